Background: an optimization exercise with open tools, aiming at small area, a short achievable clock period and few clock cycles per item. Do not read the settings as production practice.
Where RTL was checked, it was by simulation tests only, not by an equivalence proof against the original.
Order is by start time. A run may have started before the one above it ended, and the first run may already hold edits.
Some runs may be left out. An edit can pass the tests and still lose a function that they never use.
The RTL of runs 4 to 7, 10, 12 and 13 was laid out without a check of its function.

### flow/design.v
module qrle (
    input  wire        clk,
    input  wire        rst,
    input  wire        in_valid,
    output wire        in_ready,
    input  wire [31:0] in_x,
    input  wire [31:0] in_delta,
    input  wire        in_last,
    output wire        out_valid,
    input  wire        out_ready,
    output wire [7:0]  out_data,
    output wire        out_last
);
    localparam [31:0] QNAN = 32'h7FC00000;
    localparam S_IDLE = 3'd0;
    localparam S_PREP = 3'd1;
    localparam S_DIV  = 3'd2;
    localparam S_RLE  = 3'd3;
    localparam S_EMIT = 3'd4;
    reg [2:0]  state;
    reg [31:0] x_r;
    reg [31:0] d_r;
    reg        last_r;
    reg [31:0] qv;         
    reg [24:0] rem;
    reg [23:0] dvs;
    reg [26:0] quo;
    reg [4:0]  cnt;
    reg signed [10:0] qexp;
    reg        qsign;
    reg [15:0] run;        
    reg [63:0] obuf;       
    reg [3:0]  ocnt;       
    reg        olast;      
    assign in_ready  = (state == S_IDLE);
    assign out_valid = (state == S_EMIT);
    assign out_data  = obuf[63:56];
    assign out_last  = olast && (ocnt == 4'd1);
    function [4:0] lz24(input [23:0] v);
        integer i;
        reg found;
        begin
            lz24 = 5'd24;
            found = 1'b0;
            for (i = 23; i >= 0; i = i - 1) begin
                if (!found && v[i]) begin
                    lz24 = 23 - i;
                    found = 1'b1;
                end
            end
        end
    endfunction
    function [31:0] round_pack(input sgn, input signed [10:0] bexp, input [25:0] sig);
        reg [25:0] v;
        reg        st;
        reg [10:0] sh;
        reg [30:0] mag;
        reg        rup;
        integer    i;
        begin
            v  = sig;
            st = 1'b0;
            if (bexp < 11'sd1) begin
                sh = 11'sd1 - bexp;
                if (sh > 11'd26) sh = 11'd26;
                for (i = 0; i < 26; i = i + 1) begin
                    if (i < sh) begin
                        st = st | v[0];
                        v  = v >> 1;
                    end
                end
            end
            st  = st | v[0];
            rup = v[1] & (st | v[2]);
            if (bexp >= 11'sd255) begin
                mag = 31'h7F800000;
            end else if (bexp < 11'sd1) begin
                mag = {8'd0, v[24:2]} + {30'd0, rup};
            end else begin
                mag = {bexp[7:0] - 8'd1, 23'd0} + {7'd0, v[25:2]} + {30'd0, rup};
            end
            round_pack = {sgn, mag};
        end
    endfunction
    function [34:0] unpack(input [31:0] f);   
        reg [4:0]  lz;
        reg [23:0] m;
        reg signed [10:0] e;
        begin
            if (f[30:23] == 8'd0) begin
                m  = {1'b0, f[22:0]};
                lz = lz24(m);
                m  = m << lz;
                e  = -11'sd126 - {6'd0, lz};
            end else begin
                m = {1'b1, f[22:0]};
                e = {3'd0, f[30:23]} - 11'sd127;
            end
            unpack = {e, m};
        end
    endfunction
    function [31:0] rha(input [31:0] q);
        reg [7:0]  e;
        reg [23:0] sig;
        reg [24:0] sum;
        reg [31:0] n;
        begin
            e   = q[30:23];
            sig = {1'b1, q[22:0]};
            n   = 32'd0;
            if (e == 8'd255 && q[22:0] != 23'd0) begin
                n = 32'd0;                                    
            end else if (e >= 8'd158) begin
                n = q[31] ? 32'h80000000 : 32'h7FFFFFFF;      
            end else if (e >= 8'd151) begin
                n = {8'd0, sig} << (e - 8'd150);             
            end else if (e == 8'd150) begin
                n = {8'd0, sig} + {31'd0, sig[0]};            
            end else if (e >= 8'd126) begin
                sum = {1'b0, sig} + (25'd1 << (149 - e));
                sum = sum >> (150 - e);
                n   = {7'd0, sum};
            end else if (q[30:0] == 31'h3EFFFFFF) begin
                n = 32'd1;                                    
            end
            rha = (q[31] && e < 8'd158) ? -n : n;
        end
    endfunction
    function [25:0] run_code(input [15:0] r);   
        begin
            if (r <= 16'd100)      run_code = {2'd1, r[7:0], 16'd0};
            else if (r <= 16'd255) run_code = {2'd2, 8'd101, r[7:0], 8'd0};
            else                   run_code = {2'd3, 8'd102, r[15:8], r[7:0]};
        end
    endfunction
    function [42:0] lit_code(input [31:0] v);   
        reg [31:0] nv;
        begin
            nv = -v;
            if ($signed(v) > -32'sd75 && $signed(v) < 32'sd75)
                lit_code = {3'd1, v[7:0] + 8'd180, 32'd0};
            else if ($signed(v) >= 32'sd75 && $signed(v) <= 32'sd255)
                lit_code = {3'd2, 8'd103, v[7:0], 24'd0};
            else if ($signed(v) >= -32'sd255 && $signed(v) <= -32'sd75)
                lit_code = {3'd2, 8'd104, nv[7:0], 24'd0};
            else if ($signed(v) >= -32'sd32768 && $signed(v) <= 32'sd32767)
                lit_code = {3'd3, 8'd105, v[15:8], v[7:0], 16'd0};
            else
                lit_code = {3'd5, 8'd255, v};
        end
    endfunction
    wire [31:0] dx = x_r;
    wire [31:0] dy = d_r;
    wire x_nan  = (dx[30:23] == 8'hFF) && (dx[22:0] != 23'd0);
    wire y_nan  = (dy[30:23] == 8'hFF) && (dy[22:0] != 23'd0);
    wire x_inf  = (dx[30:0] == 31'h7F800000);
    wire y_inf  = (dy[30:0] == 31'h7F800000);
    wire x_zero = (dx[30:0] == 31'd0);
    wire y_zero = (dy[30:0] == 31'd0);
    wire d_sign = dx[31] ^ dy[31];
    wire [34:0] ux = unpack(dx);
    wire [34:0] uy = unpack(dy);
    wire        q_st   = (rem != 25'd0);
    wire [25:0] q_sig  = quo[26] ? {quo[26:2], quo[1] | quo[0] | q_st}
                                 : {quo[25:1], quo[0] | q_st};
    wire signed [10:0] q_bexp = qexp + 11'sd127 - (quo[26] ? 11'sd0 : 11'sd1);
    wire [31:0] q_val  = round_pack(qsign, q_bexp, q_sig);
    wire [25:0] trial   = {1'b0, rem} - {2'b0, dvs};
    wire        q_bit   = !trial[25];
    wire [24:0] rem_nxt = q_bit ? trial[24:0] : rem;
    wire [25:0] rc_pend = run_code(run);             
    wire [25:0] rc_end  = run_code(run + 16'd1);     
    wire [42:0] lc      = lit_code(qv);
    always @(posedge clk) begin
        if (rst) begin
            state <= S_IDLE;
            run   <= 16'd0;
            ocnt  <= 4'd0;
            olast <= 1'b0;
        end else begin
            case (state)
                S_IDLE: begin
                    if (in_valid) begin
                        x_r    <= in_x;
                        d_r    <= in_delta;
                        last_r <= in_last;
                        state  <= S_PREP;
                    end
                end
                S_PREP: begin
                    if (x_nan || y_nan || (x_inf && y_inf) || (x_zero && y_zero)) begin
                        qv    <= rha(QNAN);
                        state <= S_RLE;
                    end else if (x_inf || y_zero) begin
                        qv    <= rha({d_sign, 31'h7F800000});
                        state <= S_RLE;
                    end else if (x_zero || y_inf) begin
                        qv    <= 32'd0;
                        state <= S_RLE;
                    end else begin
                        rem   <= {1'b0, ux[23:0]};
                        dvs   <= uy[23:0];
                        qexp  <= $signed(ux[34:24]) - $signed(uy[34:24]);
                        qsign <= d_sign;
                        quo   <= 27'd0;
                        cnt   <= 5'd0;
                        state <= S_DIV;
                    end
                end
                S_DIV: begin
                    if (cnt == 5'd27) begin
                        qv    <= rha(q_val);
                        state <= S_RLE;
                    end else begin
                        quo <= {quo[25:0], q_bit};
                        rem <= {rem_nxt[23:0], 1'b0};
                        cnt <= cnt + 5'd1;
                    end
                end
                S_RLE: begin
                    olast <= last_r;
                    if (qv == 32'd0) begin
                        if (run == 16'hFFFF) begin
                            if (last_r) begin
                                obuf  <= {8'd102, 8'hFF, 8'hFF, 8'd1, 32'd0};
                                ocnt  <= 4'd4;
                                run   <= 16'd0;
                            end else begin
                                obuf  <= {8'd102, 8'hFF, 8'hFF, 40'd0};
                                ocnt  <= 4'd3;
                                run   <= 16'd1;
                            end
                            state <= S_EMIT;
                        end else if (last_r) begin
                            obuf  <= {rc_end[23:0], 40'd0};
                            ocnt  <= {2'd0, rc_end[25:24]};
                            run   <= 16'd0;
                            state <= S_EMIT;
                        end else begin
                            run   <= run + 16'd1;
                            state <= S_IDLE;
                        end
                    end else begin
                        if (run == 16'd0) begin
                            obuf <= {lc[39:0], 24'd0};
                            ocnt <= {1'b0, lc[42:40]};
                        end else begin
                            obuf <= ({rc_pend[23:0], 40'd0}) |
                                    ({24'd0, lc[39:0]} << (8 * (3 - rc_pend[25:24])));
                            ocnt <= {2'd0, rc_pend[25:24]} + {1'b0, lc[42:40]};
                        end
                        run   <= 16'd0;
                        state <= S_EMIT;
                    end
                end
                S_EMIT: begin
                    if (out_ready) begin
                        obuf <= {obuf[55:0], 8'd0};
                        ocnt <= ocnt - 4'd1;
                        if (ocnt == 4'd1) state <= S_IDLE;
                    end
                end
                default: state <= S_IDLE;
            endcase
        end
    end
endmodule
### flow/run.sh
#!/bin/bash
# synth_recipe.tcl (not shown) runs the flow's synth.tcl, then flattens the netlist and writes it again
# the make line also repeats each setting of config.mk as NAME=value (left out here)
make -C /OpenROAD-flow-scripts/flow DESIGN_CONFIG=/design/flow/config.mk WORK_HOME=/design/flow/orfs CLKGATE_MAP_FILE= SYNTH_SCRIPT=/design/flow/synth_recipe.tcl finish
### flow/config.mk
export PLATFORM = sky130hd
export DESIGN_NAME = qrle
export DESIGN_NICKNAME = qrle
export VERILOG_FILES = /design/flow/design.v
export SDC_FILE = /design/flow/constraint.sdc
export NUM_CORES = 4
export LEC_CHECK = 0
export CAP_MARGIN = 20
export CORE_MARGIN = 2
export CORE_UTILIZATION = 40
export SLEW_MARGIN = 20
### flow/constraint.sdc
create_clock -name core_clock -period 16.0 [get_ports {clk}]
set_input_delay 3.2000 -clock core_clock [delete_from_list [all_inputs] [get_ports {clk}]]
set_output_delay 3.2000 -clock core_clock [all_outputs]
set_load 0.01 [all_outputs]
==> notes.md, run 1 <==
layout cell share with drive strength beyond 1=10.80%; core area=83420 µm²; detailed router's first-iteration violation count=4670; sequential cell area=8108 µm²; Clk Latency, worst-skew pair=560 ps; H-tree depth=2; Final ANT Viol Nets=0; most used flip-flop cell after synthesis=edfxtp_1; hpwl dp=116500 µm; commonest cells after routing, fill and taps aside=nand2_1, nor2_1, a21oi_1; final critical-path share of the clock period=94.75%; Max Cap Viol=0; Unique masters post-synth=124; RSZ-0062 raised after global routing=false; IO buf count=79; highest metal used=met5; Final Setup Violations=0; TritonCTS clock tree=built; # IOs=80; CTS Buf Count=34; die height=294.0 µm; status=timing/DRC/antenna clean; Post-synth ARST share=0%; WL per Instance=27.27 µm; initial antenna violation count=2; root buf cell=clkbuf_16; ant diodes=0; most common cell after layout, fill and taps aside=nand2_1; Critical-path top delay cell=fa_2; gr ovfl total=0; initial core utilization=40.34%; Fill cells=8481; Seq/Total Area, Yosys=24.09%; DR vias=37650; syn avg cell area=7.577 µm²; Worst EP arrival=15550 ps; FP Rows=106; final cell area excluding filler cells=37600 µm²; slowest stage delay, CP=620 ps; # DRC=0; Fmax=0.06597 GHz; Die Span X=294.0 µm; TritonRoute pass-1 iters=9; Final Max Slew Viols=0; Mapped Nets=4618; Die Area=86460 µm²; CTS sink cnt=278; Hold Violations, Final=0; Hold Crit Class=flip-flop to flip-flop; vias in the first global route=35040; Worst EP required=16390 ps; worst slew pin tran=1179 ps; Crit Path Max Fanout=14; Mapped Area=33650 µm²; synthesized flop and latch total=278; WS Path Type=flip-flop to flip-flop; Relative slew margins=19.16%; area of the multi-input gates=23950 µm²; yosys warns=1; clock skew=36.21 ps; CP Launch Type=flip-flop; Clock Path Buffers=3; total track usage=33.98%; Placer Congestion=1.019; Final TNS setup=0 ps; Area Growth Syn to Fin=11.73%; fin crit period=15160 ps; wirelength, routed=152200 µm; Post-Syn Instances=4441; Post-synth EDFFs=254; # nets final=4652; clock-pin slew on the worst setup and hold paths=60 ps; most frequent CP cell=a21oi_1; met3 wire length=14170 µm; Via density=6.745; Post-CTS Hold Fix Bufs=0; dpl cell area=36160 µm²; met2 routed WL=66410 µm; first-pass GRT wire length=227500 µm; CP endpoint kind=flip-flop; largest net degree at the start of global routing=73; WHS=511.7 ps; WL met1=64690 µm
-- metal layers --
layer  vias up  GRT usage, %
li1      17000             -
met3       423         5.536
met5         -             0
met2      2242         52.31
met4         2         13.36
met1     17980         47.33
-- Yosys cell counts (19+ instances only) --
cell type / n / share of area, %
nand2_1: 492 / 5.5
nor2_1: 462 / 5.2
a21oi_1: 337 / 5.0
o21ai_0: 297 / 4.4
edfxtp_1: 254 / 23
clkbuf_1: 212 / 2.4
mux2i_1: 198 / 5.9
nand3_1: 174 / 2.6
nor3_1: 163 / 2.4
inv_1: 137 / 1.5
xnor2_1: 107 / 2.8
ha_1: 103 / 3.8
a211oi_1: 78 / 1.7
a31oi_1: 78 / 1.5
and3_1: 77 / 1.4
nor4_1: 72 / 1.3
o211ai_1: 67 / 1.5
nand4_1: 66 / 1.2
o22ai_1: 56 / 1.0
a21o_1: 53 / 1.2
mux2_2: 50 / 1.7
xor2_1: 47 / 1.2
o31ai_1: 44 / 0.98
buf_2: 42 / 0.62
a22oi_1: 35 / 0.78
and2_1: 33 / 0.61
buf_1: 32 / 0.36
nand2b_1: 31 / 0.58
or3_1: 31 / 0.58
or4_1: 31 / 0.69
a221oi_1: 30 / 0.78
o221ai_1: 26 / 0.68
dfxtp_1: 24 / 1.4
o21ai_1: 24 / 0.36
a211o_1: 19 / 0.49
a21boi_0: 19 / 0.42
nor2b_1: 19 / 0.35
-- repair_timing --
action | 4_1_cts | 5_1_grt
endpoints found under the setup margin | 0 | 32
setup buffers | 0 | 16
gates resized for setup | 0 | 38
-- worst paths after layout --
check / startpoint / endpoint / slack (ps) / depth (start not counted)
worst max-delay path: qexp[1] / qv[27] / 840 / 68
worst max register to register: qexp[1] / qv[27] / 840 / 68
worst min-delay path: obuf[40] / obuf[48] / 510 / 2
worst min register to register: obuf[40] / obuf[48] / 510 / 2
-- metrics by stage --
step                      std cells  util (%)  worst slack [ps]
final                          5581     45.07             840.8
after global routing           5581     45.07             11.05
after CTS                      5564     44.72             314.5
after detailed placement       5502     43.34             390.4
after global placement         5502     43.34             461.1
after floorplan                4441         -             814.0
-- registers in the layout, summed over array words and instances (netlist names) --
| register | count |
|---|---|
| qsign | 1 |
| cnt | 5 |
| rem | 25 |
| olast | 1 |
| ocnt | 4 |
| x_r | 32 |
| qv | 32 |
| qexp | 11 |
| quo | 27 |
| d_r | 32 |
| dvs | 24 |
| last_r | 1 |
| run | 16 |
| obuf | 64 |
| state | 3 |
-- cell type report --
class                   count  share of cell area (%)
inverters                 142                   1.418
repair buffers            307                   6.666
clock buffers              41                   2.503
clock inverters            21                  0.5425
flip-flops and latches    278                   21.57
well taps                1080                   3.594
multi-input cells        3712                   63.71
-- worst max-delay path, delay by kind of cell (launching register included) --
| family | cells | cell delay [ps] |
|---|---|---|
| AND/OR/NAND/NOR | 20 | 4440 |
| adder cells (fa/ha/maj) | 7 | 2380 |
| AO/OA/AOI/OAI | 33 | 6560 |
| buffers and inverters | 7 | 1020 |
| XOR/XNOR | 1 | 160 |
| flip-flops | 1 | 390 |
-- kinds of logic (layout without fill, tap and decap cells) --
| group | after synthesis | after routing | share of synthesized area (%) |
|---|---|---|---|
| AOI/OAI and AO/OA | 1441 | 1442 | 28.72 |
| xor gates and xnor gates | 158 | 158 | 4.272 |
| adders and majority gates | 108 | 108 | 4.127 |
| buffers and inverters | 452 | 511 | 5.577 |
| DFF | 278 | 278 | 24.09 |
| muxes | 257 | 257 | 8.132 |
| and+or+nand+nor | 1747 | 1747 | 25.08 |
Testbench counts, summed over its fixed seeds: cycles 97,537, samples 7,072.
Power of run 1 is not shown: the default activity estimate is doubtful for this run.
==> inputs of run 2 (changes only) <==
==> flow/design.v (replaced) <==
module qrle (
    input  wire        clk,
    input  wire        rst,
    input  wire        in_valid,
    output wire        in_ready,
    input  wire [31:0] in_x,
    input  wire [31:0] in_delta,
    input  wire        in_last,
    output wire        out_valid,
    input  wire        out_ready,
    output wire [7:0]  out_data,
    output wire        out_last
);
    localparam ST_IDLE = 2'd0;
    localparam ST_DIV  = 2'd1;
    localparam ST_FIN  = 2'd2;
    localparam ST_SHL  = 2'd3;
    localparam EM_NONE = 2'd0;
    localparam EM_RUN  = 2'd1;
    localparam EM_LIT  = 2'd2;
    reg [1:0]  st;
    reg [24:0] rem;           
    reg [23:0] dvs;           
    reg [9:0]  k;             
    reg [4:0]  j;             
    reg        seen;          
    reg        sgn;           
    reg        lastr;         
    reg        em2;           
    reg        lastb;         
    reg        g;             
    reg        e23;           
    reg [31:0] acc;           
    reg        fin_p;         
    reg        cin_r;
    reg [15:0] run;           
    reg        run_p, lit_p;  
    reg        run_last, lit_last;
    reg        lit_older;     
    reg [1:0]  em;            
    reg [2:0]  nb;            
    reg        ov, ol;
    reg [7:0]  od;
    assign out_valid = ov;
    assign out_data  = od;
    assign out_last  = ol;
    wire idle    = (st == ST_IDLE);
    assign in_ready = idle & ~run_p & (em != EM_RUN);
    wire accept  = in_valid & in_ready;
    wire [7:0]  ex = in_x[30:23];
    wire [7:0]  ed = in_delta[30:23];
    wire        x_zero = (in_x[30:0] == 31'd0);
    wire        x_e255 = &ex;
    wire        x_man  = |in_x[22:0];
    wire        d_zero = (in_delta[30:0] == 31'd0);
    wire        d_e255 = &ed;
    wire [9:0]  k0     = {2'b00, ex[7:1], ex[0] | ~|ex} - {2'b00, ed[7:1], ed[0] | ~|ed};
    wire        k0_small = k0[9] & ~(&k0[8:2] & (k0[1:0] != 2'b00));  
    wire        in_zero  = x_zero | (x_e255 & x_man) | d_e255 | k0_small;
    wire        in_sat   = x_e255 | d_zero;
    wire [25:0] trial = {1'b0, rem} - {2'b00, dvs};
    wire        b     = ~trial[25];
    wire [24:0] rsel  = b ? trial[24:0] : rem;
    wire        knorm = ~dvs[23];
    wire k_neg  = k[9];
    wire k_ge31 = ~k[9] & (|k[8:5] | (&k[4:0]));
    wire k_m1   = (k == 10'h3FF);
    wire k_m2   = (k == 10'h3FE);
    wire k_le_m2 = k_neg & ~k_m1;
    wire k_z    = (k == 10'd0);
    wire j_23   = (j == 5'd23);
    wire j_24   = (j == 5'd24);
    wire [31:0] satv = sgn ? 32'h80000000 : 32'h7FFFFFFF;
    wire        stk   = |rem;
    wire        rbit  = g & (stk | lastb);
    wire        inc_flip = (st == ST_FIN) & e23 & rbit;
    wire        inc_cin  = (st == ST_FIN) ? (rbit ^ sgn) : cin_r;
    wire [31:0] acc_inc  = {acc[31:1], acc[0] ^ inc_flip} + {31'd0, inc_cin};
    wire run_c1 = (run[15:7] == 9'd0) & (run[6:0] <= 7'd100);
    wire run_c2 = (run[15:8] == 8'd0);
    wire [2:0] run_cnt = run_c1 ? 3'd1 : run_c2 ? 3'd2 : 3'd3;
    wire a_s8  = (acc[31:8]  == {24{acc[31]}});       
    wire a_s16 = (acc[31:15] == {17{acc[31]}});
    wire a_s7  = (acc[31:7]  == {25{acc[31]}});       
    wire lit_c1 = a_s7 & (acc[31] ? (acc[6:0] > 7'd53) : (acc[6:0] < 7'd75));
    wire lit_c3 = a_s8 & acc[31] & (acc[7:0] != 8'd0) & ~lit_c1;    
    wire lit_c2 = a_s8 & ~acc[31] & ~lit_c1;                
    wire lit_c4 = a_s16;
    wire [2:0] lit_cnt = lit_c1 ? 3'd1 : (lit_c2 | lit_c3) ? 3'd2 : lit_c4 ? 3'd3 : 3'd5;
    wire adv = ~ov | out_ready;
    wire start_lit = (em == EM_NONE) & lit_p & ~fin_p & (lit_older | ~run_p);
    wire start_run = (em == EM_NONE) & run_p & ~start_lit & ~(lit_p & lit_older);
    wire [1:0] cur_t = (em != EM_NONE) ? em : start_lit ? EM_LIT : start_run ? EM_RUN : EM_NONE;
    wire [2:0] cur_n = (em != EM_NONE) ? nb : start_lit ? lit_cnt : run_cnt;
    wire [7:0] lo8  = (lit_c1 | lit_c3) ? ((lit_c3 ? ~acc[7:0] : acc[7:0]) + (lit_c3 ? 8'd1 : 8'd180)) : acc[7:0];
    reg  [7:0] byte_n;
    always @(*) begin
        if (cur_t == EM_RUN) begin
            case (cur_n)
                3'd1:    byte_n = run[7:0];
                3'd2:    byte_n = run_c2 ? 8'd101 : run[15:8];
                default: byte_n = 8'd102;
            endcase
        end else begin
            case (cur_n)
                3'd1:    byte_n = lo8;
                3'd2:    byte_n = (lit_c2 | lit_c3) ? (lit_c2 ? 8'd103 : 8'd104) : acc[15:8];
                3'd3:    byte_n = lit_c4 ? 8'd105 : acc[23:16];
                3'd4:    byte_n = acc[31:24];
                default: byte_n = 8'd255;
            endcase
        end
    end
    wire lit_done_now = adv & (cur_t == EM_LIT) & (cur_n == 3'd1);
    wire run_done_now = adv & (cur_t == EM_RUN) & (cur_n == 3'd1);
    wire stall = (fin_p | lit_p | (em == EM_LIT)) & ~lit_done_now;
    reg  zero_ev, zero_last;      
    reg  post_run, post_lit;      
    reg  go_fin;                  
    reg  fin_cin;
    always @(*) begin
        zero_ev = 1'b0; zero_last = lastr;
        post_run = 1'b0; post_lit = 1'b0;
        go_fin = 1'b0; fin_cin = 1'b0;
        if (idle) begin
            if (accept & in_zero) begin
                zero_ev = 1'b1; zero_last = in_last;
            end
        end else if (st == ST_DIV) begin
            if (~stall & ~knorm) begin
                if (~seen) begin
                    if (b) begin
                        if (k_ge31) begin
                            post_run = 1'b1; post_lit = 1'b1;
                        end else if (k_m1) begin
                            post_run = 1'b1; post_lit = 1'b1; go_fin = 1'b1; fin_cin = ~sgn;
                        end else if (k_le_m2 & ~k_m2) begin
                            zero_ev = 1'b1;
                        end else if (~k_m2) begin
                            post_run = 1'b1;
                        end
                    end else if (k_le_m2) begin
                        zero_ev = 1'b1;
                    end
                end else if (j_24) begin
                end else if (k_m1) begin
                    if (b) begin post_lit = 1'b1; go_fin = 1'b1; fin_cin = ~sgn; end
                end else if (k_le_m2) begin
                    if (~b) begin
                        if (em2 & ~j_23) zero_ev = 1'b1;
                        else if (~em2) begin post_lit = 1'b1; go_fin = 1'b1; fin_cin = sgn; end
                    end else if (j_23 & em2) begin
                        post_run = 1'b1; post_lit = 1'b1; go_fin = 1'b1; fin_cin = ~sgn;
                    end
                end else if (k_z & j_23) begin
                    if (b) begin post_lit = 1'b1; go_fin = 1'b1; fin_cin = ~sgn; end
                end
            end
        end else if (st == ST_FIN) begin
            if (em2 & ~rbit) zero_ev = 1'b1;
            else begin
                post_run = em2;
                post_lit = ~(~k_neg | k_m1);
            end
        end else begin  
            if ((acc[31] ^ acc[30]) | k_m1) post_lit = 1'b1;
        end
    end
    wire [15:0] run_inc = run + 16'd1;
    always @(posedge clk) begin
        if (rst) begin
            st <= ST_IDLE;
            fin_p <= 1'b0;
            run <= 16'd0;
            run_p <= 1'b0; lit_p <= 1'b0; lit_older <= 1'b0;
            em <= EM_NONE; ov <= 1'b0;
        end else begin
            fin_p <= go_fin;
            if (go_fin) cin_r <= fin_cin;
            if (fin_p | (st == ST_FIN)) acc <= acc_inc;
            case (st)
                ST_IDLE: begin
                    if (accept & ~in_zero) begin
                        rem   <= {1'b0, |ex, in_x[22:0]};
                        dvs   <= d_zero ? 24'h800000 : {|ed, in_delta[22:0]};
                        k     <= in_sat ? 10'd300 : k0;
                        sgn   <= in_x[31] ^ in_delta[31];
                        lastr <= in_last;
                        seen  <= 1'b0;
                        st    <= ST_DIV;
                    end
                end
                ST_DIV: begin
                    if (~stall) begin
                        if (knorm) begin
                            dvs <= {dvs[22:0], 1'b0};
                            k   <= k + 10'd1;
                        end else begin
                            rem <= {rsel[23:0], 1'b0};
                            k   <= k - 10'd1;
                            if (~seen) begin
                                if (b) begin
                                    seen <= 1'b1;
                                    j    <= 5'd1;
                                    em2  <= k_m2;
                                    lastb <= 1'b1;
                                    if (k_ge31) begin
                                        acc <= satv;
                                        st  <= ST_IDLE;
                                    end else if (k_m1) begin
                                        acc <= {32{sgn}};
                                        st  <= ST_IDLE;
                                    end else begin
                                        acc <= k_neg ? {32{sgn}} : {{31{sgn}}, ~sgn};
                                        if (k_le_m2 & ~k_m2) st <= ST_IDLE;
                                    end
                                end else if (k_le_m2) begin
                                    st <= ST_IDLE;
                                end
                            end else begin
                                j <= j + 5'd1;
                                if (~j_24) lastb <= b;
                                if (~j_24 & ~k_neg) acc <= {acc[30:0], b ^ sgn};
                                if (j_24) begin
                                    g   <= b;
                                    e23 <= k_m1;
                                    st  <= ST_FIN;
                                end
                                if (zero_ev | go_fin) st <= ST_IDLE;
                            end
                        end
                    end
                end
                ST_FIN: begin
                    if (zero_ev | post_lit) st <= ST_IDLE;
                    else st <= ST_SHL;
                end
                default: begin  
                    if (acc[31] ^ acc[30]) acc <= satv;
                    else begin
                        acc <= {acc[30:0], 1'b0};
                        k   <= k - 10'd1;
                    end
                    if (post_lit) st <= ST_IDLE;
                end
            endcase
            if (zero_ev) begin
                run <= run_inc;
                if (zero_last | (run == 16'hFFFE)) begin
                    run_p <= 1'b1;
                    run_last <= zero_last;
                    lit_older <= lit_p & ~(start_lit & adv);
                end
            end else if (post_run & (run != 16'd0)) begin
                run_p <= 1'b1;
                run_last <= 1'b0;
                lit_older <= 1'b0;
            end
            if (post_lit) begin
                lit_p <= 1'b1;
                lit_last <= lastr;
            end
            if (adv) begin
                if (cur_t != EM_NONE) begin
                    od <= byte_n;
                    ov <= 1'b1;
                    ol <= (cur_n == 3'd1) & ((cur_t == EM_RUN) ? run_last : lit_last);
                    nb <= cur_n - 3'd1;
                    em <= (cur_n == 3'd1) ? EM_NONE : cur_t;
                end else begin
                    ov <= 1'b0;
                end
                if (start_lit & ~post_lit) lit_p <= 1'b0;
                if (start_run & ~(zero_ev | post_run)) run_p <= 1'b0;
                if (run_done_now) run <= 16'd0;
            end
        end
    end
endmodule
==> notes.md, run 2 <==
status=timing/DRC/antenna clean; Final ANT Viol Nets=0; core area=30350 µm²; Area Growth Syn to Fin=13.39%; Post-Syn Instances=1529; Unique masters post-synth=91; Fill cells=3007; H-tree depth=4; final cell area excluding filler cells=13900 µm²; CTS sink cnt=143; placed cells=1927; dpl cell area=13330 µm²; root buf cell=clkbuf_16; largest net degree at the start of global routing=77; IO buf count=79; Final TNS setup=0 ps; Via density=6.074; Mapped Area=12260 µm²; Reg2Reg Setup Slack=10370 ps; Final Setup Violations=0; worst slew pin tran=1088 ps; Worst EP required=16100 ps; Relative slew margins=27.45%; wirelength, routed=38340 µm; gr ovfl total=0; clock skew=15.46 ps; # nets final=1681; detailed router's first-iteration violation count=1077; die height=179.0 µm; share of the synthesized area in the top cell type=28.91%; final non-filler cell total=1960; synthesized flop and latch total=143; top cells by area, synth=edfxtp_1, ha_1, nor2_1; most common cell after layout, fill and taps aside=nor2_1; Hold Violations, Final=0; Post-synth EDFFs=118; Biggest register=acc; Worst EP arrival=7410 ps; RSZ-0062 raised after global routing=false; Mapped Nets=1659; initial core utilization=40.38%; ant diodes=0; layout cell share with drive strength beyond 1=5.818%; Final Max Slew Viols=0; CP endpoint kind=flip-flop; commonest cells after routing, fill and taps aside=nor2_1, a21oi_1, nand2_1; Crit Path Max Fanout=26; fin crit period=7312 ps; area leader, netlist=edfxtp_1; Clock Path Buffers=2; post-CTS sizing=0; WL per Instance=19.56 µm; # IOs=80; hpwl dp=27290 µm; first-pass GRT wire length=60430 µm; CP Launch Type=primary input; Hold Crit Class=flip-flop to flip-flop; Placer Congestion=0.9111; clock-pin slew on the worst setup and hold paths=70 ps; # DRC=0; Post-synth ARST share=0%; Seq/Total Area, Yosys=33.00%; Post-CTS Hold Fix Bufs=0; most used flip-flop cell after synthesis=edfxtp_1; Die Span X=179.0 µm; FP Rows=64; TritonCTS clock tree=built; initial antenna violation count=0; total track usage=23.99%; TritonRoute pass-1 iters=7; Fmax=0.1368 GHz; vias in the first global route=11300; Clk Latency, worst-skew pair=440 ps; postcts setup bufs=0; Max Cap Viol=0; synth cell count leaders=nor2_1, a21oi_1, nand2_1, o21ai_0, edfxtp_1; most frequent cell after synthesis=nor2_1; syn avg cell area=8.015 µm²; Die Area=32060 µm²; DR vias=11910; yosys warns=1; WS Path Type=primary input to flip-flop; final critical-path share of the clock period=45.70%; Util after Layout=45.79%; Largest register FFs=32; CTS Buf Count=17; Top Registers=acc x32, rem x25, dvs x24
## run 2: cell count changes after synthesis, sizes merged, moves of 58 or more
cell / previous run / this run
and3: 78 / 15
clkbuf: 212 / 74
nor3: 169 / 73
nor2: 465 / 179
a31oi: 80 / 15
edfxtp: 254 / 118
a21oi: 341 / 130
nand3: 176 / 35
inv: 140 / 82
buf: 98 / 23
mux2i: 198 / 8
nand2: 494 / 128
o21ai: 323 / 128
## run 2: final timing paths
kind                      from   endpoint  depth (start not counted)
hold reg to reg          lastr   lit_last                          0
hold / removal           lastr   lit_last                          0
setup / recovery  in_delta[24]     rem[6]                         16
setup reg to reg       acc[31]  lit_older                         16
## run 2: logic make-up after synthesis
family	after synthesis	share of synthesized area, %
fa+ha+maj	61	6.350
flops	143	33.00
xor+xnor	86	6.146
simple gates	567	22.38
buf+inv	180	5.717
compound gates	479	25.30
mux	13	1.113
## run 2: stage by stage
step | setup WS (ps) | hold slack (ps)
after global routing | 8299 | 486.6
after floorplan | 7731 | 426.1
after global placement | 8308 | 450.8
after detailed placement | 8253 | 445.1
after CTS | 8711 | 471.3
final | 8688 | 471.0
## run 2: critical path, cell delays in order
cell,delay [ps]
clkdlybuf4s50_1,440
nor4_1,410
nand2_1,120
nand2b_1,100
ha_1,150
inv_1,50
fa_1,390
a21o_1,190
a21oi_1,210
xnor2_1,110
or4_1,520
o41ai_2,410
a21oi_1,170
a311o_1,430
nor3_2,130
buf_4,370
## run 2: cell type report
type / count / area [µm²] / share of cell area, %
Clock buffer: 18 / 429.2 / 3.088
Clock inverter: 14 / 122.6 / 0.8823
Inverter: 83 / 311.5 / 2.242
Multi-Input combinational cell: 1206 / 7542 / 54.27
Sequential cell: 143 / 4044 / 29.10
Tap cell: 396 / 495.5 / 3.565
Timing Repair Buffer: 100 / 952.2 / 6.852
## run 2: metal layers
layer / vias up / share of wire [%] / track usage, %
met5: - / 0 / 0
met3: 79 / 6.1 / 2.714
met1: 5595 / 44 / 32.24
met4: 0 / 3.2 / 9.892
li1: 5734 / - / -
met2: 497 / 46 / 39.17
Testbench counts for the RTL of run 2, summed over its fixed seeds: cycles 22,823, samples 7,072.
Power of run 2 is not shown: the default activity estimate is doubtful for this run.
==> inputs of run 3 (changes only) <==
==> flow/design.v (replaced) <==
module qrle (
    input  wire        clk,
    input  wire        rst,
    input  wire        in_valid,
    output wire        in_ready,
    input  wire [31:0] in_x,
    input  wire [31:0] in_delta,
    input  wire        in_last,
    output wire        out_valid,
    input  wire        out_ready,
    output wire [7:0]  out_data,
    output wire        out_last
);
    localparam ST_IDLE = 2'd0;
    localparam ST_DIV  = 2'd1;
    localparam ST_FIN  = 2'd2;
    localparam ST_SHL  = 2'd3;
    localparam EM_NONE = 2'd0;
    localparam EM_RUN  = 2'd1;
    localparam EM_LIT  = 2'd2;
    reg [1:0]  st;
    reg        rdy;           
    reg [24:0] rem;           
    reg [23:0] dvs;           
    reg [9:0]  k;             
    reg [4:0]  j;             
    reg        seen;          
    reg        sgn;           
    reg        lastr;         
    reg        em2;           
    reg        lastb;         
    reg        g;             
    reg        e23;           
    reg [31:0] acc;           
    reg        finf;          
    reg [15:0] run;           
    reg        run_p, lit_p;  
    reg        run_last, lit_last;
    reg        lit_older;     
    reg [1:0]  em;            
    reg [2:0]  nb;            
    reg        ov, ol;
    reg [7:0]  od;
    assign out_valid = ov;
    assign out_data  = od;
    assign out_last  = ol;
    assign in_ready  = rdy;
    wire idle   = (st == ST_IDLE);
    wire accept = in_valid & rdy;
    wire [7:0]  ex = in_x[30:23];
    wire [7:0]  ed = in_delta[30:23];
    wire        x_zero = (in_x[30:0] == 31'd0);
    wire        x_e255 = &ex;
    wire        x_man  = |in_x[22:0];
    wire        d_zero = (in_delta[30:0] == 31'd0);
    wire        d_e255 = &ed;
    wire [9:0]  k0     = {2'b00, ex[7:1], ex[0] | ~|ex} - {2'b00, ed[7:1], ed[0] | ~|ed};
    wire        in_zero = x_zero;
    wire        in_nan  = (x_e255 & x_man) | d_e255;    
    wire        in_sat  = x_e255 | d_zero;
    wire [25:0] trial = {1'b0, rem} - {2'b00, dvs};
    wire        b     = ~trial[25];
    wire [24:0] rsel  = b ? trial[24:0] : rem;
    wire        knorm = ~dvs[23];
    wire k_neg  = k[9];
    wire k_ge31 = ~k[9] & (|k[8:5] | (&k[4:0]));
    wire k_m1   = (k == 10'h3FF);
    wire k_m2   = (k == 10'h3FE);
    wire k_le_m2 = k_neg & ~k_m1;
    wire k_z    = (k == 10'd0);
    wire j_23   = (j == 5'd23);
    wire j_24   = (j == 5'd24);
    wire [31:0] satv = sgn ? 32'h80000000 : 32'h7FFFFFFF;
    wire        stk   = |rem;
    wire        rbit  = g & (stk | lastb);
    wire        rinc  = finf | rbit;
    wire        fin_f = (st == ST_FIN) & e23 & rinc & ~finf;
    wire [31:0] acc_p1 = {acc[31:1], acc[0] | fin_f} + 32'd1;
    wire run_c1 = (run[15:7] == 9'd0) & (run[6:0] <= 7'd100);
    wire run_c2 = (run[15:8] == 8'd0);
    wire [2:0] run_cnt = run_c1 ? 3'd1 : run_c2 ? 3'd2 : 3'd3;
    wire a_s8  = (acc[31:8]  == {24{acc[31]}});       
    wire a_s16 = (acc[31:15] == {17{acc[31]}});
    wire a_s7  = (acc[31:7]  == {25{acc[31]}});       
    wire lit_c1 = a_s7 & (acc[31] ? (acc[6:0] > 7'd53) : (acc[6:0] < 7'd75));
    wire lit_c3 = a_s8 & acc[31] & (acc[7:0] != 8'd0) & ~lit_c1;    
    wire lit_c2 = a_s8 & ~acc[31] & ~lit_c1;                         
    wire lit_c4 = a_s16;
    wire [2:0] lit_cnt = lit_c1 ? 3'd1 : (lit_c2 | lit_c3) ? 3'd2 : lit_c4 ? 3'd3 : 3'd5;
    wire adv = ~ov | out_ready;
    wire em_idle   = (em == EM_NONE);
    wire start_lit = em_idle & lit_p & (lit_older | ~run_p);
    wire start_run = em_idle & run_p & ~(lit_p & lit_older);
    wire [1:0] cur_t = ~em_idle ? em : start_lit ? EM_LIT : start_run ? EM_RUN : EM_NONE;
    wire [2:0] cur_n = ~em_idle ? nb : start_lit ? lit_cnt : run_cnt;
    wire [7:0] lo8  = (lit_c1 | lit_c3) ? ((lit_c3 ? ~acc[7:0] : acc[7:0]) + (lit_c3 ? 8'd1 : 8'd180)) : acc[7:0];
    reg  [7:0] byte_n;
    always @(*) begin
        if (cur_t == EM_RUN) begin
            case (cur_n)
                3'd1:    byte_n = run[7:0];
                3'd2:    byte_n = run_c2 ? 8'd101 : run[15:8];
                default: byte_n = 8'd102;
            endcase
        end else begin
            case (cur_n)
                3'd1:    byte_n = lo8;
                3'd2:    byte_n = (lit_c2 | lit_c3) ? (lit_c2 ? 8'd103 : 8'd104) : acc[15:8];
                3'd3:    byte_n = lit_c4 ? 8'd105 : acc[23:16];
                3'd4:    byte_n = acc[31:24];
                default: byte_n = 8'd255;
            endcase
        end
    end
    wire load = adv & (cur_t != EM_NONE);
    wire run_done_now = load & (cur_t == EM_RUN) & (cur_n == 3'd1);
    wire stall = lit_p | (em == EM_LIT);
    reg  zero_ev, zero_last;      
    reg  post_run, post_lit;      
    reg  fin_now;                 
    reg  fin_cin;
    reg  [1:0] st_n;
    always @(*) begin
        zero_ev = 1'b0; zero_last = lastr;
        post_run = 1'b0; post_lit = 1'b0;
        fin_now = 1'b0; fin_cin = 1'b0;
        st_n = st;
        case (st)
            ST_IDLE: begin
                if (accept) begin
                    if (in_zero) begin
                        zero_ev = 1'b1; zero_last = in_last;
                    end else begin
                        st_n = ST_DIV;
                    end
                end
            end
            ST_DIV: begin
                if (~stall & ~knorm) begin
                    if (~seen) begin
                        if (b) begin
                            if (k_ge31) begin
                                post_run = 1'b1; post_lit = 1'b1; st_n = ST_IDLE;
                            end else if (k_m1) begin
                                post_run = 1'b1; post_lit = 1'b1; fin_now = 1'b1; fin_cin = ~sgn;
                                st_n = ST_IDLE;
                            end else if (k_le_m2 & ~k_m2) begin
                                zero_ev = 1'b1; st_n = ST_IDLE;
                            end else if (~k_m2) begin
                                post_run = 1'b1;
                            end
                        end else if (k_le_m2) begin
                            zero_ev = 1'b1; st_n = ST_IDLE;
                        end
                    end else if (j_24) begin
                        st_n = ST_FIN;
                    end else if (k_m1) begin
                        if (b) begin post_lit = 1'b1; fin_now = 1'b1; fin_cin = ~sgn; st_n = ST_IDLE; end
                    end else if (k_le_m2) begin
                        if (~b) begin
                            if (em2 & ~j_23) begin
                                zero_ev = 1'b1; st_n = ST_IDLE;
                            end else if (~em2) begin
                                post_lit = 1'b1; fin_now = 1'b1; fin_cin = sgn; st_n = ST_IDLE;
                            end
                        end else if (j_23 & em2) begin
                            post_run = 1'b1; post_lit = 1'b1; fin_now = 1'b1; fin_cin = ~sgn;
                            st_n = ST_IDLE;
                        end
                    end else if (k_z & j_23) begin
                        if (b) st_n = ST_FIN;
                    end
                end
            end
            ST_FIN: begin
                fin_now = 1'b1; fin_cin = rinc ^ sgn;
                if (em2 & ~rbit) begin
                    zero_ev = 1'b1; st_n = ST_IDLE;
                end else begin
                    post_run = em2;
                    if (~k_neg | (k_m1 & ~finf)) st_n = ST_SHL;
                    else begin post_lit = 1'b1; st_n = ST_IDLE; end
                end
            end
            default: begin  
                if ((acc[31] ^ acc[30]) | k_m1) begin post_lit = 1'b1; st_n = ST_IDLE; end
            end
        endcase
    end
    wire run_post = zero_ev ? (zero_last | (run == 16'hFFFE)) : (post_run & (run != 16'd0));
    reg  run_p_n, lit_p_n;
    reg  [1:0] em_n;
    always @(*) begin
        run_p_n = run_p;
        lit_p_n = lit_p;
        em_n    = em;
        if (adv) begin
            if (cur_t != EM_NONE) em_n = (cur_n == 3'd1) ? EM_NONE : cur_t;
            if (start_lit) lit_p_n = 1'b0;
            if (start_run) run_p_n = 1'b0;
        end
        if (run_post) run_p_n = 1'b1;
        if (post_lit) lit_p_n = 1'b1;
    end
    wire rdy_n = (st_n == ST_IDLE) & ~run_p_n & (em_n != EM_RUN);
    wire [15:0] run_inc = run + 16'd1;
    always @(posedge clk) begin
        if (rst) begin
            st <= ST_IDLE;
            rdy <= 1'b0;
            run <= 16'd0;
            run_p <= 1'b0; lit_p <= 1'b0; lit_older <= 1'b0;
            em <= EM_NONE; ov <= 1'b0;
        end else begin
            st  <= st_n;
            rdy <= rdy_n;
            run_p <= run_p_n;
            lit_p <= lit_p_n;
            em <= em_n;
            if (run_post) lit_older <= zero_ev & lit_p & ~(start_lit & adv);
            if (adv) ov <= (cur_t != EM_NONE);
            if (adv & run_done_now) run <= 16'd0;
            else if (zero_ev) run <= run_inc;
        end
    end
    always @(posedge clk) begin
        case (st)
            ST_IDLE: begin
                rem   <= {1'b0, |ex, in_x[22:0]};
                dvs   <= d_zero ? 24'h800000 : {|ed, in_delta[22:0]};
                k     <= in_nan ? -10'sd300 : in_sat ? 10'd300 : k0;
                sgn   <= in_x[31] ^ in_delta[31];
                lastr <= in_last;
                seen  <= 1'b0;
            end
            ST_DIV: begin
                if (~stall) begin
                    if (knorm) begin
                        dvs <= {dvs[22:0], 1'b0};
                        k   <= k + 10'd1;
                    end else begin
                        rem <= {rsel[23:0], 1'b0};
                        k   <= k - 10'd1;
                        if (~seen) begin
                            if (b) begin
                                seen  <= 1'b1;
                                j     <= 5'd1;
                                em2   <= k_m2;
                                lastb <= 1'b1;
                                finf  <= 1'b0;
                                if (k_ge31)     acc <= satv;
                                else if (k_m1)  acc <= {{31{sgn}}, 1'b1};
                                else if (k_neg) acc <= {32{sgn}};
                                else            acc <= {{31{sgn}}, ~sgn};
                            end
                        end else begin
                            j <= j + 5'd1;
                            if (~j_24) lastb <= b;
                            if (fin_now)                 acc <= fin_cin ? acc_p1 : acc;
                            else if (~j_24 & ~k_neg)     acc <= {acc[30:0], b ^ sgn};
                            if (j_24) begin
                                g   <= b;
                                e23 <= k_m1;
                            end
                            if (k_z & j_23 & b) begin
                                finf <= 1'b1;
                                e23  <= 1'b1;
                            end
                        end
                    end
                end
            end
            ST_FIN: begin
                acc <= fin_cin ? acc_p1 : {acc[31:1], acc[0] & ~fin_f};
            end
            default: begin  
                if (acc[31] ^ acc[30]) acc <= satv;
                else begin
                    acc <= {acc[30:0], 1'b0};
                    k   <= k - 10'd1;
                end
            end
        endcase
        if (run_post) run_last <= zero_ev & zero_last;
        if (post_lit) lit_last <= lastr;
        if (adv & (cur_t != EM_NONE)) begin
            od <= byte_n;
            ol <= (cur_n == 3'd1) & ((cur_t == EM_RUN) ? run_last : lit_last);
            nb <= cur_n - 3'd1;
        end
    end
endmodule
==> notes.md, run 3 <==
status=timing/DRC/antenna clean; most common cell after layout, fill and taps aside=nor2_1; RSZ-0062 raised after global routing=false; largest net degree at the start of global routing=62; IO buf count=79; yosys warns=1; area leader, netlist=edfxtp_1; clock skew=19.03 ps; root buf cell=clkbuf_16; FP Rows=63; top cells by area, synth=edfxtp_1, ha_1, a21oi_1; post-CTS sizing=0; Hold Crit Class=flip-flop to flip-flop; Final Setup Violations=0; Die Span X=178.6 µm; Die Area=31890 µm²; hpwl dp=28110 µm; detailed router's first-iteration violation count=1262; setup ws final=9743 ps; Clock Path Buffers=2; Seq/Total Area, Yosys=33.17%; highest metal used=met4; postcts setup bufs=0; Fmax=0.1598 GHz; # DRC=0; Placer Congestion=0.9519; Post-synth EDFFs=118; Post-synth ARST share=0%; met2 routed WL=17240 µm; gr ovfl total=0; Top Registers=acc x32, rem x25, dvs x24; Post-Syn Instances=1506; Max Cap Viol=0; first-pass GRT wire length=60120 µm; synthesized flop and latch total=143; clock-pin slew on the worst setup and hold paths=70 ps; Mapped Area=12190 µm²; Clk Latency, worst-skew pair=440 ps; # nets final=1654; met3 wire length=2811 µm; Fill cells=2981; final critical-path share of the clock period=39.11%; Worst EP arrival=6620 ps; Via density=6.170; Largest register FFs=32; layout cell share with drive strength beyond 1=6.177%; final non-filler cell total=1928; CP endpoint kind=flip-flop; Final Max Slew Viols=0; Hold Violations, Final=0; WS Path Type=primary input to flip-flop; Unique masters post-synth=100; total track usage=24.02%; WL met1=17080 µm; vias in the first global route=11170; placed cells=1896; syn avg cell area=8.095 µm²; DR vias=11900; Worst EP required=16360 ps; TritonRoute pass-1 iters=9; Area Growth Syn to Fin=13.36%; CP Launch Type=primary input; share of the synthesized area in the top cell type=29.06%; initial antenna violation count=0; CTS Buf Count=17; # IOs=80; core area=29800 µm²; Final ANT Viol Nets=0; Crit Path Max Fanout=21; initial core utilization=40.92%; die height=178.6 µm; final cell area excluding filler cells=13820 µm²; TritonCTS clock tree=built; CTS sink cnt=143; Mapped Nets=1635; ant diodes=0; most used flip-flop cell after synthesis=edfxtp_1; Biggest register=acc; H-tree depth=4; dpl cell area=13200 µm²; commonest cells after routing, fill and taps aside=nor2_1, nand2_1, a21oi_1; fin crit period=6257 ps; wirelength, routed=38190 µm; most frequent cell after synthesis=nor2_1; dpl ws=9300 ps; WL per Instance=19.81 µm; synth cell count leaders=nor2_1, nand2_1, a21oi_1, edfxtp_1, o21ai_0; Post-CTS Hold Fix Bufs=0; Final TNS setup=0 ps; worst slew pin tran=941.8 ps; Relative slew margins=36.98%
## run 3: cells by family (layout without fill, tap and decap cells)
logic type | Yosys count | after routing | share of synthesized area, %
AND/OR/NAND/NOR | 574 | 574 | 22.93
AO/OA/AOI/OAI | 471 | 471 | 25.66
buffers and inverters | 177 | 209 | 5.963
flip-flops | 143 | 143 | 33.17
XOR/XNOR | 68 | 68 | 4.885
adder cells (fa/ha/maj) | 60 | 60 | 6.281
multiplexers | 13 | 13 | 1.119
## run 3: critical path, stage by stage
cell	delay, ps
clkdlybuf4s50_1	430
nor4_1	760
nand4_1	400
nor4_1	600
a31oi_1	80
nor2_1	210
a21oi_1	60
buf_4	220
or4_1	510
a21oi_1	150
## run 3: routing by layer
metal  GRT usage [%]  vias to the layer above
li1                -                     5648
met3           4.433                       83
met1           32.77                     5631
met4           7.690                        0
met2           38.40                      534
met5               0                        -
## run 3: final timing paths
path,start,endpoint,slack [ps],depth (start not counted)
max,in_x[17],run[15],9740,10
min,lastr,lit_last,480,0
max reg2reg,rem[10],acc[10],11040,13
min reg2reg,lastr,lit_last,480,0
## run 3: cell type report
| type | count | area (µm²) | area share, % |
|---|---|---|---|
| well taps | 390 | 488.0 | 3.531 |
| clock buffers | 17 | 425.4 | 3.078 |
| clock inverters | 15 | 190.2 | 1.376 |
| repair buffers | 95 | 910.9 | 6.591 |
| flip-flops and latches | 143 | 4044 | 29.26 |
| inverters | 82 | 307.8 | 2.227 |
| multi-input cells | 1186 | 7455 | 53.94 |
## run 3: through the flow
step | hold slack, ps | utilization (%)
2_1_floorplan | 425.7 | -
3_3_place_gp | 458.9 | 44.28
3_5_place_dp | 449.3 | 44.31
4_1_cts | 478.3 | 46.37
5_1_grt | 492.4 | 46.38
6_report | 482.3 | 46.38
Testbench counts for the RTL of run 3, summed over its fixed seeds: cycles 23,019, samples 7,072.
Power of run 3 is not shown: the default activity estimate is doubtful for this run.
==> inputs of run 4 (changes only) <==
--- a/flow/design.v
+++ b/flow/design.v
@@ -33,6 +33,7 @@
     reg        e23;           
     reg [31:0] acc;           
     reg        finf;          
+    reg        zacc, zlast;   
     reg [15:0] run;           
     reg        run_p, lit_p;  
     reg        run_last, lit_last;
@@ -54,7 +55,7 @@
     wire        x_man  = |in_x[22:0];
     wire        d_zero = (in_delta[30:0] == 31'd0);
     wire        d_e255 = &ed;
-    wire [9:0]  k0     = {2'b00, ex[7:1], ex[0] | ~|ex} - {2'b00, ed[7:1], ed[0] | ~|ed};
+    wire [9:0]  k0     = {2'b00, ex} - {2'b00, ed};
     wire        in_zero = x_zero;
     wire        in_nan  = (x_e255 & x_man) | d_e255;    
     wire        in_sat  = x_e255 | d_zero;
@@ -127,13 +128,10 @@
         st_n = st;
         case (st)
             ST_IDLE: begin
-                if (accept) begin
-                    if (in_zero) begin
-                        zero_ev = 1'b1; zero_last = in_last;
-                    end else begin
-                        st_n = ST_DIV;
-                    end
-                end
+                if (zacc) begin
+                    zero_ev = 1'b1; zero_last = zlast;
+                end
+                if (accept & ~in_zero) st_n = ST_DIV;
             end
             ST_DIV: begin
                 if (~stall & ~knorm) begin
@@ -202,7 +200,8 @@
         if (run_post) run_p_n = 1'b1;
         if (post_lit) lit_p_n = 1'b1;
     end
-    wire rdy_n = (st_n == ST_IDLE) & ~run_p_n & (em_n != EM_RUN);
+    wire chunk_next = zacc ? (run == 16'hFFFD) : (run == 16'hFFFE);
+    wire rdy_n = (st_n == ST_IDLE) & ~run_p_n & (em_n != EM_RUN) & ~(accept & (in_last | chunk_next));
     wire [15:0] run_inc = run + 16'd1;
     always @(posedge clk) begin
         if (rst) begin
@@ -211,9 +210,11 @@
             run <= 16'd0;
             run_p <= 1'b0; lit_p <= 1'b0; lit_older <= 1'b0;
             em <= EM_NONE; ov <= 1'b0;
+            zacc <= 1'b0;
         end else begin
             st  <= st_n;
             rdy <= rdy_n;
+            zacc <= accept & in_zero;
             run_p <= run_p_n;
             lit_p <= lit_p_n;
             em <= em_n;
@@ -226,8 +227,9 @@
     always @(posedge clk) begin
         case (st)
             ST_IDLE: begin
-                rem   <= {1'b0, |ex, in_x[22:0]};
-                dvs   <= d_zero ? 24'h800000 : {|ed, in_delta[22:0]};
+                rem   <= (ex == 8'd0) ? {1'b0, in_x[22:0], 1'b0} : {2'b01, in_x[22:0]};
+                dvs   <= d_zero ? 24'h800000 : (ed == 8'd0) ? {in_delta[22:0], 1'b0} : {1'b1, in_delta[22:0]};
+                zlast <= in_last;
                 k     <= in_nan ? -10'sd300 : in_sat ? 10'd300 : k0;
                 sgn   <= in_x[31] ^ in_delta[31];
                 lastr <= in_last;
==> notes.md, run 4 <==
root buf cell=clkbuf_16; DR vias=12410; clock skew=15.43 ps; top cells by area, synth=edfxtp_1, ha_1, nand2_1; detailed router's first-iteration violation count=1420; die height=182.1 µm; # nets final=1686; Post-CTS Hold Fix Bufs=0; Largest register FFs=32; commonest cells after routing, fill and taps aside=nand2_1, nor2_1, edfxtp_1; initial antenna violation count=1; synthesized flop and latch total=144; most common cell after layout, fill and taps aside=nand2_1; IO buf count=79; CP endpoint kind=flip-flop; Util after Layout=45.91%; ant diodes=0; # IOs=80; Final Setup Violations=0; final critical-path share of the clock period=35.52%; WL per Instance=20.42 µm; FP Rows=65; H-tree depth=4; Relative slew margins=28.05%; share of the synthesized area in the top cell type=27.93%; Clock Path Buffers=2; Top Registers=acc x32, rem x25, dvs x24; Crit Path Max Fanout=44; Die Area=33160 µm²; layout cell share with drive strength beyond 1=5.672%; first-pass GRT wire length=64680 µm; Final TNS setup=0 ps; total track usage=24.47%; Via density=6.296; CTS sink cnt=144; TritonCTS clock tree=built; status=timing/DRC/antenna clean; Final Max Slew Viols=0; Die Span X=182.1 µm; Seq/Total Area, Yosys=32.03%; vias in the first global route=11640; Placer Congestion=0.9691; Post-Syn Instances=1533; yosys warns=1; clock-pin slew on the worst setup and hold paths=70 ps; CP Launch Type=flip-flop; Mapped Area=12690 µm²; Final ANT Viol Nets=0; Hold Violations, Final=0; # DRC=0; TritonRoute pass-1 iters=6; worst slew pin tran=1077 ps; Worst EP required=16130 ps; synth cell count leaders=nand2_1, nor2_1, edfxtp_1, o21ai_0, inv_1; Area Growth Syn to Fin=13.58%; wirelength, routed=40250 µm; Fill cells=3047; hpwl dp=29440 µm; largest net degree at the start of global routing=55; core area=31390 µm²; Post-synth EDFFs=118; RSZ-0062 raised after global routing=false; CTS Buf Count=17; most frequent cell after synthesis=nand2_1; Hold Crit Class=flip-flop to flip-flop; WS Path Type=flip-flop to flip-flop; post-CTS sizing=0; Mapped Nets=1663; initial core utilization=40.42%; area leader, netlist=edfxtp_1; Worst EP arrival=5820 ps; Max Cap Viol=0; postcts setup bufs=0; Fmax=0.1759 GHz; most used flip-flop cell after synthesis=edfxtp_1; Post-synth ARST share=0%; Biggest register=acc; fin crit period=5684 ps; Clk Latency, worst-skew pair=460 ps; Unique masters post-synth=95; syn avg cell area=8.277 µm²; gr ovfl total=0
-- run 4: cell types whose count changed in the layout (fill, tap and decap cells not counted), moves of 12 or more --
cell / delta
a21oi_1: -50
mux2i_1: +44
o22ai_1: +32
nor2_1: -25
o211ai_1: +13
a31oi_1: -12
-- run 4: final timing paths --
path / to / startpoint / cells after the start / slack, ps
max: acc[17] / rem[1] / 12 / 10320
max reg2reg: acc[17] / rem[1] / 12 / 10320
min reg2reg: run_p / run_p / 2 / 480
min: run_p / run_p / 2 / 480
-- run 4: critical path, stage by stage (launching register included) --
cell and delay [ps]:
edfxtp_1 480, ha_1 330, nor2b_1 150, o2111ai_1 320
a2111oi_2 150, or3_4 390, a21boi_4 660, inv_2 550
a41oi_2 620, a21oi_4 270, mux2i_1 230, a311oi_4 760
buf_4 430
-- run 4: kinds of logic after synthesis --
kind of cell	count (synthesis)	share of synthesized area (%)
buffers and inverters	177	5.404
DFF	144	32.03
adders and majority gates	61	6.134
muxes	57	4.546
AOI/OAI and AO/OA	465	25.53
and+or+nand+nor	554	21.18
xor gates and xnor gates	75	5.177
-- run 4: area by class of cell --
type / count / area (µm²) / area share [%]
multi-input combinational: 1212 / 7973 / 55.32
sequential: 144 / 4064 / 28.20
timing repair buffer: 96 / 918.4 / 6.373
tap: 402 / 503.0 / 3.490
clock buffer: 18 / 450.4 / 3.126
inverter: 85 / 319.1 / 2.214
clock inverter: 14 / 183.9 / 1.276
-- run 4: metal layers --
layer / global-route usage (%) / part of all wire (%) / vias to the layer above
met1: 33.70 / 45 / 5895
met5: 0 / 0.030 / -
met3: 4.311 / 7.2 / 86
met2: 38.05 / 45 / 572
met4: 10.03 / 3.1 / 2
li1: - / - / 5855
-- run 4: stage by stage --
step / worst slack (ps) / cell area (µm²) / cells / hold WS, ps
global placement: 10130 / 13770 / 1939 / 456.3
detailed placement: 10110 / 13770 / 1939 / 468.8
floorplan: 10380 / 12690 / 1533 / 443.1
finish: 10320 / 14410 / 1971 / 479.0
CTS: 10320 / 14400 / 1971 / 479.0
global route: 10010 / 14410 / 1971 / 515.0
Power of run 4 is not shown: the default activity estimate is doubtful for this run.
==> inputs of run 5 (changes only) <==
==> flow/design.v (replaced) <==
module qrle (
    input  wire        clk,
    input  wire        rst,
    input  wire        in_valid,
    output wire        in_ready,
    input  wire [31:0] in_x,
    input  wire [31:0] in_delta,
    input  wire        in_last,
    output wire        out_valid,
    input  wire        out_ready,
    output wire [7:0]  out_data,
    output wire        out_last
);
    localparam ST_IDLE = 2'd0;
    localparam ST_DIV  = 2'd1;
    localparam ST_FIN  = 2'd2;
    localparam ST_SHL  = 2'd3;
    localparam EM_NONE = 2'd0;
    localparam EM_RUN  = 2'd1;
    localparam EM_LIT  = 2'd2;
    reg [1:0]  st;
    reg        rdy;           
    reg [24:0] rem;           
    reg [23:0] dvs;           
    reg [9:0]  k;             
    reg [7:0]  kd;            
    reg        first, fnan, fsat;
    reg [4:0]  j;             
    reg        seen;          
    reg        sgn;           
    reg        lastr;         
    reg        em2;           
    reg        lastb;         
    reg        g;             
    reg        e23;           
    reg        finf;          
    reg [31:0] acc;           
    reg        zacc, zlast;   
    reg [15:0] run;           
    reg        run_p, lit_p;  
    reg        run_last, lit_last;
    reg        lit_older;     
    reg [1:0]  em;            
    reg [2:0]  nb;            
    reg        ov, ol;
    reg [7:0]  od;
    assign out_valid = ov;
    assign out_data  = od;
    assign out_last  = ol;
    assign in_ready  = rdy;
    wire idle   = (st == ST_IDLE);
    wire accept = in_valid & rdy;
    wire [7:0]  ex = in_x[30:23];
    wire [7:0]  ed = in_delta[30:23];
    wire        x_zero = (in_x[30:0] == 31'd0);
    wire        x_e255 = &ex;
    wire        x_man  = |in_x[22:0];
    wire        d_zero = (in_delta[30:0] == 31'd0);
    wire        d_e255 = &ed;
    wire        in_nan = (x_e255 & x_man) | d_e255;    
    wire        in_sat = x_e255 | d_zero;
    wire [31:0] pa = {6'd0, 1'b0, rem, 1'b1};           
    wire [31:0] pb = {6'd0, 2'b11, ~dvs, 1'b1};
    wire [31:0] gg0 = pa & pb;
    wire [31:0] pp0 = pa ^ pb;
    wire [31:0] gu [0:5];
    wire [31:0] pu [0:5];
    assign gu[0] = gg0;
    assign pu[0] = pp0;
    genvar gl, gi;
    generate
        for (gl = 0; gl < 5; gl = gl + 1) begin : up
            for (gi = 0; gi < 32; gi = gi + 1) begin : nd
                if ((gi % (2 << gl)) == ((2 << gl) - 1)) begin : c
                    assign gu[gl+1][gi] = gu[gl][gi] | (pu[gl][gi] & gu[gl][gi - (1 << gl)]);
                    assign pu[gl+1][gi] = pu[gl][gi] & pu[gl][gi - (1 << gl)];
                end else begin : w
                    assign gu[gl+1][gi] = gu[gl][gi];
                    assign pu[gl+1][gi] = pu[gl][gi];
                end
            end
        end
    endgenerate
    wire [31:0] gd [0:4];
    wire [31:0] pd [0:4];
    assign gd[4] = gu[5];
    assign pd[4] = pu[5];
    generate
        for (gl = 3; gl >= 0; gl = gl - 1) begin : dn
            for (gi = 0; gi < 32; gi = gi + 1) begin : nd
                if ((gi >= (3 << gl) - 1) && ((gi - ((3 << gl) - 1)) % (2 << gl) == 0)) begin : c
                    assign gd[gl][gi] = gd[gl+1][gi] | (pd[gl+1][gi] & gd[gl+1][gi - (1 << gl)]);
                    assign pd[gl][gi] = pd[gl+1][gi] & pd[gl+1][gi - (1 << gl)];
                end else begin : w
                    assign gd[gl][gi] = gd[gl+1][gi];
                    assign pd[gl][gi] = pd[gl+1][gi];
                end
            end
        end
    endgenerate
    wire [25:0] trial = pp0[26:1] ^ gd[0][25:0];
    wire        b     = ~trial[25];
    wire [24:0] rsel  = b ? trial[24:0] : rem;
    wire        knorm = ~dvs[23];
    wire [9:0] kdiff = fnan ? -10'sd300 : fsat ? 10'd300 : (k - {2'b00, kd});
    wire [9:0] kc    = first ? kdiff : k;
    wire k_neg  = kc[9];
    wire k_ge31 = ~kc[9] & (|kc[8:5] | (&kc[4:0]));
    wire k_m1   = (kc == 10'h3FF);
    wire k_m2   = (kc == 10'h3FE);
    wire k_le_m2 = k_neg & ~k_m1;
    wire k_z    = (kc == 10'd0);
    wire j_23   = (j == 5'd23);
    wire j_24   = (j == 5'd24);
    wire [31:0] satv = sgn ? 32'h80000000 : 32'h7FFFFFFF;
    wire        stk   = |rem;
    wire        rbit  = g & (stk | lastb);
    wire        rinc  = finf | rbit;
    wire        fin_f = (st == ST_FIN) & e23 & rinc & ~finf;
    wire [31:0] acc_p1 = {acc[31:1], acc[0] | fin_f} + 32'd1;
    wire run_c1 = (run[15:7] == 9'd0) & (run[6:0] <= 7'd100);
    wire run_c2 = (run[15:8] == 8'd0);
    wire [2:0] run_cnt = run_c1 ? 3'd1 : run_c2 ? 3'd2 : 3'd3;
    wire a_s8  = (acc[31:8]  == {24{acc[31]}});       
    wire a_s16 = (acc[31:15] == {17{acc[31]}});
    wire a_s7  = (acc[31:7]  == {25{acc[31]}});       
    wire lit_c1 = a_s7 & (acc[31] ? (acc[6:0] > 7'd53) : (acc[6:0] < 7'd75));
    wire lit_c3 = a_s8 & acc[31] & (acc[7:0] != 8'd0) & ~lit_c1;    
    wire lit_c2 = a_s8 & ~acc[31] & ~lit_c1;                        
    wire lit_c4 = a_s16;
    wire [2:0] lit_cnt = lit_c1 ? 3'd1 : (lit_c2 | lit_c3) ? 3'd2 : lit_c4 ? 3'd3 : 3'd5;
    wire adv = ~ov | out_ready;
    wire em_idle   = (em == EM_NONE);
    wire start_lit = em_idle & lit_p & (lit_older | ~run_p);
    wire start_run = em_idle & run_p & ~(lit_p & lit_older);
    wire [1:0] cur_t = ~em_idle ? em : start_lit ? EM_LIT : start_run ? EM_RUN : EM_NONE;
    wire [2:0] cur_n = ~em_idle ? nb : start_lit ? lit_cnt : run_cnt;
    wire [7:0] lo8  = (lit_c1 | lit_c3) ? ((lit_c3 ? ~acc[7:0] : acc[7:0]) + (lit_c3 ? 8'd1 : 8'd180)) : acc[7:0];
    reg  [7:0] byte_n;
    always @(*) begin
        if (cur_t == EM_RUN) begin
            case (cur_n)
                3'd1:    byte_n = run[7:0];
                3'd2:    byte_n = run_c2 ? 8'd101 : run[15:8];
                default: byte_n = 8'd102;
            endcase
        end else begin
            case (cur_n)
                3'd1:    byte_n = lo8;
                3'd2:    byte_n = (lit_c2 | lit_c3) ? (lit_c2 ? 8'd103 : 8'd104) : acc[15:8];
                3'd3:    byte_n = lit_c4 ? 8'd105 : acc[23:16];
                3'd4:    byte_n = acc[31:24];
                default: byte_n = 8'd255;
            endcase
        end
    end
    wire load = adv & (cur_t != EM_NONE);
    wire run_done_now = load & (cur_t == EM_RUN) & (cur_n == 3'd1);
    wire stall = lit_p | (em == EM_LIT);
    wire step  = (st == ST_DIV) & ~stall & ~knorm;
    wire l1_sat  = k_ge31;
    wire l1_one  = k_m1;                          
    wire l1_zero = k_le_m2 & ~k_m2;               
    wire l1_done = l1_sat | l1_one | l1_zero;
    wire l0_zero = k_le_m2;                       
    wire s_int   = ~j_24 & ~k_neg;                
    wire s_fin1  = ~j_24 & (k_m1 | (k_le_m2 & j_23 & em2));    
    wire s_fin0  = ~j_24 & k_le_m2 & ~em2;        
    wire s_zero0 = ~j_24 & k_le_m2 & em2 & ~j_23;
    wire s_e23   = ~j_24 & k_z & j_23;            
    wire s_tofin1 = j_24 | s_e23;
    wire s_tofin0 = j_24;
    wire d_zero_ev = step & (seen ? (~b & s_zero0) : (b ? l1_zero : l0_zero));
    wire d_fin     = step & (seen ? (b ? s_fin1 : s_fin0) : (b & l1_one));
    wire d_post_run = step & (~seen & b & ~k_m2 & ~l1_zero | seen & b & s_fin1 & em2);
    wire d_post_lit = step & (seen ? (b ? s_fin1 : s_fin0) : (b & (l1_sat | l1_one)));
    wire d_tofin   = step & seen & (b ? s_tofin1 : s_tofin0);
    wire f_zero  = (st == ST_FIN) & em2 & ~rbit;
    wire f_shl   = ~k_neg | (k_m1 & ~finf);
    wire f_post_lit = (st == ST_FIN) & ~f_zero & ~f_shl;
    wire s_done  = (acc[31] ^ acc[30]) | k_m1;
    wire h_post_lit = (st == ST_SHL) & s_done;
    wire post_lit = d_post_lit | f_post_lit | h_post_lit;
    wire post_run = d_post_run | ((st == ST_FIN) & ~f_zero & em2);
    wire div_zero = d_zero_ev | f_zero;
    reg [1:0] st_n;
    always @(*) begin
        st_n = st;
        case (st)
            ST_IDLE: if (accept & ~x_zero) st_n = ST_DIV;
            ST_DIV:  begin
                if (d_zero_ev | d_fin | (step & ~seen & b & l1_sat)) st_n = ST_IDLE;
                else if (d_tofin) st_n = ST_FIN;
            end
            ST_FIN:  st_n = (f_zero | f_post_lit) ? ST_IDLE : ST_SHL;
            default: if (s_done) st_n = ST_IDLE;
        endcase
    end
    wire run_post = zacc ? (zlast | (run == 16'hFFFE)) : (post_run & (run != 16'd0));
    reg  run_p_n, lit_p_n;
    reg  [1:0] em_n;
    always @(*) begin
        run_p_n = run_p;
        lit_p_n = lit_p;
        em_n    = em;
        if (adv) begin
            if (cur_t != EM_NONE) em_n = (cur_n == 3'd1) ? EM_NONE : cur_t;
            if (start_lit) lit_p_n = 1'b0;
            if (start_run) run_p_n = 1'b0;
        end
        if (run_post) run_p_n = 1'b1;
        if (post_lit) lit_p_n = 1'b1;
    end
    wire chunk_next = zacc ? (run == 16'hFFFD) : (run == 16'hFFFE);
    wire rdy_n = (st_n == ST_IDLE) & ~run_p_n & (em_n != EM_RUN) &
                 ~(accept & (in_last | chunk_next)) & ~(div_zero & (lastr | chunk_next));
    wire [15:0] run_inc = run + 16'd1;
    always @(posedge clk) begin
        if (rst) begin
            st <= ST_IDLE;
            rdy <= 1'b0;
            run <= 16'd0;
            run_p <= 1'b0; lit_p <= 1'b0; lit_older <= 1'b0;
            em <= EM_NONE; ov <= 1'b0;
            zacc <= 1'b0;
        end else begin
            st  <= st_n;
            rdy <= rdy_n;
            run_p <= run_p_n;
            lit_p <= lit_p_n;
            em <= em_n;
            zacc <= (accept & x_zero) | div_zero;
            if (run_post) lit_older <= zacc & lit_p & ~(start_lit & adv);
            if (adv) ov <= (cur_t != EM_NONE);
            if (adv & run_done_now) run <= 16'd0;
            else if (zacc) run <= run_inc;
        end
    end
    wire [31:0] acc_init = l1_sat ? satv : k_m1 ? {{31{sgn}}, 1'b1} : k_neg ? {32{sgn}} : {{31{sgn}}, ~sgn};
    wire [31:0] acc_b1 = ~seen ? acc_init :
                         s_fin1 ? (sgn ? acc : acc_p1) :
                         s_int  ? {acc[30:0], ~sgn} : acc;
    wire [31:0] acc_b0 = ~seen ? acc :
                         s_fin0 ? (sgn ? acc_p1 : acc) :
                         s_int  ? {acc[30:0], sgn} : acc;
    always @(posedge clk) begin
        case (st)
            ST_IDLE: begin
                rem   <= {1'b0, |ex, in_x[22:0]};
                dvs   <= d_zero ? 24'h800000 : {|ed, in_delta[22:0]};
                k     <= {2'b00, ex[7:1], ex[0] | ~|ex};
                kd    <= {ed[7:1], ed[0] | ~|ed};
                fnan  <= in_nan;
                fsat  <= in_sat;
                first <= 1'b1;
                sgn   <= in_x[31] ^ in_delta[31];
                lastr <= in_last;
                zlast <= in_last;
                seen  <= 1'b0;
            end
            ST_DIV: begin
                if (~stall) begin
                    first <= 1'b0;
                    if (knorm) begin
                        dvs <= {dvs[22:0], 1'b0};
                        k   <= kc + 10'd1;
                    end else begin
                        rem <= {rsel[23:0], 1'b0};
                        k   <= kc - 10'd1;
                        acc <= b ? acc_b1 : acc_b0;
                        zlast <= lastr;
                        if (~seen) begin
                            seen  <= b;
                            j     <= 5'd1;
                            em2   <= k_m2;
                            lastb <= 1'b1;
                            finf  <= 1'b0;
                        end else begin
                            j <= j + 5'd1;
                            if (~j_24) lastb <= b;
                            if (j_24) begin
                                g   <= b;
                                e23 <= k_m1;
                            end
                            if (s_e23 & b) begin
                                finf <= 1'b1;
                                e23  <= 1'b1;
                            end
                        end
                    end
                end
            end
            ST_FIN: begin
                acc <= (rinc ^ sgn) ? acc_p1 : {acc[31:1], acc[0] & ~fin_f};
                zlast <= lastr;
            end
            default: begin  
                if (acc[31] ^ acc[30]) acc <= satv;
                else begin
                    acc <= {acc[30:0], 1'b0};
                    k   <= k - 10'd1;
                end
            end
        endcase
        if (run_post) run_last <= zacc & zlast;
        if (post_lit) lit_last <= lastr;
        if (adv & (cur_t != EM_NONE)) begin
            od <= byte_n;
            ol <= (cur_n == 3'd1) & ((cur_t == EM_RUN) ? run_last : lit_last);
            nb <= cur_n - 3'd1;
        end
    end
endmodule
==> notes.md, run 5 <==
status=timing/DRC/antenna clean; WS Path Type=primary input to flip-flop; adder-cell share of the synthesized area=8.422%; detailed router's first-iteration violation count=969; H-tree depth=4; Final Max Slew Viols=0; CP Launch Type=primary input; worst slew pin tran=954.4 ps; CP endpoint kind=flip-flop; initial antenna violation count=0; final critical-path share of the clock period=34.44%; commonest cells after routing, fill and taps aside=nor2_1, a21oi_1, edfxtp_1; Unique masters post-synth=86; reg2reg start=acc[31]; Worst EP arrival=5880 ps; Post-Syn Instances=1465; clock skew=14.31 ps; post-CTS sizing=0; slowest stage delay, CP=500 ps; Placer Congestion=0.8929; # nets final=1651; Mapped Area=12600 µm²; DR vias=11480; vias in the first global route=11090; Hold Violations, Final=0; # IOs=80; TritonRoute pass-1 iters=6; Critical-path top delay cell=nor3_1; Biggest register=acc; top cells by area, synth=edfxtp_1, ha_1, a21oi_1; FP Rows=64; most frequent cell after synthesis=nor2_1; most common cell after layout, fill and taps aside=nor2_1; Via density=5.997; xor-xnor portion of the synthesized cell area=5.979%; Post-synth ARST share=0%; Reg2Reg Depth=16; CTS Buf Count=17; synthesized flop and latch total=156; simple-gate share of the synthesized area=21.45%; Worst EP required=16370 ps; gr ovfl total=0; ant diodes=0; RSZ-0062 raised after global routing=false; Post-CTS Hold Fix Bufs=0; Clk Latency, worst-skew pair=460 ps; yosys warns=1; postcts setup bufs=0; first-pass GRT wire length=58650 µm; wirelength, routed=36170 µm; clock-pin slew on the worst setup and hold paths=70 ps; Final ANT Viol Nets=0; CTS sink cnt=156; worst r2r dst=od[3]; layout cell share with drive strength beyond 1=6.588%; hpwl dp=26860 µm; die height=181.5 µm; main combinational cell family by area after synthesis=compound AO/OA/AOI/OAI gates; Post-synth EDFFs=130; Final TNS setup=0 ps; Seq/Total Area, Yosys=35.12%; Fmax=0.1815 GHz; core area=30830 µm²; initial core utilization=40.86%; Relative slew margins=35.95%; fin crit period=5511 ps; Crit Path Max Fanout=3; Hold Path Origin=lit_older; Reg2Reg Setup Slack=10670 ps; total track usage=22.12%; TritonCTS clock tree=built; synth cell count leaders=nor2_1, a21oi_1, edfxtp_1, nand2_1, inv_1; share of the synthesized area in the top cell type=30.99%; root buf cell=clkbuf_16; area leader, netlist=edfxtp_1; worst path cell trace=clkdlybuf4s50_1, nor4_1, nand2_1, nor3_1, o21ai_0, nand2b_1, o32ai_1, a211oi_1, o221ai_1, a21oi_1, nor4_1; syn avg cell area=8.600 µm²; Die Span X=181.5 µm; WL per Instance=18.90 µm; Compound-Gate Fraction of Synth Area=22.20%; IO buf count=79; post-synthesis mux area share=1.341%; Area Growth Syn to Fin=13.41%; Max Cap Viol=0; Top Registers=acc x32, rem x25, dvs x24; Die Area=32930 µm²; Largest register FFs=32; Hold Path Depth=2; most used flip-flop cell after synthesis=edfxtp_1; Mapped Nets=1611; largest net degree at the start of global routing=70; # DRC=0; Clock Path Buffers=2; most frequent CP cell=nor4_1; Final Setup Violations=0; Hold Crit Class=flip-flop to flip-flop; Hold Crit Endpoint=lit_older
run 5: changes by cell type after synthesis, moves of 16 or more:
cell      before  now
nor2_1       141  157
mux2i_1       52    9
a22o_1         0   22
a21oi_1       78  131
inv_1         83  100
and3_1        28   11
o21ai_0      104   76
nand2_1      157  119
o22ai_1       39   12
clkbuf_1      74   48
run 5: cells by family after synthesis:
kind of cell / after synthesis
DFF: 156
xor gates and xnor gates: 86
muxes: 16
buffers and inverters: 174
and+or+nand+nor: 542
adders and majority gates: 77
AOI/OAI and AO/OA: 414
run 5: final cells by class:
class	count	area (µm²)
inverter	102	382.9
clock inverter	12	100.1
tap	396	495.5
timing repair buffer	93	895.9
clock buffer	20	478.0
fill	2971	16540
sequential	156	4424
multi-input combinational	1135	7511
run 5: through the flow:
stage               instances  setup WS (ps)  utilization [%]  hold WS (ps)  area, µm²
finish                   1914          10490            46.34         493.0      14290
floorplan                1465           9968                -         444.9      12600
global route             1914          10210            46.34         505.0      14290
global placement         1882          10110            44.46         468.6      13710
CTS                      1914          10510            46.33         489.4      14280
detailed placement       1882          10030            44.46         475.9      13710
run 5: worst max path at each step:
stage | startpoint | to | cells past startpoint
global route | in_x[19] | rdy | 11
floorplan | k[0] | acc[10] | 15
detailed placement | in_x[27] | rdy | 11
finish | in_x[27] | rdy | 11
CTS | in_x[24] | rdy | 11
global placement | in_x[30] | rdy | 11
run 5: layer usage:
layer / up-vias / share of wire, % / wire, µm / track usage [%]
met5: - / 0 / 0 / 0
met4: 0 / 2.1 / 748 / 6.862
met3: 56 / 4.8 / 1731 / 2.808
met2: 382 / 48 / 17300 / 37.35
met1: 5501 / 45 / 16390 / 29.57
li1: 5540 / - / - / -
run 5: critical path, delay by kind of cell:
family / cells / cell delay (ps)
buffers and inverters: 1 / 460
AO/OA/AOI/OAI: 5 / 800
AND/OR/NAND/NOR: 5 / 1410
Power of run 5 is not shown: the default activity estimate is doubtful for this run.
==> inputs of run 6 (changes only) <==
--- a/flow/design.v
+++ b/flow/design.v
@@ -101,7 +101,7 @@
     wire [25:0] trial = pp0[26:1] ^ gd[0][25:0];
     wire        b     = ~trial[25];
     wire [24:0] rsel  = b ? trial[24:0] : rem;
-    wire        knorm = ~dvs[23];
+    wire        knorm = ~dvs[23] & ~fsat;    
     wire [9:0] kdiff = fnan ? -10'sd300 : fsat ? 10'd300 : (k - {2'b00, kd});
     wire [9:0] kc    = first ? kdiff : k;
     wire k_neg  = kc[9];
@@ -212,8 +212,8 @@
         if (post_lit) lit_p_n = 1'b1;
     end
     wire chunk_next = zacc ? (run == 16'hFFFD) : (run == 16'hFFFE);
-    wire rdy_n = (st_n == ST_IDLE) & ~run_p_n & (em_n != EM_RUN) &
-                 ~(accept & (in_last | chunk_next)) & ~(div_zero & (lastr | chunk_next));
+    wire rdy_n = accept ? (x_zero & ~in_last & ~chunk_next)
+                        : ((st_n == ST_IDLE) & ~run_p_n & (em_n != EM_RUN) & ~(div_zero & (lastr | chunk_next)));
     wire [15:0] run_inc = run + 16'd1;
     always @(posedge clk) begin
         if (rst) begin
@@ -247,7 +247,7 @@
         case (st)
             ST_IDLE: begin
                 rem   <= {1'b0, |ex, in_x[22:0]};
-                dvs   <= d_zero ? 24'h800000 : {|ed, in_delta[22:0]};
+                dvs   <= {|ed, in_delta[22:0]};
                 k     <= {2'b00, ex[7:1], ex[0] | ~|ex};
                 kd    <= {ed[7:1], ed[0] | ~|ed};
                 fnan  <= in_nan;
--- a/flow/config.mk
+++ b/flow/config.mk
@@ -8,4 +8,5 @@
 export CAP_MARGIN = 20
 export CORE_MARGIN = 2
 export CORE_UTILIZATION = 40
+export CTS_BUF_LIST = sky130_fd_sc_hd__clkbuf_8
 export SLEW_MARGIN = 20
==> notes.md, run 6 <==
Max Cap Viol=0; WS Path Type=primary input to flip-flop; core area=30830 µm²; Final Setup Violations=0; most used flip-flop cell after synthesis=edfxtp_1; Relative slew margins=39.80%; DR vias=11190; Final ANT Viol Nets=0; Fill cells=2967; Unique masters post-synth=93; CP endpoint kind=flip-flop; CTS sink cnt=156; Die Span X=181.4 µm; IO buf count=79; TritonCTS clock tree=built; wirelength, routed=34800 µm; synthesized flop and latch total=156; Top Registers=acc x32, rem x25, dvs x24; postcts setup bufs=0; synth cell count leaders=nor2_1, edfxtp_1, a21oi_1, nand2_1, inv_1; fin crit period=5659 ps; initial core utilization=40.84%; ant diodes=0; # nets final=1618; Area Growth Syn to Fin=11.69%; # DRC=0; status=timing/DRC/antenna clean; top cells by area, synth=edfxtp_1, ha_1, a21oi_1; Seq/Total Area, Yosys=35.14%; TritonRoute pass-1 iters=5; H-tree depth=4; layout cell share with drive strength beyond 1=7.744%; sequential cell area=4424 µm²; Post-Syn Instances=1441; Mapped Nets=1587; final cell area excluding filler cells=14060 µm²; first-pass GRT wire length=56470 µm; clock skew=17.57 ps; CP Launch Type=primary input; Clock Path Buffers=2; syn avg cell area=8.737 µm²; Worst EP required=16390 ps; largest net degree at the start of global routing=80; most frequent cell after synthesis=nor2_1; area of the multi-input gates=7526 µm²; # IOs=80; Critical-path top delay cell=or4_1; Clk Latency, worst-skew pair=480 ps; dpl cell area=13630 µm²; hpwl dp=25460 µm; FP Rows=64; vias in the first global route=10670; Hold Crit Class=flip-flop to flip-flop; share of the synthesized area in the top cell type=31.01%; slowest stage delay, CP=660 ps; Mapped Area=12590 µm²; post-CTS sizing=0; root buf cell=clkbuf_8; crit path buf inv count=1; delay-heaviest family, CP=simple AND/OR/NAND/NOR gates; Post-CTS Hold Fix Bufs=0; gr ovfl total=0; total track usage=21.26%; Final Max Slew Viols=0; Via density=5.947; Placer Congestion=0.8775; area leader, netlist=edfxtp_1; worst slew pin tran=903.0 ps; die height=181.4 µm; Largest register FFs=32; clock-pin slew on the worst setup and hold paths=80 ps; CTS Buf Count=17; yosys warns=1; Fmax=0.1767 GHz; commonest cells after routing, fill and taps aside=nor2_1, edfxtp_1, a21oi_1; final critical-path share of the clock period=35.37%; most common cell after layout, fill and taps aside=nor2_1; RSZ-0062 raised after global routing=false; worst path cell trace=clkdlybuf4s50_1, or4_1, nor4_1, nor2_1, o21ai_0, nand2_1, or3b_2, a31o_1, o31ai_2; Biggest register=acc; Post-synth ARST share=0%; Crit Path Max Fanout=3; WL per Instance=18.50 µm; initial antenna violation count=0; Post-synth EDFFs=130; detailed router's first-iteration violation count=1054; Worst EP arrival=6050 ps; Hold Violations, Final=0; Final TNS setup=0 ps; Die Area=32910 µm²
run 6: cell count changes in the layout (fill, tap and decap cells not counted), sizes merged, moves of 11 or more:
cell   change
o21a      +13
o221a     +11
mux2      +18
inv       -14
a22o      -21
nor3      -11
run 6: worst paths after layout:
check	slack [ps]	start	cells past startpoint	end
hold reg to reg	510	lastr	0	lit_last
hold / removal	510	lastr	0	lit_last
setup / recovery	10340	in_x[28]	9	rdy
setup reg to reg	10710	k[0]	15	acc[19]
run 6: cell families after synthesis:
kind of cell | share of synthesized area, %
AO/OA/AOI/OAI | 20.96
XOR/XNOR | 5.983
adder cells (fa/ha/maj) | 8.428
buffers and inverters | 5.307
flip-flops | 35.14
multiplexers | 3.429
AND/OR/NAND/NOR | 20.75
run 6: final cells by class:
class / count / share of cell area [%]
sequential: 156 / 31.46
clock inverter: 15 / 1.379
clock buffer: 17 / 1.664
inverter: 87 / 2.340
timing repair buffer: 88 / 6.104
multi-input combinational: 1122 / 53.52
tap: 396 / 3.524
run 6: metrics by stage:
stage | util [%] | worst slack, ps | hold slack (ps) | cells
2_1_floorplan | - | 9998 | 444.7 | 1441
3_3_place_gp | 44.21 | 9866 | 478.1 | 1849
5_1_grt | 45.61 | 10230 | 530.7 | 1881
3_5_place_dp | 44.21 | 9816 | 484.0 | 1849
6_report | 45.61 | 10340 | 510.1 | 1881
4_1_cts | 45.60 | 10330 | 511.7 | 1881
run 6: layer usage:
| layer | share of wire, % | GRT usage, % |
|---|---|---|
| met1 | 46 | 29.75 |
| met5 | 0 | 0 |
| met2 | 46 | 34.51 |
| met3 | 5.8 | 3.309 |
| met4 | 1.5 | 5.138 |
Power of run 6 is not shown: the default activity estimate is doubtful for this run.
==> inputs of run 7 (changes only) <==
==> flow/flow/run.sh (new file) <==
#!/bin/bash
# The standard layout (standard.sh), with plain buffers on the ports in place
# of the delay cells that buffer_ports picks by default.  The make output goes
# to flow_make.log; each ORFS step keeps its own log under orfs/logs/.
set -euo pipefail
export BUFFER_PORTS_ARGS="-buffer_cell sky130_fd_sc_hd__buf_2"
bash standard.sh > flow_make.log 2>&1
==> flow/standard.sh (new file) <==
#!/bin/bash
# synth_recipe.tcl (not shown) runs the flow's synth.tcl, then flattens the netlist and writes it again
# the make line also repeats each setting of config.mk as NAME=value (left out here)
make -C /OpenROAD-flow-scripts/flow DESIGN_CONFIG=/design/flow/config.mk WORK_HOME=/design/flow/orfs CLKGATE_MAP_FILE= SYNTH_SCRIPT=/design/flow/synth_recipe.tcl "${@:-finish}"
--- a/flow/config.mk
+++ b/flow/config.mk
@@ -8,5 +8,4 @@
 export CAP_MARGIN = 20
 export CORE_MARGIN = 2
 export CORE_UTILIZATION = 40
-export CTS_BUF_LIST = sky130_fd_sc_hd__clkbuf_8
 export SLEW_MARGIN = 20
removed: flow/run.sh
==> notes.md, run 7 <==
# IOs=80; Max Cap Viol=0; layout cell share with drive strength beyond 1=13.39%; Largest register FFs=32; post-synthesis mux area share=3.429%; most frequent cell after synthesis=nor2_1; Final TNS setup=0 ps; Fill cells=2989; xor-xnor portion of the synthesized cell area=5.983%; total track usage=21.07%; synthesized flop and latch total=156; Compound-Gate Fraction of Synth Area=20.96%; Worst EP arrival=5760 ps; Clk Latency, worst-skew pair=430 ps; syn avg cell area=8.737 µm²; fin crit period=5412 ps; largest net degree at the start of global routing=87; vias in the first global route=10390; TritonCTS clock tree=built; slowest stage delay, CP=660 ps; Via density=5.862; Unique masters post-synth=93; Final ANT Viol Nets=0; Critical-path top delay cell=or4_1; final non-filler cell total=1882; DR vias=11030; Post-Syn Instances=1441; Crit Path Max Fanout=3; # DRC=0; top cells by area, synth=edfxtp_1, ha_1, a21oi_1; CTS sink cnt=156; # nets final=1619; synth cell count leaders=nor2_1, edfxtp_1, a21oi_1, nand2_1, inv_1; post-CTS sizing=0; detailed router's first-iteration violation count=928; Placer Congestion=0.8731; ant diodes=0; clock skew=11.86 ps; Seq/Total Area, Yosys=35.14%; CTS Buf Count=17; commonest cells after routing, fill and taps aside=nor2_1, edfxtp_1, a21oi_1; Hold Violations, Final=0; final critical-path share of the clock period=33.83%; simple-gate share of the synthesized area=20.75%; Top Registers=acc x32, rem x25, dvs x24; status=timing/DRC/antenna clean; Post-synth ARST share=0%; yosys warns=1; Mapped Nets=1587; worst path cell trace=buf_2, or4_1, nor4_1, nor2_1, o21ai_0, nand2_1, or3b_2, a31o_1, o31ai_2; core area=30830 µm²; wirelength, routed=34410 µm; Area Growth Syn to Fin=9.780%; CP endpoint kind=flip-flop; Post-synth EDFFs=130; placed cells=1849; Relative slew margins=34.44%; area leader, netlist=edfxtp_1; Fmax=0.1848 GHz; TritonRoute pass-1 iters=6; adder-cell share of the synthesized area=8.428%; clock-pin slew on the worst setup and hold paths=60 ps; initial core utilization=40.84%; H-tree depth=4; most common cell after layout, fill and taps aside=nor2_1; WS Path Type=primary input to flip-flop; IO buf count=79; Worst EP required=16350 ps; Final Max Slew Viols=0; root buf cell=clkbuf_16; Die Span X=181.4 µm; main combinational cell family by area after synthesis=compound AO/OA/AOI/OAI gates; first-pass GRT wire length=56130 µm; die height=181.4 µm; Hold Crit Class=flip-flop to flip-flop; postcts setup bufs=0; Biggest register=acc; CP Launch Type=primary input; gr ovfl total=0; share of the synthesized area in the top cell type=31.01%; initial antenna violation count=0; Final Setup Violations=0; FP Rows=64; Mapped Area=12590 µm²; most used flip-flop cell after synthesis=edfxtp_1; worst slew pin tran=983.5 ps; WL per Instance=18.28 µm; Die Area=32910 µm²; hpwl dp=25230 µm; RSZ-0062 raised after global routing=false; Clock Path Buffers=2; Post-CTS Hold Fix Bufs=0
-- run 7: cell count changes in the layout (fill, tap and decap cells not counted), sizes merged --
| cell | before | now |
|---|---|---|
| buf | 9 | 88 |
| bufinv | 5 | 1 |
| clkbuf | 17 | 22 |
| clkdlybuf4s50 | 79 | 0 |
| clkinv | 3 | 8 |
| inv | 94 | 89 |
-- run 7: critical path, delay by kind of cell --
family	cells	cell delay (ps)
buf+inv	1	110
simple gates	5	1840
compound gates	3	590
-- run 7: final timing paths --
kind | start | end | slack, ps | depth (start not counted)
setup / recovery | in_x[27] | rdy | 10590 | 9
hold / removal | lastr | lit_last | 500 | 0
setup reg to reg | k[0] | acc[19] | 10730 | 15
hold reg to reg | lastr | lit_last | 500 | 0
-- run 7: cells by family after synthesis --
logic type / after synthesis
AOI/OAI and AO/OA: 395
buffers and inverters: 163
adders and majority gates: 77
and+or+nand+nor: 524
DFF: 156
muxes: 40
xor gates and xnor gates: 86
-- run 7: metal layers --
layer  GRT usage (%)  vias up  part of all wire [%]
met4           5.691        0                   1.6
li1                -     5364                     -
met3           2.487       39                   5.1
met5               0        -                     0
met2           33.78      345                    46
met1           30.11     5284                    47
-- run 7: metrics by stage --
| step | hold slack (ps) | util [%] | cell area [µm²] | worst slack, ps |
|---|---|---|---|---|
| after floorplan | 444.7 | - | 12590 | 9998 |
| after global placement | 476.1 | 42.93 | 13230 | 10220 |
| after detailed placement | 489.3 | 42.93 | 13230 | 10120 |
| after CTS | 502.2 | 44.81 | 13810 | 10590 |
| after global routing | 520.6 | 44.83 | 13820 | 10270 |
| final | 499.8 | 44.83 | 13820 | 10590 |
-- run 7: cell type report --
type                    count  area, µm²  area share [%]
clock inverters            11      86.33          0.6247
repair buffers             89      470.5           3.404
multi-input cells        1122       7522           54.43
flip-flops and latches    156       4424           32.01
well taps                 396      495.5           3.585
inverters                  87      329.1           2.381
clock buffers              21      493.0           3.567
Power of run 7 is not shown: the default activity estimate is doubtful for this run.
==> inputs of run 8 (changes only) <==
--- a/flow/design.v
+++ b/flow/design.v
@@ -35,7 +35,7 @@
     reg        e23;           
     reg        finf;          
     reg [31:0] acc;           
-    reg        zacc, zlast;   
+    reg        zacc;          
     reg [15:0] run;           
     reg        run_p, lit_p;  
     reg        run_last, lit_last;
@@ -135,22 +135,20 @@
     wire start_run = em_idle & run_p & ~(lit_p & lit_older);
     wire [1:0] cur_t = ~em_idle ? em : start_lit ? EM_LIT : start_run ? EM_RUN : EM_NONE;
     wire [2:0] cur_n = ~em_idle ? nb : start_lit ? lit_cnt : run_cnt;
-    wire [7:0] lo8  = (lit_c1 | lit_c3) ? ((lit_c3 ? ~acc[7:0] : acc[7:0]) + (lit_c3 ? 8'd1 : 8'd180)) : acc[7:0];
+    wire [7:0] lit_first = lit_c1 ? (acc[7:0] + 8'd180) :
+                           lit_c2 ? 8'd103 : lit_c3 ? 8'd104 : lit_c4 ? 8'd105 : 8'd255;
+    wire [7:0] run_first = run_c1 ? run[7:0] : run_c2 ? 8'd101 : 8'd102;
+    reg        lneg;          
     reg  [7:0] byte_n;
     always @(*) begin
-        if (cur_t == EM_RUN) begin
-            case (cur_n)
-                3'd1:    byte_n = run[7:0];
-                3'd2:    byte_n = run_c2 ? 8'd101 : run[15:8];
-                default: byte_n = 8'd102;
-            endcase
-        end else begin
-            case (cur_n)
-                3'd1:    byte_n = lo8;
-                3'd2:    byte_n = (lit_c2 | lit_c3) ? (lit_c2 ? 8'd103 : 8'd104) : acc[15:8];
-                3'd3:    byte_n = lit_c4 ? 8'd105 : acc[23:16];
-                3'd4:    byte_n = acc[31:24];
-                default: byte_n = 8'd255;
+        if (em_idle) byte_n = start_lit ? lit_first : run_first;
+        else if (em == EM_RUN) byte_n = (nb == 3'd1) ? run[7:0] : run[15:8];
+        else begin
+            case (nb)
+                3'd1:    byte_n = lneg ? (~acc[7:0] + 8'd1) : acc[7:0];
+                3'd2:    byte_n = acc[15:8];
+                3'd3:    byte_n = acc[23:16];
+                default: byte_n = acc[31:24];
             endcase
         end
     end
@@ -196,7 +194,7 @@
             default: if (s_done) st_n = ST_IDLE;
         endcase
     end
-    wire run_post = zacc ? (zlast | (run == 16'hFFFE)) : (post_run & (run != 16'd0));
+    wire run_post = zacc ? (lastr | (run == 16'hFFFE)) : (post_run & (run != 16'd0));
     reg  run_p_n, lit_p_n;
     reg  [1:0] em_n;
     always @(*) begin
@@ -255,7 +253,6 @@
                 first <= 1'b1;
                 sgn   <= in_x[31] ^ in_delta[31];
                 lastr <= in_last;
-                zlast <= in_last;
                 seen  <= 1'b0;
             end
             ST_DIV: begin
@@ -268,7 +265,6 @@
                         rem <= {rsel[23:0], 1'b0};
                         k   <= kc - 10'd1;
                         acc <= b ? acc_b1 : acc_b0;
-                        zlast <= lastr;
                         if (~seen) begin
                             seen  <= b;
                             j     <= 5'd1;
@@ -292,7 +288,6 @@
             end
             ST_FIN: begin
                 acc <= (rinc ^ sgn) ? acc_p1 : {acc[31:1], acc[0] & ~fin_f};
-                zlast <= lastr;
             end
             default: begin  
                 if (acc[31] ^ acc[30]) acc <= satv;
@@ -302,8 +297,9 @@
                 end
             end
         endcase
-        if (run_post) run_last <= zacc & zlast;
+        if (run_post) run_last <= zacc & lastr;
         if (post_lit) lit_last <= lastr;
+        if (adv & start_lit) lneg <= lit_c3;
         if (adv & (cur_t != EM_NONE)) begin
             od <= byte_n;
             ol <= (cur_n == 3'd1) & ((cur_t == EM_RUN) ? run_last : lit_last);
==> flow/run.sh (new file) <==
#!/bin/bash
# synth_recipe.tcl (not shown) runs the flow's synth.tcl, then flattens the netlist and writes it again
# the make line also repeats each setting of config.mk as NAME=value (left out here)
make -C /OpenROAD-flow-scripts/flow DESIGN_CONFIG=/design/flow/config.mk WORK_HOME=/design/flow/orfs CLKGATE_MAP_FILE= SYNTH_SCRIPT=/design/flow/synth_recipe.tcl finish
--- a/flow/config.mk
+++ b/flow/config.mk
@@ -8,4 +8,5 @@
 export CAP_MARGIN = 20
 export CORE_MARGIN = 2
 export CORE_UTILIZATION = 40
+export CTS_BUF_LIST = sky130_fd_sc_hd__clkbuf_8
 export SLEW_MARGIN = 20
removed: flow/flow/run.sh
removed: flow/standard.sh
==> notes.md, run 8 <==
WHS=508.0 ps; Placer Congestion=0.8869; Fill cells=3045; Final Max Slew Viols=0; layout cell share with drive strength beyond 1=6.883%; Hold Crit Class=flip-flop to flip-flop; Post-synth ARST share=0%; Mapped Area=12490 µm²; # IOs=80; initial antenna violation count=0; Largest register FFs=32; ant diodes=0; status=timing/DRC/antenna clean; worst path cell trace=clkdlybuf4s50_1, nor4_1, nand4_1, nor4_1, nand3b_1, a311o_1, o22ai_1, a41o_1; TritonRoute pass-1 iters=5; Top Registers=acc x32, rem x25, dvs x24; GR Util met3=3.165%; most frequent CP cell=nor4_1; RSZ-0062 raised after global routing=false; total track usage=21.88%; Die Area=32660 µm²; die height=180.7 µm; synth cell count leaders=nor2_1, a21oi_1, edfxtp_1, nand2_1, inv_1; Worst EP required=16390 ps; fin crit period=5798 ps; most common cell after layout, fill and taps aside=nor2_1; most frequent cell after synthesis=nor2_1; Post-CTS Hold Fix Bufs=0; TritonCTS clock tree=built; crit path buf inv count=1; vias in the first global route=10580; core area=30670 µm²; clock-pin slew on the worst setup and hold paths=90 ps; postcts setup bufs=0; root buf cell=clkbuf_8; Final Setup Violations=0; Fmax=0.1725 GHz; FP Rows=64; CP endpoint kind=flip-flop; Final TNS setup=0 ps; grt met2 use=34.11%; Clock Path Buffers=2; CTS Buf Count=17; Crit Path Max Fanout=2; CP Launch Type=primary input; Post-Syn Instances=1440; final critical-path share of the clock period=36.24%; Seq/Total Area, Yosys=35.42%; Worst EP arrival=6180 ps; Max Cap Viol=0; WS Path Type=primary input to flip-flop; Die Span X=180.7 µm; first-pass GRT wire length=57440 µm; yosys warns=1; gr ovfl total=0; top cells by area, synth=edfxtp_1, a21oi_1, ha_1; wirelength, routed=35810 µm; area leader, netlist=edfxtp_1; IO buf count=79; CTS sink cnt=156; Relative slew margins=36.17%; Biggest register=acc; share of the synthesized area in the top cell type=31.25%; Final ANT Viol Nets=0; Mapped Nets=1582; H-tree depth=4; Critical-path top delay cell=nor4_1; post-CTS sizing=0; Clk Latency, worst-skew pair=500 ps; hpwl dp=26140 µm; commonest cells after routing, fill and taps aside=nor2_1, a21oi_1, edfxtp_1; gr busiest metal=met2; most used flip-flop cell after synthesis=edfxtp_1; Hold Violations, Final=0; DR vias=11210; # DRC=0; Via density=5.971; delay-heaviest family, CP=simple AND/OR/NAND/NOR gates; met1 Use GR=31.07%; largest net degree at the start of global routing=65; synthesized flop and latch total=156; WL per Instance=19.07 µm; slowest stage delay, CP=770 ps; Area Growth Syn to Fin=11.69%; clock skew=23.81 ps; detailed router's first-iteration violation count=1230; Post-synth EDFFs=130; syn avg cell area=8.675 µm²; # nets final=1611; worst slew pin tran=947.4 ps; Unique masters post-synth=88; initial core utilization=40.73%
==> run 8: cell count changes in the layout (fill, tap and decap cells not counted), sizes merged, moves of 8 or more <==
cell,previous run,this run
a31o,12,3
and2,18,8
nand2,124,103
xnor2,40,52
a21oi,130,156
o221a,11,3
clkdlybuf4s50,0,79
buf,88,14
and3,8,19
o221ai,6,22
o21a,20,11
inv,89,101
mux2i,15,32
nand3,35,45
==> run 8: logic make-up after synthesis <==
kind of cell             share of synthesized area (%)
XOR/XNOR                                         6.450
buffers and inverters                            5.509
AO/OA/AOI/OAI                                    21.15
flip-flops                                       35.42
AND/OR/NAND/NOR                                  18.64
adder cells (fa/ha/maj)                          8.093
multiplexers                                     4.738
==> run 8: layout make-up <==
class / instances / area, µm² / share of cell area (%)
multi-input cells: 1108 / 7425 / 53.22
clock buffers: 19 / 261.5 / 1.874
flip-flops and latches: 156 / 4424 / 31.71
well taps: 396 / 495.5 / 3.551
inverters: 93 / 349.1 / 2.502
clock inverters: 13 / 101.3 / 0.7264
repair buffers: 93 / 895.9 / 6.421
==> run 8: final timing paths <==
kind | start | end | slack (ps) | cells past startpoint
worst max-delay path | in_x[17] | rdy | 10200 | 8
worst min-delay path | lit_older | lit_older | 510 | 2
worst max register to register | k[0] | acc[9] | 10880 | 13
worst min register to register | lit_older | lit_older | 510 | 2
==> run 8: per-layer routing <==
metal	wire, µm	share of wire [%]
met5	0	0
met2	16450	46
met1	16680	47
met4	661	1.8
met3	2015	5.6
==> run 8: per-stage QoR <==
stage	setup WS (ps)	util [%]	instances	cell area, µm²
2_1_floorplan	11250	-	1440	12490
3_3_place_gp	9832	44.31	1846	13590
3_5_place_dp	9756	44.31	1846	13590
4_1_cts	10300	45.49	1878	13950
5_1_grt	10050	45.49	1878	13950
6_report	10200	45.49	1878	13950
==> run 8: tightest hold or removal path: stages (launching register included) <==
cell and delay (ps):
dfxtp_1 340, nand2b_1 70, a21oi_1 50
Testbench counts for the RTL of run 8, summed over its fixed seeds: cycles 23,128, samples 7,072.
Power of run 8 is not shown: the default activity estimate is doubtful for this run.
==> inputs of run 9 (changes only) <==
==> flow/flow/run.sh (new file) <==
#!/bin/bash
# The standard layout (standard.sh), with plain buffers on the ports in place
# of the delay cells that buffer_ports picks by default.  The make output goes
# to flow_make.log; each ORFS step keeps its own log under orfs/logs/.
set -euo pipefail
export BUFFER_PORTS_ARGS="-buffer_cell sky130_fd_sc_hd__buf_2"
bash standard.sh > flow_make.log 2>&1
==> flow/standard.sh (new file) <==
#!/bin/bash
# synth_recipe.tcl (not shown) runs the flow's synth.tcl, then flattens the netlist and writes it again
# the make line also repeats each setting of config.mk as NAME=value (left out here)
make -C /OpenROAD-flow-scripts/flow DESIGN_CONFIG=/design/flow/config.mk WORK_HOME=/design/flow/orfs CLKGATE_MAP_FILE= SYNTH_SCRIPT=/design/flow/synth_recipe.tcl "${@:-finish}"
removed: flow/run.sh
==> notes.md, run 9 <==
status=timing/DRC/antenna clean; synth cell count leaders=nor2_1, a21oi_1, edfxtp_1, nand2_1, inv_1; RSZ-0062 raised after global routing=false; # IOs=80; Seq/Total Area, Yosys=35.42%; Area Growth Syn to Fin=8.975%; Clock Path Buffers=2; Mapped Area=12490 µm²; Mapped Nets=1582; Die Area=32660 µm²; yosys warns=1; Worst EP arrival=5720 ps; Post-Syn Instances=1440; Relative slew margins=31.90%; most common cell after layout, fill and taps aside=nor2_1; total track usage=21.49%; final critical-path share of the clock period=33.08%; slowest stage delay, CP=690 ps; area leader, netlist=edfxtp_1; Final Setup Violations=0; commonest cells after routing, fill and taps aside=nor2_1, a21oi_1, edfxtp_1; IO buf count=79; met3 wire length=2220 µm; wirelength, routed=35220 µm; Final Max Slew Viols=0; DR vias=11160; initial core utilization=40.73%; # nets final=1612; gr ovfl total=0; synthesized flop and latch total=156; root buf cell=clkbuf_8; Post-CTS Hold Fix Bufs=0; Biggest register=acc; CP endpoint kind=flip-flop; Max Cap Viol=0; post-CTS sizing=0; Post-synth ARST share=0%; Crit Path Max Fanout=2; most frequent cell after synthesis=nor2_1; WL per Instance=18.74 µm; share of the synthesized area in the top cell type=31.25%; syn avg cell area=8.675 µm²; CP Launch Type=primary input; worst path cell trace=buf_2, nor4_1, nand4_1, nor4_1, nand3b_1, inv_1, nand2_1, a21oi_1, o22ai_1, a41o_1; Final ANT Viol Nets=0; fin crit period=5292 ps; postcts setup bufs=0; Die Span X=180.7 µm; most used flip-flop cell after synthesis=edfxtp_1; Top Registers=acc x32, rem x25, dvs x24; TritonCTS clock tree=built; Clk Latency, worst-skew pair=500 ps; WL met1=16330 µm; layout cell share with drive strength beyond 1=12.41%; Hold Crit Class=flip-flop to flip-flop; largest net degree at the start of global routing=87; CTS sink cnt=156; core area=30670 µm²; Via density=5.941; worst slew pin tran=1022 ps; highest metal used=met4; clock-pin slew on the worst setup and hold paths=90 ps; Critical-path top delay cell=nor4_1; Largest register FFs=32; Worst EP required=16430 ps; vias in the first global route=10410; TritonRoute pass-1 iters=5; Post-synth EDFFs=130; CTS Buf Count=17; first-pass GRT wire length=56610 µm; Fmax=0.1890 GHz; Final TNS setup=0 ps; detailed router's first-iteration violation count=1063; initial antenna violation count=0; die height=180.7 µm; Hold Violations, Final=0; # DRC=0; WS Path Type=primary input to flip-flop; FP Rows=64; met2 routed WL=16020 µm; Placer Congestion=0.8749; H-tree depth=4; hpwl dp=25520 µm; most frequent CP cell=nor4_1; Unique masters post-synth=88; ant diodes=0; clock skew=24.28 ps; top cells by area, synth=edfxtp_1, a21oi_1, ha_1
[run 9: changes by cell type in the layout (fill, tap and decap cells not counted), sizes merged]
| cell | change |
|---|---|
| clkinv | +4 |
| bufinv | +2 |
| clkbuf | -2 |
| clkdlybuf4s50 | -79 |
| buf | +80 |
| inv | -4 |
[run 9: kinds of logic (layout without fill, tap and decap cells)]
group	after synthesis	count (layout)	synth area share, %
XOR/XNOR	92	92	6.450
adder cells (fa/ha/maj)	73	73	8.093
AND/OR/NAND/NOR	482	482	18.64
AO/OA/AOI/OAI	406	406	21.15
flip-flops	156	156	35.42
multiplexers	55	55	4.738
buffers and inverters	176	219	5.509
[run 9: per-layer routing]
| layer | global-route usage (%) | vias up |
|---|---|---|
| met4 | 6.419 | 0 |
| met5 | 0 | - |
| met3 | 3.427 | 43 |
| li1 | - | 5364 |
| met1 | 30.63 | 5333 |
| met2 | 33.52 | 424 |
[run 9: cell type report]
type                       count  area [µm²]
clock buffer                  17       234.0
tap                          396       495.5
multi-input combinational   1108        7427
sequential                   156        4424
timing repair buffer          94       508.0
fill                        3039       17060
clock inverter                15       175.2
inverter                      93       349.1
[run 9: through the flow]
step                      cells  area (µm²)  worst slack [ps]  utilization [%]  hold WS, ps
after global placement     1847       13200             10220            43.04        485.9
after CTS                  1879       13610             10700            44.39        507.7
final                      1879       13610             10710            44.39        506.5
after floorplan            1440       12490             11250                -        456.8
after global routing       1879       13610             10510            44.39        554.1
after detailed placement   1847       13200             10170            43.05        491.4
[run 9: critical path, delay by kind of cell]
kind	cells	cell delay, ps
AOI/OAI and AO/OA	3	460
buffers and inverters	2	180
and+or+nand+nor	5	1880
[run 9: path summary, 6_finish.rpt]
check | startpoint | end | slack [ps] | cells past startpoint
worst max-delay path | in_x[17] | rdy | 10710 | 10
worst min-delay path | lit_older | lit_older | 510 | 2
worst max register to register | k[0] | acc[11] | 11250 | 14
worst min register to register | lit_older | lit_older | 510 | 2
Power of run 9 is not shown: the default activity estimate is doubtful for this run.
==> inputs of run 10 (changes only) <==
--- a/flow/design.v
+++ b/flow/design.v
@@ -19,12 +19,12 @@
     localparam EM_RUN  = 2'd1;
     localparam EM_LIT  = 2'd2;
     reg [1:0]  st;
-    reg        rdy;           
     reg [24:0] rem;           
     reg [23:0] dvs;           
     reg [9:0]  k;             
-    reg [7:0]  kd;            
-    reg        first, fnan, fsat;
+    reg        go;            
+    reg        xsub, dsub;    
+    reg        rdy_z, rdy_q;  
     reg [4:0]  j;             
     reg        seen;          
     reg        sgn;           
@@ -48,7 +48,9 @@
     assign out_data  = od;
     assign out_last  = ol;
     assign in_ready  = rdy;
-    wire idle   = (st == ST_IDLE);
+    wire        rdy    = rdy_z | rdy_q;
+    wire [1:0]  ste    = go ? ST_DIV : st;      
+    wire idle   = (ste == ST_IDLE);
     wire accept = in_valid & rdy;
     wire [7:0]  ex = in_x[30:23];
     wire [7:0]  ed = in_delta[30:23];
@@ -57,6 +59,7 @@
     wire        x_man  = |in_x[22:0];
     wire        d_zero = (in_delta[30:0] == 31'd0);
     wire        d_e255 = &ed;
+    wire [9:0]  k0     = {2'b00, ex} - {2'b00, ed};
     wire        in_nan = (x_e255 & x_man) | d_e255;    
     wire        in_sat = x_e255 | d_zero;
     wire [31:0] pa = {6'd0, 1'b0, rem, 1'b1};           
@@ -101,9 +104,7 @@
     wire [25:0] trial = pp0[26:1] ^ gd[0][25:0];
     wire        b     = ~trial[25];
     wire [24:0] rsel  = b ? trial[24:0] : rem;
-    wire        knorm = ~dvs[23] & ~fsat;    
-    wire [9:0] kdiff = fnan ? -10'sd300 : fsat ? 10'd300 : (k - {2'b00, kd});
-    wire [9:0] kc    = first ? kdiff : k;
+    wire [9:0] kc    = k;
     wire k_neg  = kc[9];
     wire k_ge31 = ~kc[9] & (|kc[8:5] | (&kc[4:0]));
     wire k_m1   = (kc == 10'h3FF);
@@ -112,11 +113,12 @@
     wire k_z    = (kc == 10'd0);
     wire j_23   = (j == 5'd23);
     wire j_24   = (j == 5'd24);
+    wire knorm  = ~dvs[23] & ~k_ge31;    
     wire [31:0] satv = sgn ? 32'h80000000 : 32'h7FFFFFFF;
     wire        stk   = |rem;
     wire        rbit  = g & (stk | lastb);
     wire        rinc  = finf | rbit;
-    wire        fin_f = (st == ST_FIN) & e23 & rinc & ~finf;
+    wire        fin_f = (ste == ST_FIN) & e23 & rinc & ~finf;
     wire [31:0] acc_p1 = {acc[31:1], acc[0] | fin_f} + 32'd1;
     wire run_c1 = (run[15:7] == 9'd0) & (run[6:0] <= 7'd100);
     wire run_c2 = (run[15:8] == 8'd0);
@@ -155,7 +157,8 @@
     wire load = adv & (cur_t != EM_NONE);
     wire run_done_now = load & (cur_t == EM_RUN) & (cur_n == 3'd1);
     wire stall = lit_p | (em == EM_LIT);
-    wire step  = (st == ST_DIV) & ~stall & ~knorm;
+    wire kfix  = xsub | dsub;
+    wire step  = (ste == ST_DIV) & ~stall & ~knorm & ~kfix;
     wire l1_sat  = k_ge31;
     wire l1_one  = k_m1;                          
     wire l1_zero = k_le_m2 & ~k_m2;               
@@ -173,19 +176,19 @@
     wire d_post_run = step & (~seen & b & ~k_m2 & ~l1_zero | seen & b & s_fin1 & em2);
     wire d_post_lit = step & (seen ? (b ? s_fin1 : s_fin0) : (b & (l1_sat | l1_one)));
     wire d_tofin   = step & seen & (b ? s_tofin1 : s_tofin0);
-    wire f_zero  = (st == ST_FIN) & em2 & ~rbit;
+    wire f_zero  = (ste == ST_FIN) & em2 & ~rbit;
     wire f_shl   = ~k_neg | (k_m1 & ~finf);
-    wire f_post_lit = (st == ST_FIN) & ~f_zero & ~f_shl;
+    wire f_post_lit = (ste == ST_FIN) & ~f_zero & ~f_shl;
     wire s_done  = (acc[31] ^ acc[30]) | k_m1;
-    wire h_post_lit = (st == ST_SHL) & s_done;
+    wire h_post_lit = (ste == ST_SHL) & s_done;
     wire post_lit = d_post_lit | f_post_lit | h_post_lit;
-    wire post_run = d_post_run | ((st == ST_FIN) & ~f_zero & em2);
+    wire post_run = d_post_run | ((ste == ST_FIN) & ~f_zero & em2);
     wire div_zero = d_zero_ev | f_zero;
     reg [1:0] st_n;
     always @(*) begin
-        st_n = st;
-        case (st)
-            ST_IDLE: if (accept & ~x_zero) st_n = ST_DIV;
+        st_n = ste;
+        case (ste)
+            ST_IDLE: ;                          
             ST_DIV:  begin
                 if (d_zero_ev | d_fin | (step & ~seen & b & l1_sat)) st_n = ST_IDLE;
                 else if (d_tofin) st_n = ST_FIN;
@@ -210,20 +213,23 @@
         if (post_lit) lit_p_n = 1'b1;
     end
     wire chunk_next = zacc ? (run == 16'hFFFD) : (run == 16'hFFFE);
-    wire rdy_n = accept ? (x_zero & ~in_last & ~chunk_next)
-                        : ((st_n == ST_IDLE) & ~run_p_n & (em_n != EM_RUN) & ~(div_zero & (lastr | chunk_next)));
+    wire rdy_z_n = accept & x_zero & ~in_last & ~chunk_next;
+    wire rdy_q_n = ~accept & (st_n == ST_IDLE) & ~run_p_n & (em_n != EM_RUN) & ~(div_zero & (lastr | chunk_next));
     wire [15:0] run_inc = run + 16'd1;
     always @(posedge clk) begin
         if (rst) begin
             st <= ST_IDLE;
-            rdy <= 1'b0;
+            go <= 1'b0;
+            rdy_z <= 1'b0; rdy_q <= 1'b0;
             run <= 16'd0;
             run_p <= 1'b0; lit_p <= 1'b0; lit_older <= 1'b0;
             em <= EM_NONE; ov <= 1'b0;
             zacc <= 1'b0;
         end else begin
             st  <= st_n;
-            rdy <= rdy_n;
+            go  <= accept & ~x_zero;
+            rdy_z <= rdy_z_n;
+            rdy_q <= rdy_q_n;
             run_p <= run_p_n;
             lit_p <= lit_p_n;
             em <= em_n;
@@ -242,28 +248,30 @@
                          s_fin0 ? (sgn ? acc_p1 : acc) :
                          s_int  ? {acc[30:0], sgn} : acc;
     always @(posedge clk) begin
-        case (st)
+        case (ste)
             ST_IDLE: begin
                 rem   <= {1'b0, |ex, in_x[22:0]};
                 dvs   <= {|ed, in_delta[22:0]};
-                k     <= {2'b00, ex[7:1], ex[0] | ~|ex};
-                kd    <= {ed[7:1], ed[0] | ~|ed};
-                fnan  <= in_nan;
-                fsat  <= in_sat;
-                first <= 1'b1;
+                k     <= in_nan ? -10'sd300 : in_sat ? 10'd300 : k0;
+                xsub  <= ~|ex;
+                dsub  <= ~|ed;
                 sgn   <= in_x[31] ^ in_delta[31];
                 lastr <= in_last;
                 seen  <= 1'b0;
             end
             ST_DIV: begin
                 if (~stall) begin
-                    first <= 1'b0;
-                    if (knorm) begin
+                    if (kfix) begin
+                        if (xsub & ~dsub) k <= k + 10'd1;
+                        if (dsub & ~xsub) k <= k - 10'd1;
+                        xsub <= 1'b0;
+                        dsub <= 1'b0;
+                    end else if (knorm) begin
                         dvs <= {dvs[22:0], 1'b0};
-                        k   <= kc + 10'd1;
+                        k   <= k + 10'd1;
                     end else begin
                         rem <= {rsel[23:0], 1'b0};
-                        k   <= kc - 10'd1;
+                        k   <= k - 10'd1;
                         acc <= b ? acc_b1 : acc_b0;
                         if (~seen) begin
                             seen  <= b;
==> notes.md, run 10 <==
status=timing/DRC/antenna clean; detailed router's first-iteration violation count=1156; # DRC=0; Worst EP required=16210 ps; gr ovfl total=0; Area Growth Syn to Fin=7.440%; CTS sink cnt=149; die height=181.7 µm; TritonCTS clock tree=built; Unique masters post-synth=94; final critical-path share of the clock period=32.81%; postcts setup bufs=0; Fill cells=3115; Biggest register=acc; core area=31310 µm²; worst slew pin tran=1117 ps; initial core utilization=40.34%; vias in the first global route=11240; WS Path Type=primary input to flip-flop; synthesized flop and latch total=149; Final ANT Viol Nets=0; most common cell after layout, fill and taps aside=nor2_1; wirelength, routed=38000 µm; yosys warns=1; Die Area=33010 µm²; Die Span X=181.7 µm; Final Max Slew Viols=0; Hold Crit Class=flip-flop to flip-flop; Max Cap Viol=0; Mapped Nets=1638; sequential cell area=4194 µm²; Seq/Total Area, Yosys=33.21%; Top Registers=acc x32, rem x25, dvs x24; Largest register FFs=32; ant diodes=0; DR vias=11580; Mapped Area=12630 µm²; H-tree depth=4; Final Setup Violations=0; Post-CTS Hold Fix Bufs=0; # nets final=1642; Placer Congestion=0.9251; Via density=6.039; top cells by area, synth=edfxtp_1, ha_1, a21oi_1; WL per Instance=19.81 µm; commonest cells after routing, fill and taps aside=nor2_1, nand2_1, a21oi_1; synth cell count leaders=nor2_1, nand2_1, a21oi_1, edfxtp_1, o21ai_0; largest net degree at the start of global routing=66; Post-synth EDFFs=121; Crit Path Max Fanout=7; area leader, netlist=edfxtp_1; fin crit period=5249 ps; clock-pin slew on the worst setup and hold paths=90 ps; initial antenna violation count=0; RSZ-0062 raised after global routing=false; Worst EP arrival=5460 ps; Post-Syn Instances=1499; CP Launch Type=primary input; root buf cell=clkbuf_8; Final TNS setup=0 ps; IO buf count=79; most frequent cell after synthesis=nor2_1; clock skew=20.07 ps; total track usage=23.20%; first-pass GRT wire length=61090 µm; most used flip-flop cell after synthesis=edfxtp_1; FP Rows=65; syn avg cell area=8.425 µm²; hpwl dp=26900 µm; Clock Path Buffers=2; Relative slew margins=25.53%; area of the multi-input gates=7696 µm²; CTS Buf Count=17; post-CTS sizing=0; share of the synthesized area in the top cell type=28.77%; Clk Latency, worst-skew pair=500 ps; CP endpoint kind=flip-flop; # IOs=80; Post-synth ARST share=0%; Hold Violations, Final=0; TritonRoute pass-1 iters=6; Fmax=0.1905 GHz; layout cell share with drive strength beyond 1=13.06%
==> run 10: per-stage QoR <==
step                cells  area (µm²)  setup WS [ps]  util (%)  hold WS [ps]
global placement     1886       13200          10180     42.15         468.3
detailed placement   1886       13200          10070     42.15         476.9
finish               1918       13570          10750     43.34         488.0
floorplan            1499       12630          10850         -         424.4
CTS                  1918       13560          10620     43.32         492.3
global route         1918       13570          10410     43.34         541.5
==> run 10: layer usage <==
layer | global-route usage (%) | routed length, µm
met3 | 4.553 | 2799
met4 | 8.943 | 1103
met5 | 0 | 0
met1 | 31.02 | 16760
met2 | 37.10 | 17340
==> run 10: layout make-up <==
| type | instances | share of cell area [%] |
|---|---|---|
| Timing Repair Buffer | 93 | 3.688 |
| Inverter | 82 | 2.268 |
| Clock inverter | 15 | 0.9866 |
| Tap cell | 402 | 3.707 |
| Multi-Input combinational cell | 1160 | 56.72 |
| Clock buffer | 17 | 1.724 |
| Sequential cell | 149 | 30.91 |
==> run 10: worst paths after layout <==
kind,from,to,slack [ps],cells after the start
setup reg to reg,go,acc[30],11070,17
hold / removal,lit_older,lit_older,490,2
setup / recovery,in_delta[0],k[9],10750,7
hold reg to reg,lit_older,lit_older,490,2
==> run 10: kinds of logic (layout without fill, tap and decap cells) <==
| group | Yosys count | after routing | synth area share (%) |
|---|---|---|---|
| adder cells (fa/ha/maj) | 70 | 70 | 7.648 |
| XOR/XNOR | 92 | 92 | 6.439 |
| buffers and inverters | 190 | 207 | 6.192 |
| flip-flops | 149 | 149 | 33.21 |
| AND/OR/NAND/NOR | 515 | 515 | 19.69 |
| multiplexers | 51 | 51 | 4.349 |
| AO/OA/AOI/OAI | 432 | 432 | 22.48 |
==> run 10: critical path, stage by stage <==
cell and delay (ps):
buf_2 100, nor4_1 660, nand4_1 310, o31ai_1 690
o21ai_0 200, a22oi_1 180, o22ai_1 110
Power of run 10 is not shown: the default activity estimate is doubtful for this run.
==> inputs of run 11 (changes only) <==
--- a/flow/design.v
+++ b/flow/design.v
@@ -57,11 +57,10 @@
     wire        x_zero = (in_x[30:0] == 31'd0);
     wire        x_e255 = &ex;
     wire        x_man  = |in_x[22:0];
-    wire        d_zero = (in_delta[30:0] == 31'd0);
     wire        d_e255 = &ed;
     wire [9:0]  k0     = {2'b00, ex} - {2'b00, ed};
     wire        in_nan = (x_e255 & x_man) | d_e255;    
-    wire        in_sat = x_e255 | d_zero;
+    wire        in_sat = x_e255;    
     wire [31:0] pa = {6'd0, 1'b0, rem, 1'b1};           
     wire [31:0] pb = {6'd0, 2'b11, ~dvs, 1'b1};
     wire [31:0] gg0 = pa & pb;
@@ -113,13 +112,13 @@
     wire k_z    = (kc == 10'd0);
     wire j_23   = (j == 5'd23);
     wire j_24   = (j == 5'd24);
-    wire knorm  = ~dvs[23] & ~k_ge31;    
+    wire knorm  = ~dvs[23] & ~k_ge31 & ~(k[9] & ~k[8]);    
     wire [31:0] satv = sgn ? 32'h80000000 : 32'h7FFFFFFF;
     wire        stk   = |rem;
     wire        rbit  = g & (stk | lastb);
     wire        rinc  = finf | rbit;
-    wire        fin_f = (ste == ST_FIN) & e23 & rinc & ~finf;
-    wire [31:0] acc_p1 = {acc[31:1], acc[0] | fin_f} + 32'd1;
+    wire        fin_f = (ste == ST_FIN) & e23 & rinc & ~finf;    
+    wire [31:0] acc_p1 = acc + 32'd1;
     wire run_c1 = (run[15:7] == 9'd0) & (run[6:0] <= 7'd100);
     wire run_c2 = (run[15:8] == 8'd0);
     wire [2:0] run_cnt = run_c1 ? 3'd1 : run_c2 ? 3'd2 : 3'd3;
@@ -176,13 +175,14 @@
     wire d_post_run = step & (~seen & b & ~k_m2 & ~l1_zero | seen & b & s_fin1 & em2);
     wire d_post_lit = step & (seen ? (b ? s_fin1 : s_fin0) : (b & (l1_sat | l1_one)));
     wire d_tofin   = step & seen & (b ? s_tofin1 : s_tofin0);
+    wire f_two   = fin_f & ~sgn;            
     wire f_zero  = (ste == ST_FIN) & em2 & ~rbit;
     wire f_shl   = ~k_neg | (k_m1 & ~finf);
-    wire f_post_lit = (ste == ST_FIN) & ~f_zero & ~f_shl;
+    wire f_post_lit = (ste == ST_FIN) & ~f_zero & ~f_shl & ~f_two;
     wire s_done  = (acc[31] ^ acc[30]) | k_m1;
     wire h_post_lit = (ste == ST_SHL) & s_done;
     wire post_lit = d_post_lit | f_post_lit | h_post_lit;
-    wire post_run = d_post_run | ((ste == ST_FIN) & ~f_zero & em2);
+    wire post_run = d_post_run | ((ste == ST_FIN) & ~f_zero & em2);    
     wire div_zero = d_zero_ev | f_zero;
     reg [1:0] st_n;
     always @(*) begin
@@ -193,7 +193,7 @@
                 if (d_zero_ev | d_fin | (step & ~seen & b & l1_sat)) st_n = ST_IDLE;
                 else if (d_tofin) st_n = ST_FIN;
             end
-            ST_FIN:  st_n = (f_zero | f_post_lit) ? ST_IDLE : ST_SHL;
+            ST_FIN:  st_n = (fin_f & ~sgn) ? ST_FIN : (f_zero | f_post_lit) ? ST_IDLE : ST_SHL;
             default: if (s_done) st_n = ST_IDLE;
         endcase
     end
@@ -295,7 +295,11 @@
                 end
             end
             ST_FIN: begin
-                acc <= (rinc ^ sgn) ? acc_p1 : {acc[31:1], acc[0] & ~fin_f};
+                if (f_two) begin
+                    acc[0] <= 1'b1;
+                    finf   <= 1'b1;
+                end else
+                    acc <= (rinc ^ sgn) ? acc_p1 : {acc[31:1], acc[0] & ~fin_f};
             end
             default: begin  
                 if (acc[31] ^ acc[30]) acc <= satv;
==> notes.md, run 11 <==
status=timing/DRC/antenna clean; WS Path Type=primary input to flip-flop; CTS sink cnt=149; Post-Syn Instances=1522; clock skew=22.36 ps; wirelength, routed=35290 µm; FP Rows=64; fin crit period=5069 ps; clock-pin slew on the worst setup and hold paths=90 ps; Worst EP required=16330 ps; Unique masters post-synth=79; synthesized flop and latch total=149; Top Registers=acc x32, rem x25, dvs x24; Final TNS setup=0 ps; TritonCTS clock tree=built; IO buf count=79; sequential cell area=4194 µm²; RSZ-0062 raised after global routing=false; syn avg cell area=8.257 µm²; ant diodes=0; Seq/Total Area, Yosys=33.37%; initial core utilization=40.87%; most frequent cell after synthesis=nand2_1; Final ANT Viol Nets=0; yosys warns=1; worst r2r dst=acc[14]; root buf cell=clkbuf_8; detailed router's first-iteration violation count=993; # DRC=0; initial antenna violation count=0; Clk Latency, worst-skew pair=500 ps; final critical-path share of the clock period=31.68%; Placer Congestion=0.8614; Max Cap Viol=0; Crit Path Max Fanout=3; Via density=5.950; Final Max Slew Viols=0; Fill cells=3114; area of the multi-input gates=7677 µm²; largest net degree at the start of global routing=64; gr ovfl total=0; vias in the first global route=10890; WL per Instance=18.29 µm; Post-CTS Hold Fix Bufs=0; CP Launch Point=in_x[23]; share of the synthesized area in the top cell type=28.91%; top cells by area, synth=edfxtp_1, a21oi_1, ha_1; Reg2Reg Setup Slack=11580 ps; Biggest register=acc; commonest cells after routing, fill and taps aside=nand2_1, a21oi_1, nor2_1; most used flip-flop cell after synthesis=edfxtp_1; # nets final=1658; Relative slew margins=36.81%; Final Setup Violations=0; Die Span X=181.3 µm; Worst EP arrival=5400 ps; Clock Path Buffers=2; Mapped Nets=1660; hpwl dp=24190 µm; first-pass GRT wire length=57530 µm; reg2reg start=rem[13]; most common cell after layout, fill and taps aside=nand2_1; Reg2Reg Depth=13; CP Launch Type=primary input; CTS Buf Count=17; # IOs=80; Die Area=32850 µm²; worst slew pin tran=944.3 ps; Fmax=0.1973 GHz; Hold Crit Class=flip-flop to flip-flop; layout cell share with drive strength beyond 1=12.39%; TritonRoute pass-1 iters=8; total track usage=21.68%; area leader, netlist=edfxtp_1; Post-synth ARST share=0%; post-CTS sizing=0; Mapped Area=12570 µm²; H-tree depth=4; postcts setup bufs=0; die height=181.3 µm; core area=30750 µm²; synth cell count leaders=nand2_1, a21oi_1, nor2_1, edfxtp_1, clkbuf_1; DR vias=11480; Post-synth EDFFs=121; CP endpoint kind=flip-flop; CP endpoint=k[8]; Largest register FFs=32; Hold Violations, Final=0; Area Growth Syn to Fin=7.855%
==> run 11: how the worst min path moves through the flow <==
| stage | startpoint | to | slack (ps) | cells after the start |
|---|---|---|---|---|
| floorplan | lastr | lit_last | 450 | 0 |
| global placement | lastr | lit_last | 480 | 0 |
| detailed placement | lastr | lit_last | 480 | 0 |
| CTS | lastr | lit_last | 500 | 0 |
| global route | lastr | lit_last | 520 | 0 |
| finish | lastr | lit_last | 500 | 0 |
==> run 11: layout make-up <==
type | instances | share of cell area (%)
Clock buffer | 17 | 1.726
Clock inverter | 15 | 0.9693
Inverter | 81 | 2.262
Multi-Input combinational cell | 1176 | 56.64
Sequential cell | 149 | 30.94
Tap cell | 396 | 3.656
Timing Repair Buffer | 95 | 3.803
==> run 11: cell families (layout without fill, tap and decap cells) <==
| logic type | after synthesis | after routing | share of synthesized area, % |
|---|---|---|---|
| and+or+nand+nor | 541 | 541 | 20.55 |
| AOI/OAI and AO/OA | 431 | 431 | 22.22 |
| buffers and inverters | 197 | 208 | 6.053 |
| DFF | 149 | 149 | 33.37 |
| xor gates and xnor gates | 84 | 84 | 5.854 |
| adders and majority gates | 69 | 69 | 7.587 |
| muxes | 51 | 51 | 4.361 |
==> run 11: metal layers <==
metal / track usage, % / up-vias / share of wire, %
li1: - / 5542 / -
met1: 29.78 / 5470 / 46
met2: 34.91 / 408 / 46
met3: 3.447 / 58 / 6.5
met4: 6.992 / 0 / 1.9
met5: 0 / - / 0
==> run 11: critical path, stage by stage <==
cell      delay [ps]
buf_2            110
inv_1             50
ha_1             140
inv_1             60
fa_1             400
a21o_1           190
a21oi_1          230
o21bai_1          90
a21oi_1          220
nor2b_1           70
o21ai_0          140
nand2b_1          90
a211o_1          300
o211ai_1         100
==> run 11: metrics by stage <==
stage	worst slack [ps]	hold WS [ps]	cell area [µm²]	utilization [%]	cells
2_1_floorplan	10780	452.7	12570	-	1522
3_3_place_gp	10510	479.0	13180	42.87	1897
3_5_place_dp	10450	481.3	13180	42.87	1897
4_1_cts	10980	502.7	13550	44.06	1929
5_1_grt	10790	519.4	13550	44.08	1929
6_report	10930	496.7	13550	44.08	1929
Testbench counts for the RTL of run 11, summed over its fixed seeds: cycles 23,128, samples 7,072.
Power of run 11 is not shown: the default activity estimate is doubtful for this run.
==> inputs of run 12 (changes only) <==
--- a/flow/design.v
+++ b/flow/design.v
@@ -22,6 +22,8 @@
     reg [24:0] rem;           
     reg [23:0] dvs;           
     reg [9:0]  k;             
+    reg [7:0]  kd;            
+    reg        first;         
     reg        go;            
     reg        xsub, dsub;    
     reg        rdy_z, rdy_q;  
@@ -58,7 +60,6 @@
     wire        x_e255 = &ex;
     wire        x_man  = |in_x[22:0];
     wire        d_e255 = &ed;
-    wire [9:0]  k0     = {2'b00, ex} - {2'b00, ed};
     wire        in_nan = (x_e255 & x_man) | d_e255;    
     wire        in_sat = x_e255;    
     wire [31:0] pa = {6'd0, 1'b0, rem, 1'b1};           
@@ -103,7 +104,7 @@
     wire [25:0] trial = pp0[26:1] ^ gd[0][25:0];
     wire        b     = ~trial[25];
     wire [24:0] rsel  = b ? trial[24:0] : rem;
-    wire [9:0] kc    = k;
+    wire [9:0] kc    = first ? (k - {2'b00, kd}) : k;
     wire k_neg  = kc[9];
     wire k_ge31 = ~kc[9] & (|kc[8:5] | (&kc[4:0]));
     wire k_m1   = (kc == 10'h3FF);
@@ -112,7 +113,7 @@
     wire k_z    = (kc == 10'd0);
     wire j_23   = (j == 5'd23);
     wire j_24   = (j == 5'd24);
-    wire knorm  = ~dvs[23] & ~k_ge31 & ~(k[9] & ~k[8]);    
+    wire knorm  = ~dvs[23] & ~k_ge31 & ~(kc[9] & ~&kc[8:6]);    
     wire [31:0] satv = sgn ? 32'h80000000 : 32'h7FFFFFFF;
     wire        stk   = |rem;
     wire        rbit  = g & (stk | lastb);
@@ -252,7 +253,9 @@
             ST_IDLE: begin
                 rem   <= {1'b0, |ex, in_x[22:0]};
                 dvs   <= {|ed, in_delta[22:0]};
-                k     <= in_nan ? -10'sd300 : in_sat ? 10'd300 : k0;
+                k     <= in_nan ? -10'sd256 : in_sat ? 10'd300 : {2'b00, ex};
+                kd    <= ed;
+                first <= 1'b1;
                 xsub  <= ~|ex;
                 dsub  <= ~|ed;
                 sgn   <= in_x[31] ^ in_delta[31];
@@ -267,11 +270,13 @@
                         xsub <= 1'b0;
                         dsub <= 1'b0;
                     end else if (knorm) begin
-                        dvs <= {dvs[22:0], 1'b0};
-                        k   <= k + 10'd1;
+                        dvs   <= {dvs[22:0], 1'b0};
+                        k     <= kc + 10'd1;
+                        first <= 1'b0;
                     end else begin
-                        rem <= {rsel[23:0], 1'b0};
-                        k   <= k - 10'd1;
+                        rem   <= {rsel[23:0], 1'b0};
+                        k     <= kc - 10'd1;
+                        first <= 1'b0;
                         acc <= b ? acc_b1 : acc_b0;
                         if (~seen) begin
                             seen  <= b;
==> notes.md, run 12 <==
Hold Crit Endpoint=lit_last; Reg2Reg Setup Slack=10550 ps; Mapped Nets=1728; postcts setup bufs=0; post-CTS sizing=0; Worst EP arrival=5690 ps; synthesized flop and latch total=158; Crit Path Max Fanout=11; CP Launch Type=flip-flop; largest net degree at the start of global routing=80; Clk Latency, worst-skew pair=510 ps; commonest cells after routing, fill and taps aside=nand2_1, nor2_1, edfxtp_1; most common cell after layout, fill and taps aside=nand2_1; core area=32620 µm²; Die Span X=186.2 µm; CTS Buf Count=17; initial core utilization=40.73%; Hold Path Origin=lastr; Hold Violations, Final=0; Seq/Total Area, Yosys=33.60%; total track usage=22.20%; Reg2Reg Depth=18; worst path cell trace=ha_1, o211a_1, o31a_1, mux2_2, or2_2, or4_4, nor3_1, o21ai_1, ha_1, a21boi_0, o21a_1, o21a_1, o31a_1, o31a_1, nor3_1, xnor2_1, o31a_1, a21oi_1; slowest stage delay, CP=580 ps; gr ovfl total=0; top cells by area, synth=edfxtp_1, ha_1, nand2_1; TritonRoute pass-1 iters=8; fin crit period=5446 ps; initial antenna violation count=0; placed cells=2009; RSZ-0062 raised after global routing=false; first-pass GRT wire length=60670 µm; Final ANT Viol Nets=0; most frequent CP cell=o31a_1; Final Max Slew Viols=0; clock skew=14.54 ps; Critical-path top delay cell=edfxtp_1; adder-cell share of the synthesized area=7.798%; Final Setup Violations=0; hpwl dp=26990 µm; Worst EP required=16240 ps; root buf cell=clkbuf_8; yosys warns=1; Relative slew margins=29.81%; Post-CTS Hold Fix Bufs=0; delay-heaviest family, CP=compound AO/OA/AOI/OAI gates; Largest register FFs=32; final non-filler cell total=2041; Compound-Gate Fraction of Synth Area=21.72%; WL per Instance=18.55 µm; worst slew pin tran=1050 ps; clock-pin slew on the worst setup and hold paths=110 ps; dpl cell area=13940 µm²; share of the synthesized area in the top cell type=29.38%; # nets final=1730; final cell area excluding filler cells=14330 µm²; synth cell count leaders=nand2_1, nor2_1, edfxtp_1, a21oi_1, o21ai_0; Post-Syn Instances=1584; FP Rows=66; Mapped Area=13290 µm²; layout cell share with drive strength beyond 1=11.13%; crit path buf inv count=0; area leader, netlist=edfxtp_1; Placer Congestion=0.8944; final critical-path share of the clock period=34.04%; # DRC=0; Post-synth ARST share=0%; Top Registers=acc x32, rem x25, dvs x24; Post-synth EDFFs=130; TritonCTS clock tree=built; Die Area=34690 µm²; Via density=5.869; Final TNS setup=0 ps; most used flip-flop cell after synthesis=edfxtp_1; simple-gate share of the synthesized area=20.67%; Fmax=0.1836 GHz; reg2reg start=k[2]; post-synthesis mux area share=4.012%; H-tree depth=4; # IOs=80; IO buf count=79; Hold Crit Class=flip-flop to flip-flop; Hold Path Depth=0; Unique masters post-synth=79; wirelength, routed=37860 µm; CTS sink cnt=158; Max Cap Viol=0; worst r2r dst=k[9]; WS Path Type=flip-flop to flip-flop; Clock Path Buffers=2; syn avg cell area=8.387 µm²; most frequent cell after synthesis=nand2_1; status=timing/DRC/antenna clean; vias in the first global route=11390; DR vias=11980; Area Growth Syn to Fin=7.864%; xor-xnor portion of the synthesized cell area=6.385%; die height=186.2 µm; ant diodes=0; CP endpoint kind=flip-flop; Biggest register=acc; detailed router's first-iteration violation count=1025; main combinational cell family by area after synthesis=compound AO/OA/AOI/OAI gates
## run 12: cell count changes after synthesis, moves of 10 or more
cell,before,now
a21oi_1,149,113
o21ai_0,70,89
a221o_1,0,18
a221oi_1,9,22
a211oi_1,16,4
nor2_1,145,156
clkbuf_1,94,84
xor2_1,36,46
## run 12: worst max-delay path by stage
stage | from | end | slack [ps] | cells past startpoint
global route | k[0] | k[9] | 10170 | 20
finish | k[2] | k[9] | 10550 | 18
floorplan | k[0] | acc[10] | 10850 | 12
detailed placement | k[2] | k[9] | 10610 | 18
CTS | k[3] | k[9] | 10600 | 18
global placement | k[2] | k[9] | 10700 | 18
## run 12: metal layers
metal  global-route usage [%]  wire length (µm)  vias to the layer above
met1                    29.84             17210                     5724
met2                    36.67             17810                      381
met5                        0                 0                        -
li1                         -                 -                     5820
met3                    3.310              1947                       54
met4                    7.307               894                        0
## run 12: final cells by class
class / count / area, µm²
clock buffers: 17 / 234.0
inverters: 90 / 337.8
multi-input cells: 1226 / 8089
repair buffers: 93 / 500.5
fillers: 3228 / 18290
well taps: 442 / 553.0
flip-flops and latches: 158 / 4464
clock inverters: 15 / 151.4
## run 12: through the flow
step / utilization [%] / hold WS, ps / setup slack, ps
2_1_floorplan: - / 460.4 / 10850
5_1_grt: 43.93 / 544.6 / 10170
3_3_place_gp: 42.73 / 481.8 / 10700
3_5_place_dp: 42.75 / 493.8 / 10610
4_1_cts: 43.93 / 520.4 / 10600
6_report: 43.93 / 513.1 / 10550
## run 12: kinds of logic (layout without fill, tap and decap cells)
family	count (synthesis)	after routing
adders and majority gates	75	75
AOI/OAI and AO/OA	435	435
xor gates and xnor gates	96	96
and+or+nand+nor	570	570
buffers and inverters	200	215
DFF	158	158
muxes	50	50
## run 12: worst reg2reg max path: cells and delay by family, from the launching register on
| family | cells | cell delay [ps] |
|---|---|---|
| multiplexers | 1 | 370 |
| XOR/XNOR | 1 | 160 |
| AND/OR/NAND/NOR | 4 | 1230 |
| adder cells (fa/ha/maj) | 2 | 850 |
| AO/OA/AOI/OAI | 10 | 2000 |
| flip-flops | 1 | 580 |
Power of run 12 is not shown: the default activity estimate is doubtful for this run.
==> inputs of run 13 (changes only) <==
--- a/flow/design.v
+++ b/flow/design.v
@@ -23,7 +23,6 @@
     reg [23:0] dvs;           
     reg [9:0]  k;             
     reg [7:0]  kd;            
-    reg        first;         
     reg        go;            
     reg        xsub, dsub;    
     reg        rdy_z, rdy_q;  
@@ -104,7 +103,7 @@
     wire [25:0] trial = pp0[26:1] ^ gd[0][25:0];
     wire        b     = ~trial[25];
     wire [24:0] rsel  = b ? trial[24:0] : rem;
-    wire [9:0] kc    = first ? (k - {2'b00, kd}) : k;
+    wire [9:0] kc    = k - {2'b00, kd};      
     wire k_neg  = kc[9];
     wire k_ge31 = ~kc[9] & (|kc[8:5] | (&kc[4:0]));
     wire k_m1   = (kc == 10'h3FF);
@@ -255,7 +254,6 @@
                 dvs   <= {|ed, in_delta[22:0]};
                 k     <= in_nan ? -10'sd256 : in_sat ? 10'd300 : {2'b00, ex};
                 kd    <= ed;
-                first <= 1'b1;
                 xsub  <= ~|ex;
                 dsub  <= ~|ed;
                 sgn   <= in_x[31] ^ in_delta[31];
@@ -270,13 +268,11 @@
                         xsub <= 1'b0;
                         dsub <= 1'b0;
                     end else if (knorm) begin
-                        dvs   <= {dvs[22:0], 1'b0};
-                        k     <= kc + 10'd1;
-                        first <= 1'b0;
+                        dvs <= {dvs[22:0], 1'b0};
+                        k   <= k + 10'd1;
                     end else begin
-                        rem   <= {rsel[23:0], 1'b0};
-                        k     <= kc - 10'd1;
-                        first <= 1'b0;
+                        rem <= {rsel[23:0], 1'b0};
+                        k   <= k - 10'd1;
                         acc <= b ? acc_b1 : acc_b0;
                         if (~seen) begin
                             seen  <= b;
==> notes.md, run 13 <==
status=timing/DRC/antenna clean; Worst EP required=16140 ps; Die Span X=185.4 µm; Relative slew margins=27.26%; Hold Path Depth=2; Area Growth Syn to Fin=7.570%; Crit Path Max Fanout=33; Clk Latency, worst-skew pair=490 ps; gr ovfl total=0; share of the synthesized area in the top cell type=29.44%; synthesized flop and latch total=157; reg2reg start=k[0]; Worst EP arrival=5310 ps; WS Path Type=flip-flop to flip-flop; Final TNS setup=0 ps; post-CTS sizing=0; ant diodes=0; Reg2Reg Setup Slack=10830 ps; TritonCTS clock tree=built; Hold Crit Class=flip-flop to flip-flop; Clock Path Buffers=2; Reg2Reg Depth=15; postcts setup bufs=0; commonest cells after routing, fill and taps aside=a21oi_1, nor2_1, edfxtp_1; initial core utilization=40.54%; most common cell after layout, fill and taps aside=a21oi_1; H-tree depth=4; most frequent CP cell=inv_1; Top Registers=acc x32, rem x25, dvs x24; largest net degree at the start of global routing=62; Mapped Area=13160 µm²; most used flip-flop cell after synthesis=edfxtp_1; WP depth=15; Placer Congestion=0.8774; Biggest register=acc; Post-CTS Hold Fix Bufs=0; detailed router's first-iteration violation count=1169; TritonRoute pass-1 iters=6; # IOs=80; IO buf count=79; delay-heaviest family, CP=simple AND/OR/NAND/NOR gates; Post-synth EDFFs=129; yosys warns=1; crit path buf inv count=3; Critical-path top delay cell=or2_2; CP endpoint=acc[19]; # DRC=0; first-pass GRT wire length=60650 µm; Post-Syn Instances=1572; DR vias=11900; clock-pin slew on the worst setup and hold paths=100 ps; Via density=5.893; worst path cell trace=inv_1, ha_1, inv_1, fa_1, a21o_1, a21oi_1, xnor2_1, nand4_1, nor3_4, or2_2, o21a_1, o21ai_1, a311oi_2, a21boi_2, buf_4; CTS sink cnt=157; total track usage=22.10%; clock skew=16.08 ps; Max Cap Viol=0; worst r2r dst=acc[19]; most frequent cell after synthesis=a21oi_1; vias in the first global route=11430; CP Launch Point=k[0]; synth cell count leaders=a21oi_1, nor2_1, edfxtp_1, nand2_1, inv_1; fin crit period=5168 ps; final critical-path share of the clock period=32.30%; Hold Violations, Final=0; Seq/Total Area, Yosys=33.70%; slowest stage delay, CP=880 ps; Final Setup Violations=0; area leader, netlist=edfxtp_1; initial antenna violation count=0; hpwl dp=25940 µm; WL per Instance=18.56 µm; layout cell share with drive strength beyond 1=12.11%; Largest register FFs=32; Unique masters post-synth=94; CP endpoint kind=flip-flop; CTS Buf Count=17; # nets final=1700; Fmax=0.1935 GHz; Post-synth ARST share=0%; Final Max Slew Viols=0; RSZ-0062 raised after global routing=false; Die Area=34360 µm²; Mapped Nets=1708; FP Rows=66; wirelength, routed=37480 µm; root buf cell=clkbuf_8; worst slew pin tran=1091 ps; Final ANT Viol Nets=0; syn avg cell area=8.369 µm²; top cells by area, synth=edfxtp_1, a21oi_1, ha_1; CP Launch Type=flip-flop; core area=32450 µm²; die height=185.4 µm
-- run 13: cell count changes after synthesis, moves of 11 or more --
cell      delta
o21ai_0     -20
a221oi_1    -19
a21oi_1     +90
o22ai_1     -12
mux2i_1     +22
nor3_1      +16
a221o_1     -15
nor2_1      +25
nand2_1     -51
o211ai_1    -16
nand2b_1    -11
a211oi_1    +12
-- run 13: worst min-delay path by stage --
| stage | from | endpoint | slack [ps] |
|---|---|---|---|
| after global placement | lit_older | lit_older | 500 |
| after floorplan | lastr | lit_last | 470 |
| after detailed placement | run_p | run_p | 530 |
| after CTS | run_p | run_p | 540 |
| final | run_p | run_p | 540 |
| after global routing | run_p | run_p | 560 |
-- run 13: kinds of logic after synthesis --
family,after synthesis,share of synthesized area (%)
fa+ha+maj,67,7.057
compound gates,442,20.96
simple gates,532,19.63
buf+inv,208,6.629
flops,157,33.70
xor+xnor,92,6.125
mux,74,5.896
-- run 13: cell type report --
type / instances / area [µm²]
multi-input combinational: 1207 / 7899
clock buffer: 19 / 261.5
clock inverter: 13 / 176.4
inverter: 88 / 330.3
sequential: 157 / 4434
timing repair buffer: 93 / 498.0
fill: 3242 / 18300
tap: 442 / 553.0
-- run 13: metal layers --
layer / vias up / share of wire [%] / global-route usage (%)
met5: - / 0 / 0
met4: 0 / 1.8 / 6.635
li1: 5692 / - / -
met3: 56 / 6.4 / 3.126
met1: 5719 / 46 / 30.43
met2: 430 / 46 / 35.93
-- run 13: through the flow --
stage / std cells / hold slack, ps / worst slack, ps / cell area [µm²] / utilization, %
5_1_grt: 2019 / 557.2 / 10470 / 14150 / 43.61
6_report: 2019 / 536.5 / 10830 / 14150 / 43.61
2_1_floorplan: 1572 / 467.0 / 10800 / 13160 / -
3_5_place_dp: 1987 / 528.4 / 10430 / 13710 / 42.25
4_1_cts: 2019 / 541.8 / 10810 / 14150 / 43.60
3_3_place_gp: 1986 / 495.7 / 10510 / 13700 / 42.22
-- run 13: tightest hold or removal path, delay by kind of cell (launching register included) --
kind             cells  cell delay (ps)
AO/OA/AOI/OAI        1               60
flip-flops           1              340
AND/OR/NAND/NOR      1               90
Power of run 13 is not shown: the default activity estimate is doubtful for this run.

==> re-timing with driven ports <==
No port has a modelled driver above. Below, the same layouts with a new extraction and two added sets of constraints. Step 1 assumes that a clkbuf_16 drives the clock port and a buf_2 every other input. Step 2 adds t to the input delays and takes it off the output delays; t is the mean of the earliest and latest rising clock arrival at the registers after step 1. Input paths then give back, and output paths get back, about the clock's delay inside the block. a / b / c = ideal / step 1 / step 2; a / b = the first two.
| run | t (ns) | slack for setup (ns) | hold slack, ns | clock arrival spread, ns | worst data-port slew with drivers (ns) |
|---|---|---|---|---|---|
| run 1 | 0.594 | 0.841 / 0.841 / 0.841 | 0.512 / 0.512 / 0.512 | 0.041 / 0.042 | 0.07 |
| run 2 | 0.486 | 8.688 / 8.717 / 8.231 | 0.471 / 0.471 / 0.471 | 0.016 / 0.016 | 0.03 |
| run 3 | 0.482 | 9.743 / 9.774 / 9.292 | 0.482 / 0.482 / 0.482 | 0.019 / 0.020 | 0.05 |
| run 4 | 0.502 | 10.316 / 10.316 / 10.099 | 0.479 / 0.479 / 0.479 | 0.015 / 0.016 | 0.04 |
| run 5 | 0.499 | 10.489 / 10.517 / 10.018 | 0.493 / 0.493 / 0.493 | 0.014 / 0.014 | 0.04 |
| run 6 | 0.519 | 10.341 / 10.364 / 9.845 | 0.510 / 0.510 / 0.510 | 0.017 / 0.018 | 0.05 |
| run 7 | 0.473 | 10.588 / 10.612 / 10.139 | 0.500 / 0.500 / 0.500 | 0.012 / 0.012 | 0.05 |
| run 8 | 0.535 | 10.202 / 10.226 / 9.691 | 0.508 / 0.508 / 0.508 | 0.023 / 0.024 | 0.04 |
| run 9 | 0.532 | 10.708 / 10.735 / 10.203 | 0.506 / 0.506 / 0.506 | 0.024 / 0.024 | 0.03 |
| run 10 | 0.534 | 10.751 / 10.782 / 10.248 | 0.488 / 0.488 / 0.488 | 0.020 / 0.020 | 0.04 |
| run 11 | 0.534 | 10.931 / 10.959 / 10.425 | 0.497 / 0.497 / 0.497 | 0.023 / 0.022 | 0.04 |
| run 12 | 0.550 | 10.554 / 10.554 / 10.554 | 0.513 / 0.513 / 0.513 | 0.015 / 0.014 | 0.05 |
| run 13 | 0.529 | 10.832 / 10.832 / 10.511 | 0.537 / 0.537 / 0.537 | 0.016 / 0.016 | 0.06 |
After both steps every run listed still meets setup and hold. For run 8, which loses most, drivers alone change the setup slack by +0.024 ns; drivers and shift together by -0.511 ns.
